From an optimization exercise on the open Yosys and OpenROAD flow, aimed at small area, a short achievable clock period and few clock cycles; shortcuts taken in it are not production practice. Function was checked by simulation only, so behaviour that the tests miss may differ from the original. The runs stand in the order in which they began. Some may have run side by side, so a run need not build on the results above it, and the first need not be the original design. Some runs may be left out. An edit can pass the tests and still lose a function that they never use. No activity file was given, so power comes from the tool's default toggle rates.

$ cat design/flow/design.v
module pmark_codec #(
    parameter CAP = 256                 
) (
    input  wire       clk,
    input  wire       rst,              
    input  wire       cmd_valid,
    input  wire [7:0] cmd_data,
    output wire       cmd_ready,
    input  wire       raw_valid,
    input  wire [7:0] raw_data,
    output wire       raw_ready,
    output wire       rsp_valid,
    output wire [7:0] rsp_data,
    input  wire       rsp_ready,
    output wire       tx_valid,
    output wire [8:0] tx_char,
    input  wire       tx_ready,
    output wire [8:0] b0_len,
    output wire [8:0] b1_len,
    output wire [1:0] rx_phase,
    output wire       rx_marked,
    output wire       rx_escaped,
    output wire       rx_done,
    output wire [7:0] rx_err,
    output wire [8:0] rx_explen,
    output wire [1:0] pmode
);
    localparam AW = $clog2(CAP);
    localparam PH_IDLE = 2'd0, PH_ACTIVE = 2'd1, PH_FAILED = 2'd2;
    localparam PM_UNKNOWN = 2'd0, PM_MARK = 2'd1, PM_SPACE = 2'd2;
    localparam R_OK      = 8'h00, R_CAPX   = 8'h01, R_WLEN   = 8'h02;
    localparam R_BADESC  = 8'h20, R_DUPMK  = 8'h21, R_MISSMK = 8'h22, R_OVERRUN = 8'h23;
    localparam R_ILLCMD  = 8'hF0, R_ILLOPD = 8'hF1, R_NOTACT = 8'hF2;
    localparam R_OWNED   = 8'hF3, R_EMPTY  = 8'hF4;
    localparam S_IDLE = 4'd0,  S_ARG = 4'd1,  S_APPD = 4'd2, S_EXEC = 4'd3,
               S_PUSH = 4'd4,  S_RSP = 4'd5,  S_CKS  = 4'd6, S_EQ   = 4'd7,
               S_HEX  = 4'd8,  S_TX  = 4'd9,  S_CTL  = 4'd10;
    reg [7:0] buf0 [0:CAP-1];
    reg [7:0] buf1 [0:CAP-1];
    reg [8:0] len0, len1;
    reg [1:0] phase;
    reg       marked, escaped;
    reg [8:0] explen;
    reg [7:0] err;
    reg [1:0] pm;
    reg  [3:0]  state;
    reg  [7:0]  op;
    reg  [15:0] arg;           
    reg  [1:0]  argk;          
    reg  [15:0] cnt;           
    reg         app_ok;        
    reg  [8:0]  idx;           
    reg  [1:0]  sub;           
    reg  [7:0]  acc;           
    reg  [7:0]  raw_b;         
    reg  [7:0]  rbuf [0:4];    
    reg  [2:0]  rcnt, ridx;
    reg         hex_after;     
    wire        s       = op[0];
    wire [8:0]  len_s   = s ? len1 : len0;
    wire        owned   = s && (phase == PH_ACTIVE);
    wire op_append  = (op[7:1] == 7'h08);
    wire op_appendb = (op[7:1] == 7'h09);
    wire op_reset   = (op[7:1] == 7'h0A);
    wire op_len     = (op[7:1] == 7'h0B);
    wire op_cap     = (op[7:1] == 7'h0C);
    wire op_seti32  = (op[7:1] == 7'h0D);
    wire op_geti32  = (op[7:1] == 7'h0E);
    wire op_cksum   = (op[7:1] == 7'h0F);
    wire op_setctl  = (op[7:1] == 7'h10);
    wire op_eq      = (op == 8'h22);
    wire op_hex     = (op[7:1] == 7'h12);
    wire op_send    = (op[7:1] == 7'h18);
    wire op_rxinit  = (op == 8'h40);
    wire op_rxdrop  = (op == 8'h42);
    function [2:0] nargs;
        input [7:0] o;
        begin
            case (o[7:1])
                7'h08: nargs = 3'd2;                
                7'h09: nargs = 3'd1;                
                7'h0D: nargs = 3'd4;                
                7'h10: nargs = 3'd1;                
                7'h20: nargs = o[0] ? 3'd0 : 3'd2;  
                default: nargs = 3'd0;
            endcase
        end
    endfunction
    function [7:0] hexch;
        input [3:0] n;
        begin
            hexch = (n < 4'd10) ? (8'h30 + {4'd0, n}) : (8'h37 + {4'd0, n});
        end
    endfunction
    function [7:0] ctlb;
        input [2:0] i;
        input [7:0] sp;
        begin
            case (i)
                3'd0: ctlb = 8'h87;
                3'd1: ctlb = 8'h09;
                3'd2: ctlb = 8'h03;
                3'd3: ctlb = sp;
                3'd4: ctlb = sp;
                default: ctlb = 8'h93 + {sp[6:0], 1'b0};
            endcase
        end
    endfunction
    wire [7:0] rd0  = buf0[idx[AW-1:0]];
    wire [7:0] rd1  = buf1[idx[AW-1:0]];
    wire [7:0] rd_s = s ? rd1 : rd0;
    reg        we0, we1;
    reg [AW-1:0] wa;
    reg [7:0]  wd;
    always @(posedge clk) begin
        if (we0) buf0[wa] <= wd;
        if (we1) buf1[wa] <= wd;
    end
    wire       p_esc   = escaped;
    wire       p_isff  = (raw_b == 8'hFF);
    wire       p_is00  = (raw_b == 8'h00);
    wire       p_full  = (len1 >= explen);
    assign cmd_ready = (state == S_IDLE) || (state == S_ARG) || (state == S_APPD);
    assign raw_ready = (state == S_IDLE) && !cmd_valid;
    wire   cmd_acc   = cmd_valid && cmd_ready;
    wire   raw_acc   = raw_valid && raw_ready;
    wire [7:0] hex_char = (sub == 2'd0) ? hexch(rd_s[7:4]) :
                          (sub == 2'd1) ? hexch(rd_s[3:0]) : 8'h20;
    assign rsp_valid = (state == S_RSP) || (state == S_HEX);
    assign rsp_data  = (state == S_HEX) ? hex_char : rbuf[ridx];
    assign tx_valid  = (state == S_TX);
    assign tx_char   = {(idx == 9'd0), rd_s};
    always @(*) begin
        we0 = 1'b0;
        we1 = 1'b0;
        wa  = {AW{1'b0}};
        wd  = 8'h00;
        case (state)
            S_ARG: begin
                if (cmd_acc && op_seti32 && !owned) begin
                    we0 = !s;
                    we1 = s;
                    wa  = argk;
                    wd  = cmd_data;
                end
            end
            S_APPD: begin
                if (cmd_acc && app_ok) begin
                    we0 = !s;
                    we1 = s;
                    wa  = idx[AW-1:0];
                    wd  = cmd_data;
                end
            end
            S_EXEC: begin
                if (op_appendb && !owned && len_s < CAP) begin
                    we0 = !s;
                    we1 = s;
                    wa  = len_s[AW-1:0];
                    wd  = arg[7:0];
                end
            end
            S_CTL: begin
                we0 = !s;
                we1 = s;
                wa  = idx[AW-1:0];
                wd  = ctlb(idx[2:0], arg[7:0]);
            end
            S_PUSH: begin
                if (phase == PH_ACTIVE && marked && !p_full &&
                    ((!p_esc && !p_isff) || (p_esc && p_isff))) begin
                    we1 = 1'b1;
                    wa  = len1[AW-1:0];
                    wd  = raw_b;
                end
            end
            default: ;
        endcase
    end
    integer i;
    task respond1;
        input [7:0] b0;
        begin
            rbuf[0] <= b0;
            rcnt    <= 3'd1;
            ridx    <= 3'd0;
            state   <= S_RSP;
        end
    endtask
    always @(posedge clk) begin
        if (rst) begin
            state     <= S_IDLE;
            len0      <= 9'd0;
            len1      <= 9'd0;
            phase     <= PH_IDLE;
            marked    <= 1'b0;
            escaped   <= 1'b0;
            explen    <= 9'd4;
            err       <= 8'h00;
            pm        <= PM_UNKNOWN;
            op        <= 8'h00;
            arg       <= 16'd0;
            argk      <= 2'd0;
            cnt       <= 16'd0;
            app_ok    <= 1'b0;
            idx       <= 9'd0;
            sub       <= 2'd0;
            acc       <= 8'd0;
            raw_b     <= 8'd0;
            rcnt      <= 3'd0;
            ridx      <= 3'd0;
            hex_after <= 1'b0;
            for (i = 0; i < 5; i = i + 1) rbuf[i] <= 8'h00;
        end else begin
            case (state)
                S_IDLE: begin
                    if (cmd_acc) begin
                        op   <= cmd_data;
                        argk <= 2'd0;
                        arg  <= 16'd0;
                        if (nargs(cmd_data) != 3'd0) state <= S_ARG;
                        else                         state <= S_EXEC;
                    end else if (raw_acc) begin
                        raw_b <= raw_data;
                        state <= S_PUSH;
                    end
                end
                S_ARG: begin
                    if (cmd_acc) begin
                        if (!argk[1]) arg[8*argk[0] +: 8] <= cmd_data;
                        argk <= argk + 2'd1;
                        if ({1'b0, argk} == nargs(op) - 3'd1) begin
                            if (op_append) begin
                                cnt    <= {cmd_data, arg[7:0]};
                                app_ok <= !owned &&
                                          ({cmd_data, arg[7:0]} <= (CAP - len_s));
                                idx    <= len_s;
                                if ({cmd_data, arg[7:0]} == 16'd0) state <= S_EXEC;
                                else                               state <= S_APPD;
                            end else begin
                                state <= S_EXEC;
                            end
                        end
                    end
                end
                S_APPD: begin
                    if (cmd_acc) begin
                        idx <= idx + 9'd1;
                        cnt <= cnt - 16'd1;
                        if (cnt == 16'd1) state <= S_EXEC;
                    end
                end
                S_EXEC: begin
                    state <= S_RSP;
                    rcnt  <= 3'd1;
                    ridx  <= 3'd0;
                    rbuf[0] <= R_OK;
                    if (op_append) begin
                        if (owned)
                            rbuf[0] <= R_OWNED;
                        else if (!app_ok)
                            rbuf[0] <= R_CAPX;
                        else if (s)
                            len1 <= len1 + arg[15:0];
                        else
                            len0 <= len0 + arg[15:0];
                    end else if (op_appendb) begin
                        if (owned)
                            rbuf[0] <= R_OWNED;
                        else if (len_s >= CAP)
                            rbuf[0] <= R_CAPX;
                        else if (s)
                            len1 <= len1 + 9'd1;
                        else
                            len0 <= len0 + 9'd1;
                    end else if (op_reset) begin
                        if (owned)
                            rbuf[0] <= R_OWNED;
                        else if (s)
                            len1 <= 9'd0;
                        else
                            len0 <= 9'd0;
                    end else if (op_len) begin
                        rbuf[1] <= len_s[7:0];
                        rbuf[2] <= {7'd0, len_s[8]};
                        rcnt    <= 3'd3;
                    end else if (op_cap) begin
                        rbuf[1] <= CAP[7:0];
                        rbuf[2] <= CAP[15:8];
                        rcnt    <= 3'd3;
                    end else if (op_seti32) begin
                        if (owned)
                            rbuf[0] <= R_OWNED;
                        else if (s)
                            len1 <= 9'd4;
                        else
                            len0 <= 9'd4;
                    end else if (op_geti32) begin
                        if (len_s != 9'd4) begin
                            rbuf[0] <= R_WLEN;
                        end else begin
                            rbuf[1] <= s ? buf1[0] : buf0[0];
                            rbuf[2] <= s ? buf1[1] : buf0[1];
                            rbuf[3] <= s ? buf1[2] : buf0[2];
                            rbuf[4] <= s ? buf1[3] : buf0[3];
                            rcnt    <= 3'd5;
                        end
                    end else if (op_cksum) begin
                        idx   <= 9'd0;
                        acc   <= 8'd0;
                        state <= S_CKS;
                    end else if (op_setctl) begin
                        if (owned) begin
                            rbuf[0] <= R_OWNED;
                        end else begin
                            idx   <= 9'd0;
                            state <= S_CTL;
                        end
                    end else if (op_eq) begin
                        idx   <= 9'd0;
                        state <= S_EQ;
                    end else if (op_hex) begin
                        rbuf[1]   <= (len_s == 9'd0) ? 8'd0 : ((len_s * 3) - 1) & 8'hFF;
                        rbuf[2]   <= (len_s == 9'd0) ? 8'd0 : ((len_s * 3) - 1) >> 8;
                        rcnt      <= 3'd3;
                        hex_after <= (len_s != 9'd0);
                        idx       <= 9'd0;
                        sub       <= 2'd0;
                    end else if (op_send) begin
                        if (len_s == 9'd0) begin
                            rbuf[0] <= R_EMPTY;
                        end else begin
                            pm    <= PM_MARK;
                            idx   <= 9'd0;
                            state <= S_TX;
                        end
                    end else if (op_rxinit) begin
                        if (arg[15:0] > CAP) begin
                            rbuf[0] <= R_ILLOPD;
                        end else begin
                            len1    <= 9'd0;
                            marked  <= 1'b0;
                            escaped <= 1'b0;
                            explen  <= arg[8:0];
                            err     <= 8'h00;
                            phase   <= PH_ACTIVE;
                        end
                    end else if (op_rxdrop) begin
                        phase <= PH_IDLE;
                        err   <= 8'h00;
                    end else begin
                        rbuf[0] <= R_ILLCMD;
                    end
                end
                S_CKS: begin
                    if (idx + 9'd1 < len_s) begin
                        acc <= acc + rd_s;
                        idx <= idx + 9'd1;
                    end else begin
                        rbuf[0] <= R_OK;
                        rbuf[1] <= acc;
                        rcnt    <= 3'd2;
                        ridx    <= 3'd0;
                        state   <= S_RSP;
                    end
                end
                S_EQ: begin
                    if (len0 != len1) begin
                        rbuf[0] <= R_OK;
                        rbuf[1] <= 8'h00;
                        rcnt    <= 3'd2;
                        ridx    <= 3'd0;
                        state   <= S_RSP;
                    end else if (idx == len0) begin
                        rbuf[0] <= R_OK;
                        rbuf[1] <= 8'h01;
                        rcnt    <= 3'd2;
                        ridx    <= 3'd0;
                        state   <= S_RSP;
                    end else if (rd0 != rd1) begin
                        rbuf[0] <= R_OK;
                        rbuf[1] <= 8'h00;
                        rcnt    <= 3'd2;
                        ridx    <= 3'd0;
                        state   <= S_RSP;
                    end else begin
                        idx <= idx + 9'd1;
                    end
                end
                S_CTL: begin
                    idx <= idx + 9'd1;
                    if (idx == 9'd5) begin
                        if (s) len1 <= 9'd6;
                        else   len0 <= 9'd6;
                        respond1(R_OK);
                    end
                end
                S_TX: begin
                    if (tx_ready) begin
                        if (idx == 9'd0) pm <= PM_SPACE;
                        idx <= idx + 9'd1;
                        if (idx + 9'd1 == len_s) respond1(R_OK);
                    end
                end
                S_PUSH: begin
                    state <= S_RSP;
                    rcnt  <= 3'd1;
                    ridx  <= 3'd0;
                    rbuf[0] <= R_OK;
                    if (phase != PH_ACTIVE) begin
                        rbuf[0] <= R_NOTACT;
                    end else if (p_esc) begin
                        if (p_is00) begin
                            if (marked) begin
                                rbuf[0] <= R_DUPMK;
                                err     <= R_DUPMK;
                                phase   <= PH_FAILED;
                            end else begin
                                marked  <= 1'b1;
                                escaped <= 1'b0;
                            end
                        end else if (p_isff) begin
                            escaped <= 1'b0;
                            if (!marked) begin
                                rbuf[0] <= R_MISSMK;
                                err     <= R_MISSMK;
                                phase   <= PH_FAILED;
                            end else if (p_full) begin
                                rbuf[0] <= R_OVERRUN;
                                err     <= R_OVERRUN;
                                phase   <= PH_FAILED;
                            end else begin
                                len1 <= len1 + 9'd1;
                            end
                        end else begin
                            rbuf[0] <= R_BADESC;
                            err     <= R_BADESC;
                            phase   <= PH_FAILED;
                        end
                    end else if (p_isff) begin
                        escaped <= 1'b1;
                    end else if (!marked) begin
                        rbuf[0] <= R_MISSMK;
                        err     <= R_MISSMK;
                        phase   <= PH_FAILED;
                    end else if (p_full) begin
                        rbuf[0] <= R_OVERRUN;
                        err     <= R_OVERRUN;
                        phase   <= PH_FAILED;
                    end else begin
                        len1 <= len1 + 9'd1;
                    end
                end
                S_RSP: begin
                    if (rsp_ready) begin
                        ridx <= ridx + 3'd1;
                        if (ridx + 3'd1 == rcnt) begin
                            if (hex_after) state <= S_HEX;
                            else           state <= S_IDLE;
                            hex_after <= 1'b0;
                        end
                    end
                end
                S_HEX: begin
                    if (rsp_ready) begin
                        if (sub == 2'd2) begin
                            sub <= 2'd0;
                            idx <= idx + 9'd1;
                        end else if (sub == 2'd1 && idx + 9'd1 == len_s) begin
                            state <= S_IDLE;
                        end else begin
                            sub <= sub + 2'd1;
                        end
                    end
                end
                default: state <= S_IDLE;
            endcase
        end
    end
    assign b0_len     = len0;
    assign b1_len     = len1;
    assign rx_phase   = phase;
    assign rx_marked  = marked;
    assign rx_escaped = escaped;
    assign rx_done    = (phase == PH_ACTIVE) && (len1 == explen);
    assign rx_err     = err;
    assign rx_explen  = explen;
    assign pmode      = pm;
endmodule
$ cat design/flow/config.mk
export PLATFORM = sky130hd
export DESIGN_NAME = pmark_codec
export DESIGN_NICKNAME = pmark_codec
export VERILOG_FILES = /design/flow/design.v
export SDC_FILE = /design/flow/constraint.sdc
export NUM_CORES = 4
export LEC_CHECK = 0
export CAP_MARGIN = 20
export CORE_MARGIN = 2
export CORE_UTILIZATION = 45
export PLACE_DENSITY = 0.6
export SLEW_MARGIN = 20
$ cat design/flow/constraint.sdc
create_clock -name core_clock -period 11.0 [get_ports {clk}]
set_input_delay 2.2000 -clock core_clock [delete_from_list [all_inputs] [get_ports {clk}]]
set_output_delay 2.2000 -clock core_clock [all_outputs]
set_load 0.01 [all_outputs]
$ cat design/flow/run.sh
#!/bin/bash
# synth_recipe.tcl (not shown) runs the flow's synth.tcl, then flattens the netlist and writes it again
# the make line also repeats each setting of config.mk as NAME=value (left out here)
make -C /OpenROAD-flow-scripts/flow DESIGN_CONFIG=/design/flow/config.mk WORK_HOME=/design/flow/orfs CLKGATE_MAP_FILE= SYNTH_SCRIPT=/design/flow/synth_recipe.tcl finish
==> results of run 1 <==
==> routing by layer <==
layer	up-vias	GRT usage, %	wire, um
li1	39100	-	-
met1	51100	37.2	209000
met2	5899	42.1	249000
met3	1123	6.81	60200
met4	23	12.0	27100
met5	-	0.111	205
==> power by group through the flow <==
stage / Clock, uW / Combinational [uW] / Sequential [uW]
CTS: 14600 / 4870 / 18000
global route: 15200 / 5100 / 18000
global placement: 0 / 4770 / 18300
detailed placement: 0 / 4860 / 18300
floorplan: 0 / 3170 / 18300
finish: 14500 / 4920 / 18000
==> worst max path at each step <==
stage | endpoint | cells after the start | slack (ns)
2_1_floorplan | buf0[0][0] | 5 | -2.30
3_3_place_gp | rsp_data[4] | 14 | 1.08
3_5_place_dp | rsp_data[6] | 16 | 2.17
4_1_cts | rsp_data[6] | 16 | 1.07
5_1_grt | rsp_data[6] | 16 | 0.85
6_report | rsp_data[6] | 15 | 1.06
==> synthesized netlist by cell type (all sizes together) (20+ instances only) <==
| cell type | n | share of area (%) |
|---|---|---|
| a211oi | 63 | 0.28 |
| a21o | 25 | 0.11 |
| a21oi | 239 | 0.69 |
| a221oi | 56 | 0.29 |
| a22o | 60 | 0.30 |
| a22oi | 351 | 1.5 |
| a31oi | 66 | 0.24 |
| a32oi | 20 | 0.10 |
| and2 | 24 | 0.086 |
| and3 | 21 | 0.076 |
| buf | 366 | 2.0 |
| clkbuf | 214 | 0.50 |
| dfxtp | 167 | 1.9 |
| edfxtp | 4096 | 71 |
| ha | 105 | 0.76 |
| inv | 90 | 0.19 |
| mux2 | 29 | 0.19 |
| mux2i | 703 | 4.0 |
| mux4 | 757 | 9.9 |
| nand2 | 411 | 0.89 |
| nand2b | 33 | 0.12 |
| nand3 | 158 | 0.46 |
| nand4 | 55 | 0.20 |
| nor2 | 760 | 1.6 |
| nor2b | 44 | 0.16 |
| nor3 | 53 | 0.16 |
| nor4 | 30 | 0.12 |
| o21ai | 149 | 0.43 |
| o22ai | 46 | 0.17 |
| xnor2 | 48 | 0.24 |
| xor2 | 44 | 0.22 |
==> worst max-delay path, delay by kind of cell (launching register included) <==
family	cells	cell delay [ns]
AND/OR/NAND/NOR	3	0.50
flip-flops	1	1.07
buffers and inverters	4	1.83
multiplexers	2	0.66
AO/OA/AOI/OAI	6	2.46
==> sequential cells by signal, summed over array words and instances (netlist names), 3 cells and up, named ones only <==
name,count
cnt,16
explen,9
idx,9
buf1,2048
op,8
buf0,2048
ridx,3
arg,16
rbuf,37
state,4
raw_b,8
err,8
len1,9
rcnt,3
len0,9
acc,8
==> area by class of cell <==
class | instances | area [um^2]
antenna | 36 | 90.1
tap | 5060 | 6330
clock inverter | 256 | 2410
sequential | 4263 | 126000
fill | 30900 | 191000
timing repair buffer | 359 | 3620
inverter | 91 | 344
multi-input combinational | 4588 | 43400
clock buffer | 537 | 11300
==> cells by family (layout without fill, tap and decap cells) <==
| family | after synthesis | in the layout | share of synthesized area, % |
|---|---|---|---|
| other | 0 | 36 | 0 |
| and+or+nand+nor | 1661 | 1661 | 4.24 |
| muxes | 1489 | 1489 | 14.2 |
| buffers and inverters | 674 | 1243 | 2.73 |
| xor gates and xnor gates | 92 | 92 | 0.463 |
| DFF | 4263 | 4263 | 72.6 |
| adders and majority gates | 109 | 109 | 0.801 |
| AOI/OAI and AO/OA | 1237 | 1237 | 4.95 |
==> metrics by stage <==
stage	setup slack [ns]	hold WS [ns]	cell area (um^2)	utilization (%)	instances
global placement	1.08	0.442	180000	46.7	14300
floorplan	-2.30	0.432	174000	-	9525
detailed placement	2.17	0.448	180000	46.7	14400
global route	0.847	0.476	194000	50.3	15200
finish	1.06	0.449	194000	50.4	15200
CTS	1.07	0.456	194000	50.3	15100
==> metrics.yaml, run 1 <==
status:
  outcome: "complete, no violations"
timing:
  worst_pin_slew_ns: 1.37
  fmax_mhz: 101
  rsz0062_at_grt: "no"
  min_period_ns: 9.94
  fin_setup_tns_ns: 0
  finalCritPeriodShare_pct: 90.4
  clock_skew_ns: 0.0874
  slew_violations: 0
  slew_headroom_pct: 8.98
  setup_viol: 0
  hold_violations: 0
placement:
  place_hpwl_um: 348000
  place_congestion: 0.908
  port_buffers: 84
min_path:
  min_to: "err[5]"
  min_path_type: "flip-flop to flip-flop"
  min_path_cells: 2
  worstHoldStart: "err[5]"
detailed_routing:
  first_pass_iters: 7
  viasPerCell: 6.40
  wirelength_um: 545000
  drc_errors: 0
  num_vias: 97200
  wl_per_cell_um: 35.9
  postRouteAntennaNets: 0
  drtIter0Drc: 14300
synth:
  synth-edff-count: 4096
  syn-instance-count: 9525
  yosysSeqAreaShare_pct: 72.6
  synthArstFlopShare_pct: 0
  syn_avg_cell_area_um2: 18.3
  synth_cell_type_count: 103
  synth_area_um2: 174000
  ys.flop_type: "edfxtp_1"
  ys_warn_count: 2
  ys_ff_latch: 4263
power_and_ir_drop:
  max-vdd-ir-drop_mv: 0.191
  power.density_nw_per_um2: 193
  p_clk_share_pct: 38.8
  seqPwrFrac_pct: 48.1
  total_power_uw: 37400
  p_switching_uw: 9670
  swShare_pct: 25.9
  pwr-share-comb_pct: 13.2
  p_int_uw: 27700
  p_leak_uw: 0.0567
critical_path:
  reg2reg_slack_ns: 3.57
  rr_worst_depth: 15
  r2r_end: "buf0[243][0]"
  reg2reg_from: "len1[0]"
  slowest_delay_ns: 1.07
  path_class: "flip-flop to primary output"
  worst_ep_required_time_ns: 8.80
  cpMostUsedCell: "buf_4"
  path_max_fanout: 44
  end_kind: "primary output"
  cp.arrival_ns: 7.74
  path_cells: "buf_4 -> mux2i_1 -> a22o_1 -> a221oi_1 -> o21ai_0 -> o21ai_0 -> buf_4 -> nand4_1 -> mux2i_1 -> buf_4 -> or2_2 -> nand2_1 -> o32a_1 -> o32ai_1 -> clkdlybuf4s50_1"
  start_kind: "flip-flop"
  worst_path_max_delay_cell: "dfxtp_4"
floorplanning:
  core_um2: 385000
  die_area_um2: 391000
  io_pins: 85
  die_height_um: 626
  placement_rows: 228
  initial_core_util_pct: 45.2
  die_w_um: 626
clock_network:
  root_buffer: "clkbuf_16"
  clock_sinks: 4263
  cts_hold_buffers: 0
  clock_latency_ns: 1.01
  clk_pin_slew_worst_paths_ns: 0.06
  cts_buffers: 430
  htree_levels: 5
  cts_setup_buffers: 0
  cts_tree: "done"
  post_cts_resized: 0
  cts_buffer_depth: 4
grt:
  grt_pass1_vias: 93800
  grt_pass1_wl_um: 752000
  antenna_found_initial: 37
  grt_start_max_net_pins: 218
  gr-total-overflow: 0
  track_usage_pct: 27.4
layout:
  layout.nets: 9864
  mostFrequentLayoutCells: "edfxtp_1 (4,096), nor2_1 (717), mux2i_1 (701)"
  area_growth_pct: 11.5
  layout_commonest_cell: "edfxtp_1"
  drive_gt1_share_pct: 17.5
flow_run:
  cap_viol_max_count: 0
Testbench counts, summed over its fixed seeds: cycles 27,997.
==> inputs of run 2 (changes only) <==
==> design/flow/design.v (replaced) <==
module pmark_codec #(
    parameter CAP = 256                 
) (
    input  wire       clk,
    input  wire       rst,              
    input  wire       cmd_valid,
    input  wire [7:0] cmd_data,
    output wire       cmd_ready,
    input  wire       raw_valid,
    input  wire [7:0] raw_data,
    output wire       raw_ready,
    output wire       rsp_valid,
    output wire [7:0] rsp_data,
    input  wire       rsp_ready,
    output wire       tx_valid,
    output wire [8:0] tx_char,
    input  wire       tx_ready,
    output wire [8:0] b0_len,
    output wire [8:0] b1_len,
    output wire [1:0] rx_phase,
    output wire       rx_marked,
    output wire       rx_escaped,
    output wire       rx_done,
    output wire [7:0] rx_err,
    output wire [8:0] rx_explen,
    output wire [1:0] pmode
);
    localparam RL = 248;                
    localparam NT = 31;                 
    localparam PH_IDLE = 2'd0, PH_ACTIVE = 2'd1, PH_FAILED = 2'd2;
    localparam PM_UNKNOWN = 2'd0, PM_MARK = 2'd1, PM_SPACE = 2'd2;
    localparam X_OP = 3'd0, X_ARG = 3'd1, X_PAY = 3'd2, X_HEX = 3'd3, X_EQ = 3'd4;
    function [7:0] addm;
        input [7:0] v;
        input [3:0] k;
        reg   [8:0] t;
        begin
            t    = {1'b0, v} + {5'd0, k};
            addm = (t >= 9'd248) ? (t - 9'd248) : t[7:0];
        end
    endfunction
    function [7:0] subm;
        input [7:0] v;
        input [3:0] k;
        begin
            subm = (v >= {4'd0, k}) ? (v - {4'd0, k}) : (v + 8'd248 - {4'd0, k});
        end
    endfunction
    function [7:0] hexch;
        input [3:0] n;
        begin
            hexch = (n < 4'd10) ? (8'h30 + {4'd0, n}) : (8'h37 + {4'd0, n});
        end
    endfunction
    function [2:0] nargs;
        input [7:0] o;
        begin
            case (o[7:1])
                7'h08: nargs = 3'd2;                
                7'h09: nargs = 3'd1;                
                7'h0D: nargs = 3'd4;                
                7'h10: nargs = 3'd1;                
                7'h20: nargs = o[0] ? 3'd0 : 3'd2;  
                default: nargs = 3'd0;
            endcase
        end
    endfunction
    reg [63:0]      lo0, lo1;           
    reg [8*RL-1:0]  ring0, ring1;       
    reg [8:0]       len0, len1;
    reg [1:0]       phase;
    reg             marked, escaped;
    reg [8:0]       explen;
    reg [7:0]       err;
    reg [1:0]       pm;
    reg [7:0]       sp0, sp1;           
    reg [7:0]       ls0, ls1;           
    reg [7:0]       T;                  
    reg [7:0]       lslot0, lslot1;     
    reg [8:0] f0, f1;                   
    reg [1:0] fcnt;
    wire      in_rdy = (fcnt != 2'd2);
    assign cmd_ready = in_rdy;
    assign raw_ready = in_rdy;
    wire      in_take = in_rdy && (cmd_valid || raw_valid);
    wire [8:0] in_byte = cmd_valid ? {1'b0, cmd_data} : {1'b1, raw_data};
    wire      hv = (fcnt != 2'd0);
    wire      hr = f0[8];
    wire [7:0] hd = f0[7:0];
    reg [8:0] q [0:7];                  
    reg [3:0] qcnt;
    reg       bar_pend;
    reg       tx_busy, tx_s, tx_v;
    reg [8:0] tx_c;
    reg [8:0] tx_len, tx_idx;
    reg [7:0] tslot;
    reg [2:0]  xst;
    reg [7:0]  op;
    reg [1:0]  argk;
    reg [23:0] arg;
    reg [15:0] pcnt;
    reg        aok;
    reg [8:0]  xi;
    reg [7:0]  xslot;
    wire [4:0] rsel = tx_busy ? tslot[7:3] : xslot[7:3];
    wire [7:0] rrd0 = ring0[64*rsel +: 8];
    wire [7:0] rrd1 = ring1[64*rsel +: 8];
    wire       s     = op[0];
    wire [8:0] len_s = s ? len1 : len0;
    wire       owned_s = s && (phase == PH_ACTIVE);
    wire [63:0] lo_s = s ? lo1 : lo0;
    wire       hs     = hd[0];
    wire [8:0] len_hs = hs ? len1 : len0;
    wire [63:0] lo_hs = hs ? lo1 : lo0;
    wire       owned_hs = hs && (phase == PH_ACTIVE);
    wire sp1ok = (qcnt <= 4'd7);
    wire sp2ok = (qcnt <= 4'd6);
    wire sp3ok = (qcnt <= 4'd5);
    wire sp5ok = (qcnt <= 4'd3);
    wire txh0 = tx_busy && !tx_s;
    wire txh1 = tx_busy &&  tx_s;
    reg        take;
    reg [2:0]  push_n;
    reg [7:0]  pb0, pb1, pb2, pb3, pb4;
    reg        pbar;
    reg        tx_start;
    reg        aw_en, aw_b;
    reg [8:0]  aw_idx;
    reg [7:0]  aw_d;
    reg [4:0]  aw_tap;
    reg        seti_en, ctl_en, wide_b;
    reg [31:0] seti_d;
    reg [7:0]  ctl_sp;
    reg [2:0]  xst_n;
    reg [7:0]  op_n;
    reg [1:0]  argk_n;
    reg [23:0] arg_n;
    reg [15:0] pcnt_n;
    reg        aok_n;
    reg [8:0]  xi_n;
    reg [7:0]  xslot_n;
    reg [8:0]  len0_n, len1_n;
    reg [1:0]  phase_n;
    reg        marked_n, escaped_n;
    reg [8:0]  explen_n;
    reg [7:0]  err_n;
    reg [7:0]  sp0_n, sp1_n, ls0_n, ls1_n;
    reg [7:0]  lslot0_n, lslot1_n;
    reg [7:0]  byte_v;
    reg        byte_ok;
    reg        eq_lo;
    reg [9:0]  hcnt;
    reg [15:0] nn;
    integer    k;
    always @(*) begin
        take = 1'b0;
        push_n = 3'd0;
        pb0 = 8'h00; pb1 = 8'h00; pb2 = 8'h00; pb3 = 8'h00; pb4 = 8'h00;
        pbar = 1'b0;
        tx_start = 1'b0;
        aw_en = 1'b0; aw_b = 1'b0; aw_idx = 9'd0; aw_d = 8'h00; aw_tap = 5'd0;
        seti_en = 1'b0; ctl_en = 1'b0; wide_b = 1'b0;
        seti_d = {hd, arg};
        ctl_sp = hd;
        xst_n = xst; op_n = op; argk_n = argk; arg_n = arg; pcnt_n = pcnt;
        aok_n = aok; xi_n = xi; xslot_n = addm(xslot, 4'd1);
        len0_n = len0; len1_n = len1; phase_n = phase;
        marked_n = marked; escaped_n = escaped; explen_n = explen; err_n = err;
        sp0_n = sp0; sp1_n = sp1; ls0_n = ls0; ls1_n = ls1;
        lslot0_n = addm(lslot0, 4'd1); lslot1_n = addm(lslot1, 4'd1);
        byte_v = 8'h00; byte_ok = 1'b0; eq_lo = 1'b1; hcnt = 10'd0;
        nn = {hd, arg[7:0]};
        case (xst)
        X_OP: if (hv) begin
            if (hr) begin
                if (phase != PH_ACTIVE) begin
                    if (sp1ok) begin take = 1'b1; push_n = 3'd1; pb0 = 8'hF2; end
                end else if (escaped && hd != 8'h00 && hd != 8'hFF) begin
                    if (sp1ok) begin
                        take = 1'b1; push_n = 3'd1; pb0 = 8'h20;
                        phase_n = PH_FAILED; err_n = 8'h20;
                    end
                end else if (escaped && hd == 8'h00) begin
                    if (sp1ok) begin
                        take = 1'b1; push_n = 3'd1;
                        if (marked) begin
                            pb0 = 8'h21; phase_n = PH_FAILED; err_n = 8'h21;
                        end else begin
                            pb0 = 8'h00; marked_n = 1'b1; escaped_n = 1'b0;
                        end
                    end
                end else if (!escaped && hd == 8'hFF) begin
                    if (sp1ok) begin
                        take = 1'b1; push_n = 3'd1; pb0 = 8'h00; escaped_n = 1'b1;
                    end
                end else if (!marked) begin
                    if (sp1ok) begin
                        take = 1'b1; push_n = 3'd1; pb0 = 8'h22;
                        phase_n = PH_FAILED; err_n = 8'h22; escaped_n = 1'b0;
                    end
                end else if (len1 >= explen) begin
                    if (sp1ok) begin
                        take = 1'b1; push_n = 3'd1; pb0 = 8'h23;
                        phase_n = PH_FAILED; err_n = 8'h23; escaped_n = 1'b0;
                    end
                end else begin
                    if (sp1ok && !txh1 && (len1 < 9'd8 || lslot1[2:0] == 3'd0)) begin
                        take = 1'b1; push_n = 3'd1; pb0 = 8'h00; escaped_n = 1'b0;
                        aw_en = 1'b1; aw_b = 1'b1; aw_idx = len1; aw_d = hd;
                        aw_tap = lslot1[7:3];
                        len1_n = len1 + 9'd1;
                        lslot1_n = addm(lslot1, 4'd2);
                        sp1_n = sp1 + ls1; ls1_n = hd;
                    end
                end
            end else if (nargs(hd) != 3'd0) begin
                take = 1'b1; op_n = hd; argk_n = 2'd0; xst_n = X_ARG;
            end else begin
                case (hd[7:1])
                7'h0A: begin  
                    if (sp1ok) begin
                        take = 1'b1; push_n = 3'd1;
                        if (owned_hs) pb0 = 8'hF3;
                        else begin
                            pb0 = 8'h00;
                            if (hs) begin len1_n = 9'd0; sp1_n = 8'd0; ls1_n = 8'd0; lslot1_n = subm(T, 4'd6); end
                            else    begin len0_n = 9'd0; sp0_n = 8'd0; ls0_n = 8'd0; lslot0_n = subm(T, 4'd6); end
                        end
                    end
                end
                7'h0B: begin  
                    if (sp3ok) begin
                        take = 1'b1; push_n = 3'd3;
                        pb0 = 8'h00; pb1 = len_hs[7:0]; pb2 = {7'd0, len_hs[8]};
                    end
                end
                7'h0C: begin  
                    if (sp3ok) begin
                        take = 1'b1; push_n = 3'd3;
                        pb0 = 8'h00; pb1 = 8'h00; pb2 = 8'h01;
                    end
                end
                7'h0E: begin  
                    if (len_hs != 9'd4) begin
                        if (sp1ok) begin take = 1'b1; push_n = 3'd1; pb0 = 8'h02; end
                    end else if (sp5ok) begin
                        take = 1'b1; push_n = 3'd5;
                        pb0 = 8'h00; pb1 = lo_hs[7:0]; pb2 = lo_hs[15:8];
                        pb3 = lo_hs[23:16]; pb4 = lo_hs[31:24];
                    end
                end
                7'h0F: begin  
                    if (sp2ok) begin
                        take = 1'b1; push_n = 3'd2;
                        pb0 = 8'h00; pb1 = hs ? sp1 : sp0;
                    end
                end
                7'h11: begin
                    if (!hs) begin  
                        for (k = 0; k < 8; k = k + 1)
                            if (k < len0 && lo0[8*k +: 8] != lo1[8*k +: 8]) eq_lo = 1'b0;
                        if (len0 != len1 || !eq_lo) begin
                            if (sp2ok) begin take = 1'b1; push_n = 3'd2; pb0 = 8'h00; pb1 = 8'h00; end
                        end else if (len0 <= 9'd8) begin
                            if (sp2ok) begin take = 1'b1; push_n = 3'd2; pb0 = 8'h00; pb1 = 8'h01; end
                        end else begin
                            take = 1'b1; op_n = hd; xst_n = X_EQ; xi_n = 9'd8;
                            xslot_n = addm(T, 4'd1);
                        end
                    end else if (sp1ok) begin
                        take = 1'b1; push_n = 3'd1; pb0 = 8'hF0;
                    end
                end
                7'h12: begin  
                    if (sp3ok) begin
                        take = 1'b1; push_n = 3'd3;
                        hcnt = {1'b0, len_hs} + {len_hs, 1'b0} - 10'd1;
                        pb0 = 8'h00;
                        pb1 = (len_hs == 9'd0) ? 8'h00 : hcnt[7:0];
                        pb2 = (len_hs == 9'd0) ? 8'h00 : {6'd0, hcnt[9:8]};
                        if (len_hs != 9'd0) begin
                            op_n = hd; xst_n = X_HEX; xi_n = 9'd0;
                            xslot_n = subm(T, 4'd7);
                        end
                    end
                end
                7'h18: begin  
                    if (len_hs == 9'd0) begin
                        if (sp1ok) begin take = 1'b1; push_n = 3'd1; pb0 = 8'hF4; end
                    end else if (sp1ok && !tx_busy && !bar_pend) begin
                        take = 1'b1; push_n = 3'd1; pb0 = 8'h00; pbar = 1'b1;
                        tx_start = 1'b1;
                    end
                end
                7'h21: begin
                    if (sp1ok) begin
                        take = 1'b1; push_n = 3'd1;
                        if (!hs) begin  
                            pb0 = 8'h00; phase_n = PH_IDLE; err_n = 8'h00;
                        end else pb0 = 8'hF0;
                    end
                end
                default: begin
                    if (sp1ok) begin take = 1'b1; push_n = 3'd1; pb0 = 8'hF0; end
                end
                endcase
            end
        end
        X_ARG: if (hv) begin
            if ({1'b0, argk} != nargs(op) - 3'd1) begin
                take = 1'b1;
                arg_n[8*argk +: 8] = hd;
                argk_n = argk + 2'd1;
            end else begin
                case (op[7:1])
                7'h08: begin  
                    if (nn == 16'd0) begin
                        if (sp1ok) begin
                            take = 1'b1; push_n = 3'd1; xst_n = X_OP;
                            pb0 = owned_s ? 8'hF3 : 8'h00;
                        end
                    end else begin
                        take = 1'b1; xst_n = X_PAY; pcnt_n = nn;
                        aok_n = !owned_s && (nn <= (16'd256 - {7'd0, len_s}));
                        xi_n = len_s;
                        xslot_n = addm(s ? lslot1 : lslot0, 4'd1);
                    end
                end
                7'h09: begin  
                    if (owned_s) begin
                        if (sp1ok) begin take = 1'b1; push_n = 3'd1; pb0 = 8'hF3; xst_n = X_OP; end
                    end else if (len_s == 9'd256) begin
                        if (sp1ok) begin take = 1'b1; push_n = 3'd1; pb0 = 8'h01; xst_n = X_OP; end
                    end else if (sp1ok && !(s ? txh1 : txh0) &&
                                 (len_s < 9'd8 || (s ? lslot1[2:0] : lslot0[2:0]) == 3'd0)) begin
                        take = 1'b1; push_n = 3'd1; pb0 = 8'h00; xst_n = X_OP;
                        aw_en = 1'b1; aw_b = s; aw_idx = len_s; aw_d = hd;
                        aw_tap = s ? lslot1[7:3] : lslot0[7:3];
                        if (s) begin
                            len1_n = len1 + 9'd1; lslot1_n = addm(lslot1, 4'd2);
                            sp1_n = sp1 + ls1; ls1_n = hd;
                        end else begin
                            len0_n = len0 + 9'd1; lslot0_n = addm(lslot0, 4'd2);
                            sp0_n = sp0 + ls0; ls0_n = hd;
                        end
                    end
                end
                7'h0D: begin  
                    if (owned_s) begin
                        if (sp1ok) begin take = 1'b1; push_n = 3'd1; pb0 = 8'hF3; xst_n = X_OP; end
                    end else if (sp1ok && !(s ? txh1 : txh0)) begin
                        take = 1'b1; push_n = 3'd1; pb0 = 8'h00; xst_n = X_OP;
                        seti_en = 1'b1; wide_b = s;
                        if (s) begin
                            len1_n = 9'd4; lslot1_n = subm(T, 4'd2);
                            sp1_n = arg[7:0] + arg[15:8] + arg[23:16]; ls1_n = hd;
                        end else begin
                            len0_n = 9'd4; lslot0_n = subm(T, 4'd2);
                            sp0_n = arg[7:0] + arg[15:8] + arg[23:16]; ls0_n = hd;
                        end
                    end
                end
                7'h10: begin  
                    if (owned_s) begin
                        if (sp1ok) begin take = 1'b1; push_n = 3'd1; pb0 = 8'hF3; xst_n = X_OP; end
                    end else if (sp1ok && !(s ? txh1 : txh0)) begin
                        take = 1'b1; push_n = 3'd1; pb0 = 8'h00; xst_n = X_OP;
                        ctl_en = 1'b1; wide_b = s;
                        if (s) begin
                            len1_n = 9'd6; lslot1_n = T;
                            sp1_n = 8'h93 + {hd[6:0], 1'b0}; ls1_n = 8'h93 + {hd[6:0], 1'b0};
                        end else begin
                            len0_n = 9'd6; lslot0_n = T;
                            sp0_n = 8'h93 + {hd[6:0], 1'b0}; ls0_n = 8'h93 + {hd[6:0], 1'b0};
                        end
                    end
                end
                default: begin  
                    if (sp1ok) begin
                        take = 1'b1; push_n = 3'd1; xst_n = X_OP;
                        if (nn > 16'd256) pb0 = 8'hF1;
                        else begin
                            pb0 = 8'h00;
                            len1_n = 9'd0; lslot1_n = subm(T, 4'd6);
                            sp1_n = 8'd0; ls1_n = 8'd0;
                            marked_n = 1'b0; escaped_n = 1'b0;
                            explen_n = nn[8:0]; err_n = 8'h00; phase_n = PH_ACTIVE;
                        end
                    end
                end
                endcase
            end
        end
        X_PAY: if (hv) begin
            if (!aok) begin
                if (pcnt != 16'd1 || sp1ok) begin
                    take = 1'b1; pcnt_n = pcnt - 16'd1;
                    if (pcnt == 16'd1) begin
                        push_n = 3'd1; pb0 = owned_s ? 8'hF3 : 8'h01; xst_n = X_OP;
                    end
                end
            end else if ((pcnt != 16'd1 || sp1ok) && !(s ? txh1 : txh0) &&
                         (xi < 9'd8 || xslot[2:0] == 3'd0)) begin
                take = 1'b1; pcnt_n = pcnt - 16'd1;
                aw_en = 1'b1; aw_b = s; aw_idx = xi; aw_d = hd; aw_tap = xslot[7:3];
                xi_n = xi + 9'd1;
                xslot_n = addm(xslot, 4'd2);
                if (s) begin sp1_n = sp1 + ls1; ls1_n = hd; end
                else   begin sp0_n = sp0 + ls0; ls0_n = hd; end
                if (pcnt == 16'd1) begin
                    push_n = 3'd1; pb0 = 8'h00; xst_n = X_OP;
                    if (s) begin len1_n = xi + 9'd1; lslot1_n = addm(xslot, 4'd2); end
                    else   begin len0_n = xi + 9'd1; lslot0_n = addm(xslot, 4'd2); end
                end
            end
        end
        X_HEX: begin
            if (xi < 9'd8) begin
                byte_v = lo_s[8*xi[2:0] +: 8]; byte_ok = 1'b1;
            end else begin
                byte_v = s ? rrd1 : rrd0; byte_ok = !tx_busy && (xslot[2:0] == 3'd0);
            end
            if (byte_ok && sp3ok) begin
                xi_n = xi + 9'd1;
                xslot_n = addm(xslot, 4'd2);
                if (xi == 9'd0) begin
                    push_n = 3'd2; pb0 = hexch(byte_v[7:4]); pb1 = hexch(byte_v[3:0]);
                end else begin
                    push_n = 3'd3; pb0 = 8'h20; pb1 = hexch(byte_v[7:4]); pb2 = hexch(byte_v[3:0]);
                end
                if (xi + 9'd1 == len_s) xst_n = X_OP;
            end
        end
        X_EQ: begin
            if (!tx_busy && xslot[2:0] == 3'd0) begin
                if (rrd0 != rrd1) begin
                    if (sp2ok) begin push_n = 3'd2; pb0 = 8'h00; pb1 = 8'h00; xst_n = X_OP; end
                end else if (xi + 9'd1 == len0) begin
                    if (sp2ok) begin push_n = 3'd2; pb0 = 8'h00; pb1 = 8'h01; xst_n = X_OP; end
                end else begin
                    xi_n = xi + 9'd1;
                    xslot_n = addm(xslot, 4'd2);
                end
            end
        end
        default: xst_n = X_OP;
        endcase
    end
    wire aw_lo  = aw_en && (aw_idx < 9'd8);
    wire aw_rg0 = aw_en && !aw_lo && !aw_b;
    wire aw_rg1 = aw_en && !aw_lo &&  aw_b;
    genvar g;
    generate
        for (g = 0; g < RL; g = g + 1) begin : RING
            if (g % 8 == 0) begin : TAP
                always @(posedge clk) begin
                    ring0[8*g +: 8] <= (aw_rg0 && aw_tap == g / 8) ? aw_d : ring0[8*((g + RL - 1) % RL) +: 8];
                    ring1[8*g +: 8] <= (aw_rg1 && aw_tap == g / 8) ? aw_d : ring1[8*((g + RL - 1) % RL) +: 8];
                end
            end else begin : SH
                always @(posedge clk) begin
                    ring0[8*g +: 8] <= ring0[8*(g - 1) +: 8];
                    ring1[8*g +: 8] <= ring1[8*(g - 1) +: 8];
                end
            end
        end
        for (g = 0; g < 8; g = g + 1) begin : LOW
            always @(posedge clk) begin
                if (seti_en && !wide_b && g < 4)       lo0[8*g +: 8] <= seti_d[8*(g % 4) +: 8];
                else if (ctl_en && !wide_b && g < 6)   lo0[8*g +: 8] <= (g < 3) ? ((g == 0) ? 8'h87 : (g == 1) ? 8'h09 : 8'h03)
                                                                   : (g < 5) ? ctl_sp : (8'h93 + {ctl_sp[6:0], 1'b0});
                else if (aw_lo && !aw_b && aw_idx[2:0] == g) lo0[8*g +: 8] <= aw_d;
                if (seti_en && wide_b && g < 4)        lo1[8*g +: 8] <= seti_d[8*(g % 4) +: 8];
                else if (ctl_en && wide_b && g < 6)    lo1[8*g +: 8] <= (g < 3) ? ((g == 0) ? 8'h87 : (g == 1) ? 8'h09 : 8'h03)
                                                                   : (g < 5) ? ctl_sp : (8'h93 + {ctl_sp[6:0], 1'b0});
                else if (aw_lo && aw_b && aw_idx[2:0] == g)  lo1[8*g +: 8] <= aw_d;
            end
        end
    endgenerate
    wire       qv   = (qcnt != 4'd0);
    assign rsp_valid = qv && !(q[0][8] && tx_busy);
    assign rsp_data  = q[0][7:0];
    wire       pop  = rsp_valid && rsp_ready;
    function [8:0] psel;
        input [3:0] kk;
        input [7:0] b0, b1, b2, b3, b4;
        input       bar;
        begin
            case (kk)
                4'd0: psel = {bar, b0};
                4'd1: psel = {1'b0, b1};
                4'd2: psel = {1'b0, b2};
                4'd3: psel = {1'b0, b3};
                default: psel = {1'b0, b4};
            endcase
        end
    endfunction
    wire [3:0] qcm1 = qcnt - 4'd1;
    integer i;
    always @(posedge clk) begin
        for (i = 0; i < 8; i = i + 1) begin
            if (pop) begin
                if (i < qcm1) q[i] <= q[(i + 1) % 8];
                else          q[i] <= psel(i - qcm1, pb0, pb1, pb2, pb3, pb4, pbar);
            end else begin
                if (i >= qcnt) q[i] <= psel(i - qcnt, pb0, pb1, pb2, pb3, pb4, pbar);
            end
        end
    end
    wire tx_take = tx_v && tx_ready;
    wire tx_more = (tx_idx != tx_len);
    wire [7:0] tx_rb = (tx_idx < 9'd8) ? (tx_s ? lo1[8*tx_idx[2:0] +: 8] : lo0[8*tx_idx[2:0] +: 8])
                                       : (tx_s ? rrd1 : rrd0);
    wire tx_rok = (tx_idx < 9'd8) || (tslot[2:0] == 3'd0);
    wire tx_load = tx_busy && tx_more && (!tx_v || tx_take) && tx_rok;
    always @(posedge clk) begin
        if (rst) begin
            fcnt     <= 2'd0;
            qcnt     <= 4'd0;
            bar_pend <= 1'b0;
            tx_busy  <= 1'b0;
            tx_v     <= 1'b0;
            tx_s     <= 1'b0;
            tx_c     <= 9'd0;
            tx_len   <= 9'd0;
            tx_idx   <= 9'd0;
            tslot    <= 8'd0;
            xst      <= X_OP;
            op       <= 8'h00;
            argk     <= 2'd0;
            arg      <= 24'd0;
            pcnt     <= 16'd0;
            aok      <= 1'b0;
            xi       <= 9'd0;
            xslot    <= 8'd0;
            len0     <= 9'd0;
            len1     <= 9'd0;
            phase    <= PH_IDLE;
            marked   <= 1'b0;
            escaped  <= 1'b0;
            explen   <= 9'd4;
            err      <= 8'h00;
            pm       <= PM_UNKNOWN;
            sp0      <= 8'd0;
            sp1      <= 8'd0;
            ls0      <= 8'd0;
            ls1      <= 8'd0;
            T        <= 8'd0;
            lslot0   <= 8'd241;
            lslot1   <= 8'd241;
            f0       <= 9'd0;
            f1       <= 9'd0;
        end else begin
            case ({in_take, take})
                2'b10: begin
                    if (fcnt == 2'd0) f0 <= in_byte;
                    else              f1 <= in_byte;
                    fcnt <= fcnt + 2'd1;
                end
                2'b01: begin
                    f0   <= f1;
                    fcnt <= fcnt - 2'd1;
                end
                2'b11: begin
                    if (fcnt == 2'd1) f0 <= in_byte;
                    else begin f0 <= f1; f1 <= in_byte; end
                end
                default: ;
            endcase
            qcnt <= qcnt - {3'd0, pop} + {1'b0, push_n};
            if (pbar) bar_pend <= 1'b1;
            else if (pop && q[0][8]) bar_pend <= 1'b0;
            xst    <= xst_n;
            op     <= op_n;
            argk   <= argk_n;
            arg    <= arg_n;
            pcnt   <= pcnt_n;
            aok    <= aok_n;
            xi     <= xi_n;
            xslot  <= xslot_n;
            len0   <= len0_n;
            len1   <= len1_n;
            phase  <= phase_n;
            marked <= marked_n;
            escaped <= escaped_n;
            explen <= explen_n;
            err    <= err_n;
            sp0    <= sp0_n;
            sp1    <= sp1_n;
            ls0    <= ls0_n;
            ls1    <= ls1_n;
            lslot0 <= lslot0_n;
            lslot1 <= lslot1_n;
            T      <= addm(T, 4'd1);
            if (tx_start) begin
                tx_busy <= 1'b1;
                tx_s    <= hs;
                tx_len  <= len_hs;
                tx_idx  <= 9'd1;
                tx_v    <= 1'b1;
                tx_c    <= {1'b1, lo_hs[7:0]};
                tslot   <= subm(T, 4'd6);
                pm      <= PM_MARK;
            end else begin
                tslot <= addm(tslot, tx_load ? 4'd2 : 4'd1);
                if (tx_take && tx_c[8]) pm <= PM_SPACE;
                if (tx_load) begin
                    tx_v   <= 1'b1;
                    tx_c   <= {1'b0, tx_rb};
                    tx_idx <= tx_idx + 9'd1;
                end else if (tx_take) begin
                    tx_v <= 1'b0;
                    if (!tx_more) tx_busy <= 1'b0;
                end
            end
        end
    end
    assign b0_len     = len0;
    assign b1_len     = len1;
    assign rx_phase   = phase;
    assign rx_marked  = marked;
    assign rx_escaped = escaped;
    assign rx_done    = (phase == PH_ACTIVE) && (len1 == explen);
    assign rx_err     = err;
    assign rx_explen  = explen;
    assign pmode      = pm;
    assign tx_valid   = tx_v;
    assign tx_char    = tx_c;
endmodule
==> run 2 against run 1 <==
Against the previous run:
- design area is 23% lower
- total power is 1.4% lower
- critical path depth is 5 higher
- maximum frequency is 25% higher
- critical path type is now flip-flop to flip-flop
- largest cell class unchanged
- largest power group unchanged
==> metrics.yaml, run 2 <==
min_path:
  worstHoldStart: "ring0[1291]"
  min_path_type: "flip-flop to flip-flop"
floorplanning:
  io_pins: 85  # unchanged
  die_w_um: 540  # -14%
  initial_core_util_pct: 45.3  # +0.13 points
  placement_rows: 196  # -14%
  die_area_um2: 292000  # -25%
  die_height_um: 540  # -14%
  core_um2: 286000  # -26%
detailed_routing:
  postRouteAntennaNets: 0  # unchanged
  viasPerCell: 5.65  # -12%
  drtIter0Drc: 9602  # -33%
  wl_per_cell_um: 28.4  # -21%
  drc_errors: 0  # unchanged
  num_vias: 84700  # -13%
  wirelength_um: 426000  # -22%
  first_pass_iters: 10  # +3
timing:
  min_period_ns: 7.96  # -1.97 ns
  clock_skew_ns: 0.0635  # -0.0239 ns
  hold_violations: 0  # unchanged
  fmax_mhz: 126  # +25%
  setup_viol: 0  # unchanged
  finalCritPeriodShare_pct: 72.4  # -18 points
  fin_setup_tns_ns: 0  # unchanged
  rsz0062_at_grt: "no"
  slew_headroom_pct: 14.5  # +5.5 points
  worst_pin_slew_ns: 1.28  # -0.0861 ns
  slew_violations: 0  # unchanged
layout:
  fillers: 24400  # -21%
  mostFrequentLayoutCells: "dfxtp_1 (4,184), nand2_1 (958), nor2_1 (514)"
  multiInputGateArea_um2: 36900  # -15%
  drive_gt1_share_pct: 10.4  # -7.1 points
  layout.nets: 11100  # +12%
  seq_area_um2: 90000  # -29%
  top_regs: "ring0 x1984, ring1 x1984, q x72"
  area_growth_pct: 14.7
  layout_commonest_cell: "dfxtp_1"
grt:
  grt_pass1_wl_um: 602000  # -20%
  grt_start_max_net_pins: 93  # -57%
  gr-total-overflow: 0  # unchanged
  antenna_found_initial: 43  # +16%
  grt_pass1_vias: 81500  # -13%
  track_usage_pct: 28.4  # +1.0 points
placement:
  place_hpwl_um: 294000  # -16%
  place_congestion: 0.980  # +7.9%
  port_buffers: 79  # -6.0%
power_and_ir_drop:
  power.density_nw_per_um2: 248  # +29%
  total_power_uw: 36900  # -1.4%
  p_leak_uw: 0.0558  # -1.6%
  max-vdd-ir-drop_mv: 0.220  # +15%
critical_path:
  start_kind: "flip-flop"
  path_max_fanout: 61  # +39%
  end_kind: "flip-flop"
  reg2reg_from: "tx_busy"
  startpoint: "tx_busy"
  path_class: "flip-flop to flip-flop"
  worst_ep_required_time_ns: 11.79  # +2.99 ns
  path_cells: "buf_4 -> mux2_8 -> buf_4 -> mux4_2 -> a21oi_1 -> o31ai_1 -> a21oi_1 -> nor2_1 -> xor2_1 -> nand2_1 -> nor3_2 -> nor4_1 -> nor3_1 -> ha_1 -> inv_1 -> ha_1 -> a21o_1 -> a21oi_1 -> xnor2_1 -> nor2_1"
  cpMostUsedCell: "a21oi_1"
  worst_path_max_delay_cell: "dfxtp_4"
  cp.arrival_ns: 8.75  # +1.01 ns
  slowest_delay_ns: 0.91  # -0.16 ns
clock_network:
  post_cts_resized: 0  # unchanged
  clock_latency_ns: 0.94  # -0.07 ns
  cts_hold_buffers: 0  # unchanged
  htree_levels: 5  # unchanged
  clock_sinks: 4394  # +3.1%
  cts_buffers: 401  # -6.7%
  clk_pin_slew_worst_paths_ns: 0.07  # about the same
  root_buffer: "clkbuf_16"
  cts_tree: "done"
  cts_buffer_depth: 4  # unchanged
  cts_setup_buffers: 0  # unchanged
synth:
  synthXorXnorAreaFrac_pct: 1.75  # +1.3 points
  synth_area_um2: 129000  # -26%
  synthTopCellsByArea: "dfxtp_1 (65%), edfxtp_1 (4.6%), nand2_1 (2.8%), a21oi_1 (1.8%), mux4_2 (1.6%)"
  synthTopCellsByCount: "dfxtp_1 (4,194), nand2_1 (967), nor2_1 (520)"
  synth_top_area_share_pct: 64.9  # -5.8 points
  yosysMostFrequentCell: "dfxtp_1"
  synth_top_area_cell: "dfxtp_1"
  yosysSeqAreaShare_pct: 69.5  # -3.1 points
  synth_cell_type_count: 114  # +11%
  synth_mux_area_share_pct: 3.72  # -10 points
  synth-simple-area-share_pct: 9.22  # +5.0 points
  synthArstFlopShare_pct: 0  # unchanged
  synthAdderAreaFrac_pct: 1.67  # +0.87 points
  synth-edff-count: 200  # -95%
  syn_avg_cell_area_um2: 12.0  # -34%
  ys_warn_count: 2  # unchanged
  synth_compound_area_share_pct: 11.8  # +6.8 points
  synth_comb_area_leader: "compound AO/OA/AOI/OAI gates"
  ys_ff_latch: 4394  # +3.1%
  ys.flop_type: "dfxtp_1"
  syn-instance-count: 10800  # +13%
flow_run:
  cap_viol_max_count: 0  # unchanged
status:
  outcome: "complete, no violations"
-- run 2: final timing paths --
path | end | slack [ns] | cells past startpoint
setup reg to reg | qcnt[3] | 3.04 | 20
hold / removal | ring0[1299] | 0.28 | 0
hold reg to reg | ring0[1299] | 0.28 | 0
setup / recovery | qcnt[3] | 3.04 | 20
-- run 2: power by group --
part           switching (uW)  internal, uW
sequential                314         16300
clock                    6110          8270
combinational            4070          1770
total                   10500         26400
-- run 2: per-layer routing --
metal	track usage, %	vias to the layer above	part of all wire [%]	wire length [um]
met5	0.0164	-	0.015	63
met4	10.2	8	3.9	16500
met3	5.70	844	8.3	35400
met2	43.2	3900	43	185000
met1	40.1	42000	44	189000
li1	-	38000	-	-
-- run 2: area by class of cell --
class,count,share of cell area (%)
Antenna cell,10,0.0169
Inverter,159,0.403
Timing Repair Buffer,279,1.56
Clock inverter,179,1.66
Multi-Input combinational cell,5665,24.8
Sequential cell,4394,60.6
Tap cell,3762,3.17
Clock buffer,557,7.71
-- run 2: metrics by stage --
| step | util (%) | hold WS, ns | cells | area, um^2 | setup slack [ns] |
|---|---|---|---|---|---|
| final | 51.9 | 0.281 | 15000 | 148000 | 3.04 |
| after global routing | 51.9 | 0.285 | 15000 | 148000 | 2.93 |
| after CTS | 51.9 | 0.275 | 15000 | 148000 | 3.35 |
| after detailed placement | 47.0 | 0.312 | 14300 | 134000 | 3.38 |
| after global placement | 47.0 | 0.310 | 14300 | 134000 | 3.46 |
| after floorplan | - | 0.310 | 10800 | 129000 | 5.19 |
-- run 2: logic make-up (layout without fill, tap and decap cells) --
logic type	after synthesis	after routing
buffers and inverters	731	1174
adders and majority gates	166	166
AOI/OAI and AO/OA	2375	2375
other	1	15
muxes	347	347
xor gates and xnor gates	258	258
and+or+nand+nor	2514	2514
DFF	4394	4394
-- run 2: critical path: cells and delay by family, from the launching register on --
family                     cells  cell delay (ns)
AOI/OAI and AO/OA              5             1.43
DFF                            1             0.91
muxes                          2             1.20
and+or+nand+nor                6             1.87
xor gates and xnor gates       2             0.38
buffers and inverters          3             1.23
adders and majority gates      2             0.59
Testbench counts for the RTL of run 2, summed over its fixed seeds: cycles 14,637.
==> inputs of run 3 (changes only) <==
--- a/design/flow/design.v
+++ b/design/flow/design.v
@@ -65,6 +65,26 @@
             endcase
         end
     endfunction
+    function [12:0] pdec;
+        input [7:0] b;
+        begin
+            pdec = 13'd0;
+            pdec[0]  = (nargs(b) != 3'd0);
+            pdec[1]  = (b[7:1] == 7'h0A);
+            pdec[2]  = (b[7:1] == 7'h0B);
+            pdec[3]  = (b[7:1] == 7'h0C);
+            pdec[4]  = (b[7:1] == 7'h0E);
+            pdec[5]  = (b[7:1] == 7'h0F);
+            pdec[6]  = (b == 8'h22);
+            pdec[7]  = (b[7:1] == 7'h12);
+            pdec[8]  = (b[7:1] == 7'h18);
+            pdec[9]  = (b == 8'h42);
+            pdec[10] = !(pdec[0] | pdec[1] | pdec[2] | pdec[3] | pdec[4] | pdec[5] |
+                         pdec[6] | pdec[7] | pdec[8] | pdec[9]);
+            pdec[11] = (b == 8'h00);
+            pdec[12] = (b == 8'hFF);
+        end
+    endfunction
     reg [63:0]      lo0, lo1;           
     reg [8*RL-1:0]  ring0, ring1;       
     reg [8:0]       len0, len1;
@@ -78,12 +98,14 @@
     reg [7:0]       T;                  
     reg [7:0]       lslot0, lslot1;     
     reg [8:0] f0, f1;                   
+    reg [12:0] g0, g1;                  
     reg [1:0] fcnt;
     wire      in_rdy = (fcnt != 2'd2);
     assign cmd_ready = in_rdy;
     assign raw_ready = in_rdy;
     wire      in_take = in_rdy && (cmd_valid || raw_valid);
     wire [8:0] in_byte = cmd_valid ? {1'b0, cmd_data} : {1'b1, raw_data};
+    wire [12:0] in_dec = pdec(in_byte[7:0]);
     wire      hv = (fcnt != 2'd0);
     wire      hr = f0[8];
     wire [7:0] hd = f0[7:0];
@@ -102,7 +124,14 @@
     reg        aok;
     reg [8:0]  xi;
     reg [7:0]  xslot;
-    wire [4:0] rsel = tx_busy ? tslot[7:3] : xslot[7:3];
+    reg [1:0]  alast;                   
+    reg        o_app, o_appb, o_seti, o_ctl;
+    reg        pone;                    
+    reg [7:0]  hb;                      
+    reg        hb_v, hfirst, hlast;     
+    reg        hlast_f;                 
+    reg        eqv, eqm;                
+    reg  [4:0] rsel;                    
     wire [7:0] rrd0 = ring0[64*rsel +: 8];
     wire [7:0] rrd1 = ring1[64*rsel +: 8];
     wire       s     = op[0];
@@ -146,6 +175,10 @@
     reg [7:0]  err_n;
     reg [7:0]  sp0_n, sp1_n, ls0_n, ls1_n;
     reg [7:0]  lslot0_n, lslot1_n;
+    reg [7:0]  hb_n;
+    reg [1:0]  alast_n;
+    reg        o_app_n, o_appb_n, o_seti_n, o_ctl_n, pone_n;
+    reg        hb_v_n, hfirst_n, hlast_n, hlast_f_n, eqv_n, eqm_n, hpush;
     reg [7:0]  byte_v;
     reg        byte_ok;
     reg        eq_lo;
@@ -168,6 +201,10 @@
         marked_n = marked; escaped_n = escaped; explen_n = explen; err_n = err;
         sp0_n = sp0; sp1_n = sp1; ls0_n = ls0; ls1_n = ls1;
         lslot0_n = addm(lslot0, 4'd1); lslot1_n = addm(lslot1, 4'd1);
+        hb_n = hb; hb_v_n = hb_v; hfirst_n = hfirst; hlast_n = hlast; hlast_f_n = hlast_f;
+        eqv_n = eqv; eqm_n = eqm; hpush = 1'b0;
+        alast_n = alast; o_app_n = o_app; o_appb_n = o_appb; o_seti_n = o_seti; o_ctl_n = o_ctl;
+        pone_n = pone;
         byte_v = 8'h00; byte_ok = 1'b0; eq_lo = 1'b1; hcnt = 10'd0;
         nn = {hd, arg[7:0]};
         case (xst)
@@ -175,12 +212,12 @@
             if (hr) begin
                 if (phase != PH_ACTIVE) begin
                     if (sp1ok) begin take = 1'b1; push_n = 3'd1; pb0 = 8'hF2; end
-                end else if (escaped && hd != 8'h00 && hd != 8'hFF) begin
+                end else if (escaped && !g0[11] && !g0[12]) begin
                     if (sp1ok) begin
                         take = 1'b1; push_n = 3'd1; pb0 = 8'h20;
                         phase_n = PH_FAILED; err_n = 8'h20;
                     end
-                end else if (escaped && hd == 8'h00) begin
+                end else if (escaped && g0[11]) begin
                     if (sp1ok) begin
                         take = 1'b1; push_n = 3'd1;
                         if (marked) begin
@@ -189,7 +226,7 @@
                             pb0 = 8'h00; marked_n = 1'b1; escaped_n = 1'b0;
                         end
                     end
-                end else if (!escaped && hd == 8'hFF) begin
+                end else if (!escaped && g0[12]) begin
                     if (sp1ok) begin
                         take = 1'b1; push_n = 3'd1; pb0 = 8'h00; escaped_n = 1'b1;
                     end
@@ -204,43 +241,48 @@
                         phase_n = PH_FAILED; err_n = 8'h23; escaped_n = 1'b0;
                     end
                 end else begin
-                    if (sp1ok && !txh1 && (len1 < 9'd8 || lslot1[2:0] == 3'd0)) begin
+                    if (sp1ok && !txh1 && (len1 < 9'd8 || lslot1[2:0] == 3'd7)) begin
                         take = 1'b1; push_n = 3'd1; pb0 = 8'h00; escaped_n = 1'b0;
                         aw_en = 1'b1; aw_b = 1'b1; aw_idx = len1; aw_d = hd;
-                        aw_tap = lslot1[7:3];
+                        aw_tap = addm(lslot1, 4'd1) >> 3;
                         len1_n = len1 + 9'd1;
-                        lslot1_n = addm(lslot1, 4'd2);
+                        lslot1_n = lslot1;
                         sp1_n = sp1 + ls1; ls1_n = hd;
                     end
                 end
-            end else if (nargs(hd) != 3'd0) begin
+            end else if (g0[0]) begin
                 take = 1'b1; op_n = hd; argk_n = 2'd0; xst_n = X_ARG;
+                alast_n = nargs(hd) - 3'd1;
+                o_app_n  = (hd[7:1] == 7'h08);
+                o_appb_n = (hd[7:1] == 7'h09);
+                o_seti_n = (hd[7:1] == 7'h0D);
+                o_ctl_n  = (hd[7:1] == 7'h10);
             end else begin
-                case (hd[7:1])
-                7'h0A: begin  
+                case (1'b1)
+                g0[1]: begin  
                     if (sp1ok) begin
                         take = 1'b1; push_n = 3'd1;
                         if (owned_hs) pb0 = 8'hF3;
                         else begin
                             pb0 = 8'h00;
-                            if (hs) begin len1_n = 9'd0; sp1_n = 8'd0; ls1_n = 8'd0; lslot1_n = subm(T, 4'd6); end
-                            else    begin len0_n = 9'd0; sp0_n = 8'd0; ls0_n = 8'd0; lslot0_n = subm(T, 4'd6); end
+                            if (hs) begin len1_n = 9'd0; sp1_n = 8'd0; ls1_n = 8'd0; lslot1_n = addm(T, 4'd10); end
+                            else    begin len0_n = 9'd0; sp0_n = 8'd0; ls0_n = 8'd0; lslot0_n = addm(T, 4'd10); end
                         end
                     end
                 end
-                7'h0B: begin  
+                g0[2]: begin  
                     if (sp3ok) begin
                         take = 1'b1; push_n = 3'd3;
                         pb0 = 8'h00; pb1 = len_hs[7:0]; pb2 = {7'd0, len_hs[8]};
                     end
                 end
-                7'h0C: begin  
+                g0[3]: begin  
                     if (sp3ok) begin
                         take = 1'b1; push_n = 3'd3;
                         pb0 = 8'h00; pb1 = 8'h00; pb2 = 8'h01;
                     end
                 end
-                7'h0E: begin  
+                g0[4]: begin  
                     if (len_hs != 9'd4) begin
                         if (sp1ok) begin take = 1'b1; push_n = 3'd1; pb0 = 8'h02; end
                     end else if (sp5ok) begin
@@ -249,14 +291,14 @@
                         pb3 = lo_hs[23:16]; pb4 = lo_hs[31:24];
                     end
                 end
-                7'h0F: begin  
+                g0[5]: begin  
                     if (sp2ok) begin
                         take = 1'b1; push_n = 3'd2;
                         pb0 = 8'h00; pb1 = hs ? sp1 : sp0;
                     end
                 end
-                7'h11: begin
-                    if (!hs) begin  
+                g0[6]: begin  
+                    begin
                         for (k = 0; k < 8; k = k + 1)
                             if (k < len0 && lo0[8*k +: 8] != lo1[8*k +: 8]) eq_lo = 1'b0;
                         if (len0 != len1 || !eq_lo) begin
@@ -266,12 +308,11 @@
                         end else begin
                             take = 1'b1; op_n = hd; xst_n = X_EQ; xi_n = 9'd8;
                             xslot_n = addm(T, 4'd1);
+                            eqv_n = 1'b0; hlast_n = 1'b0; hlast_f_n = 1'b0;
                         end
-                    end else if (sp1ok) begin
-                        take = 1'b1; push_n = 3'd1; pb0 = 8'hF0;
                     end
                 end
-                7'h12: begin  
+                g0[7]: begin  
                     if (sp3ok) begin
                         take = 1'b1; push_n = 3'd3;
                         hcnt = {1'b0, len_hs} + {len_hs, 1'b0} - 10'd1;
@@ -280,11 +321,12 @@
                         pb2 = (len_hs == 9'd0) ? 8'h00 : {6'd0, hcnt[9:8]};
                         if (len_hs != 9'd0) begin
                             op_n = hd; xst_n = X_HEX; xi_n = 9'd0;
-                            xslot_n = subm(T, 4'd7);
+                            xslot_n = addm(T, 4'd9);
+                            hb_v_n = 1'b0; hfirst_n = 1'b1; hlast_n = 1'b0; hlast_f_n = 1'b0;
                         end
                     end
                 end
-                7'h18: begin  
+                g0[8]: begin  
                     if (len_hs == 9'd0) begin
                         if (sp1ok) begin take = 1'b1; push_n = 3'd1; pb0 = 8'hF4; end
                     end else if (sp1ok && !tx_busy && !bar_pend) begin
@@ -292,12 +334,10 @@
                         tx_start = 1'b1;
                     end
                 end
-                7'h21: begin
+                g0[9]: begin  
                     if (sp1ok) begin
                         take = 1'b1; push_n = 3'd1;
-                        if (!hs) begin  
-                            pb0 = 8'h00; phase_n = PH_IDLE; err_n = 8'h00;
-                        end else pb0 = 8'hF0;
+                        pb0 = 8'h00; phase_n = PH_IDLE; err_n = 8'h00;
                     end
                 end
                 default: begin
@@ -307,70 +347,70 @@
             end
         end
         X_ARG: if (hv) begin
-            if ({1'b0, argk} != nargs(op) - 3'd1) begin
+            if (argk != alast) begin
                 take = 1'b1;
                 arg_n[8*argk +: 8] = hd;
                 argk_n = argk + 2'd1;
             end else begin
-                case (op[7:1])
-                7'h08: begin  
+                case (1'b1)
+                o_app: begin  
                     if (nn == 16'd0) begin
                         if (sp1ok) begin
                             take = 1'b1; push_n = 3'd1; xst_n = X_OP;
                             pb0 = owned_s ? 8'hF3 : 8'h00;
                         end
                     end else begin
-                        take = 1'b1; xst_n = X_PAY; pcnt_n = nn;
+                        take = 1'b1; xst_n = X_PAY; pcnt_n = nn; pone_n = (nn == 16'd1);
                         aok_n = !owned_s && (nn <= (16'd256 - {7'd0, len_s}));
                         xi_n = len_s;
                         xslot_n = addm(s ? lslot1 : lslot0, 4'd1);
                     end
                 end
-                7'h09: begin  
+                o_appb: begin  
                     if (owned_s) begin
                         if (sp1ok) begin take = 1'b1; push_n = 3'd1; pb0 = 8'hF3; xst_n = X_OP; end
                     end else if (len_s == 9'd256) begin
                         if (sp1ok) begin take = 1'b1; push_n = 3'd1; pb0 = 8'h01; xst_n = X_OP; end
                     end else if (sp1ok && !(s ? txh1 : txh0) &&
-                                 (len_s < 9'd8 || (s ? lslot1[2:0] : lslot0[2:0]) == 3'd0)) begin
+                                 (len_s < 9'd8 || (s ? lslot1[2:0] : lslot0[2:0]) == 3'd7)) begin
                         take = 1'b1; push_n = 3'd1; pb0 = 8'h00; xst_n = X_OP;
                         aw_en = 1'b1; aw_b = s; aw_idx = len_s; aw_d = hd;
-                        aw_tap = s ? lslot1[7:3] : lslot0[7:3];
+                        aw_tap = addm(s ? lslot1 : lslot0, 4'd1) >> 3;
                         if (s) begin
-                            len1_n = len1 + 9'd1; lslot1_n = addm(lslot1, 4'd2);
+                            len1_n = len1 + 9'd1; lslot1_n = lslot1;
                             sp1_n = sp1 + ls1; ls1_n = hd;
                         end else begin
-                            len0_n = len0 + 9'd1; lslot0_n = addm(lslot0, 4'd2);
+                            len0_n = len0 + 9'd1; lslot0_n = lslot0;
                             sp0_n = sp0 + ls0; ls0_n = hd;
                         end
                     end
                 end
-                7'h0D: begin  
+                o_seti: begin  
                     if (owned_s) begin
                         if (sp1ok) begin take = 1'b1; push_n = 3'd1; pb0 = 8'hF3; xst_n = X_OP; end
                     end else if (sp1ok && !(s ? txh1 : txh0)) begin
                         take = 1'b1; push_n = 3'd1; pb0 = 8'h00; xst_n = X_OP;
                         seti_en = 1'b1; wide_b = s;
                         if (s) begin
-                            len1_n = 9'd4; lslot1_n = subm(T, 4'd2);
+                            len1_n = 9'd4; lslot1_n = addm(T, 4'd6);
                             sp1_n = arg[7:0] + arg[15:8] + arg[23:16]; ls1_n = hd;
                         end else begin
-                            len0_n = 9'd4; lslot0_n = subm(T, 4'd2);
+                            len0_n = 9'd4; lslot0_n = addm(T, 4'd6);
                             sp0_n = arg[7:0] + arg[15:8] + arg[23:16]; ls0_n = hd;
                         end
                     end
                 end
-                7'h10: begin  
+                o_ctl: begin  
                     if (owned_s) begin
                         if (sp1ok) begin take = 1'b1; push_n = 3'd1; pb0 = 8'hF3; xst_n = X_OP; end
                     end else if (sp1ok && !(s ? txh1 : txh0)) begin
                         take = 1'b1; push_n = 3'd1; pb0 = 8'h00; xst_n = X_OP;
                         ctl_en = 1'b1; wide_b = s;
                         if (s) begin
-                            len1_n = 9'd6; lslot1_n = T;
+                            len1_n = 9'd6; lslot1_n = addm(T, 4'd4);
                             sp1_n = 8'h93 + {hd[6:0], 1'b0}; ls1_n = 8'h93 + {hd[6:0], 1'b0};
                         end else begin
-                            len0_n = 9'd6; lslot0_n = T;
+                            len0_n = 9'd6; lslot0_n = addm(T, 4'd4);
                             sp0_n = 8'h93 + {hd[6:0], 1'b0}; ls0_n = 8'h93 + {hd[6:0], 1'b0};
                         end
                     end
@@ -381,7 +421,7 @@
                         if (nn > 16'd256) pb0 = 8'hF1;
                         else begin
                             pb0 = 8'h00;
-                            len1_n = 9'd0; lslot1_n = subm(T, 4'd6);
+                            len1_n = 9'd0; lslot1_n = addm(T, 4'd10);
                             sp1_n = 8'd0; ls1_n = 8'd0;
                             marked_n = 1'b0; escaped_n = 1'b0;
                             explen_n = nn[8:0]; err_n = 8'h00; phase_n = PH_ACTIVE;
@@ -393,53 +433,63 @@
         end
         X_PAY: if (hv) begin
             if (!aok) begin
-                if (pcnt != 16'd1 || sp1ok) begin
-                    take = 1'b1; pcnt_n = pcnt - 16'd1;
-                    if (pcnt == 16'd1) begin
+                if (!pone || sp1ok) begin
+                    take = 1'b1; pcnt_n = pcnt - 16'd1; pone_n = (pcnt == 16'd2);
+                    if (pone) begin
                         push_n = 3'd1; pb0 = owned_s ? 8'hF3 : 8'h01; xst_n = X_OP;
                     end
                 end
-            end else if ((pcnt != 16'd1 || sp1ok) && !(s ? txh1 : txh0) &&
-                         (xi < 9'd8 || xslot[2:0] == 3'd0)) begin
-                take = 1'b1; pcnt_n = pcnt - 16'd1;
-                aw_en = 1'b1; aw_b = s; aw_idx = xi; aw_d = hd; aw_tap = xslot[7:3];
+            end else if ((!pone || sp1ok) && !(s ? txh1 : txh0) &&
+                         (xi < 9'd8 || xslot[2:0] == 3'd7)) begin
+                take = 1'b1; pcnt_n = pcnt - 16'd1; pone_n = (pcnt == 16'd2);
+                aw_en = 1'b1; aw_b = s; aw_idx = xi; aw_d = hd; aw_tap = addm(xslot, 4'd1) >> 3;
                 xi_n = xi + 9'd1;
-                xslot_n = addm(xslot, 4'd2);
+                xslot_n = xslot;
                 if (s) begin sp1_n = sp1 + ls1; ls1_n = hd; end
                 else   begin sp0_n = sp0 + ls0; ls0_n = hd; end
-                if (pcnt == 16'd1) begin
+                if (pone) begin
                     push_n = 3'd1; pb0 = 8'h00; xst_n = X_OP;
-                    if (s) begin len1_n = xi + 9'd1; lslot1_n = addm(xslot, 4'd2); end
-                    else   begin len0_n = xi + 9'd1; lslot0_n = addm(xslot, 4'd2); end
+                    if (s) begin len1_n = xi + 9'd1; lslot1_n = xslot; end
+                    else   begin len0_n = xi + 9'd1; lslot0_n = xslot; end
                 end
             end
         end
         X_HEX: begin
+            hpush = hb_v && sp3ok;
+            if (hpush) begin
+                if (hfirst) begin
+                    push_n = 3'd2; pb0 = hexch(hb[7:4]); pb1 = hexch(hb[3:0]);
+                end else begin
+                    push_n = 3'd3; pb0 = 8'h20; pb1 = hexch(hb[7:4]); pb2 = hexch(hb[3:0]);
+                end
+                hfirst_n = 1'b0;
+                hb_v_n = 1'b0;
+                if (hlast) xst_n = X_OP;
+            end
             if (xi < 9'd8) begin
                 byte_v = lo_s[8*xi[2:0] +: 8]; byte_ok = 1'b1;
             end else begin
                 byte_v = s ? rrd1 : rrd0; byte_ok = !tx_busy && (xslot[2:0] == 3'd0);
             end
-            if (byte_ok && sp3ok) begin
+            if ((!hb_v || hpush) && !hlast_f && byte_ok) begin
+                hb_n = byte_v; hb_v_n = 1'b1;
+                hlast_n = (xi + 9'd1 == len_s); hlast_f_n = (xi + 9'd1 == len_s);
                 xi_n = xi + 9'd1;
-                xslot_n = addm(xslot, 4'd2);
-                if (xi == 9'd0) begin
-                    push_n = 3'd2; pb0 = hexch(byte_v[7:4]); pb1 = hexch(byte_v[3:0]);
-                end else begin
-                    push_n = 3'd3; pb0 = 8'h20; pb1 = hexch(byte_v[7:4]); pb2 = hexch(byte_v[3:0]);
-                end
-                if (xi + 9'd1 == len_s) xst_n = X_OP;
+                xslot_n = xslot;
             end
         end
         X_EQ: begin
-            if (!tx_busy && xslot[2:0] == 3'd0) begin
-                if (rrd0 != rrd1) begin
-                    if (sp2ok) begin push_n = 3'd2; pb0 = 8'h00; pb1 = 8'h00; xst_n = X_OP; end
-                end else if (xi + 9'd1 == len0) begin
-                    if (sp2ok) begin push_n = 3'd2; pb0 = 8'h00; pb1 = 8'h01; xst_n = X_OP; end
-                end else begin
+            if (eqv && (eqm || hlast)) begin
+                if (sp2ok) begin
+                    push_n = 3'd2; pb0 = 8'h00; pb1 = eqm ? 8'h00 : 8'h01; xst_n = X_OP;
+                end
+            end else begin
+                eqv_n = 1'b0;
+                if (!hlast_f && !tx_busy && xslot[2:0] == 3'd0) begin
+                    eqv_n = 1'b1; eqm_n = (rrd0 != rrd1);
+                    hlast_n = (xi + 9'd1 == len0); hlast_f_n = (xi + 9'd1 == len0);
                     xi_n = xi + 9'd1;
-                    xslot_n = addm(xslot, 4'd2);
+                    xslot_n = xslot;
                 end
             end
         end
@@ -447,15 +497,27 @@
         endcase
     end
     wire aw_lo  = aw_en && (aw_idx < 9'd8);
-    wire aw_rg0 = aw_en && !aw_lo && !aw_b;
-    wire aw_rg1 = aw_en && !aw_lo &&  aw_b;
+    reg       wr0, wr1;
+    reg [4:0] wr_tap;
+    reg [7:0] wr_d;
+    always @(posedge clk) begin
+        if (rst) begin
+            wr0 <= 1'b0;
+            wr1 <= 1'b0;
+        end else begin
+            wr0 <= aw_en && !aw_lo && !aw_b;
+            wr1 <= aw_en && !aw_lo &&  aw_b;
+        end
+        wr_tap <= aw_tap;
+        wr_d   <= aw_d;
+    end
     genvar g;
     generate
         for (g = 0; g < RL; g = g + 1) begin : RING
             if (g % 8 == 0) begin : TAP
                 always @(posedge clk) begin
-                    ring0[8*g +: 8] <= (aw_rg0 && aw_tap == g / 8) ? aw_d : ring0[8*((g + RL - 1) % RL) +: 8];
-                    ring1[8*g +: 8] <= (aw_rg1 && aw_tap == g / 8) ? aw_d : ring1[8*((g + RL - 1) % RL) +: 8];
+                    ring0[8*g +: 8] <= (wr0 && wr_tap == g / 8) ? wr_d : ring0[8*((g + RL - 1) % RL) +: 8];
+                    ring1[8*g +: 8] <= (wr1 && wr_tap == g / 8) ? wr_d : ring1[8*((g + RL - 1) % RL) +: 8];
                 end
             end else begin : SH
                 always @(posedge clk) begin
@@ -513,6 +575,9 @@
                                        : (tx_s ? rrd1 : rrd0);
     wire tx_rok = (tx_idx < 9'd8) || (tslot[2:0] == 3'd0);
     wire tx_load = tx_busy && tx_more && (!tx_v || tx_take) && tx_rok;
+    wire       tx_busy_n = tx_start || (tx_busy && !(tx_take && !tx_more && !tx_load));
+    wire [7:0] tslot_n   = tx_start ? addm(T, 4'd8) : (tx_load ? tslot : addm(tslot, 4'd1));
+    wire [7:0] rslot_n   = tx_busy_n ? tslot_n : xslot_n;
     always @(posedge clk) begin
         if (rst) begin
             fcnt     <= 2'd0;
@@ -525,6 +590,7 @@
             tx_len   <= 9'd0;
             tx_idx   <= 9'd0;
             tslot    <= 8'd0;
+            rsel     <= 5'd0;
             xst      <= X_OP;
             op       <= 8'h00;
             argk     <= 2'd0;
@@ -533,6 +599,19 @@
             aok      <= 1'b0;
             xi       <= 9'd0;
             xslot    <= 8'd0;
+            alast    <= 2'd0;
+            o_app    <= 1'b0;
+            o_appb   <= 1'b0;
+            o_seti   <= 1'b0;
+            o_ctl    <= 1'b0;
+            pone     <= 1'b0;
+            hb       <= 8'd0;
+            hb_v     <= 1'b0;
+            hfirst   <= 1'b0;
+            hlast    <= 1'b0;
+            hlast_f  <= 1'b0;
+            eqv      <= 1'b0;
+            eqm      <= 1'b0;
             len0     <= 9'd0;
             len1     <= 9'd0;
             phase    <= PH_IDLE;
@@ -546,24 +625,26 @@
             ls0      <= 8'd0;
             ls1      <= 8'd0;
             T        <= 8'd0;
-            lslot0   <= 8'd241;
-            lslot1   <= 8'd241;
+            lslot0   <= 8'd9;
+            lslot1   <= 8'd9;
             f0       <= 9'd0;
             f1       <= 9'd0;
+            g0       <= 13'd0;
+            g1       <= 13'd0;
         end else begin
             case ({in_take, take})
                 2'b10: begin
-                    if (fcnt == 2'd0) f0 <= in_byte;
-                    else              f1 <= in_byte;
+                    if (fcnt == 2'd0) begin f0 <= in_byte; g0 <= in_dec; end
+                    else              begin f1 <= in_byte; g1 <= in_dec; end
                     fcnt <= fcnt + 2'd1;
                 end
                 2'b01: begin
-                    f0   <= f1;
+                    f0   <= f1; g0 <= g1;
                     fcnt <= fcnt - 2'd1;
                 end
                 2'b11: begin
-                    if (fcnt == 2'd1) f0 <= in_byte;
-                    else begin f0 <= f1; f1 <= in_byte; end
+                    if (fcnt == 2'd1) begin f0 <= in_byte; g0 <= in_dec; end
+                    else begin f0 <= f1; g0 <= g1; f1 <= in_byte; g1 <= in_dec; end
                 end
                 default: ;
             endcase
@@ -578,6 +659,19 @@
             aok    <= aok_n;
             xi     <= xi_n;
             xslot  <= xslot_n;
+            alast  <= alast_n;
+            o_app  <= o_app_n;
+            o_appb <= o_appb_n;
+            o_seti <= o_seti_n;
+            o_ctl  <= o_ctl_n;
+            pone   <= pone_n;
+            hb     <= hb_n;
+            hb_v   <= hb_v_n;
+            hfirst <= hfirst_n;
+            hlast  <= hlast_n;
+            hlast_f <= hlast_f_n;
+            eqv    <= eqv_n;
+            eqm    <= eqm_n;
             len0   <= len0_n;
             len1   <= len1_n;
             phase  <= phase_n;
@@ -592,17 +686,17 @@
             lslot0 <= lslot0_n;
             lslot1 <= lslot1_n;
             T      <= addm(T, 4'd1);
+            rsel   <= rslot_n[7:3];
+            tslot  <= tslot_n;
+            tx_busy <= tx_busy_n;
             if (tx_start) begin
-                tx_busy <= 1'b1;
                 tx_s    <= hs;
                 tx_len  <= len_hs;
                 tx_idx  <= 9'd1;
                 tx_v    <= 1'b1;
                 tx_c    <= {1'b1, lo_hs[7:0]};
-                tslot   <= subm(T, 4'd6);
                 pm      <= PM_MARK;
             end else begin
-                tslot <= addm(tslot, tx_load ? 4'd2 : 4'd1);
                 if (tx_take && tx_c[8]) pm <= PM_SPACE;
                 if (tx_load) begin
                     tx_v   <= 1'b1;
@@ -610,7 +704,6 @@
                     tx_idx <= tx_idx + 9'd1;
                 end else if (tx_take) begin
                     tx_v <= 1'b0;
-                    if (!tx_more) tx_busy <= 1'b0;
                 end
             end
         end
@@ -620,7 +713,12 @@
     assign rx_phase   = phase;
     assign rx_marked  = marked;
     assign rx_escaped = escaped;
-    assign rx_done    = (phase == PH_ACTIVE) && (len1 == explen);
+    reg rx_done_r;
+    always @(posedge clk) begin
+        if (rst) rx_done_r <= 1'b0;
+        else     rx_done_r <= (phase == PH_ACTIVE) && (len1 == explen);
+    end
+    assign rx_done    = rx_done_r;
     assign rx_err     = err;
     assign rx_explen  = explen;
     assign pmode      = pm;
--- a/design/flow/config.mk
+++ b/design/flow/config.mk
@@ -9,4 +9,5 @@
 export CORE_MARGIN = 2
 export CORE_UTILIZATION = 45
 export PLACE_DENSITY = 0.6
+export SETUP_SLACK_MARGIN = 5
 export SLEW_MARGIN = 20
==> run 3 against run 2 <==
Against the previous run:
- sequential share of layout area grew 0.75 points
- clock-buffer cell count grew 32
- core utilization grew 0.092 points
- global-route usage shrank 4.2 points
- clock power is essentially flat
- sequential power is essentially flat
- critical endpoint is now q[4][6]
==> metrics.yaml, run 3 <==
detailed_routing:
  drc_errors: 0  # unchanged
  wl_per_cell_um: 25.8  # -9.0%
  postRouteAntennaNets: 0  # unchanged
  first_pass_iters: 6  # -4
  drtIter0Drc: 8206  # -15%
  wirelength_um: 363000  # -15%
  viasPerCell: 5.50  # -2.6%
  num_vias: 77300  # -8.7%
min_path:
  min_path_cells: 0  # unchanged
  min_path_type: "flip-flop to flip-flop"
  min_to: "ring1[883]"
  worstHoldStart: "ring1[875]"
clock_network:
  clock_sinks: 4452  # +1.3%
  cts_tree: "done"
  htree_levels: 5  # unchanged
  cts_buffer_depth: 4  # unchanged
  clock_latency_ns: 0.95  # about the same
  clk_pin_slew_worst_paths_ns: 0.07  # about the same
  cts_hold_buffers: 0  # unchanged
  cts_setup_buffers: 0  # unchanged
  root_buffer: "clkbuf_16"
  cts_buffers: 409  # +2.0%
grt:
  track_usage_pct: 24.3  # -4.2 points
  gr-usage-met2_pct: 36.9  # -6.4 points
  grt_pass1_wl_um: 527000  # -12%
  use_met3_pct: 5.26  # -0.45 points
  grt_start_max_net_pins: 122  # +31%
  grt_pass1_vias: 76200  # -6.4%
  gr-total-overflow: 0  # unchanged
  antenna_found_initial: 17  # -60%
  grt-busiest-layer: "met2"
  use_met1_pct: 34.2  # -5.9 points
synth:
  synthTopCellsByArea: "dfxtp_1 (66%), mux2_2 (4.8%), edfxtp_1 (4.6%), mux4_2 (3.2%), a21oi_1 (1.6%)"
  synth_top_area_share_pct: 65.8  # +0.90 points
  yosysSeqAreaShare_pct: 70.4  # +0.90 points
  ys_warn_count: 2  # unchanged
  synthArstFlopShare_pct: 0  # unchanged
  yosysMostFrequentCell: "dfxtp_1"
  syn_avg_cell_area_um2: 13.2  # +10%
  synth_area_um2: 129000  # about the same
  ys_ff_latch: 4452  # +1.3%
  synth_top_area_cell: "dfxtp_1"
  synthTopCellsByCount: "dfxtp_1 (4,252), mux2_2 (553), nand2_1 (542)"
  ys.flop_type: "dfxtp_1"
  synth-edff-count: 200  # unchanged
  syn-instance-count: 9790  # -9.2%
  synth_cell_type_count: 112  # -1.8%
timing:
  worst_slack_ns: 5.19  # +2.16 ns
  slew_violations: 0  # unchanged
  rsz0062_at_grt: "no"
  fin_setup_tns_ns: 0  # unchanged
  finalCritPeriodShare_pct: 52.8  # -20 points
  fmax_mhz: 172  # +37%
  slew_headroom_pct: 21.2  # +6.7 points
  setup_viol: 0  # unchanged
  hold_violations: 0  # unchanged
  clock_skew_ns: 0.0857  # +0.0222 ns
  min_period_ns: 5.81  # -2.16 ns
  worst_pin_slew_ns: 1.18  # -0.0967 ns
floorplanning:
  io_pins: 85  # unchanged
  die_height_um: 540  # about the same
  placement_rows: 196  # unchanged
  initial_core_util_pct: 45.3  # about the same
  die_area_um2: 292000  # about the same
  die_w_um: 540  # about the same
  core_um2: 285000  # about the same
power_and_ir_drop:
  p_leak_uw: 0.0573  # +2.7%
  power.density_nw_per_um2: 251  # +0.87%
  total_power_uw: 37200  # +0.96%
  max-vdd-ir-drop_mv: 0.148  # -33%
critical_path:
  start_kind: "flip-flop"
  worst_path_max_delay_cell: "nor2_2"
  path_class: "flip-flop to flip-flop"
  worst_ep_required_time_ns: 11.61  # -0.18 ns
  path_depth: 10  # -50%
  cp.arrival_ns: 6.42  # -2.33 ns
  path_max_fanout: 20  # -67%
  rr_worst_depth: 10  # -50%
  slowest_delay_ns: 1.10  # +0.19 ns
  path_cells: "buf_4 -> nor3_1 -> nor4b_2 -> a31oi_1 -> o211ai_1 -> nand3_1 -> nor2_2 -> o21ai_0 -> a221oi_1 -> a21oi_1"
  reg2reg_slack_ns: 5.19  # +2.16 ns
  reg2reg_from: "f0[6]"
  worst-path-buf-inv: 1  # -2
  crit_family: "simple AND/OR/NAND/NOR gates"
  end_kind: "flip-flop"
  r2r_end: "q[4][6]"
layout:
  drive_gt1_share_pct: 16.8  # +6.4 points
  mostFrequentLayoutCells: "dfxtp_1 (4,234), mux2_2 (553), nand2_1 (541)"
  layout_commonest_cell: "dfxtp_1"
  area_growth_pct: 14.8
  design_area_um2: 149000  # about the same
  top_regs: "ring0 x1984, ring1 x1984, q x72"
  fillers: 24100  # -1.3%
  layout.nets: 10100  # -8.6%
  final_cells: 14100  # -6.3%
status:
  outcome: "complete, no violations"
placement:
  place_hpwl_um: 240000  # -18%
  numPlacedInstances: 13300  # -6.7%
  preCtsSetupSlack_ns: 5.16  # +1.78 ns
  port_buffers: 79  # unchanged
  placed_area_um2: 134000  # about the same
  place_congestion: 0.969  # -1.1%
flow_run:
  cap_viol_max_count: 0  # unchanged
run 3: cell count changes after synthesis, sizes merged, moves of 42 or more:
cell,previous run,this run
nand2,968,542
mux2,135,553
o21ai,732,333
nand2b,270,51
a22oi,208,69
o22ai,172,66
mux4,93,183
a21oi,471,412
dfxtp,4194,4252
buf,166,120
mux2i,119,164
nor3,161,119
run 3: worst reg2reg max path, delay by kind of cell (launching register included):
kind            cells  cell delay (ns)
flops               1             0.31
compound gates      5             1.41
simple gates        4             3.51
buf+inv             1             0.26
run 3: cells by family (layout without fill, tap and decap cells):
group / after synthesis / in the layout / share of synthesized area [%]
xor gates and xnor gates: 243 / 243 / 1.70
and+or+nand+nor: 1752 / 1752 / 6.33
other: 1 / 14 / 0.00290
muxes: 900 / 900 / 9.27
DFF: 4452 / 4452 / 70.4
buffers and inverters: 638 / 1137 / 2.04
AOI/OAI and AO/OA: 1642 / 1642 / 8.60
adders and majority gates: 162 / 162 / 1.62
run 3: worst max path at each step:
stage | from | endpoint | slack (ns)
after floorplan | op[0] | lo0[0] | 5.64
after global placement | op[0] | f0[8] | 5.26
after detailed placement | op[0] | f0[2] | 5.16
after CTS | qcnt[1] | rsp_valid | 5.00
after global routing | op[0] | f0[8] | 5.02
final | f0[6] | q[4][6] | 5.19
run 3: timing repair:
action / 4_1_cts / 5_1_grt
endpoints found under the hold margin: 0 / 0
endpoints found under the setup margin: 1 / 21
cloned: 0 / 0
gates resized for setup: 1 / 5
run 3: area by class of cell:
class,instances,area [um^2],share of cell area [%]
Antenna cell,9,22.5,0.0152
Tap cell,3762,4710,3.17
Clock inverter,169,2290,1.54
Multi-Input combinational cell,4704,35900,24.2
Clock buffer,589,11800,7.98
Timing Repair Buffer,236,2030,1.37
Inverter,143,537,0.361
Sequential cell,4452,91200,61.4
run 3: where the power goes:
group | switching (uW) | total (uW) | internal [uW]
sequential | 362 | 16900 | 16600
clock | 6160 | 14600 | 8430
combinational | 3880 | 5710 | 1830
total | 10400 | 37200 | 26800
run 3: stage by stage:
step                hold slack [ns]  utilization (%)
global placement              0.310             47.0
global route                  0.247             52.0
floorplan                     0.310                -
finish                        0.253             52.0
detailed placement            0.312             47.0
CTS                           0.238             52.0
run 3: per-layer routing:
layer	vias to the layer above	part of all wire [%]	wire (um)
li1	34800	-	-
met1	38300	45	163000
met2	3430	44	158000
met3	785	8.2	29800
met4	2	3.5	12600
met5	-	0.0019	7
Testbench counts for the RTL of run 3, summed over its fixed seeds: cycles 11,955.
==> inputs of run 4 (changes only) <==
--- a/design/flow/design.v
+++ b/design/flow/design.v
@@ -26,9 +26,11 @@
     output wire [1:0] pmode
 );
     localparam RL = 248;                
+    localparam QN = 16;                 
     localparam NT = 31;                 
     localparam PH_IDLE = 2'd0, PH_ACTIVE = 2'd1, PH_FAILED = 2'd2;
     localparam PM_UNKNOWN = 2'd0, PM_MARK = 2'd1, PM_SPACE = 2'd2;
+    localparam L_KEEP = 3'd0, L_INC = 3'd1, L_SET0 = 3'd2, L_SET4 = 3'd3, L_SET6 = 3'd4, L_SETX = 3'd5;
     localparam X_OP = 3'd0, X_ARG = 3'd1, X_PAY = 3'd2, X_HEX = 3'd3, X_EQ = 3'd4;
     function [7:0] addm;
         input [7:0] v;
@@ -97,10 +99,17 @@
     reg [7:0]       ls0, ls1;           
     reg [7:0]       T;                  
     reg [7:0]       lslot0, lslot1;     
+    reg [9:0] h30, h31;                 
+    reg [9:0] x3;                       
+    reg lz0, l40, llt80, lf0;           
+    reg lz1, l41, llt81, lf1;
+    reg full1;                          
+    reg chg;                            
+    reg leq_r, l0le8_r, eqlo_r;         
     reg [8:0] f0, f1;                   
     reg [12:0] g0, g1;                  
     reg [1:0] fcnt;
-    wire      in_rdy = (fcnt != 2'd2);
+    reg       in_rdy;                   
     assign cmd_ready = in_rdy;
     assign raw_ready = in_rdy;
     wire      in_take = in_rdy && (cmd_valid || raw_valid);
@@ -109,13 +118,15 @@
     wire      hv = (fcnt != 2'd0);
     wire      hr = f0[8];
     wire [7:0] hd = f0[7:0];
-    reg [8:0] q [0:7];                  
-    reg [3:0] qcnt;
-    reg       bar_pend;
+    reg [8:0] q [0:QN-1];                  
+    reg [4:0] qcnt;
+    reg [4:0] bar_ok;                   
     reg       tx_busy, tx_s, tx_v;
     reg [8:0] tx_c;
     reg [8:0] tx_len, tx_idx;
     reg [7:0] tslot;
+    wire      tx_busy_n;
+    wire      tx_end;                   
     reg [2:0]  xst;
     reg [7:0]  op;
     reg [1:0]  argk;
@@ -131,21 +142,33 @@
     reg        hb_v, hfirst, hlast;     
     reg        hlast_f;                 
     reg        eqv, eqm;                
-    reg  [4:0] rsel;                    
-    wire [7:0] rrd0 = ring0[64*rsel +: 8];
-    wire [7:0] rrd1 = ring1[64*rsel +: 8];
+    reg  [NT-1:0] rsel;                 
+    reg  [7:0] rrd0, rrd1;
+    integer    m;
+    always @(*) begin
+        rrd0 = 8'h00;
+        rrd1 = 8'h00;
+        for (m = 0; m < NT; m = m + 1) begin
+            rrd0 = rrd0 | (ring0[64*m +: 8] & {8{rsel[m]}});
+            rrd1 = rrd1 | (ring1[64*m +: 8] & {8{rsel[m]}});
+        end
+    end
     wire       s     = op[0];
-    wire [8:0] len_s = s ? len1 : len0;
-    wire       owned_s = s && (phase == PH_ACTIVE);
+    reg  [8:0] cap_len;
+    reg  [9:0] cap_h3;
+    reg        sf_llt8, sf_lf, sf_own;
+    reg        sf_lal;                  
+    reg        txhs;                    
     wire [63:0] lo_s = s ? lo1 : lo0;
     wire       hs     = hd[0];
     wire [8:0] len_hs = hs ? len1 : len0;
     wire [63:0] lo_hs = hs ? lo1 : lo0;
     wire       owned_hs = hs && (phase == PH_ACTIVE);
-    wire sp1ok = (qcnt <= 4'd7);
-    wire sp2ok = (qcnt <= 4'd6);
-    wire sp3ok = (qcnt <= 4'd5);
-    wire sp5ok = (qcnt <= 4'd3);
+    reg  [QN:1] qth;                    
+    wire sp1ok = !qth[QN];
+    wire sp2ok = !qth[QN - 1];
+    wire sp3ok = !qth[QN - 2];
+    wire sp5ok = !qth[QN - 4];
     wire txh0 = tx_busy && !tx_s;
     wire txh1 = tx_busy &&  tx_s;
     reg        take;
@@ -153,7 +176,7 @@
     reg [7:0]  pb0, pb1, pb2, pb3, pb4;
     reg        pbar;
     reg        tx_start;
-    reg        aw_en, aw_b;
+    reg        aw_en, aw_b, aw_islo;
     reg [8:0]  aw_idx;
     reg [7:0]  aw_d;
     reg [4:0]  aw_tap;
@@ -168,13 +191,17 @@
     reg        aok_n;
     reg [8:0]  xi_n;
     reg [7:0]  xslot_n;
-    reg [8:0]  len0_n, len1_n;
+    reg [2:0]  lop0, lop1;              
     reg [1:0]  phase_n;
     reg        marked_n, escaped_n;
     reg [8:0]  explen_n;
     reg [7:0]  err_n;
     reg [7:0]  sp0_n, sp1_n, ls0_n, ls1_n;
-    reg [7:0]  lslot0_n, lslot1_n;
+    reg        xlt8, xlt8_n;            
+    reg [9:0]  x3_n;
+    reg [8:0]  cap_len_n;
+    reg [9:0]  cap_h3_n;
+    reg        sf_llt8_n, sf_lf_n, sf_own_n;
     reg [7:0]  hb_n;
     reg [1:0]  alast_n;
     reg        o_app_n, o_appb_n, o_seti_n, o_ctl_n, pone_n;
@@ -191,21 +218,21 @@
         pb0 = 8'h00; pb1 = 8'h00; pb2 = 8'h00; pb3 = 8'h00; pb4 = 8'h00;
         pbar = 1'b0;
         tx_start = 1'b0;
-        aw_en = 1'b0; aw_b = 1'b0; aw_idx = 9'd0; aw_d = 8'h00; aw_tap = 5'd0;
+        aw_en = 1'b0; aw_b = 1'b0; aw_idx = 9'd0; aw_d = 8'h00; aw_tap = 5'd0; aw_islo = 1'b0;
         seti_en = 1'b0; ctl_en = 1'b0; wide_b = 1'b0;
         seti_d = {hd, arg};
         ctl_sp = hd;
         xst_n = xst; op_n = op; argk_n = argk; arg_n = arg; pcnt_n = pcnt;
         aok_n = aok; xi_n = xi; xslot_n = addm(xslot, 4'd1);
-        len0_n = len0; len1_n = len1; phase_n = phase;
+        lop0 = L_KEEP; lop1 = L_KEEP; phase_n = phase;
         marked_n = marked; escaped_n = escaped; explen_n = explen; err_n = err;
         sp0_n = sp0; sp1_n = sp1; ls0_n = ls0; ls1_n = ls1;
-        lslot0_n = addm(lslot0, 4'd1); lslot1_n = addm(lslot1, 4'd1);
         hb_n = hb; hb_v_n = hb_v; hfirst_n = hfirst; hlast_n = hlast; hlast_f_n = hlast_f;
         eqv_n = eqv; eqm_n = eqm; hpush = 1'b0;
         alast_n = alast; o_app_n = o_app; o_appb_n = o_appb; o_seti_n = o_seti; o_ctl_n = o_ctl;
-        pone_n = pone;
-        byte_v = 8'h00; byte_ok = 1'b0; eq_lo = 1'b1; hcnt = 10'd0;
+        pone_n = pone; xlt8_n = xlt8; x3_n = x3;
+        cap_len_n = cap_len; cap_h3_n = cap_h3; sf_llt8_n = sf_llt8; sf_lf_n = sf_lf; sf_own_n = sf_own;
+        byte_v = 8'h00; byte_ok = 1'b0; hcnt = 10'd0;
         nn = {hd, arg[7:0]};
         case (xst)
         X_OP: if (hv) begin
@@ -235,23 +262,24 @@
                         take = 1'b1; push_n = 3'd1; pb0 = 8'h22;
                         phase_n = PH_FAILED; err_n = 8'h22; escaped_n = 1'b0;
                     end
-                end else if (len1 >= explen) begin
+                end else if (full1) begin
                     if (sp1ok) begin
                         take = 1'b1; push_n = 3'd1; pb0 = 8'h23;
                         phase_n = PH_FAILED; err_n = 8'h23; escaped_n = 1'b0;
                     end
                 end else begin
-                    if (sp1ok && !txh1 && (len1 < 9'd8 || lslot1[2:0] == 3'd7)) begin
+                    if (sp1ok && !txh1 && (llt81 || lslot1[2:0] == 3'd7)) begin
                         take = 1'b1; push_n = 3'd1; pb0 = 8'h00; escaped_n = 1'b0;
-                        aw_en = 1'b1; aw_b = 1'b1; aw_idx = len1; aw_d = hd;
+                        aw_en = 1'b1; aw_b = 1'b1; aw_idx = len1; aw_d = hd; aw_islo = llt81;
                         aw_tap = addm(lslot1, 4'd1) >> 3;
-                        len1_n = len1 + 9'd1;
-                        lslot1_n = lslot1;
+                        lop1 = L_INC;
                         sp1_n = sp1 + ls1; ls1_n = hd;
                     end
                 end
             end else if (g0[0]) begin
                 take = 1'b1; op_n = hd; argk_n = 2'd0; xst_n = X_ARG;
+                cap_len_n = len_hs; cap_h3_n = hs ? h31 : h30;
+                sf_llt8_n = hs ? llt81 : llt80; sf_lf_n = hs ? lf1 : lf0; sf_own_n = owned_hs;
                 alast_n = nargs(hd) - 3'd1;
                 o_app_n  = (hd[7:1] == 7'h08);
                 o_appb_n = (hd[7:1] == 7'h09);
@@ -265,8 +293,8 @@
                         if (owned_hs) pb0 = 8'hF3;
                         else begin
                             pb0 = 8'h00;
-                            if (hs) begin len1_n = 9'd0; sp1_n = 8'd0; ls1_n = 8'd0; lslot1_n = addm(T, 4'd10); end
-                            else    begin len0_n = 9'd0; sp0_n = 8'd0; ls0_n = 8'd0; lslot0_n = addm(T, 4'd10); end
+                            if (hs) begin lop1 = L_SET0; sp1_n = 8'd0; ls1_n = 8'd0; end
+                            else    begin lop0 = L_SET0; sp0_n = 8'd0; ls0_n = 8'd0; end
                         end
                     end
                 end
@@ -283,7 +311,7 @@
                     end
                 end
                 g0[4]: begin  
-                    if (len_hs != 9'd4) begin
+                    if (!(hs ? l41 : l40)) begin
                         if (sp1ok) begin take = 1'b1; push_n = 3'd1; pb0 = 8'h02; end
                     end else if (sp5ok) begin
                         take = 1'b1; push_n = 3'd5;
@@ -298,15 +326,13 @@
                     end
                 end
                 g0[6]: begin  
-                    begin
-                        for (k = 0; k < 8; k = k + 1)
-                            if (k < len0 && lo0[8*k +: 8] != lo1[8*k +: 8]) eq_lo = 1'b0;
-                        if (len0 != len1 || !eq_lo) begin
+                    if (!chg) begin
+                        if (!leq_r || !eqlo_r) begin
                             if (sp2ok) begin take = 1'b1; push_n = 3'd2; pb0 = 8'h00; pb1 = 8'h00; end
-                        end else if (len0 <= 9'd8) begin
+                        end else if (l0le8_r) begin
                             if (sp2ok) begin take = 1'b1; push_n = 3'd2; pb0 = 8'h00; pb1 = 8'h01; end
                         end else begin
-                            take = 1'b1; op_n = hd; xst_n = X_EQ; xi_n = 9'd8;
+                            take = 1'b1; op_n = hd; xst_n = X_EQ; xi_n = 9'd8; xlt8_n = 1'b0;
                             xslot_n = addm(T, 4'd1);
                             eqv_n = 1'b0; hlast_n = 1'b0; hlast_f_n = 1'b0;
                         end
@@ -315,21 +341,21 @@
                 g0[7]: begin  
                     if (sp3ok) begin
                         take = 1'b1; push_n = 3'd3;
-                        hcnt = {1'b0, len_hs} + {len_hs, 1'b0} - 10'd1;
+                        hcnt = hs ? h31 : h30;
                         pb0 = 8'h00;
-                        pb1 = (len_hs == 9'd0) ? 8'h00 : hcnt[7:0];
-                        pb2 = (len_hs == 9'd0) ? 8'h00 : {6'd0, hcnt[9:8]};
-                        if (len_hs != 9'd0) begin
-                            op_n = hd; xst_n = X_HEX; xi_n = 9'd0;
+                        pb1 = (hs ? lz1 : lz0) ? 8'h00 : hcnt[7:0];
+                        pb2 = (hs ? lz1 : lz0) ? 8'h00 : {6'd0, hcnt[9:8]};
+                        if (!(hs ? lz1 : lz0)) begin
+                            op_n = hd; xst_n = X_HEX; xi_n = 9'd0; xlt8_n = 1'b1; cap_len_n = len_hs;
                             xslot_n = addm(T, 4'd9);
                             hb_v_n = 1'b0; hfirst_n = 1'b1; hlast_n = 1'b0; hlast_f_n = 1'b0;
                         end
                     end
                 end
                 g0[8]: begin  
-                    if (len_hs == 9'd0) begin
+                    if (hs ? lz1 : lz0) begin
                         if (sp1ok) begin take = 1'b1; push_n = 3'd1; pb0 = 8'hF4; end
-                    end else if (sp1ok && !tx_busy && !bar_pend) begin
+                    end else if (sp1ok && !tx_busy) begin
                         take = 1'b1; push_n = 3'd1; pb0 = 8'h00; pbar = 1'b1;
                         tx_start = 1'b1;
                     end
@@ -357,60 +383,60 @@
                     if (nn == 16'd0) begin
                         if (sp1ok) begin
                             take = 1'b1; push_n = 3'd1; xst_n = X_OP;
-                            pb0 = owned_s ? 8'hF3 : 8'h00;
+                            pb0 = sf_own ? 8'hF3 : 8'h00;
                         end
                     end else begin
                         take = 1'b1; xst_n = X_PAY; pcnt_n = nn; pone_n = (nn == 16'd1);
-                        aok_n = !owned_s && (nn <= (16'd256 - {7'd0, len_s}));
-                        xi_n = len_s;
+                        aok_n = !sf_own && (nn <= (16'd256 - {7'd0, cap_len}));
+                        xi_n = cap_len; xlt8_n = sf_llt8; x3_n = cap_h3;
                         xslot_n = addm(s ? lslot1 : lslot0, 4'd1);
                     end
                 end
                 o_appb: begin  
-                    if (owned_s) begin
+                    if (sf_own) begin
                         if (sp1ok) begin take = 1'b1; push_n = 3'd1; pb0 = 8'hF3; xst_n = X_OP; end
-                    end else if (len_s == 9'd256) begin
+                    end else if (sf_lf) begin
                         if (sp1ok) begin take = 1'b1; push_n = 3'd1; pb0 = 8'h01; xst_n = X_OP; end
-                    end else if (sp1ok && !(s ? txh1 : txh0) &&
-                                 (len_s < 9'd8 || (s ? lslot1[2:0] : lslot0[2:0]) == 3'd7)) begin
+                    end else if (sp1ok && !txhs &&
+                                 (sf_llt8 || sf_lal)) begin
                         take = 1'b1; push_n = 3'd1; pb0 = 8'h00; xst_n = X_OP;
-                        aw_en = 1'b1; aw_b = s; aw_idx = len_s; aw_d = hd;
+                        aw_en = 1'b1; aw_b = s; aw_idx = cap_len; aw_d = hd; aw_islo = sf_llt8;
                         aw_tap = addm(s ? lslot1 : lslot0, 4'd1) >> 3;
                         if (s) begin
-                            len1_n = len1 + 9'd1; lslot1_n = lslot1;
+                            lop1 = L_INC;
                             sp1_n = sp1 + ls1; ls1_n = hd;
                         end else begin
-                            len0_n = len0 + 9'd1; lslot0_n = lslot0;
+                            lop0 = L_INC;
                             sp0_n = sp0 + ls0; ls0_n = hd;
                         end
                     end
                 end
                 o_seti: begin  
-                    if (owned_s) begin
+                    if (sf_own) begin
                         if (sp1ok) begin take = 1'b1; push_n = 3'd1; pb0 = 8'hF3; xst_n = X_OP; end
-                    end else if (sp1ok && !(s ? txh1 : txh0)) begin
+                    end else if (sp1ok && !txhs) begin
                         take = 1'b1; push_n = 3'd1; pb0 = 8'h00; xst_n = X_OP;
                         seti_en = 1'b1; wide_b = s;
                         if (s) begin
-                            len1_n = 9'd4; lslot1_n = addm(T, 4'd6);
+                            lop1 = L_SET4;
                             sp1_n = arg[7:0] + arg[15:8] + arg[23:16]; ls1_n = hd;
                         end else begin
-                            len0_n = 9'd4; lslot0_n = addm(T, 4'd6);
+                            lop0 = L_SET4;
                             sp0_n = arg[7:0] + arg[15:8] + arg[23:16]; ls0_n = hd;
                         end
                     end
                 end
                 o_ctl: begin  
-                    if (owned_s) begin
+                    if (sf_own) begin
                         if (sp1ok) begin take = 1'b1; push_n = 3'd1; pb0 = 8'hF3; xst_n = X_OP; end
-                    end else if (sp1ok && !(s ? txh1 : txh0)) begin
+                    end else if (sp1ok && !txhs) begin
                         take = 1'b1; push_n = 3'd1; pb0 = 8'h00; xst_n = X_OP;
                         ctl_en = 1'b1; wide_b = s;
                         if (s) begin
-                            len1_n = 9'd6; lslot1_n = addm(T, 4'd4);
+                            lop1 = L_SET6;
                             sp1_n = 8'h93 + {hd[6:0], 1'b0}; ls1_n = 8'h93 + {hd[6:0], 1'b0};
                         end else begin
-                            len0_n = 9'd6; lslot0_n = addm(T, 4'd4);
+                            lop0 = L_SET6;
                             sp0_n = 8'h93 + {hd[6:0], 1'b0}; ls0_n = 8'h93 + {hd[6:0], 1'b0};
                         end
                     end
@@ -421,7 +447,7 @@
                         if (nn > 16'd256) pb0 = 8'hF1;
                         else begin
                             pb0 = 8'h00;
-                            len1_n = 9'd0; lslot1_n = addm(T, 4'd10);
+                            lop1 = L_SET0;
                             sp1_n = 8'd0; ls1_n = 8'd0;
                             marked_n = 1'b0; escaped_n = 1'b0;
                             explen_n = nn[8:0]; err_n = 8'h00; phase_n = PH_ACTIVE;
@@ -436,21 +462,21 @@
                 if (!pone || sp1ok) begin
                     take = 1'b1; pcnt_n = pcnt - 16'd1; pone_n = (pcnt == 16'd2);
                     if (pone) begin
-                        push_n = 3'd1; pb0 = owned_s ? 8'hF3 : 8'h01; xst_n = X_OP;
+                        push_n = 3'd1; pb0 = sf_own ? 8'hF3 : 8'h01; xst_n = X_OP;
                     end
                 end
-            end else if ((!pone || sp1ok) && !(s ? txh1 : txh0) &&
-                         (xi < 9'd8 || xslot[2:0] == 3'd7)) begin
+            end else if ((!pone || sp1ok) && !txhs &&
+                         (xlt8 || xslot[2:0] == 3'd7)) begin
                 take = 1'b1; pcnt_n = pcnt - 16'd1; pone_n = (pcnt == 16'd2);
-                aw_en = 1'b1; aw_b = s; aw_idx = xi; aw_d = hd; aw_tap = addm(xslot, 4'd1) >> 3;
-                xi_n = xi + 9'd1;
+                aw_en = 1'b1; aw_b = s; aw_idx = xi; aw_d = hd; aw_islo = xlt8; x3_n = x3 + 10'd3; aw_tap = addm(xslot, 4'd1) >> 3;
+                xi_n = xi + 9'd1; xlt8_n = (xi < 9'd7);
                 xslot_n = xslot;
                 if (s) begin sp1_n = sp1 + ls1; ls1_n = hd; end
                 else   begin sp0_n = sp0 + ls0; ls0_n = hd; end
                 if (pone) begin
                     push_n = 3'd1; pb0 = 8'h00; xst_n = X_OP;
-                    if (s) begin len1_n = xi + 9'd1; lslot1_n = xslot; end
-                    else   begin len0_n = xi + 9'd1; lslot0_n = xslot; end
+                    if (s) lop1 = L_SETX;
+                    else   lop0 = L_SETX;
                 end
             end
         end
@@ -466,15 +492,15 @@
                 hb_v_n = 1'b0;
                 if (hlast) xst_n = X_OP;
             end
-            if (xi < 9'd8) begin
+            if (xlt8) begin
                 byte_v = lo_s[8*xi[2:0] +: 8]; byte_ok = 1'b1;
             end else begin
                 byte_v = s ? rrd1 : rrd0; byte_ok = !tx_busy && (xslot[2:0] == 3'd0);
             end
             if ((!hb_v || hpush) && !hlast_f && byte_ok) begin
                 hb_n = byte_v; hb_v_n = 1'b1;
-                hlast_n = (xi + 9'd1 == len_s); hlast_f_n = (xi + 9'd1 == len_s);
-                xi_n = xi + 9'd1;
+                hlast_n = (xi + 9'd1 == cap_len); hlast_f_n = (xi + 9'd1 == cap_len);
+                xi_n = xi + 9'd1; xlt8_n = (xi < 9'd7);
                 xslot_n = xslot;
             end
         end
@@ -488,7 +514,7 @@
                 if (!hlast_f && !tx_busy && xslot[2:0] == 3'd0) begin
                     eqv_n = 1'b1; eqm_n = (rrd0 != rrd1);
                     hlast_n = (xi + 9'd1 == len0); hlast_f_n = (xi + 9'd1 == len0);
-                    xi_n = xi + 9'd1;
+                    xi_n = xi + 9'd1; xlt8_n = (xi < 9'd7);
                     xslot_n = xslot;
                 end
             end
@@ -496,7 +522,7 @@
         default: xst_n = X_OP;
         endcase
     end
-    wire aw_lo  = aw_en && (aw_idx < 9'd8);
+    wire aw_lo  = aw_en && aw_islo;
     reg       wr0, wr1;
     reg [4:0] wr_tap;
     reg [7:0] wr_d;
@@ -539,30 +565,38 @@
             end
         end
     endgenerate
-    wire       qv   = (qcnt != 4'd0);
-    assign rsp_valid = qv && !(q[0][8] && tx_busy);
-    assign rsp_data  = q[0][7:0];
+    wire       qv   = (qcnt != 5'd0);
     wire       pop  = rsp_valid && rsp_ready;
+    reg        rsp_v_r;
+    wire [4:0] qcnt_pp = qcnt + {2'b0, push_n};
+    wire [QN+5:1] qth_w  = {qth, 5'b11111} << push_n;
+    wire [QN:1]   qth_pp = qth_w[QN+5:6];
+    wire       q0bar_n = pop ? ((qcnt >= 5'd2) ? q[1][8] : pbar) : (qv ? q[0][8] : pbar);
+    wire       qv_n    = (qcnt >= 5'd2) || (qv && !pop) || (push_n != 3'd0);
+    wire [4:0] bar_ok_n = bar_ok + {4'd0, tx_end} - {4'd0, pop && q[0][8]};
+    wire       rv_n    = qv_n && !(q0bar_n && bar_ok_n == 5'd0);
+    assign rsp_valid = rsp_v_r;
+    assign rsp_data  = q[0][7:0];
     function [8:0] psel;
-        input [3:0] kk;
+        input [4:0] kk;
         input [7:0] b0, b1, b2, b3, b4;
         input       bar;
         begin
             case (kk)
-                4'd0: psel = {bar, b0};
-                4'd1: psel = {1'b0, b1};
-                4'd2: psel = {1'b0, b2};
-                4'd3: psel = {1'b0, b3};
+                5'd0: psel = {bar, b0};
+                5'd1: psel = {1'b0, b1};
+                5'd2: psel = {1'b0, b2};
+                5'd3: psel = {1'b0, b3};
                 default: psel = {1'b0, b4};
             endcase
         end
     endfunction
-    wire [3:0] qcm1 = qcnt - 4'd1;
+    wire [4:0] qcm1 = qcnt - 5'd1;
     integer i;
     always @(posedge clk) begin
-        for (i = 0; i < 8; i = i + 1) begin
+        for (i = 0; i < QN; i = i + 1) begin
             if (pop) begin
-                if (i < qcm1) q[i] <= q[(i + 1) % 8];
+                if (i < qcm1) q[i] <= q[(i + 1) % QN];
                 else          q[i] <= psel(i - qcm1, pb0, pb1, pb2, pb3, pb4, pbar);
             end else begin
                 if (i >= qcnt) q[i] <= psel(i - qcnt, pb0, pb1, pb2, pb3, pb4, pbar);
@@ -575,14 +609,34 @@
                                        : (tx_s ? rrd1 : rrd0);
     wire tx_rok = (tx_idx < 9'd8) || (tslot[2:0] == 3'd0);
     wire tx_load = tx_busy && tx_more && (!tx_v || tx_take) && tx_rok;
-    wire       tx_busy_n = tx_start || (tx_busy && !(tx_take && !tx_more && !tx_load));
-    wire [7:0] tslot_n   = tx_start ? addm(T, 4'd8) : (tx_load ? tslot : addm(tslot, 4'd1));
-    wire [7:0] rslot_n   = tx_busy_n ? tslot_n : xslot_n;
+    assign     tx_busy_n = tx_start || (tx_busy && !(tx_take && !tx_more && !tx_load));
+    function [NT-1:0] onehot;
+        input [4:0] t;
+        integer j;
+        begin
+            for (j = 0; j < NT; j = j + 1) onehot[j] = (t == j);
+        end
+    endfunction
+    wire [7:0]    tslot_p1 = addm(tslot, 4'd1);
+    wire [7:0]    tslot_st = addm(T, 4'd8);
+    wire [NT-1:0] oh_x   = onehot(xslot_n[7:3]);
+    wire [NT-1:0] oh_t0  = onehot(tslot[7:3]);
+    wire [NT-1:0] oh_t1  = onehot(tslot_p1[7:3]);
+    wire [NT-1:0] oh_st  = onehot(tslot_st[7:3]);
+    assign        tx_end = tx_take && !tx_more && !tx_load;
+    wire [NT-1:0] rsel_n = tx_start ? oh_st :
+                           !tx_busy ? oh_x :
+                           tx_end   ? oh_x :
+                           tx_load  ? oh_t0 : oh_t1;
+    wire [7:0] tslot_n   = tx_start ? tslot_st : (tx_load ? tslot : tslot_p1);
     always @(posedge clk) begin
         if (rst) begin
             fcnt     <= 2'd0;
-            qcnt     <= 4'd0;
-            bar_pend <= 1'b0;
+            in_rdy   <= 1'b1;
+            qcnt     <= 5'd0;
+            qth      <= {QN{1'b0}};
+            rsp_v_r  <= 1'b0;
+            bar_ok   <= 5'd0;
             tx_busy  <= 1'b0;
             tx_v     <= 1'b0;
             tx_s     <= 1'b0;
@@ -590,7 +644,7 @@
             tx_len   <= 9'd0;
             tx_idx   <= 9'd0;
             tslot    <= 8'd0;
-            rsel     <= 5'd0;
+            rsel     <= {NT{1'b0}};
             xst      <= X_OP;
             op       <= 8'h00;
             argk     <= 2'd0;
@@ -612,8 +666,15 @@
             hlast_f  <= 1'b0;
             eqv      <= 1'b0;
             eqm      <= 1'b0;
-            len0     <= 9'd0;
-            len1     <= 9'd0;
+            xlt8     <= 1'b0;
+            x3       <= 10'd0;
+            cap_len  <= 9'd0;
+            cap_h3   <= 10'd0;
+            sf_llt8  <= 1'b0;
+            sf_lf    <= 1'b0;
+            sf_own   <= 1'b0;
+            sf_lal   <= 1'b0;
+            txhs     <= 1'b0;
             phase    <= PH_IDLE;
             marked   <= 1'b0;
             escaped  <= 1'b0;
@@ -625,13 +686,12 @@
             ls0      <= 8'd0;
             ls1      <= 8'd0;
             T        <= 8'd0;
-            lslot0   <= 8'd9;
-            lslot1   <= 8'd9;
             f0       <= 9'd0;
             f1       <= 9'd0;
             g0       <= 13'd0;
             g1       <= 13'd0;
         end else begin
+            in_rdy <= !((fcnt == 2'd2 && !take) || (fcnt == 2'd1 && in_take && !take));
             case ({in_take, take})
                 2'b10: begin
                     if (fcnt == 2'd0) begin f0 <= in_byte; g0 <= in_dec; end
@@ -648,9 +708,10 @@
                 end
                 default: ;
             endcase
-            qcnt <= qcnt - {3'd0, pop} + {1'b0, push_n};
-            if (pbar) bar_pend <= 1'b1;
-            else if (pop && q[0][8]) bar_pend <= 1'b0;
+            qcnt <= pop ? qcnt_pp - 5'd1 : qcnt_pp;
+            qth  <= pop ? (qth_pp >> 1) : qth_pp;
+            rsp_v_r <= rv_n;
+            bar_ok <= bar_ok_n;
             xst    <= xst_n;
             op     <= op_n;
             argk   <= argk_n;
@@ -672,8 +733,6 @@
             hlast_f <= hlast_f_n;
             eqv    <= eqv_n;
             eqm    <= eqm_n;
-            len0   <= len0_n;
-            len1   <= len1_n;
             phase  <= phase_n;
             marked <= marked_n;
             escaped <= escaped_n;
@@ -683,10 +742,17 @@
             sp1    <= sp1_n;
             ls0    <= ls0_n;
             ls1    <= ls1_n;
-            lslot0 <= lslot0_n;
-            lslot1 <= lslot1_n;
+            xlt8   <= xlt8_n;
+            x3     <= x3_n;
+            cap_len <= cap_len_n;
+            cap_h3 <= cap_h3_n;
+            sf_llt8 <= sf_llt8_n;
+            sf_lf  <= sf_lf_n;
+            sf_own <= sf_own_n;
+            sf_lal <= ((op_n[0] ? lslot1[2:0] : lslot0[2:0]) == 3'd6);
+            txhs   <= tx_busy_n && ((tx_start ? hs : tx_s) == op_n[0]);
             T      <= addm(T, 4'd1);
-            rsel   <= rslot_n[7:3];
+            rsel   <= rsel_n;
             tslot  <= tslot_n;
             tx_busy <= tx_busy_n;
             if (tx_start) begin
@@ -708,6 +774,45 @@
             end
         end
     end
+    always @(posedge clk) begin
+        if (rst) begin
+            len0 <= 9'd0; h30 <= 10'h3FF; lslot0 <= 8'd9; lz0 <= 1'b1; l40 <= 1'b0; llt80 <= 1'b1; lf0 <= 1'b0;
+            len1 <= 9'd0; h31 <= 10'h3FF; lslot1 <= 8'd9; lz1 <= 1'b1; l41 <= 1'b0; llt81 <= 1'b1; lf1 <= 1'b0;
+            full1 <= 1'b0;
+            chg <= 1'b1;
+        end else begin
+            case (lop0)
+                L_INC:  begin len0 <= len0 + 9'd1; h30 <= h30 + 10'd3; lz0 <= 1'b0; l40 <= (len0 == 9'd3); llt80 <= (len0 < 9'd7); lf0 <= (len0 == 9'd255); end
+                L_SET0: begin len0 <= 9'd0; h30 <= 10'h3FF; lslot0 <= addm(T, 4'd10); lz0 <= 1'b1; l40 <= 1'b0; llt80 <= 1'b1; lf0 <= 1'b0; end
+                L_SET4: begin len0 <= 9'd4; h30 <= 10'd11; lslot0 <= addm(T, 4'd6);  lz0 <= 1'b0; l40 <= 1'b1; llt80 <= 1'b1; lf0 <= 1'b0; end
+                L_SET6: begin len0 <= 9'd6; h30 <= 10'd17; lslot0 <= addm(T, 4'd4);  lz0 <= 1'b0; l40 <= 1'b0; llt80 <= 1'b1; lf0 <= 1'b0; end
+                L_SETX: begin len0 <= xi + 9'd1; h30 <= x3 + 10'd3; lslot0 <= xslot; lz0 <= 1'b0; l40 <= (xi == 9'd3); llt80 <= (xi < 9'd7); lf0 <= (xi == 9'd255); end
+                default: lslot0 <= addm(lslot0, 4'd1);
+            endcase
+            case (lop1)
+                L_INC:  begin len1 <= len1 + 9'd1; h31 <= h31 + 10'd3; lz1 <= 1'b0; l41 <= (len1 == 9'd3); llt81 <= (len1 < 9'd7); lf1 <= (len1 == 9'd255);
+                              full1 <= ({1'b0, len1} + 10'd1 >= {1'b0, explen}); end
+                L_SET0: begin len1 <= 9'd0; h31 <= 10'h3FF; lslot1 <= addm(T, 4'd10); lz1 <= 1'b1; l41 <= 1'b0; llt81 <= 1'b1; lf1 <= 1'b0;
+                              full1 <= (explen_n == 9'd0); end
+                L_SET4: begin len1 <= 9'd4; h31 <= 10'd11; lslot1 <= addm(T, 4'd6);  lz1 <= 1'b0; l41 <= 1'b1; llt81 <= 1'b1; lf1 <= 1'b0;
+                              full1 <= (explen <= 9'd4); end
+                L_SET6: begin len1 <= 9'd6; h31 <= 10'd17; lslot1 <= addm(T, 4'd4);  lz1 <= 1'b0; l41 <= 1'b0; llt81 <= 1'b1; lf1 <= 1'b0;
+                              full1 <= (explen <= 9'd6); end
+                L_SETX: begin len1 <= xi + 9'd1; h31 <= x3 + 10'd3; lslot1 <= xslot; lz1 <= 1'b0; l41 <= (xi == 9'd3); llt81 <= (xi < 9'd7); lf1 <= (xi == 9'd255);
+                              full1 <= ({1'b0, xi} + 10'd1 >= {1'b0, explen}); end
+                default: lslot1 <= addm(lslot1, 4'd1);
+            endcase
+            chg <= (lop0 != L_KEEP) || (lop1 != L_KEEP) || seti_en || ctl_en || aw_lo;
+        end
+        leq_r   <= (len0 == len1);
+        l0le8_r <= (len0 <= 9'd8);
+        eqlo_r  <= eq_lo;
+    end
+    always @(*) begin
+        eq_lo = 1'b1;
+        for (k = 0; k < 8; k = k + 1)
+            if (k < len0 && lo0[8*k +: 8] != lo1[8*k +: 8]) eq_lo = 1'b0;
+    end
     assign b0_len     = len0;
     assign b1_len     = len1;
     assign rx_phase   = phase;
--- a/design/flow/config.mk
+++ b/design/flow/config.mk
@@ -8,6 +8,9 @@
 export CAP_MARGIN = 20
 export CORE_MARGIN = 2
 export CORE_UTILIZATION = 45
+export CTS_BUF_LIST = sky130_fd_sc_hd__clkbuf_16
+export CTS_CLUSTER_DIAMETER = 90
+export CTS_CLUSTER_SIZE = 28
 export PLACE_DENSITY = 0.6
 export SETUP_SLACK_MARGIN = 5
 export SLEW_MARGIN = 20
==> run 4 against run 3 <==
Against the previous run:
- critical endpoint is now q[8][6]
- largest power group unchanged
- worst setup slack got worse by 0.060 ns
- via count rose by 20%
- die area rose by 8.9%
==> metrics.yaml, run 4 <==
status:
  outcome: "complete, no violations"
synth:
  ys.flop_type: "dfxtp_1"
  synthArstFlopShare_pct: 0  # unchanged
  ys_ff_latch: 4641  # +4.2%
  ys_warn_count: 2  # unchanged
  yosysMostFrequentCell: "dfxtp_1"
  synthTopCellsByCount: "dfxtp_1 (4,369), nand2_1 (664), nor2_1 (662)"
  synthTopCellsByArea: "dfxtp_1 (62%), edfxtp_1 (5.8%), mux2_2 (4.3%), nand2_1 (1.8%), nor2_1 (1.8%)"
  yosysSeqAreaShare_pct: 67.8  # -2.6 points
  synth-edff-count: 272  # +36%
  synth_area_um2: 141000  # +9.0%
  synth_cell_type_count: 122  # +8.9%
  syn_avg_cell_area_um2: 12.3  # -6.8%
  synth_top_area_cell: "dfxtp_1"
  synth_top_area_share_pct: 62.0  # -3.8 points
  syn-instance-count: 11400  # +17%
clock_network:
  cts_tree: "done"
  cts_buffers: 218  # -47%
  cts_buffer_depth: 4  # unchanged
  post_cts_resized: 0  # -1
  cts_hold_buffers: 0  # unchanged
  htree_levels: 4  # -1
  clk_pin_slew_worst_paths_ns: 0.10  # +0.03 ns
  clock_latency_ns: 0.93  # -0.02 ns
  cts_setup_buffers: 0  # unchanged
  root_buffer: "clkbuf_16"
  clock_sinks: 4641  # +4.2%
placement:
  place_hpwl_um: 322000  # +34%
  place_congestion: 1.00  # +3.5%
  placed_area_um2: 146000  # +8.9%
  port_buffers: 79  # unchanged
grt:
  grt_pass1_vias: 88000  # +15%
  track_usage_pct: 29.4  # +5.2 points
  gr-total-overflow: 0  # unchanged
  gr-usage-met2_pct: 44.9  # +8.0 points
  grt_start_max_net_pins: 79  # -35%
  antenna_found_initial: 37  # +20
  use_met3_pct: 5.50  # +0.25 points
  use_met1_pct: 40.5  # +6.3 points
  grt-busiest-layer: "met2"
  grt_pass1_wl_um: 671000  # +27%
critical_path:
  r2r_end: "q[8][6]"
  startpoint: "qcnt[1]"
  reg2reg_from: "qcnt[1]"
  endpoint: "q[8][6]"
  path_max_fanout: 23  # +15%
  end_kind: "flip-flop"
  path_class: "flip-flop to flip-flop"
  reg2reg_slack_ns: 5.13  # -0.06 ns
  worst_ep_required_time_ns: 11.59  # -0.02 ns
  cp.arrival_ns: 6.45  # +0.03 ns
  start_kind: "flip-flop"
  rr_worst_depth: 13  # +3
timing:
  whs_ns: 0.267  # +0.0138 ns
  finalCritPeriodShare_pct: 53.3  # +0.54 points
  hold_violations: 0  # unchanged
  clock_skew_ns: 0.0713  # -0.0144 ns
  min_period_ns: 5.87  # +0.0597 ns
  slew_headroom_pct: 18.4  # -2.8 points
  slew_violations: 0  # unchanged
  fmax_mhz: 170  # -1.0%
  rsz0062_at_grt: "no"
  worst_pin_slew_ns: 1.22  # +0.0420 ns
  setup_viol: 0  # unchanged
  fin_setup_tns_ns: 0  # unchanged
floorplanning:
  die_area_um2: 318000  # +8.9%
  die_height_um: 564  # +4.4%
  core_um2: 312000  # +9.3%
  die_w_um: 564  # +4.4%
  initial_core_util_pct: 45.2  # -0.11 points
  io_pins: 85  # unchanged
  placement_rows: 205  # +4.6%
layout:
  drive_gt1_share_pct: 11.9  # -4.9 points
  design_area_um2: 153000  # +2.9%
  area_growth_pct: 8.32
  layout_commonest_cell: "dfxtp_1"
  fillers: 27500  # +14%
  top_regs: "ring0 x1984, ring1 x1984, q x144"
  final_util_pct: 49.0  # -3.1 points
  mostFrequentLayoutCells: "dfxtp_1 (4,344), nand2_1 (662), nor2_1 (641)"
  layout.nets: 11500  # +13%
power_and_ir_drop:
  max-vdd-ir-drop_mv: 0.152  # +2.4%
  power.density_nw_per_um2: 226  # -9.9%
  p_leak_uw: 0.0567  # -0.91%
detailed_routing:
  drc_errors: 0  # unchanged
  wl_per_cell_um: 31.1  # +20%
  wirelength_um: 482000  # +33%
  postRouteAntennaNets: 0  # unchanged
  num_vias: 92500  # +20%
  first_pass_iters: 9  # +3
  drtIter0Drc: 11700  # +42%
  viasPerCell: 5.96  # +8.4%
min_path:
  min_path_type: "flip-flop to flip-flop"
flow_run:
  cap_viol_max_count: 0  # unchanged
-- run 4: cell count changes after synthesis, moves of 72 or more --
cell | before | now
a22oi_1 | 68 | 261
clkbuf_1 | 371 | 528
nor2_1 | 524 | 662
nand2_1 | 542 | 664
dfxtp_1 | 4252 | 4369
o22ai_1 | 66 | 182
mux4_2 | 183 | 79
o21ai_0 | 329 | 420
nand3_1 | 125 | 201
a221oi_1 | 75 | 148
a222oi_1 | 2 | 75
edfxtp_1 | 200 | 272
-- run 4: worst min-delay path by stage --
stage	start	to	slack [ns]	cells past startpoint
after global placement	ring1[973]	ring1[981]	0.31	0
final	ring1[1290]	ring1[1298]	0.27	0
after global routing	ring1[1290]	ring1[1298]	0.27	0
after detailed placement	ring0[1420]	ring0[1428]	0.31	0
after floorplan	ring0[992]	ring0[1000]	0.31	0
after CTS	ring1[1546]	ring1[1554]	0.26	0
-- run 4: layer usage --
metal,vias to the layer above,part of all wire (%)
met2,4814,43
met3,1216,8.1
met1,45900,43
li1,40600,-
met4,8,5.2
met5,-,0.019
-- run 4: kinds of logic (layout without fill, tap and decap cells) --
family          after synthesis  after routing  synth area share (%)
xor+xnor                    261            261                  1.66
fa+ha+maj                   166            166                  1.53
buf+inv                     838            754                  2.41
simple gates               2310           2310                  7.86
flops                      4641           4641                  67.8
other cells                   1             20               0.00266
mux                         769            769                  6.65
compound gates             2462           2462                  12.1
-- run 4: area by class of cell --
type / instances / area [um^2] / area share, %
antenna: 15 / 37.5 / 0.0246
clock buffer: 222 / 5560 / 3.64
clock inverter: 65 / 868 / 0.568
inverter: 157 / 589 / 0.386
multi-input combinational: 5973 / 42300 / 27.7
sequential: 4641 / 95700 / 62.6
tap: 4140 / 5180 / 3.39
timing repair buffer: 310 / 2550 / 1.67
-- run 4: worst max-delay path: stages, from the launching register on --
cell and delay, ns:
dfxtp_1 0.73, inv_1 0.41, ha_1 0.35, xor2_2 0.85
inv_2 0.46, ha_1 0.50, nand2_1 0.22, nand3_1 0.13
a2bb2oi_1 0.14, o21ai_0 0.50, and2_1 0.43, o22ai_1 0.14
nor3_1 0.46, o22ai_1 0.19
-- run 4: stage by stage --
stage / power [uW] / setup slack (ns) / std cells
final: 34500 / 5.13 / 15500
after global routing: 35500 / 5.01 / 15500
after CTS: 34300 / 5.27 / 15500
after detailed placement: 25200 / 5.30 / 15200
after global placement: 25200 / 5.32 / 15200
after floorplan: 22600 / 6.18 / 11500
-- run 4: power by group --
group | switching [uW] | internal [uW]
combinational | 5310 | 2000
clock | 5460 | 3800
sequential | 455 | 17500
total | 11200 | 23300
Testbench counts for the RTL of run 4, summed over its fixed seeds: cycles 10,898.
==> inputs of run 5 (changes only) <==
--- a/design/flow/design.v
+++ b/design/flow/design.v
@@ -119,7 +119,6 @@
     wire      hr = f0[8];
     wire [7:0] hd = f0[7:0];
     reg [8:0] q [0:QN-1];                  
-    reg [4:0] qcnt;
     reg [4:0] bar_ok;                   
     reg       tx_busy, tx_s, tx_v;
     reg [8:0] tx_c;
@@ -136,6 +135,7 @@
     reg [8:0]  xi;
     reg [7:0]  xslot;
     reg [1:0]  alast;                   
+    reg        arg0z, arg0z_n;          
     reg        o_app, o_appb, o_seti, o_ctl;
     reg        pone;                    
     reg [7:0]  hb;                      
@@ -230,7 +230,7 @@
         hb_n = hb; hb_v_n = hb_v; hfirst_n = hfirst; hlast_n = hlast; hlast_f_n = hlast_f;
         eqv_n = eqv; eqm_n = eqm; hpush = 1'b0;
         alast_n = alast; o_app_n = o_app; o_appb_n = o_appb; o_seti_n = o_seti; o_ctl_n = o_ctl;
-        pone_n = pone; xlt8_n = xlt8; x3_n = x3;
+        pone_n = pone; xlt8_n = xlt8; x3_n = x3; arg0z_n = arg0z;
         cap_len_n = cap_len; cap_h3_n = cap_h3; sf_llt8_n = sf_llt8; sf_lf_n = sf_lf; sf_own_n = sf_own;
         byte_v = 8'h00; byte_ok = 1'b0; hcnt = 10'd0;
         nn = {hd, arg[7:0]};
@@ -377,10 +377,11 @@
                 take = 1'b1;
                 arg_n[8*argk +: 8] = hd;
                 argk_n = argk + 2'd1;
+                if (argk == 2'd0) arg0z_n = g0[11];
             end else begin
                 case (1'b1)
                 o_app: begin  
-                    if (nn == 16'd0) begin
+                    if (g0[11] && arg0z) begin
                         if (sp1ok) begin
                             take = 1'b1; push_n = 3'd1; xst_n = X_OP;
                             pb0 = sf_own ? 8'hF3 : 8'h00;
@@ -565,41 +566,48 @@
             end
         end
     endgenerate
-    wire       qv   = (qcnt != 5'd0);
+    wire       qv   = qth[1];
     wire       pop  = rsp_valid && rsp_ready;
     reg        rsp_v_r;
-    wire [4:0] qcnt_pp = qcnt + {2'b0, push_n};
     wire [QN+5:1] qth_w  = {qth, 5'b11111} << push_n;
     wire [QN:1]   qth_pp = qth_w[QN+5:6];
-    wire       q0bar_n = pop ? ((qcnt >= 5'd2) ? q[1][8] : pbar) : (qv ? q[0][8] : pbar);
-    wire       qv_n    = (qcnt >= 5'd2) || (qv && !pop) || (push_n != 3'd0);
+    wire       q0bar_n = pop ? (qth[2] ? q[1][8] : pbar) : (qv ? q[0][8] : pbar);
+    wire       qv_n    = qth[2] || (qv && !pop) || (push_n != 3'd0);
     wire [4:0] bar_ok_n = bar_ok + {4'd0, tx_end} - {4'd0, pop && q[0][8]};
-    wire       rv_n    = qv_n && !(q0bar_n && bar_ok_n == 5'd0);
+    wire       bz      = (bar_ok == 5'd0);
+    wire       b1      = (bar_ok == 5'd1);
+    wire       bzn     = !tx_end && (bz || (b1 && pop && q[0][8]));    
+    wire       rv_n    = qv_n && !(q0bar_n && bzn);
     assign rsp_valid = rsp_v_r;
     assign rsp_data  = q[0][7:0];
-    function [8:0] psel;
-        input [4:0] kk;
-        input [7:0] b0, b1, b2, b3, b4;
-        input       bar;
-        begin
-            case (kk)
-                5'd0: psel = {bar, b0};
-                5'd1: psel = {1'b0, b1};
-                5'd2: psel = {1'b0, b2};
-                5'd3: psel = {1'b0, b3};
-                default: psel = {1'b0, b4};
-            endcase
+    wire [QN+1:0] qthx = {1'b0, qth, 1'b1};    
+    wire [QN:0]   qe   = qthx[QN:0] & ~qthx[QN+1:1];
+    wire [8:0]    pbv [0:4];
+    assign pbv[0] = {pbar, pb0};
+    assign pbv[1] = {1'b0, pb1};
+    assign pbv[2] = {1'b0, pb2};
+    assign pbv[3] = {1'b0, pb3};
+    assign pbv[4] = {1'b0, pb4};
+    reg [8:0] qa [0:QN-1];
+    reg [8:0] qb [0:QN-1];
+    integer i, j;
+    always @(*) begin
+        for (i = 0; i < QN; i = i + 1) begin
+            qa[i] = 9'd0;
+            qb[i] = 9'd0;
+            for (j = 0; j < 5; j = j + 1) begin
+                if (i - j >= 0)     qa[i] = qa[i] | (pbv[j] & {9{qe[i - j]}});
+                if (i + 1 - j >= 1) qb[i] = qb[i] | (pbv[j] & {9{qe[i + 1 - j]}});
+            end
         end
-    endfunction
-    wire [4:0] qcm1 = qcnt - 5'd1;
-    integer i;
+    end
     always @(posedge clk) begin
         for (i = 0; i < QN; i = i + 1) begin
             if (pop) begin
-                if (i < qcm1) q[i] <= q[(i + 1) % QN];
-                else          q[i] <= psel(i - qcm1, pb0, pb1, pb2, pb3, pb4, pbar);
+                if (qthx[i + 2]) q[i] <= q[(i + 1) % QN];
+                else             q[i] <= qb[i];
             end else begin
-                if (i >= qcnt) q[i] <= psel(i - qcnt, pb0, pb1, pb2, pb3, pb4, pbar);
+                if (!qthx[i + 1]) q[i] <= qa[i];
             end
         end
     end
@@ -633,7 +641,6 @@
         if (rst) begin
             fcnt     <= 2'd0;
             in_rdy   <= 1'b1;
-            qcnt     <= 5'd0;
             qth      <= {QN{1'b0}};
             rsp_v_r  <= 1'b0;
             bar_ok   <= 5'd0;
@@ -668,6 +675,7 @@
             eqm      <= 1'b0;
             xlt8     <= 1'b0;
             x3       <= 10'd0;
+            arg0z    <= 1'b0;
             cap_len  <= 9'd0;
             cap_h3   <= 10'd0;
             sf_llt8  <= 1'b0;
@@ -708,7 +716,6 @@
                 end
                 default: ;
             endcase
-            qcnt <= pop ? qcnt_pp - 5'd1 : qcnt_pp;
             qth  <= pop ? (qth_pp >> 1) : qth_pp;
             rsp_v_r <= rv_n;
             bar_ok <= bar_ok_n;
@@ -744,6 +751,7 @@
             ls1    <= ls1_n;
             xlt8   <= xlt8_n;
             x3     <= x3_n;
+            arg0z  <= arg0z_n;
             cap_len <= cap_len_n;
             cap_h3 <= cap_h3_n;
             sf_llt8 <= sf_llt8_n;
==> run 5 against run 4 <==
Against the previous run:
- largest power group unchanged
- global-route usage fell by 3.7 points
- via count fell by 13%
- clock power fell by 4.2%
- critical endpoint is now q[4][4]
- die area fell by 5.0%
- design area fell by 5.0%
- sequential power fell by 4%
- critical path depth fell by 3
- highest routed layer unchanged
- worst setup slack improved by 0.49 ns
- combinational power fell by 65%
==> metrics.yaml, run 5 <==
status:
  outcome: "complete, no violations"
clock_network:
  post_cts_resized: 0  # unchanged
  cts_tree: "done"
  clock_sinks: 4637  # -0.086%
  cts_hold_buffers: 0  # unchanged
  cts_buffer_depth: 4  # unchanged
  root_buffer: "clkbuf_16"
  clk_pin_slew_worst_paths_ns: 0.11  # about the same
  cts_buffers: 207  # -5.0%
  cts_setup_buffers: 0  # unchanged
  htree_levels: 4  # unchanged
  clock_latency_ns: 0.93  # about the same
power_and_ir_drop:
  p_clk_share_pct: 31.0  # +4.1 points
  swShare_pct: 25.0  # -7.5 points
  power.density_nw_per_um2: 197  # -13%
  pwr-share-comb_pct: 8.9  # -12 points
  p_switching_uw: 7170  # -36%
  total_power_uw: 28600  # -17%
  p_int_uw: 21500  # -7.7%
  max-vdd-ir-drop_mv: 0.136  # -10%
  seqPwrFrac_pct: 60.2  # +8.3 points
  p_leak_uw: 0.0559  # -1.5%
layout:
  layout_commonest_cell: "dfxtp_1"
  layout.nets: 10600  # -7.7%
  mostFrequentLayoutCells: "dfxtp_1 (4,443), nand2_1 (686), mux2_2 (532)"
  top_regs: "ring0 x1984, ring1 x1984, q x144"
  area_growth_pct: 8.44
  fillers: 25700  # -6.5%
  seq_area_um2: 94600  # -1.1%
  multiInputGateArea_um2: 36600  # -13%
  design_area_um2: 145000  # -5.0%
  drive_gt1_share_pct: 11.8  # -0.077 points
synth:
  synth_area_um2: 134000  # -5.1%
  synth_compound_area_share_pct: 10.1  # -2.0 points
  synthTopCellsByArea: "dfxtp_1 (67%), mux2_2 (4.5%), edfxtp_1 (3.9%), nand2_1 (1.9%), nor2_1 (1.6%)"
  yosysMostFrequentCell: "dfxtp_1"
  synth_top_area_cell: "dfxtp_1"
  yosysSeqAreaShare_pct: 70.6  # +2.8 points
  synthAdderAreaFrac_pct: 1.35  # -0.18 points
  synth-simple-area-share_pct: 6.98  # -0.88 points
  ys_ff_latch: 4637  # -0.086%
  synthXorXnorAreaFrac_pct: 1.60  # -0.058 points
  synth_top_area_share_pct: 66.8  # +4.7 points
  ys_warn_count: 4  # +2
  synthArstFlopShare_pct: 0  # unchanged
  syn_avg_cell_area_um2: 12.7  # +3.2%
  synth_comb_area_leader: "compound AO/OA/AOI/OAI gates"
  syn-instance-count: 10500  # -8.1%
  synth-edff-count: 173  # -36%
  synth_cell_type_count: 110  # -9.8%
  ys.flop_type: "dfxtp_1"
  synth_mux_area_share_pct: 7.09  # +0.44 points
  synthTopCellsByCount: "dfxtp_1 (4,464), nand2_1 (687), nor2_1 (560)"
placement:
  placed_area_um2: 139000  # -4.9%
  place_congestion: 0.981  # -2.2%
  preCtsSetupSlack_ns: 5.46  # +0.164 ns
  place_hpwl_um: 277000  # -14%
  port_buffers: 79  # unchanged
timing:
  min_period_ns: 5.37  # -0.495 ns
  worst_slack_ns: 5.63  # +0.495 ns
  whs_ns: 0.287  # +0.0201 ns
  clock_skew_ns: 0.0757  # +0.00442 ns
  setup_viol: 0  # unchanged
  slew_violations: 0  # unchanged
  fin_setup_tns_ns: 0  # unchanged
  slew_headroom_pct: 19.1  # +0.78 points
  finalCritPeriodShare_pct: 48.8  # -4.5 points
  worst_pin_slew_ns: 1.21  # -0.0153 ns
  rsz0062_at_grt: "no"
  fmax_mhz: 186  # +9.2%
  hold_violations: 0  # unchanged
floorplanning:
  die_w_um: 549  # -2.6%
  placement_rows: 200  # -2.4%
  core_um2: 297000  # -4.9%
  initial_core_util_pct: 45.1  # -0.071 points
  die_height_um: 549  # -2.6%
  io_pins: 85  # unchanged
  die_area_um2: 302000  # -5.0%
flow_run:
  cap_viol_max_count: 0  # unchanged
critical_path:
  path_max_fanout: 29  # +26%
  end_kind: "flip-flop"
  cp.arrival_ns: 6.10  # -0.35 ns
  worst_ep_required_time_ns: 11.73  # +0.14 ns
  path_class: "flip-flop to flip-flop"
  start_kind: "flip-flop"
grt:
  use_met3_pct: 3.89  # -1.6 points
  grt_start_max_net_pins: 74  # -6.3%
  track_usage_pct: 25.7  # -3.7 points
  grt_pass1_wl_um: 563000  # -16%
  antenna_found_initial: 21  # -43%
  gr-usage-met2_pct: 38.9  # -6.0 points
  grt-busiest-layer: "met2"
  gr-total-overflow: 0  # unchanged
  grt_pass1_vias: 76300  # -13%
  use_met1_pct: 36.9  # -3.6 points
detailed_routing:
  first_pass_iters: 9  # unchanged
  postRouteAntennaNets: 0  # unchanged
  drtIter0Drc: 9243  # -21%
  drc_errors: 0  # unchanged
  num_vias: 80700  # -13%
  wirelength_um: 398000  # -17%
  viasPerCell: 5.59  # -6.3%
  wl_per_cell_um: 27.5  # -11%
min_path:
  min_path_type: "flip-flop to flip-flop"
-- run 5: cell count changes after synthesis, moves of 40 or more --
cell      delta
a21oi_1     -77
a221o_1     +45
a222oi_1    -40
and3_1      -40
clkbuf_1    -46
dfxtp_1     +95
edfxtp_1    -99
nor2_1     -102
nor3_1      -66
o211ai_1    -73
o21ai_0     -62
o221ai_1    -85
o22ai_1     -77
-- run 5: cell type report --
class | instances | share of cell area [%]
inverters | 163 | 0.421
clock inverters | 58 | 0.505
flip-flops and latches | 4637 | 65.2
repair buffers | 289 | 1.64
diodes | 11 | 0.0190
well taps | 3939 | 3.39
clock buffers | 211 | 3.64
multi-input cells | 5143 | 25.2
-- run 5: cells by family (layout without fill, tap and decap cells) --
kind of cell	count (synthesis)	after routing
AND/OR/NAND/NOR	2011	2011
XOR/XNOR	244	244
buffers and inverters	750	721
adder cells (fa/ha/maj)	138	138
multiplexers	784	784
AO/OA/AOI/OAI	1961	1961
flip-flops	4637	4637
other	1	16
-- run 5: metrics by stage --
stage | utilization (%) | instances
floorplan | - | 10500
global placement | 46.9 | 14200
detailed placement | 46.9 | 14200
CTS | 48.9 | 14400
global route | 48.9 | 14400
finish | 49.0 | 14500
-- run 5: worst max-delay path, stage by stage, from the launching register on --
cell and delay (ns):
dfxtp_4 0.68, clkinv_1 0.80, ha_1 0.53, a41oi_1 0.41, o311ai_0 0.24, a221oi_1 1.03, a311o_1 0.92, a21oi_1 0.16
a21oi_1 0.19, nor2_1 0.06, a21oi_1 0.16
-- run 5: routing by layer --
layer	routed length [um]	up-vias
li1	-	36600
met1	181000	40200
met2	172000	3266
met3	27600	666
met4	17200	4
met5	29	-
-- run 5: final timing paths --
check	startpoint	to	slack, ns	cells after the start
worst max-delay path	f0[0]	q[4][4]	5.63	10
worst min-delay path	ring1[1743]	ring1[1751]	0.29	0
worst max register to register	f0[0]	q[4][4]	5.63	10
worst min register to register	ring1[1743]	ring1[1751]	0.29	0
-- run 5: power by group through the flow --
stage          registers (uW)  logic, uW  clock network [uW]
3_3_place_gp            17600       2430                   0
5_1_grt                 17300       2680                9610
3_5_place_dp            17600       2460                   0
4_1_cts                 17200       2470                9040
6_report                17200       2530                8870
2_1_floorplan           17600       1610                   0
Testbench counts for the RTL of run 5, summed over its fixed seeds: cycles 10,898.
==> inputs of run 6 (changes only) <==
--- a/design/flow/design.v
+++ b/design/flow/design.v
@@ -31,7 +31,7 @@
     localparam PH_IDLE = 2'd0, PH_ACTIVE = 2'd1, PH_FAILED = 2'd2;
     localparam PM_UNKNOWN = 2'd0, PM_MARK = 2'd1, PM_SPACE = 2'd2;
     localparam L_KEEP = 3'd0, L_INC = 3'd1, L_SET0 = 3'd2, L_SET4 = 3'd3, L_SET6 = 3'd4, L_SETX = 3'd5;
-    localparam X_OP = 3'd0, X_ARG = 3'd1, X_PAY = 3'd2, X_HEX = 3'd3, X_EQ = 3'd4;
+    localparam X_OP = 5'b00001, X_ARG = 5'b00010, X_PAY = 5'b00100, X_HEX = 5'b01000, X_EQ = 5'b10000;
     function [7:0] addm;
         input [7:0] v;
         input [3:0] k;
@@ -48,6 +48,12 @@
             subm = (v >= {4'd0, k}) ? (v - {4'd0, k}) : (v + 8'd248 - {4'd0, k});
         end
     endfunction
+    function [7:0] dec8;
+        input [2:0] v;
+        begin
+            dec8 = 8'd1 << v;
+        end
+    endfunction
     function [7:0] hexch;
         input [3:0] n;
         begin
@@ -126,7 +132,7 @@
     reg [7:0] tslot;
     wire      tx_busy_n;
     wire      tx_end;                   
-    reg [2:0]  xst;
+    reg [4:0]  xst;
     reg [7:0]  op;
     reg [1:0]  argk;
     reg [23:0] arg;
@@ -177,13 +183,13 @@
     reg        pbar;
     reg        tx_start;
     reg        aw_en, aw_b, aw_islo;
-    reg [8:0]  aw_idx;
+    reg [7:0]  aw_oh;                   
     reg [7:0]  aw_d;
     reg [4:0]  aw_tap;
     reg        seti_en, ctl_en, wide_b;
     reg [31:0] seti_d;
     reg [7:0]  ctl_sp;
-    reg [2:0]  xst_n;
+    reg [4:0]  xst_n;
     reg [7:0]  op_n;
     reg [1:0]  argk_n;
     reg [23:0] arg_n;
@@ -218,7 +224,7 @@
         pb0 = 8'h00; pb1 = 8'h00; pb2 = 8'h00; pb3 = 8'h00; pb4 = 8'h00;
         pbar = 1'b0;
         tx_start = 1'b0;
-        aw_en = 1'b0; aw_b = 1'b0; aw_idx = 9'd0; aw_d = 8'h00; aw_tap = 5'd0; aw_islo = 1'b0;
+        aw_en = 1'b0; aw_b = 1'b0; aw_oh = 8'd0; aw_d = 8'h00; aw_tap = 5'd0; aw_islo = 1'b0;
         seti_en = 1'b0; ctl_en = 1'b0; wide_b = 1'b0;
         seti_d = {hd, arg};
         ctl_sp = hd;
@@ -234,8 +240,8 @@
         cap_len_n = cap_len; cap_h3_n = cap_h3; sf_llt8_n = sf_llt8; sf_lf_n = sf_lf; sf_own_n = sf_own;
         byte_v = 8'h00; byte_ok = 1'b0; hcnt = 10'd0;
         nn = {hd, arg[7:0]};
-        case (xst)
-        X_OP: if (hv) begin
+        case (1'b1)
+        xst[0]: if (hv) begin
             if (hr) begin
                 if (phase != PH_ACTIVE) begin
                     if (sp1ok) begin take = 1'b1; push_n = 3'd1; pb0 = 8'hF2; end
@@ -270,7 +276,7 @@
                 end else begin
                     if (sp1ok && !txh1 && (llt81 || lslot1[2:0] == 3'd7)) begin
                         take = 1'b1; push_n = 3'd1; pb0 = 8'h00; escaped_n = 1'b0;
-                        aw_en = 1'b1; aw_b = 1'b1; aw_idx = len1; aw_d = hd; aw_islo = llt81;
+                        aw_en = 1'b1; aw_b = 1'b1; aw_oh = dec8(len1[2:0]); aw_d = hd; aw_islo = llt81;
                         aw_tap = addm(lslot1, 4'd1) >> 3;
                         lop1 = L_INC;
                         sp1_n = sp1 + ls1; ls1_n = hd;
@@ -372,7 +378,7 @@
                 endcase
             end
         end
-        X_ARG: if (hv) begin
+        xst[1]: if (hv) begin
             if (argk != alast) begin
                 take = 1'b1;
                 arg_n[8*argk +: 8] = hd;
@@ -401,7 +407,7 @@
                     end else if (sp1ok && !txhs &&
                                  (sf_llt8 || sf_lal)) begin
                         take = 1'b1; push_n = 3'd1; pb0 = 8'h00; xst_n = X_OP;
-                        aw_en = 1'b1; aw_b = s; aw_idx = cap_len; aw_d = hd; aw_islo = sf_llt8;
+                        aw_en = 1'b1; aw_b = s; aw_oh = dec8(cap_len[2:0]); aw_d = hd; aw_islo = sf_llt8;
                         aw_tap = addm(s ? lslot1 : lslot0, 4'd1) >> 3;
                         if (s) begin
                             lop1 = L_INC;
@@ -458,7 +464,7 @@
                 endcase
             end
         end
-        X_PAY: if (hv) begin
+        xst[2]: if (hv) begin
             if (!aok) begin
                 if (!pone || sp1ok) begin
                     take = 1'b1; pcnt_n = pcnt - 16'd1; pone_n = (pcnt == 16'd2);
@@ -469,7 +475,7 @@
             end else if ((!pone || sp1ok) && !txhs &&
                          (xlt8 || xslot[2:0] == 3'd7)) begin
                 take = 1'b1; pcnt_n = pcnt - 16'd1; pone_n = (pcnt == 16'd2);
-                aw_en = 1'b1; aw_b = s; aw_idx = xi; aw_d = hd; aw_islo = xlt8; x3_n = x3 + 10'd3; aw_tap = addm(xslot, 4'd1) >> 3;
+                aw_en = 1'b1; aw_b = s; aw_oh = dec8(xi[2:0]); aw_d = hd; aw_islo = xlt8; x3_n = x3 + 10'd3; aw_tap = addm(xslot, 4'd1) >> 3;
                 xi_n = xi + 9'd1; xlt8_n = (xi < 9'd7);
                 xslot_n = xslot;
                 if (s) begin sp1_n = sp1 + ls1; ls1_n = hd; end
@@ -481,7 +487,7 @@
                 end
             end
         end
-        X_HEX: begin
+        xst[3]: begin
             hpush = hb_v && sp3ok;
             if (hpush) begin
                 if (hfirst) begin
@@ -505,7 +511,7 @@
                 xslot_n = xslot;
             end
         end
-        X_EQ: begin
+        xst[4]: begin
             if (eqv && (eqm || hlast)) begin
                 if (sp2ok) begin
                     push_n = 3'd2; pb0 = 8'h00; pb1 = eqm ? 8'h00 : 8'h01; xst_n = X_OP;
@@ -558,11 +564,11 @@
                 if (seti_en && !wide_b && g < 4)       lo0[8*g +: 8] <= seti_d[8*(g % 4) +: 8];
                 else if (ctl_en && !wide_b && g < 6)   lo0[8*g +: 8] <= (g < 3) ? ((g == 0) ? 8'h87 : (g == 1) ? 8'h09 : 8'h03)
                                                                    : (g < 5) ? ctl_sp : (8'h93 + {ctl_sp[6:0], 1'b0});
-                else if (aw_lo && !aw_b && aw_idx[2:0] == g) lo0[8*g +: 8] <= aw_d;
+                else if (aw_lo && !aw_b && aw_oh[g]) lo0[8*g +: 8] <= aw_d;
                 if (seti_en && wide_b && g < 4)        lo1[8*g +: 8] <= seti_d[8*(g % 4) +: 8];
                 else if (ctl_en && wide_b && g < 6)    lo1[8*g +: 8] <= (g < 3) ? ((g == 0) ? 8'h87 : (g == 1) ? 8'h09 : 8'h03)
                                                                    : (g < 5) ? ctl_sp : (8'h93 + {ctl_sp[6:0], 1'b0});
-                else if (aw_lo && aw_b && aw_idx[2:0] == g)  lo1[8*g +: 8] <= aw_d;
+                else if (aw_lo && aw_b && aw_oh[g])  lo1[8*g +: 8] <= aw_d;
             end
         end
     endgenerate
==> design/flow/flow/run.sh (new file) <==
#!/bin/bash
set -euo pipefail
bash standard.sh SETUP_SLACK_MARGIN=7.5 TNS_END_PERCENT=100 finish > flow_standard.log 2>&1
==> design/flow/standard.sh (new file) <==
#!/bin/bash
# synth_recipe.tcl (not shown) runs the flow's synth.tcl, then flattens the netlist and writes it again
# the make line also repeats each setting of config.mk as NAME=value (left out here)
make -C /OpenROAD-flow-scripts/flow DESIGN_CONFIG=/design/flow/config.mk WORK_HOME=/design/flow/orfs CLKGATE_MAP_FILE= SYNTH_SCRIPT=/design/flow/synth_recipe.tcl "${@:-finish}"
--- a/design/flow/config.mk
+++ b/design/flow/config.mk
@@ -10,7 +10,7 @@
 export CORE_UTILIZATION = 45
 export CTS_BUF_LIST = sky130_fd_sc_hd__clkbuf_16
 export CTS_CLUSTER_DIAMETER = 90
-export CTS_CLUSTER_SIZE = 28
+export CTS_CLUSTER_SIZE = 26
 export PLACE_DENSITY = 0.6
-export SETUP_SLACK_MARGIN = 5
 export SLEW_MARGIN = 20
+export TNS_END_PERCENT = 100
removed: design/flow/run.sh
==> run 6 against run 5 <==
Against the previous run:
- critical path depth decreased by 9
- combinational power up 76%
- final cell count grew 0.79%
- design area increased by 2.9%
- routed wire length increased by 3.4%
- worst setup slack improved by 1.6 ns
- sequential power hardly changed
- register-to-register slack gained 1.8 ns
- sequential share of layout area decreased by 1.6 points
- clock skew grew 0.050 ns
- highest routed layer unchanged
==> metrics.yaml, run 6 <==
synth:
  syn_avg_cell_area_um2: 12.8  # +0.45%
  ys_ff_latch: 4639  # +0.043%
  syn-instance-count: 10500  # -0.61%
  synth_top_area_share_pct: 66.9  # +0.13 points
  synth_area_um2: 134000  # -0.16%
  synthTopCellsByArea: "dfxtp_1 (67%), mux2_2 (4.5%), edfxtp_1 (3.9%), nor2_1 (1.7%), mux2i_1 (1.6%)"
  yosysMostFrequentCell: "dfxtp_1"
  ys.flop_type: "dfxtp_1"
  synth_top_area_cell: "dfxtp_1"
  synthTopCellsByCount: "dfxtp_1 (4,466), nor2_1 (592), nand2_1 (563)"
  synth-edff-count: 173  # unchanged
  yosysSeqAreaShare_pct: 70.8  # +0.14 points
  synth_cell_type_count: 95  # -14%
  synthArstFlopShare_pct: 0  # unchanged
  ys_warn_count: 4  # unchanged
layout:
  layout.nets: 10700  # +1.3%
  mostFrequentLayoutCells: "dfxtp_1 (4,365), nand2_1 (542), nor2_1 (533)"
  top_regs: "ring0 x1984, ring1 x1984, q x144"
  multiInputGateArea_um2: 38300  # +4.7%
  drive_gt1_share_pct: 17.2  # +5.5 points
  area_growth_pct: 11.7
  final_util_pct: 50.4  # +1.4 points
  fillers: 25500  # -0.77%
  layout_commonest_cell: "dfxtp_1"
  seq_area_um2: 94900  # +0.29%
grt:
  grt_start_max_net_pins: 153  # +110%
  grt_pass1_vias: 78800  # +3.3%
  track_usage_pct: 26.4  # +0.76 points
  grt_pass1_wl_um: 578000  # +2.6%
  gr-total-overflow: 0  # unchanged
  antenna_found_initial: 29  # +38%
detailed_routing:
  viasPerCell: 5.60  # +0.24%
  drtIter0Drc: 8663  # -6.3%
  wl_per_cell_um: 28.2  # +2.6%
  postRouteAntennaNets: 0  # unchanged
  drc_errors: 0  # unchanged
  num_vias: 81600  # +1.0%
  wirelength_um: 411000  # +3.4%
  first_pass_iters: 8  # -1
power_and_ir_drop:
  total_power_uw: 30900  # +8.0%
  max-vdd-ir-drop_mv: 0.328  # +140%
  p_leak_uw: 0.0568  # +1.7%
  power.density_nw_per_um2: 207  # +5.0%
critical_path:
  reg2reg_slack_ns: 7.43  # +1.80 ns
  worst-path-buf-inv: 1  # unchanged
  crit_family: "flip-flops"
  worst_path_max_delay_cell: "edfxtp_1"
  reg2reg_from: "fcnt[1]"
  path_cells: "buf_2"
  r2r_end: "lo1[25]"
  path_max_fanout: 1  # -97%
  cp.arrival_ns: 1.59  # -4.51 ns
  path_class: "flip-flop to primary output"
  worst_ep_required_time_ns: 8.80  # -2.93 ns
  end_kind: "primary output"
  rr_worst_depth: 10  # unchanged
  slowest_delay_ns: 0.47  # -0.56 ns
  start_kind: "flip-flop"
timing:
  worst_pin_slew_ns: 1.13  # -0.0762 ns
  clock_skew_ns: 0.125  # +0.0498 ns
  setup_viol: 0  # unchanged
  whs_ns: 0.216  # -0.0705 ns
  min_period_ns: 3.79  # -1.58 ns
  finalCritPeriodShare_pct: 34.4  # -14 points
  rsz0062_at_grt: "yes"
  fin_setup_tns_ns: 0  # unchanged
  slew_headroom_pct: 22.3  # +3.2 points
  hold_violations: 0  # unchanged
  fmax_mhz: 264  # +42%
  worst_slack_ns: 7.21  # +1.58 ns
  slew_violations: 0  # unchanged
flow_run:
  cap_viol_max_count: 0  # unchanged
min_path:
  min_path_type: "flip-flop to flip-flop"
  worstHoldStart: "ring0[1737]"
  min_path_cells: 0  # unchanged
  min_to: "ring0[1745]"
status:
  outcome: "complete, no violations"
clock_network:
  cts_hold_buffers: 0  # unchanged
  clk_pin_slew_worst_paths_ns: 0.09  # -0.02 ns
  clock_latency_ns: 0.97  # +0.04 ns
  cts_buffers: 217  # +4.8%
  root_buffer: "clkbuf_16"
  htree_levels: 4  # unchanged
  cts_tree: "done"
  cts_buffer_depth: 4  # unchanged
  clock_sinks: 4639  # +0.043%
placement:
  port_buffers: 79  # unchanged
  place_hpwl_um: 268000  # -3.0%
  preCtsSetupSlack_ns: 5.81  # +0.351 ns
  place_congestion: 0.959  # -2.2%
floorplanning:
  die_w_um: 549  # about the same
  initial_core_util_pct: 45.1  # about the same
  core_um2: 296000  # about the same
  die_area_um2: 301000  # -0.15%
  die_height_um: 549  # about the same
  io_pins: 85  # unchanged
  placement_rows: 200  # unchanged
[run 6: cell types whose count changed in the layout (fill, tap and decap cells not counted), sizes merged, moves of 39 or more]
cell,before,now
clkdlybuf4s50,78,17
mux2i,174,213
a22oi,276,232
buf,211,435
nand2,687,563
[run 6: cells by family (layout without fill, tap and decap cells)]
family,count (synthesis),in the layout,share of synthesized area (%)
flops,4639,4639,70.8
simple gates,1931,1932,6.71
fa+ha+maj,154,154,1.50
xor+xnor,254,254,1.66
mux,823,824,7.37
buf+inv,755,902,2.21
other cells,1,13,0.00281
compound gates,1905,1908,9.78
[run 6: per-layer routing]
layer	GRT usage, %	up-vias	part of all wire (%)
li1	-	36700	-
met4	12.1	4	5.4
met5	0	-	0.0061
met3	4.04	902	6.9
met2	41.7	3476	45
met1	35.8	40400	43
[run 6: area by class of cell]
cell class	instances	share of cell area [%]
multi-input combinational	5077	25.6
antenna	8	0.0134
clock buffer	219	3.67
inverter	165	0.426
timing repair buffer	463	2.90
sequential	4639	63.6
clock inverter	55	0.490
tap	3939	3.30
[run 6: how the worst max path moves through the flow]
stage | endpoint | start | slack (ns) | cells after the start
floorplan | rsel[16] | tx_ready | 7.09 | 9
CTS | rsp_data[6] | q[0][6] | 7.10 | 1
global route | rsp_data[6] | q[0][6] | 7.15 | 1
global placement | bar_ok[4] | tx_ready | 5.73 | 12
finish | rsp_data[6] | q[0][6] | 7.21 | 1
detailed placement | bar_ok[4] | tx_ready | 5.81 | 12
[run 6: power breakdown]
group	switching, uW	total [uW]	internal [uW]	leakage [uW]
sequential	280	17500	17200	0.0375
clock	5300	9010	3720	0.00306
combinational	2930	4450	1520	0.0163
total	8500	30900	22400	0.0568
[run 6: timing repair]
| item | CTS | global route |
|---|---|---|
| pin swaps | 29 | 50 |
| setup buffers | 99 | 58 |
| setup endpoints to repair | 774 | 324 |
| gates resized for setup | 670 | 159 |
| cloned | 8 | 6 |
[run 6: through the flow]
| stage | cell area [um^2] | cells |
|---|---|---|
| 2_1_floorplan | 134000 | 10500 |
| 3_3_place_gp | 139000 | 14100 |
| 3_5_place_dp | 140000 | 14100 |
| 4_1_cts | 148000 | 14500 |
| 5_1_grt | 149000 | 14600 |
| 6_report | 149000 | 14600 |
Testbench counts for the RTL of run 6, summed over its fixed seeds: cycles 10,898.
==> inputs of run 7 (changes only) <==
==> design/flow/flow/run.sh (replaced) <==
#!/bin/bash
set -euo pipefail
bash standard.sh SETUP_SLACK_MARGIN=8 TNS_END_PERCENT=100 finish > flow_standard.log 2>&1
==> run 7 against run 6 <==
Against the previous run:
- core utilization increased by 3.5 points
- critical path depth unchanged
- routed wire length increased by 5.1%
- combinational power increased by 53%
- sequential share of layout area decreased by 4.1 points
- clock-buffer cell count increased by 5
- critical path type unchanged
- highest routed layer unchanged
==> metrics.yaml, run 7 <==
synth:
  syn_avg_cell_area_um2: 12.8  # unchanged
  ys_ff_latch: 4639  # unchanged
  synth-edff-count: 173  # unchanged
  syn-instance-count: 10500  # unchanged
  synthArstFlopShare_pct: 0  # unchanged
  yosysMostFrequentCell: "dfxtp_1"
  yosysSeqAreaShare_pct: 70.8  # unchanged
  synth_cell_type_count: 95  # unchanged
  ys_warn_count: 4  # unchanged
  synthTopCellsByCount: "dfxtp_1 (4,466), nor2_1 (592), nand2_1 (563)"
  synth_area_um2: 134000  # unchanged
  synth_top_area_share_pct: 66.9  # unchanged
  ys.flop_type: "dfxtp_1"
  synthTopCellsByArea: "dfxtp_1 (67%), mux2_2 (4.5%), edfxtp_1 (3.9%), nor2_1 (1.7%), mux2i_1 (1.6%)"
  synth_top_area_cell: "dfxtp_1"
floorplanning:
  initial_core_util_pct: 45.1  # unchanged
  io_pins: 85  # unchanged
  die_height_um: 549  # unchanged
  die_w_um: 549  # unchanged
  die_area_um2: 301000  # unchanged
  placement_rows: 200  # unchanged
  core_um2: 296000  # unchanged
grt:
  track_usage_pct: 27.2  # +0.76 points
  grt_pass1_vias: 81200  # +2.9%
  use_met3_pct: 4.74  # +0.70 points
  grt_pass1_wl_um: 594000  # +2.8%
  antenna_found_initial: 24  # -17%
  use_met1_pct: 35.8  # -0.051 points
  grt-busiest-layer: "met2"
  gr-total-overflow: 0  # unchanged
  grt_start_max_net_pins: 164  # +7.2%
  gr-usage-met2_pct: 43.2  # +1.5 points
placement:
  place_congestion: 0.962  # +0.27%
  place_hpwl_um: 267000  # -0.48%
  placed_area_um2: 140000  # +0.34%
  port_buffers: 79  # unchanged
min_path:
  min_path_type: "flip-flop to flip-flop"
power_and_ir_drop:
  max-vdd-ir-drop_mv: 0.295  # -10%
  power.density_nw_per_um2: 209  # +0.96%
  p_leak_uw: 0.0610  # +7.3%
clock_network:
  cts_buffer_depth: 4  # unchanged
  cts_hold_buffers: 0  # unchanged
  clk_pin_slew_worst_paths_ns: 0.11  # +0.02 ns
  root_buffer: "clkbuf_16"
  cts_tree: "done"
  clock_sinks: 4639  # unchanged
  htree_levels: 4  # unchanged
  clock_latency_ns: 0.95  # -0.02 ns
  cts_buffers: 220  # +1.4%
status:
  outcome: "complete, no violations"
critical_path:
  cp.arrival_ns: 1.58  # about the same
  end_kind: "primary output"
  path_cells: "buf_2"
  worst_ep_required_time_ns: 8.80  # about the same
  path_max_fanout: 1  # unchanged
  worst_path_max_delay_cell: "edfxtp_1"
  worst-path-buf-inv: 1  # unchanged
  slowest_delay_ns: 0.48  # about the same
  path_class: "flip-flop to primary output"
  start_kind: "flip-flop"
  crit_family: "flip-flops"
detailed_routing:
  drtIter0Drc: 8713  # +0.58%
  wirelength_um: 432000  # +5.1%
  num_vias: 85000  # +4.2%
  viasPerCell: 5.64  # +0.69%
  first_pass_iters: 7  # -1
  wl_per_cell_um: 28.7  # +1.5%
  postRouteAntennaNets: 0  # unchanged
  drc_errors: 0  # unchanged
timing:
  slew_violations: 0  # unchanged
  hold_violations: 0  # unchanged
  slew_headroom_pct: 8.66  # -14 points
  fmax_mhz: 264  # +0.11%
  min_period_ns: 3.78  # -0.00434 ns
  finalCritPeriodShare_pct: 34.4  # -0.039 points
  worst_pin_slew_ns: 1.37  # +0.236 ns
  setup_viol: 0  # unchanged
  fin_setup_tns_ns: 0  # unchanged
  rsz0062_at_grt: "yes"
  clock_skew_ns: 0.124  # -0.00132 ns
layout:
  final_util_pct: 53.9  # +3.5 points
  drive_gt1_share_pct: 26.3  # +9.0 points
  seq_area_um2: 94900  # about the same
  layout.nets: 11300  # +4.8%
  design_area_um2: 160000  # +7.0%
  multiInputGateArea_um2: 42800  # +12%
  mostFrequentLayoutCells: "dfxtp_1 (4,343), buf_4 (568), mux2_2 (515)"
  layout_commonest_cell: "dfxtp_1"
  top_regs: "ring0 x1984, ring1 x1984, q x144"
  area_growth_pct: 19.5
  fillers: 24700  # -3.4%
flow_run:
  cap_viol_max_count: 0  # unchanged
-- run 7: cell counts after synthesis --
No cell type changed its count.
-- run 7: area by class of cell --
type	instances	area share, %
repair buffers	960	6.38
multi-input cells	5092	26.8
flip-flops and latches	4639	59.4
inverters	165	0.424
well taps	3939	3.08
clock inverters	46	0.385
diodes	12	0.0188
clock buffers	224	3.51
repair inverters	1	0.00313
-- run 7: logic make-up after synthesis --
family / share of synthesized area, %
AO/OA/AOI/OAI: 9.78
AND/OR/NAND/NOR: 6.71
XOR/XNOR: 1.66
adder cells (fa/ha/maj): 1.50
multiplexers: 7.37
buffers and inverters: 2.21
other: 0.00281
flip-flops: 70.8
-- run 7: worst paths after layout --
check	slack, ns	to	cells after the start	start
hold / removal	0.21	ring0[1586]	0	ring0[1578]
setup / recovery	7.22	rsp_data[0]	1	q[0][0]
setup reg to reg	7.58	rsel[0]	11	fcnt[1]
hold reg to reg	0.21	ring0[1586]	0	ring0[1578]
-- run 7: metrics by stage --
step	hold WS (ns)	cells	power (uW)	worst slack, ns
global route	0.211	15100	34400	7.16
floorplan	0.310	10500	20500	7.09
detailed placement	0.312	14100	21700	6.01
finish	0.211	15100	33400	7.22
global placement	0.310	14100	21700	6.05
CTS	0.207	14800	32000	7.13
-- run 7: timing repair --
item	CTS	global route
setup endpoints to repair	859	570
gates cloned	29	28
gates resized for setup	1261	813
setup buffers	346	275
pin swaps	175	381
-- run 7: metal layers --
metal | routed length [um] | vias up
li1 | - | 37900
met1 | 179000 | 42100
met2 | 193000 | 3871
met3 | 32500 | 1215
met4 | 28300 | 18
met5 | 103 | -
-- run 7: report_power, final --
group,internal [uW],switching [uW]
Clock,3840,5250
Sequential,17200,315
Combinational,2850,3960
==> inputs of run 8 (changes only) <==
--- a/design/flow/design.v
+++ b/design/flow/design.v
@@ -26,10 +26,11 @@
     output wire [1:0] pmode
 );
     localparam RL = 248;                
-    localparam QN = 16;                 
+    localparam QN = 12;                 
     localparam NT = 31;                 
     localparam PH_IDLE = 2'd0, PH_ACTIVE = 2'd1, PH_FAILED = 2'd2;
     localparam PM_UNKNOWN = 2'd0, PM_MARK = 2'd1, PM_SPACE = 2'd2;
+    localparam K_BYTE = 2'd0, K_HEX1 = 2'd1, K_HEXN = 2'd2;
     localparam L_KEEP = 3'd0, L_INC = 3'd1, L_SET0 = 3'd2, L_SET4 = 3'd3, L_SET6 = 3'd4, L_SETX = 3'd5;
     localparam X_OP = 5'b00001, X_ARG = 5'b00010, X_PAY = 5'b00100, X_HEX = 5'b01000, X_EQ = 5'b10000;
     function [7:0] addm;
@@ -124,7 +125,10 @@
     wire      hv = (fcnt != 2'd0);
     wire      hr = f0[8];
     wire [7:0] hd = f0[7:0];
-    reg [8:0] q [0:QN-1];                  
+    reg [10:0] q [0:QN-1];              
+    reg        ov;                      
+    reg [8:0]  od;                      
+    reg [1:0]  hph;                     
     reg [4:0] bar_ok;                   
     reg       tx_busy, tx_s, tx_v;
     reg [8:0] tx_c;
@@ -181,6 +185,7 @@
     reg [2:0]  push_n;
     reg [7:0]  pb0, pb1, pb2, pb3, pb4;
     reg        pbar;
+    reg [1:0]  pkind;                   
     reg        tx_start;
     reg        aw_en, aw_b, aw_islo;
     reg [7:0]  aw_oh;                   
@@ -222,7 +227,7 @@
         take = 1'b0;
         push_n = 3'd0;
         pb0 = 8'h00; pb1 = 8'h00; pb2 = 8'h00; pb3 = 8'h00; pb4 = 8'h00;
-        pbar = 1'b0;
+        pbar = 1'b0; pkind = K_BYTE;
         tx_start = 1'b0;
         aw_en = 1'b0; aw_b = 1'b0; aw_oh = 8'd0; aw_d = 8'h00; aw_tap = 5'd0; aw_islo = 1'b0;
         seti_en = 1'b0; ctl_en = 1'b0; wide_b = 1'b0;
@@ -488,13 +493,9 @@
             end
         end
         xst[3]: begin
-            hpush = hb_v && sp3ok;
+            hpush = hb_v && sp1ok;
             if (hpush) begin
-                if (hfirst) begin
-                    push_n = 3'd2; pb0 = hexch(hb[7:4]); pb1 = hexch(hb[3:0]);
-                end else begin
-                    push_n = 3'd3; pb0 = 8'h20; pb1 = hexch(hb[7:4]); pb2 = hexch(hb[3:0]);
-                end
+                push_n = 3'd1; pb0 = hb; pkind = hfirst ? K_HEX1 : K_HEXN;
                 hfirst_n = 1'b0;
                 hb_v_n = 1'b0;
                 if (hlast) xst_n = X_OP;
@@ -573,43 +574,51 @@
         end
     endgenerate
     wire       qv   = qth[1];
-    wire       pop  = rsp_valid && rsp_ready;
+    wire       pop  = rsp_valid && rsp_ready;      
     reg        rsp_v_r;
+    wire [1:0] hkind = q[0][9:8];
+    wire [7:0] hdat  = q[0][7:0];
+    wire       glast = (hkind == K_BYTE) || (hkind == K_HEX1 && hph == 2'd1) || (hph == 2'd2);
+    wire [7:0] gch   = (hkind == K_BYTE) ? hdat :
+                       (hkind == K_HEXN && hph == 2'd0) ? 8'h20 :
+                       (hph == (hkind == K_HEX1 ? 2'd0 : 2'd1)) ? hexch(hdat[7:4]) : hexch(hdat[3:0]);
+    wire       oload = qv && (!ov || pop);
+    wire       qpop  = oload && glast;             
     wire [QN+5:1] qth_w  = {qth, 5'b11111} << push_n;
     wire [QN:1]   qth_pp = qth_w[QN+5:6];
-    wire       q0bar_n = pop ? (qth[2] ? q[1][8] : pbar) : (qv ? q[0][8] : pbar);
-    wire       qv_n    = qth[2] || (qv && !pop) || (push_n != 3'd0);
-    wire [4:0] bar_ok_n = bar_ok + {4'd0, tx_end} - {4'd0, pop && q[0][8]};
+    wire       ov_n    = oload || (ov && !pop);
+    wire       odbar_n = oload ? q[0][10] : od[8];
+    wire [4:0] bar_ok_n = bar_ok + {4'd0, tx_end} - {4'd0, pop && od[8]};
     wire       bz      = (bar_ok == 5'd0);
     wire       b1      = (bar_ok == 5'd1);
-    wire       bzn     = !tx_end && (bz || (b1 && pop && q[0][8]));    
-    wire       rv_n    = qv_n && !(q0bar_n && bzn);
+    wire       bzn     = !tx_end && (bz || (b1 && pop && od[8]));    
+    wire       rv_n    = ov_n && !(odbar_n && bzn);
     assign rsp_valid = rsp_v_r;
-    assign rsp_data  = q[0][7:0];
+    assign rsp_data  = od[7:0];
     wire [QN+1:0] qthx = {1'b0, qth, 1'b1};    
     wire [QN:0]   qe   = qthx[QN:0] & ~qthx[QN+1:1];
-    wire [8:0]    pbv [0:4];
-    assign pbv[0] = {pbar, pb0};
-    assign pbv[1] = {1'b0, pb1};
-    assign pbv[2] = {1'b0, pb2};
-    assign pbv[3] = {1'b0, pb3};
-    assign pbv[4] = {1'b0, pb4};
-    reg [8:0] qa [0:QN-1];
-    reg [8:0] qb [0:QN-1];
+    wire [10:0]   pbv [0:4];
+    assign pbv[0] = {pbar, pkind, pb0};
+    assign pbv[1] = {3'b0, pb1};
+    assign pbv[2] = {3'b0, pb2};
+    assign pbv[3] = {3'b0, pb3};
+    assign pbv[4] = {3'b0, pb4};
+    reg [10:0] qa [0:QN-1];
+    reg [10:0] qb [0:QN-1];
     integer i, j;
     always @(*) begin
         for (i = 0; i < QN; i = i + 1) begin
-            qa[i] = 9'd0;
-            qb[i] = 9'd0;
+            qa[i] = 11'd0;
+            qb[i] = 11'd0;
             for (j = 0; j < 5; j = j + 1) begin
-                if (i - j >= 0)     qa[i] = qa[i] | (pbv[j] & {9{qe[i - j]}});
-                if (i + 1 - j >= 1) qb[i] = qb[i] | (pbv[j] & {9{qe[i + 1 - j]}});
+                if (i - j >= 0)     qa[i] = qa[i] | (pbv[j] & {11{qe[i - j]}});
+                if (i + 1 - j >= 1) qb[i] = qb[i] | (pbv[j] & {11{qe[i + 1 - j]}});
             end
         end
     end
     always @(posedge clk) begin
         for (i = 0; i < QN; i = i + 1) begin
-            if (pop) begin
+            if (qpop) begin
                 if (qthx[i + 2]) q[i] <= q[(i + 1) % QN];
                 else             q[i] <= qb[i];
             end else begin
@@ -648,6 +657,9 @@
             fcnt     <= 2'd0;
             in_rdy   <= 1'b1;
             qth      <= {QN{1'b0}};
+            ov       <= 1'b0;
+            od       <= 9'd0;
+            hph      <= 2'd0;
             rsp_v_r  <= 1'b0;
             bar_ok   <= 5'd0;
             tx_busy  <= 1'b0;
@@ -722,7 +734,12 @@
                 end
                 default: ;
             endcase
-            qth  <= pop ? (qth_pp >> 1) : qth_pp;
+            qth  <= qpop ? (qth_pp >> 1) : qth_pp;
+            ov   <= ov_n;
+            if (oload) begin
+                od  <= {q[0][10], gch};
+                hph <= glast ? 2'd0 : hph + 2'd1;
+            end
             rsp_v_r <= rv_n;
             bar_ok <= bar_ok_n;
             xst    <= xst_n;
==> design/flow/flow/run.sh (replaced) <==
#!/bin/bash
set -euo pipefail
bash standard.sh SETUP_SLACK_MARGIN=7.5 TNS_END_PERCENT=100 finish > flow_standard.log 2>&1
==> run 8 against run 7 <==
Against the previous run:
- register-to-register slack got worse by 0.08 ns
- non-clock buffer count shrank 529
- synthesized area decreased by 0.23%
- clock-buffer cell count is 4 lower
- hold slack better by 0.043 ns
- first-iteration DRC count shrank 7.4%
- synthesized cell count decreased by 0.70%
- core utilization decreased by 3.5 points
==> metrics.yaml, run 8 <==
status:
  outcome: "complete, no violations"
timing:
  fmax_mhz: 269  # +1.9%
  min_period_ns: 3.71  # -0.0715 ns
  finalCritPeriodShare_pct: 33.7  # -0.65 points
  clock_skew_ns: 0.113  # -0.0111 ns
  setup_viol: 0  # unchanged
  worst_pin_slew_ns: 1.22  # -0.150 ns
  hold_violations: 0  # unchanged
  slew_headroom_pct: 18.5  # +9.9 points
  slew_violations: 0  # unchanged
  worst_slack_ns: 7.29  # +0.0715 ns
  rsz0062_at_grt: "yes"
  fin_setup_tns_ns: 0  # unchanged
  whs_ns: 0.254  # +0.0432 ns
power_and_ir_drop:
  power.density_nw_per_um2: 208  # -0.75%
  seqPwrFrac_pct: 56.8  # +4.4 points
  p_switching_uw: 8410  # -12%
  max-vdd-ir-drop_mv: 0.143  # -51%
  pwr-share-comb_pct: 13.7  # -6.7 points
  swShare_pct: 27.3  # -1.2 points
  p_leak_uw: 0.0571  # -6.4%
  p_int_uw: 22400  # -6.2%
  p_clk_share_pct: 29.5  # +2.3 points
placement:
  preCtsSetupSlack_ns: 5.34  # -0.666 ns
  place_hpwl_um: 266000  # -0.46%
  port_buffers: 79  # unchanged
  numPlacedInstances: 14000  # -0.73%
  place_congestion: 1.00  # +4.3%
clock_network:
  cts_tree: "done"
  clk_pin_slew_worst_paths_ns: 0.10  # about the same
  htree_levels: 4  # unchanged
  cts_hold_buffers: 0  # unchanged
  cts_buffers: 219  # -0.45%
  root_buffer: "clkbuf_16"
  clock_sinks: 4635  # -0.086%
  cts_buffer_depth: 4  # unchanged
  clock_latency_ns: 0.96  # about the same
synth:
  yosysSeqAreaShare_pct: 71.0  # +0.18 points
  synth_top_area_share_pct: 66.8  # about the same
  synth_top_area_cell: "dfxtp_1"
  yosysMostFrequentCell: "dfxtp_1"
  ys_ff_latch: 4635  # -0.086%
  synth_cell_type_count: 110  # +16%
  synthArstFlopShare_pct: 0  # unchanged
  ys_warn_count: 4  # unchanged
  synth_area_um2: 133000  # -0.23%
  synth-edff-count: 183  # +5.8%
  syn-instance-count: 10400  # -0.70%
  ys.flop_type: "dfxtp_1"
  synthTopCellsByArea: "dfxtp_1 (67%), mux2_2 (4.5%), edfxtp_1 (4.1%), nand2_1 (1.8%), nor2_1 (1.5%)"
  synthTopCellsByCount: "dfxtp_1 (4,452), nand2_1 (645), mux2_2 (535)"
  syn_avg_cell_area_um2: 12.8  # +0.47%
critical_path:
  startpoint: "rsp_v_r"
  worst-path-buf-inv: 1  # unchanged
  path_max_fanout: 2  # +1
  start_kind: "flip-flop"
  reg2reg_from: "f0[0]"
  end_kind: "primary output"
  slowest_delay_ns: 0.44  # -0.04 ns
  reg2reg_slack_ns: 7.50  # -0.08 ns
  worst_path_max_delay_cell: "dfxtp_4"
  cp.arrival_ns: 1.51  # -0.07 ns
  crit_family: "flip-flops"
  path_cells: "buf_6"
  worst_ep_required_time_ns: 8.80  # about the same
  path_class: "flip-flop to primary output"
floorplanning:
  io_pins: 85  # unchanged
  die_w_um: 548  # -0.11%
  placement_rows: 199  # -0.50%
  core_um2: 294000  # -0.67%
  die_area_um2: 301000  # -0.23%
  die_height_um: 548  # -0.11%
  initial_core_util_pct: 45.3  # +0.20 points
detailed_routing:
  postRouteAntennaNets: 0  # unchanged
  wl_per_cell_um: 27.8  # -2.9%
  viasPerCell: 5.56  # -1.4%
  drc_errors: 0  # unchanged
  drtIter0Drc: 8067  # -7.4%
  wirelength_um: 403000  # -6.9%
  num_vias: 80400  # -5.4%
  first_pass_iters: 7  # unchanged
layout:
  area_growth_pct: 11.3
  top_regs: "ring0 x1984, ring1 x1984, q x132"
  mostFrequentLayoutCells: "dfxtp_1 (4,343), nand2_1 (615), mux2_2 (534)"
  layout.nets: 10700  # -5.3%
  drive_gt1_share_pct: 16.9  # -9.4 points
  seq_area_um2: 94900  # about the same
  multiInputGateArea_um2: 37700  # -12%
  fillers: 25500  # +3.3%
  layout_commonest_cell: "dfxtp_1"
  final_util_pct: 50.4  # -3.5 points
  final_cells: 14500  # -4.1%
grt:
  antenna_found_initial: 21  # -13%
  grt_start_max_net_pins: 75  # -54%
  grt_pass1_wl_um: 566000  # -4.8%
  track_usage_pct: 25.9  # -1.3 points
  grt_pass1_vias: 76900  # -5.2%
  gr-total-overflow: 0  # unchanged
min_path:
  min_path_type: "flip-flop to flip-flop"
  worstHoldStart: "ring0[1636]"
flow_run:
  cap_viol_max_count: 0  # unchanged
==> run 8: cell count changes in the layout (fill, tap and decap cells not counted), sizes merged, moves of 19 or more <==
cell	previous run	this run
xor2	122	100
o21ai	377	322
a221o	74	55
mux2i	212	183
nand2	570	647
o22ai	106	55
nor2	592	533
buf	923	409
a221oi	160	108
==> run 8: logic make-up (layout without fill, tap and decap cells) <==
group	count (synthesis)	after routing	synth area share, %
flops	4635	4635	71.0
buf+inv	723	862	2.16
mux	792	792	7.14
simple gates	2026	2031	7.23
compound gates	1814	1816	9.40
fa+ha+maj	157	157	1.53
other cells	1	10	0.00281
xor+xnor	241	241	1.58
==> run 8: power groups by stage <==
stage	Sequential, uW	Combinational, uW	Clock [uW]
global route	17500	4430	9860
CTS	17500	3920	9280
floorplan	17700	2440	0
detailed placement	17900	3580	0
finish	17500	4210	9100
global placement	17900	3560	0
==> run 8: final timing paths <==
kind | to | cells after the start
setup / recovery | rsp_valid | 1
hold / removal | ring0[1644] | 0
setup reg to reg | q[4][0] | 12
hold reg to reg | ring0[1644] | 0
==> run 8: area by class of cell <==
class,count,share of cell area [%]
diodes,5,0.00843
well taps,3919,3.30
inverters,155,0.403
repair buffers,431,2.67
clock inverters,56,0.552
multi-input cells,5042,25.4
flip-flops and latches,4635,63.9
clock buffers,220,3.71
==> run 8: timing repair <==
item | CTS | global route
gates resized for setup | 638 | 153
pin swaps | 22 | 42
cloned | 5 | 5
hold endpoints to repair | 0 | 0
setup endpoints to repair | 748 | 298
setup buffers | 95 | 62
==> run 8: routing by layer <==
layer / vias up / share of wire (%) / track usage [%] / wire (um)
li1: 36400 / - / - / -
met1: 40100 / 44 / 35.8 / 177000
met2: 3142 / 45 / 40.7 / 180000
met3: 781 / 6.3 / 3.85 / 25500
met4: 4 / 5.0 / 11.0 / 20000
met5: - / 0.0047 / 0 / 19
==> run 8: through the flow <==
stage | power [uW] | instance area (um^2)
6_report | 30800 | 148000
3_5_place_dp | 21500 | 139000
2_1_floorplan | 20200 | 134000
3_3_place_gp | 21400 | 139000
4_1_cts | 30700 | 147000
5_1_grt | 31800 | 148000
Testbench counts for the RTL of run 8, summed over its fixed seeds: cycles 10,816.
==> inputs of run 9 (changes only) <==
--- a/design/flow/design.v
+++ b/design/flow/design.v
@@ -185,6 +185,8 @@
     reg [2:0]  push_n;
     reg [7:0]  pb0, pb1, pb2, pb3, pb4;
     reg        pbar;
+    reg [2:0]  rbd;                     
+    reg [7:0]  sl1;
     reg [1:0]  pkind;                   
     reg        tx_start;
     reg        aw_en, aw_b, aw_islo;
@@ -227,7 +229,7 @@
         take = 1'b0;
         push_n = 3'd0;
         pb0 = 8'h00; pb1 = 8'h00; pb2 = 8'h00; pb3 = 8'h00; pb4 = 8'h00;
-        pbar = 1'b0; pkind = K_BYTE;
+        pbar = 1'b0; pkind = K_BYTE; rbd = 3'd0; sl1 = 8'd0;
         tx_start = 1'b0;
         aw_en = 1'b0; aw_b = 1'b0; aw_oh = 8'd0; aw_d = 8'h00; aw_tap = 5'd0; aw_islo = 1'b0;
         seti_en = 1'b0; ctl_en = 1'b0; wide_b = 1'b0;
@@ -401,7 +403,13 @@
                         take = 1'b1; xst_n = X_PAY; pcnt_n = nn; pone_n = (nn == 16'd1);
                         aok_n = !sf_own && (nn <= (16'd256 - {7'd0, cap_len}));
                         xi_n = cap_len; xlt8_n = sf_llt8; x3_n = cap_h3;
-                        xslot_n = addm(s ? lslot1 : lslot0, 4'd1);
+                        sl1 = addm(s ? lslot1 : lslot0, 4'd1);
+                        if (llt80 && llt81 && !tx_busy) begin
+                            rbd = 3'd7 - sl1[2:0];
+                            xslot_n = addm(sl1, {1'b0, rbd});
+                        end else begin
+                            xslot_n = sl1;
+                        end
                     end
                 end
                 o_appb: begin  
@@ -782,7 +790,7 @@
             sf_own <= sf_own_n;
             sf_lal <= ((op_n[0] ? lslot1[2:0] : lslot0[2:0]) == 3'd6);
             txhs   <= tx_busy_n && ((tx_start ? hs : tx_s) == op_n[0]);
-            T      <= addm(T, 4'd1);
+            T      <= addm(T, 4'd1 + {1'b0, rbd});
             rsel   <= rsel_n;
             tslot  <= tslot_n;
             tx_busy <= tx_busy_n;
@@ -818,7 +826,7 @@
                 L_SET4: begin len0 <= 9'd4; h30 <= 10'd11; lslot0 <= addm(T, 4'd6);  lz0 <= 1'b0; l40 <= 1'b1; llt80 <= 1'b1; lf0 <= 1'b0; end
                 L_SET6: begin len0 <= 9'd6; h30 <= 10'd17; lslot0 <= addm(T, 4'd4);  lz0 <= 1'b0; l40 <= 1'b0; llt80 <= 1'b1; lf0 <= 1'b0; end
                 L_SETX: begin len0 <= xi + 9'd1; h30 <= x3 + 10'd3; lslot0 <= xslot; lz0 <= 1'b0; l40 <= (xi == 9'd3); llt80 <= (xi < 9'd7); lf0 <= (xi == 9'd255); end
-                default: lslot0 <= addm(lslot0, 4'd1);
+                default: lslot0 <= addm(lslot0, 4'd1 + {1'b0, rbd});
             endcase
             case (lop1)
                 L_INC:  begin len1 <= len1 + 9'd1; h31 <= h31 + 10'd3; lz1 <= 1'b0; l41 <= (len1 == 9'd3); llt81 <= (len1 < 9'd7); lf1 <= (len1 == 9'd255);
@@ -831,7 +839,7 @@
                               full1 <= (explen <= 9'd6); end
                 L_SETX: begin len1 <= xi + 9'd1; h31 <= x3 + 10'd3; lslot1 <= xslot; lz1 <= 1'b0; l41 <= (xi == 9'd3); llt81 <= (xi < 9'd7); lf1 <= (xi == 9'd255);
                               full1 <= ({1'b0, xi} + 10'd1 >= {1'b0, explen}); end
-                default: lslot1 <= addm(lslot1, 4'd1);
+                default: lslot1 <= addm(lslot1, 4'd1 + {1'b0, rbd});
             endcase
             chg <= (lop0 != L_KEEP) || (lop1 != L_KEEP) || seti_en || ctl_en || aw_lo;
         end
==> run 9 against run 8 <==
Against the previous run:
- design area rose by 0.69%
- sequential cell count unchanged
- maximum frequency is 16% lower
- register-to-register slack lost 0.93 ns
- critical endpoint is now lslot0[4]
- largest cell class unchanged
- largest power group unchanged
==> metrics.yaml, run 9 <==
status:
  outcome: "complete, no violations"
clock_network:
  cts_tree: "done"
  clock_sinks: 4635  # unchanged
  root_buffer: "clkbuf_16"
  cts_buffer_depth: 4  # unchanged
  htree_levels: 4  # unchanged
  cts_hold_buffers: 0  # unchanged
  clk_pin_slew_worst_paths_ns: 0.10  # about the same
  clock_latency_ns: 0.94  # -0.02 ns
  cts_buffers: 220  # +0.46%
synth:
  synthTopCellsByArea: "dfxtp_1 (67%), mux2_2 (4.6%), edfxtp_1 (4.1%), nor2_1 (1.8%), nand2_1 (1.7%)"
  ys_ff_latch: 4635  # unchanged
  synthArstFlopShare_pct: 0  # unchanged
  syn-instance-count: 10400  # +0.42%
  synth_top_area_cell: "dfxtp_1"
  ys.flop_type: "dfxtp_1"
  synth_cell_type_count: 104  # -5.5%
  yosysMostFrequentCell: "dfxtp_1"
  yosysSeqAreaShare_pct: 70.9  # about the same
  synthTopCellsByCount: "dfxtp_1 (4,452), nor2_1 (631), nand2_1 (612)"
  ys_warn_count: 4  # unchanged
  synth_area_um2: 133000  # about the same
  synth-edff-count: 183  # unchanged
  syn_avg_cell_area_um2: 12.8  # -0.37%
  synth_top_area_share_pct: 66.8  # about the same
timing:
  min_period_ns: 4.43  # +0.719 ns
  rsz0062_at_grt: "yes"
  slew_violations: 0  # unchanged
  clock_skew_ns: 0.0624  # -0.0506 ns
  hold_violations: 0  # unchanged
  fmax_mhz: 226  # -16%
  finalCritPeriodShare_pct: 40.3  # +6.5 points
  fin_setup_tns_ns: 0  # unchanged
  slew_headroom_pct: 13.3  # -5.2 points
  setup_viol: 0  # unchanged
  worst_pin_slew_ns: 1.30  # +0.0782 ns
critical_path:
  start_kind: "flip-flop"
  path_class: "flip-flop to flip-flop"
  path_max_fanout: 3  # +1
  worst_ep_required_time_ns: 11.74  # +2.94 ns
  cp.arrival_ns: 5.17  # +3.66 ns
  reg2reg_from: "fcnt[1]"
  end_kind: "flip-flop"
  startpoint: "fcnt[1]"
min_path:
  worstHoldStart: "ring0[521]"
  min_path_type: "flip-flop to flip-flop"
layout:
  area_growth_pct: 12.0
  mostFrequentLayoutCells: "dfxtp_1 (4,340), nand2_1 (570), nor2_1 (570)"
  layout_commonest_cell: "dfxtp_1"
  final_util_pct: 50.7  # +0.31 points
  fillers: 25300  # -0.86%
  layout.nets: 10800  # +0.97%
  drive_gt1_share_pct: 17.6  # +0.74 points
  top_regs: "ring0 x1984, ring1 x1984, q x132"
grt:
  grt_pass1_vias: 77600  # +0.87%
  gr-total-overflow: 0  # unchanged
  antenna_found_initial: 22  # +4.8%
  grt_start_max_net_pins: 76  # +1.3%
  track_usage_pct: 26.2  # +0.29 points
  grt_pass1_wl_um: 571000  # +0.97%
detailed_routing:
  drtIter0Drc: 7860  # -2.6%
  num_vias: 80800  # +0.47%
  viasPerCell: 5.55  # -0.20%
  drc_errors: 0  # unchanged
  postRouteAntennaNets: 0  # unchanged
  first_pass_iters: 7  # unchanged
  wl_per_cell_um: 27.9  # +0.19%
  wirelength_um: 406000  # +0.86%
power_and_ir_drop:
  total_power_uw: 31000  # +0.53%
  p_leak_uw: 0.0571  # about the same
  power.density_nw_per_um2: 207  # -0.16%
  max-vdd-ir-drop_mv: 0.163  # +14%
floorplanning:
  io_pins: 85  # unchanged
  die_w_um: 549  # about the same
  core_um2: 295000  # about the same
  die_height_um: 549  # about the same
  die_area_um2: 301000  # about the same
  placement_rows: 199  # unchanged
  initial_core_util_pct: 45.3  # about the same
placement:
  place_hpwl_um: 267000  # +0.44%
  place_congestion: 0.954  # -4.9%
  port_buffers: 79  # unchanged
flow_run:
  cap_viol_max_count: 0  # unchanged
-- run 9: what timing repair did --
action                                  CTS  global route
setup buffers                           114            47
cloned                                    6             6
resized for setup                       694           183
pin swaps                                70            63
endpoints found under the setup margin  770           451
-- run 9: power by group --
part,switching [uW],internal [uW],total [uW]
clock,5330,3790,9130
combinational,2870,1480,4350
sequential,310,17200,17500
total,8510,22500,31000
-- run 9: worst paths after layout --
check / endpoint / slack [ns] / cells past startpoint
max: lslot0[4] / 6.57 / 20
min: ring0[529] / 0.28 / 0
max reg2reg: lslot0[4] / 6.57 / 20
min reg2reg: ring0[529] / 0.28 / 0
-- run 9: cell type report --
type / count / area [um^2] / area share [%]
Clock buffer: 221 / 5530 / 3.70
Tap cell: 3919 / 4900 / 3.28
Timing Repair Buffer: 454 / 4150 / 2.78
Sequential cell: 4635 / 94900 / 63.5
Antenna cell: 10 / 25.0 / 0.0167
Inverter: 164 / 637 / 0.426
Multi-Input combinational cell: 5097 / 38600 / 25.8
Clock inverter: 60 / 803 / 0.537
-- run 9: stage by stage --
stage	hold WS (ns)	cells	area, um^2	setup slack [ns]
finish	0.279	14600	149000	6.57
floorplan	0.310	10400	134000	6.26
CTS	0.277	14500	148000	6.69
global route	0.282	14600	149000	6.46
detailed placement	0.312	14100	139000	4.97
global placement	0.309	14100	139000	5.08
-- run 9: cell families after synthesis --
logic type	Yosys count	share of synthesized area, %
XOR/XNOR	259	1.71
other	1	0.00281
multiplexers	798	7.13
flip-flops	4635	70.9
buffers and inverters	710	2.09
adder cells (fa/ha/maj)	174	1.70
AND/OR/NAND/NOR	2013	7.01
AO/OA/AOI/OAI	1843	9.44
-- run 9: metal layers --
metal,up-vias,global-route usage (%),wire [um]
li1,36500,-,-
met1,40200,36.0,177000
met2,3233,41.4,182000
met3,794,3.47,26000
met4,2,11.5,20600
met5,-,0,12
-- run 9: worst max-delay path: stages (launching register included) --
cell	delay, ns
dfxtp_2	0.37
inv_4	0.05
ha_4	0.17
nor3_4	0.28
nand2_2	0.13
nor2_4	0.27
nand2_2	0.13
nor2_4	0.15
ha_4	0.16
xor2_4	0.21
ha_4	0.24
a21o_1	0.18
a21oi_4	0.16
xnor2_2	0.15
nand3_2	0.11
or4_4	0.57
o2bb2a_4	0.23
nor2_4	0.05
mux2_4	0.33
a221oi_2	0.23
a211oi_1	0.06
Testbench counts for the RTL of run 9, summed over its fixed seeds: cycles 10,628.
==> inputs of run 10 (changes only) <==
--- a/design/flow/design.v
+++ b/design/flow/design.v
@@ -152,6 +152,10 @@
     reg        hb_v, hfirst, hlast;     
     reg        hlast_f;                 
     reg        eqv, eqm;                
+    wire [2:0] rbd       = 3'd6 - (op[0] ? lslot1[2:0] : lslot0[2:0]);
+    wire [7:0] T_rb      = addm(T, 4'd1 + {1'b0, rbd});
+    wire [7:0] lslot0_rb = addm(lslot0, 4'd1 + {1'b0, rbd});
+    wire [7:0] lslot1_rb = addm(lslot1, 4'd1 + {1'b0, rbd});
     reg  [NT-1:0] rsel;                 
     reg  [7:0] rrd0, rrd1;
     integer    m;
@@ -185,7 +189,7 @@
     reg [2:0]  push_n;
     reg [7:0]  pb0, pb1, pb2, pb3, pb4;
     reg        pbar;
-    reg [2:0]  rbd;                     
+    reg        rb;                      
     reg [7:0]  sl1;
     reg [1:0]  pkind;                   
     reg        tx_start;
@@ -229,7 +233,7 @@
         take = 1'b0;
         push_n = 3'd0;
         pb0 = 8'h00; pb1 = 8'h00; pb2 = 8'h00; pb3 = 8'h00; pb4 = 8'h00;
-        pbar = 1'b0; pkind = K_BYTE; rbd = 3'd0; sl1 = 8'd0;
+        pbar = 1'b0; pkind = K_BYTE; rb = 1'b0; sl1 = 8'd0;
         tx_start = 1'b0;
         aw_en = 1'b0; aw_b = 1'b0; aw_oh = 8'd0; aw_d = 8'h00; aw_tap = 5'd0; aw_islo = 1'b0;
         seti_en = 1'b0; ctl_en = 1'b0; wide_b = 1'b0;
@@ -405,8 +409,8 @@
                         xi_n = cap_len; xlt8_n = sf_llt8; x3_n = cap_h3;
                         sl1 = addm(s ? lslot1 : lslot0, 4'd1);
                         if (llt80 && llt81 && !tx_busy) begin
-                            rbd = 3'd7 - sl1[2:0];
-                            xslot_n = addm(sl1, {1'b0, rbd});
+                            rb = 1'b1;
+                            xslot_n = {sl1[7:3], 3'b111};
                         end else begin
                             xslot_n = sl1;
                         end
@@ -790,7 +794,7 @@
             sf_own <= sf_own_n;
             sf_lal <= ((op_n[0] ? lslot1[2:0] : lslot0[2:0]) == 3'd6);
             txhs   <= tx_busy_n && ((tx_start ? hs : tx_s) == op_n[0]);
-            T      <= addm(T, 4'd1 + {1'b0, rbd});
+            T      <= rb ? T_rb : addm(T, 4'd1);
             rsel   <= rsel_n;
             tslot  <= tslot_n;
             tx_busy <= tx_busy_n;
@@ -826,7 +830,7 @@
                 L_SET4: begin len0 <= 9'd4; h30 <= 10'd11; lslot0 <= addm(T, 4'd6);  lz0 <= 1'b0; l40 <= 1'b1; llt80 <= 1'b1; lf0 <= 1'b0; end
                 L_SET6: begin len0 <= 9'd6; h30 <= 10'd17; lslot0 <= addm(T, 4'd4);  lz0 <= 1'b0; l40 <= 1'b0; llt80 <= 1'b1; lf0 <= 1'b0; end
                 L_SETX: begin len0 <= xi + 9'd1; h30 <= x3 + 10'd3; lslot0 <= xslot; lz0 <= 1'b0; l40 <= (xi == 9'd3); llt80 <= (xi < 9'd7); lf0 <= (xi == 9'd255); end
-                default: lslot0 <= addm(lslot0, 4'd1 + {1'b0, rbd});
+                default: lslot0 <= rb ? lslot0_rb : addm(lslot0, 4'd1);
             endcase
             case (lop1)
                 L_INC:  begin len1 <= len1 + 9'd1; h31 <= h31 + 10'd3; lz1 <= 1'b0; l41 <= (len1 == 9'd3); llt81 <= (len1 < 9'd7); lf1 <= (len1 == 9'd255);
@@ -839,7 +843,7 @@
                               full1 <= (explen <= 9'd6); end
                 L_SETX: begin len1 <= xi + 9'd1; h31 <= x3 + 10'd3; lslot1 <= xslot; lz1 <= 1'b0; l41 <= (xi == 9'd3); llt81 <= (xi < 9'd7); lf1 <= (xi == 9'd255);
                               full1 <= ({1'b0, xi} + 10'd1 >= {1'b0, explen}); end
-                default: lslot1 <= addm(lslot1, 4'd1 + {1'b0, rbd});
+                default: lslot1 <= rb ? lslot1_rb : addm(lslot1, 4'd1);
             endcase
             chg <= (lop0 != L_KEEP) || (lop1 != L_KEEP) || seti_en || ctl_en || aw_lo;
         end
==> run 10 against run 9 <==
Against the previous run:
- non-clock buffer count rose by 32
- critical path depth fell by 19
- routed wire length up 2.6%
- highest routed layer unchanged
- clock skew grew 0.059 ns
- clock-buffer cell count shrank 3
==> metrics.yaml, run 10 <==
status:
  outcome: "complete, no violations"
layout:
  drive_gt1_share_pct: 17.7  # +0.035 points
  layout_commonest_cell: "dfxtp_1"
  layout.nets: 11000  # +1.9%
  top_regs: "ring0 x1984, ring1 x1984, q x132"
  area_growth_pct: 11.9  # about the same
  fillers: 25600  # +1.4%
  final_util_pct: 50.7  # -0.073 points
  mostFrequentLayoutCells: "dfxtp_1 (4,345), nor2_1 (610), nand2_1 (568)"
  design_area_um2: 151000  # +0.78%
floorplanning:
  io_pins: 85  # unchanged
  core_um2: 297000  # +0.93%
  die_height_um: 551  # +0.44%
  die_area_um2: 304000  # +0.88%
  die_w_um: 551  # +0.44%
  placement_rows: 200  # +0.50%
  initial_core_util_pct: 45.3  # about the same
synth:
  yosysMostFrequentCell: "dfxtp_1"
  synth_area_um2: 135000  # +0.88%
  synthTopCellsByArea: "dfxtp_1 (66%), mux2_2 (4.6%), edfxtp_1 (4.1%), nor2_1 (1.9%), nand2_1 (1.7%)"
  synth_top_area_share_pct: 66.2  # -0.58 points
  synthXorXnorAreaFrac_pct: 1.66  # -0.041 points
  synth_comb_area_leader: "compound AO/OA/AOI/OAI gates"
  synthTopCellsByCount: "dfxtp_1 (4,452), nor2_1 (670), nand2_1 (610)"
  synth_mux_area_share_pct: 6.99  # -0.13 points
  syn-instance-count: 10600  # +1.8%
  synth_cell_type_count: 115  # +11%
  ys_ff_latch: 4635  # unchanged
  syn_avg_cell_area_um2: 12.7  # -0.91%
  ys.flop_type: "dfxtp_1"
  synth-simple-area-share_pct: 7.23  # +0.21 points
  synthArstFlopShare_pct: 0  # unchanged
  synthAdderAreaFrac_pct: 1.70  # -0.0018 points
  ys_warn_count: 4  # unchanged
  yosysSeqAreaShare_pct: 70.3  # -0.62 points
  synth-edff-count: 183  # unchanged
  synth_top_area_cell: "dfxtp_1"
  synth_compound_area_share_pct: 9.91  # +0.46 points
timing:
  min_period_ns: 3.71  # -0.725 ns
  slew_headroom_pct: 19.7  # +6.4 points
  hold_violations: 0  # unchanged
  worst_pin_slew_ns: 1.20  # -0.0956 ns
  clock_skew_ns: 0.121  # +0.0588 ns
  fin_setup_tns_ns: 0  # unchanged
  fmax_mhz: 270  # +20%
  rsz0062_at_grt: "yes"
  slew_violations: 0  # unchanged
  setup_viol: 0  # unchanged
  finalCritPeriodShare_pct: 33.7  # -6.6 points
placement:
  place_hpwl_um: 280000  # +5.0%
  placed_area_um2: 140000  # +0.85%
  place_congestion: 0.965  # +1.2%
  port_buffers: 79  # unchanged
power_and_ir_drop:
  power.density_nw_per_um2: 201  # -2.8%
  total_power_uw: 30300  # -2.1%
  p_leak_uw: 0.0578  # +1.2%
  max-vdd-ir-drop_mv: 0.149  # -8.6%
clock_network:
  cts_hold_buffers: 0  # unchanged
  clock_sinks: 4635  # unchanged
  cts_tree: "done"
  htree_levels: 4  # unchanged
  root_buffer: "clkbuf_16"
  clk_pin_slew_worst_paths_ns: 0.10  # about the same
  clock_latency_ns: 0.97  # +0.03 ns
  cts_buffers: 216  # -1.8%
  cts_buffer_depth: 4  # unchanged
critical_path:
  r2r_end: "lo1[53]"
  start_kind: "flip-flop"
  path_cells: "buf_6"
  slowest_delay_ns: 0.44  # -0.13 ns
  crit_family: "flip-flops"
  startpoint: "tx_v"
  path_max_fanout: 2  # -1
  end_kind: "primary output"
  path_class: "flip-flop to primary output"
  reg2reg_slack_ns: 7.44  # +0.87 ns
  worst-path-buf-inv: 1  # unchanged
  worst_path_max_delay_cell: "dfxtp_4"
  rr_worst_depth: 10  # -50%
  reg2reg_from: "fcnt[0]"
  path_depth: 1  # -95%
  cp.arrival_ns: 1.51  # -3.66 ns
  worst_ep_required_time_ns: 8.80  # -2.94 ns
detailed_routing:
  viasPerCell: 5.58  # +0.63%
  wirelength_um: 417000  # +2.6%
  drtIter0Drc: 7858  # -0.025%
  wl_per_cell_um: 28.2  # +1.2%
  num_vias: 82500  # +2.1%
  postRouteAntennaNets: 0  # unchanged
  drc_errors: 0  # unchanged
  first_pass_iters: 6  # -1
grt:
  antenna_found_initial: 23  # +4.5%
  gr-total-overflow: 0  # unchanged
  grt_start_max_net_pins: 137  # +80%
  track_usage_pct: 26.7  # +0.48 points
  grt_pass1_wl_um: 586000  # +2.6%
  grt_pass1_vias: 79200  # +2.1%
min_path:
  min_path_type: "flip-flop to flip-flop"
  min_path_cells: 0  # unchanged
  worstHoldStart: "ring0[1384]"
  min_to: "ring0[1392]"
flow_run:
  cap_viol_max_count: 0  # unchanged
## run 10: cell types whose count changed in the layout (fill, tap and decap cells not counted), sizes merged, moves of 20 or more
cell / delta
a221oi: +30
a22oi: -32
o21ai: -38
nor2b: -28
nor2: +41
nand2b: -28
and2: +20
o221ai: -33
buf: +33
a21oi: +69
## run 10: final cells by class
class                      instances  area (um^2)  area share (%)
antenna                            7         17.5          0.0116
clock buffer                     218         5460            3.62
clock inverter                    52          671           0.445
inverter                         187          734           0.488
multi-input combinational       5247        39400            26.2
sequential                      4635        94900            63.0
tap                             3939         4930            3.27
timing repair buffer             486         4480            2.97
## run 10: report_power, final
group | leakage (uW) | internal (uW) | switching, uW | total [uW]
clock network | 0.00303 | 3710 | 5290 | 9000
logic | 0.0172 | 1440 | 2470 | 3910
registers | 0.0376 | 17200 | 261 | 17400
total | 0.0578 | 22300 | 8020 | 30300
## run 10: per-layer routing
layer	global-route usage, %	up-vias	share of wire (%)
li1	-	37300	-
met1	35.6	41100	43
met2	43.0	3151	46
met3	3.90	871	6.1
met4	12.1	8	5.3
met5	0	-	0.012
## run 10: worst max path at each step
| stage | to | slack [ns] |
|---|---|---|
| detailed placement | rsel[24] | 5.41 |
| finish | tx_valid | 7.29 |
| CTS | tx_valid | 7.24 |
| floorplan | lslot1[4] | 6.67 |
| global placement | rsel[12] | 5.42 |
| global route | tx_valid | 7.26 |
## run 10: cell families (layout without fill, tap and decap cells)
kind of cell | Yosys count | after routing
buffers and inverters | 749 | 943
adders and majority gates | 175 | 175
other | 1 | 12
muxes | 790 | 790
xor gates and xnor gates | 255 | 255
and+or+nand+nor | 2079 | 2082
AOI/OAI and AO/OA | 1938 | 1940
DFF | 4635 | 4635
## run 10: metrics by stage
| step | instances | hold slack [ns] | setup WS [ns] |
|---|---|---|---|
| after floorplan | 10600 | 0.310 | 6.67 |
| after global placement | 14300 | 0.310 | 5.42 |
| after detailed placement | 14300 | 0.312 | 5.41 |
| after CTS | 14700 | 0.204 | 7.24 |
| after global routing | 14800 | 0.219 | 7.26 |
| final | 14800 | 0.224 | 7.29 |
## run 10: timing repair
action                     CTS  global route
gates cloned                 4             4
pin swaps                   37            60
setup endpoints to repair  767           476
gates resized for setup    689           202
setup buffers               98            95
Testbench counts for the RTL of run 10, summed over its fixed seeds: cycles 10,628.

## afterwards: timing with drivers on the ports
No port has a modelled driver above. Below, the same layouts with a new extraction and two added sets of constraints.
Step 1: set_driving_cell puts a clkbuf_16 on clk and a buf_2 on each other input, an assumption about the parent block.
Step 2, shift: input delay + t, output delay - t, t = (earliest + latest rising clock arrival at the registers) / 2. This alone moves slack from input paths to output paths.
a / b / c = ideal / step 1 / step 2; a / b = the first two.
| run | shift t [ns] | setup WS [ns] | clock arrival spread, ns | pins driven straight from the clock port |
|---|---|---|---|---|
| run 1 | 1.074 | 1.061 / 0.958 / 2.031 | 0.089 / 0.089 | 1 |
| run 2 | 1.002 | 3.035 / 3.035 / 3.035 | 0.064 / 0.064 | 1 |
| run 3 | 0.987 | 5.192 / 5.149 / 5.192 | 0.092 / 0.092 | 1 |
| run 4 | 0.991 | 5.133 / 5.133 / 5.133 | 0.080 / 0.080 | 1 |
| run 5 | 1.007 | 5.628 / 5.628 / 5.446 | 0.081 / 0.080 | 1 |
| run 6 | 1.014 | 7.212 / 7.103 / 6.549 | 0.132 / 0.132 | 1 |
| run 7 | 0.998 | 7.216 / 7.105 / 6.625 | 0.133 / 0.133 | 1 |
| run 8 | 1.006 | 7.288 / 7.185 / 6.556 | 0.113 / 0.113 | 1 |
| run 9 | 1.018 | 6.569 / 6.569 / 6.308 | 0.074 / 0.074 | 1 |
| run 10 | 1.021 | 7.294 / 7.184 / 6.423 | 0.124 / 0.124 | 1 |
After both steps every run listed still meets setup and hold. The setup slack of run 10, which loses most, moves by -0.110 ns with the drivers and by -0.871 ns with both steps.
